This is an optimization exercise on Yosys and OpenROAD, whose aim is small area, not a production implementation. Function was checked by simulation only, so behaviour that the tests miss may differ from the original. Runs are listed by start time; runs that overlapped did not see each other's results, and the first one shown may already differ from the original design. Not every run is shown, and edits may drop behaviour that the tests do not exercise.

### design.v
module omni_audio (
    input             clk,
    input             rst,
    input             cmd_valid,
    output            cmd_ready,
    input      [4:0]  cmd_op,
    input      [15:0] cmd_arg0,
    input      [15:0] cmd_arg1,
    input      [15:0] cmd_arg2,
    input      [15:0] cmd_arg3,
    input      [15:0] cmd_arg4,
    input             cmd_kind,
    input      [2:0]  cmd_block,
    output reg        mem_req,
    output reg [15:0] mem_addr,
    input             mem_ack,
    input      [7:0]  mem_rdata,
    output reg        chip_we,
    output reg [7:0]  chip_reg,
    output reg [7:0]  chip_val,
    output reg        chip_gen,
    input             chip_svalid,
    input      [15:0] chip_sample,
    output reg        pcm_valid,
    output reg [15:0] pcm_data,
    output reg        resp_valid,
    output reg        resp_some,
    output reg [15:0] resp_id
);
    localparam [15:0] EFFECTS_TICK_RATE = 16'd140;
    localparam [15:0] MUSIC_TICK_RATE   = 16'd560;
    localparam [30:0] TONE_STEP         = 31'd2386364;
    localparam [15:0] TONE_HIGH         = 16'd1000;
    localparam [15:0] TONE_LOW          = -16'sd1000;
    localparam [7:0]  FM_FREQ_LO_REG    = 8'hA0;
    localparam [7:0]  FM_KEY_REG        = 8'hB0;
    localparam [4:0] OP_STARTUP  = 5'h01;
    localparam [4:0] OP_SHUTDOWN = 5'h02;
    localparam [4:0] OP_SETFX    = 5'h03;
    localparam [4:0] OP_SETMUS   = 5'h04;
    localparam [4:0] OP_PLAYFX   = 5'h05;
    localparam [4:0] OP_STOPFX   = 5'h06;
    localparam [4:0] OP_QUERYFX  = 5'h07;
    localparam [4:0] OP_STARTMUS = 5'h08;
    localparam [4:0] OP_STOPMUS  = 5'h09;
    localparam [4:0] OP_PRODUCE  = 5'h10;
    localparam [1:0] DEV_OFF  = 2'd0;
    localparam [1:0] DEV_TONE = 2'd1;
    localparam [1:0] DEV_FM   = 2'd2;
    localparam [4:0] S_IDLE     = 5'd0;
    localparam [4:0] S_MEMRD    = 5'd1;
    localparam [4:0] S_SD1      = 5'd2;
    localparam [4:0] S_SD2      = 5'd3;
    localparam [4:0] S_INS      = 5'd4;
    localparam [4:0] S_INS_W    = 5'd5;
    localparam [4:0] S_INS_C0   = 5'd6;
    localparam [4:0] S_PROD     = 5'd7;
    localparam [4:0] S_TICK     = 5'd8;
    localparam [4:0] S_SEQ      = 5'd9;
    localparam [4:0] S_SEQ_B    = 5'd10;
    localparam [4:0] S_SEQ_AFT  = 5'd11;
    localparam [4:0] S_FX       = 5'd12;
    localparam [4:0] S_TONE_U   = 5'd13;
    localparam [4:0] S_FM_U     = 5'd14;
    localparam [4:0] S_FM_W2    = 5'd15;
    localparam [4:0] S_FM_STOP  = 5'd16;
    localparam [4:0] S_GEN      = 5'd17;
    localparam [4:0] S_GWAIT    = 5'd18;
    reg [4:0]  state;
    reg [4:0]  ret_state;
    reg [7:0]  rd_data;
    reg        life_up;
    reg [15:0] rate;
    reg [8:0]  spp;           
    reg [8:0]  poff;          
    reg        tmode;         
    reg [1:0]  quad;
    reg [1:0]  fxdev;
    reg        musdev;
    reg [15:0] prod_n;        
    reg        t_act;
    reg [15:0] t_id, t_base, t_cur, t_rem, t_pri;
    reg        t_lv;
    reg [7:0]  t_last;
    reg        f_act;
    reg [15:0] f_id, f_base, f_cur, f_rem, f_pri;
    reg        f_lv;
    reg [7:0]  f_last;
    reg [2:0]  f_blk;
    reg        o_en;
    reg [29:0] o_bound;
    reg [29:0] o_acc;
    reg        o_lvl;
    reg        s_act;
    reg [15:0] s_base, s_len, s_ptr, s_rem;
    reg [31:0] s_acc, s_next;
    reg [1:0]  s_byte;
    reg [7:0]  ev_reg, ev_val, ev_dlo;
    reg [15:0] p_id, p_pri, p_base, p_len, p_ins;
    reg [2:0]  p_blk;
    reg [3:0]  ins_idx;
    assign cmd_ready = (state == S_IDLE);
    reg [3:0] ins_ofs;
    reg [7:0] ins_reg;
    always @(*) begin
        case (ins_idx)
            4'd0: begin ins_ofs = 4'd0; ins_reg = 8'h20; end
            4'd1: begin ins_ofs = 4'd2; ins_reg = 8'h40; end
            4'd2: begin ins_ofs = 4'd4; ins_reg = 8'h60; end
            4'd3: begin ins_ofs = 4'd6; ins_reg = 8'h80; end
            4'd4: begin ins_ofs = 4'd8; ins_reg = 8'hE0; end
            4'd5: begin ins_ofs = 4'd1; ins_reg = 8'h23; end
            4'd6: begin ins_ofs = 4'd3; ins_reg = 8'h43; end
            4'd7: begin ins_ofs = 4'd5; ins_reg = 8'h63; end
            4'd8: begin ins_ofs = 4'd7; ins_reg = 8'h83; end
            default: begin ins_ofs = 4'd9; ins_reg = 8'hE3; end
        endcase
    end
    wire [15:0] tone_v  = !o_en ? 16'd0 : (o_lvl ? TONE_HIGH : TONE_LOW);
    wire [30:0] tone_a  = {1'b0, o_acc} + TONE_STEP;
    wire        tone_wr = (tone_a >= {1'b0, o_bound});
    wire [30:0] tone_m  = tone_a % {1'b0, o_bound};
    wire [16:0] mix_sum = {chip_sample[15], chip_sample} + {tone_v[15], tone_v};
    wire [15:0] mix_v   = mix_sum[16:1];
    wire [15:0] spp_fx  = rate / EFFECTS_TICK_RATE;
    wire [15:0] spp_mus = rate / MUSIC_TICK_RATE;
    wire [29:0] tone_period = rate * (14'd60 * rd_data);
    wire        cmd_fire = cmd_valid && cmd_ready;
    always @(posedge clk) begin
        chip_we    <= 1'b0;
        chip_gen   <= 1'b0;
        pcm_valid  <= 1'b0;
        resp_valid <= 1'b0;
        if (rst) begin
            state     <= S_IDLE;
            ret_state <= S_IDLE;
            mem_req   <= 1'b0;
            mem_addr  <= 16'd0;
            chip_reg  <= 8'd0;
            chip_val  <= 8'd0;
            pcm_data  <= 16'd0;
            resp_some <= 1'b0;
            resp_id   <= 16'd0;
            rd_data   <= 8'd0;
            life_up   <= 1'b0;
            rate      <= 16'd0;
            spp       <= 9'd0;
            poff      <= 9'd0;
            tmode     <= 1'b0;
            quad      <= 2'd0;
            fxdev     <= DEV_OFF;
            musdev    <= 1'b0;
            prod_n    <= 16'd0;
            t_act <= 1'b0; t_id <= 16'd0; t_base <= 16'd0; t_cur <= 16'd0;
            t_rem <= 16'd0; t_pri <= 16'd0; t_lv <= 1'b0; t_last <= 8'd0;
            f_act <= 1'b0; f_id <= 16'd0; f_base <= 16'd0; f_cur <= 16'd0;
            f_rem <= 16'd0; f_pri <= 16'd0; f_lv <= 1'b0; f_last <= 8'd0;
            f_blk <= 3'd0;
            o_en <= 1'b0; o_bound <= 30'd0; o_acc <= 30'd0; o_lvl <= 1'b0;
            s_act <= 1'b0; s_base <= 16'd0; s_len <= 16'd0; s_ptr <= 16'd0;
            s_rem <= 16'd0; s_acc <= 32'd0; s_next <= 32'd0; s_byte <= 2'd0;
            ev_reg <= 8'd0; ev_val <= 8'd0; ev_dlo <= 8'd0;
            p_id <= 16'd0; p_pri <= 16'd0; p_base <= 16'd0; p_len <= 16'd0;
            p_ins <= 16'd0; p_blk <= 3'd0; ins_idx <= 4'd0;
        end else begin
            case (state)
            S_IDLE: if (cmd_fire) begin
                case (cmd_op)
                OP_STARTUP: begin
                    life_up <= 1'b1;
                    rate    <= cmd_arg0;
                    fxdev   <= DEV_OFF;
                    musdev  <= 1'b0;
                    tmode   <= 1'b0;
                    spp     <= 9'd0;
                    poff    <= 9'd0;
                    quad    <= 2'd0;
                    t_act <= 1'b0; t_cur <= 16'd0; t_rem <= 16'd0;
                    t_pri <= 16'd0; t_lv <= 1'b0;
                    f_act <= 1'b0; f_cur <= 16'd0; f_rem <= 16'd0;
                    f_pri <= 16'd0; f_lv <= 1'b0;
                    o_en <= 1'b0; o_bound <= 30'd0; o_acc <= 30'd0; o_lvl <= 1'b0;
                    s_act <= 1'b0; s_ptr <= 16'd0; s_rem <= 16'd0;
                    s_acc <= 32'd0; s_next <= 32'd0;
                end
                OP_SHUTDOWN: begin
                    state <= S_SD1;
                end
                OP_SETFX: begin
                    if (fxdev == DEV_TONE) begin
                        t_act <= 1'b0; t_cur <= 16'd0; t_rem <= 16'd0;
                        t_pri <= 16'd0; t_lv <= 1'b0;
                        o_en  <= 1'b0;
                    end else if (fxdev == DEV_FM) begin
                        f_act <= 1'b0; f_cur <= 16'd0; f_rem <= 16'd0;
                        f_pri <= 16'd0; f_lv <= 1'b0;
                        chip_we <= 1'b1; chip_reg <= FM_KEY_REG; chip_val <= 8'h00;
                    end
                    fxdev <= cmd_arg0[1:0];
                end
                OP_SETMUS: begin
                    if (musdev) begin
                        chip_we <= 1'b1; chip_reg <= FM_KEY_REG; chip_val <= 8'h00;
                        s_act   <= 1'b0;
                    end
                    musdev <= cmd_arg0[0];
                end
                OP_PLAYFX: begin
                    if (fxdev == DEV_TONE && !cmd_kind) begin
                        if (!(t_act && t_pri > cmd_arg1)) begin
                            o_en   <= 1'b0;
                            t_act  <= 1'b1;
                            t_id   <= cmd_arg0;
                            t_pri  <= cmd_arg1;
                            t_base <= cmd_arg2;
                            t_rem  <= cmd_arg3;
                            t_cur  <= 16'd0;
                            t_lv   <= 1'b0;
                        end
                    end else if (fxdev == DEV_FM && cmd_kind) begin
                        if (!(f_act && f_pri > cmd_arg1)) begin
                            f_act <= 1'b0; f_cur <= 16'd0; f_rem <= 16'd0;
                            f_pri <= 16'd0; f_lv <= 1'b0;
                            chip_we <= 1'b1; chip_reg <= FM_KEY_REG; chip_val <= 8'h00;
                            p_id    <= cmd_arg0;
                            p_pri   <= cmd_arg1;
                            p_base  <= cmd_arg2;
                            p_len   <= cmd_arg3;
                            p_ins   <= cmd_arg4;
                            p_blk   <= cmd_block;
                            ins_idx <= 4'd0;
                            state   <= S_INS;
                        end
                    end
                end
                OP_STOPFX: begin
                    if (fxdev == DEV_TONE) begin
                        t_act <= 1'b0; t_cur <= 16'd0; t_rem <= 16'd0;
                        t_pri <= 16'd0; t_lv <= 1'b0;
                        o_en  <= 1'b0;
                    end else if (fxdev == DEV_FM) begin
                        f_act <= 1'b0; f_cur <= 16'd0; f_rem <= 16'd0;
                        f_pri <= 16'd0; f_lv <= 1'b0;
                        chip_we <= 1'b1; chip_reg <= FM_KEY_REG; chip_val <= 8'h00;
                    end
                end
                OP_QUERYFX: begin
                    resp_valid <= 1'b1;
                    if (fxdev == DEV_TONE) begin
                        resp_some <= t_act;
                        resp_id   <= t_act ? t_id : 16'd0;
                    end else if (fxdev == DEV_FM) begin
                        resp_some <= f_act;
                        resp_id   <= f_act ? f_id : 16'd0;
                    end else begin
                        resp_some <= 1'b0;
                        resp_id   <= 16'd0;
                    end
                end
                OP_STARTMUS: begin
                    if (musdev) begin
                        chip_we <= 1'b1; chip_reg <= FM_KEY_REG; chip_val <= 8'h00;
                        s_base <= cmd_arg2;
                        s_len  <= cmd_arg3;
                        s_ptr  <= 16'd0;
                        s_rem  <= cmd_arg3;
                        s_acc  <= 32'd0;
                        s_next <= 32'd0;
                        s_act  <= 1'b1;
                    end
                end
                OP_STOPMUS: begin
                    if (musdev) begin
                        chip_we <= 1'b1; chip_reg <= FM_KEY_REG; chip_val <= 8'h00;
                        s_act   <= 1'b0;
                    end
                end
                OP_PRODUCE: begin
                    if (cmd_arg3 != 16'd0) begin
                        prod_n <= cmd_arg3;
                        state  <= S_PROD;
                    end
                end
                default: ;
                endcase
            end
            S_MEMRD: if (mem_ack) begin
                mem_req <= 1'b0;
                rd_data <= mem_rdata;
                state   <= ret_state;
            end
            S_SD1: begin
                if (fxdev == DEV_TONE) begin
                    t_act <= 1'b0; t_cur <= 16'd0; t_rem <= 16'd0;
                    t_pri <= 16'd0; t_lv <= 1'b0;
                    o_en  <= 1'b0;
                end else if (fxdev == DEV_FM) begin
                    f_act <= 1'b0; f_cur <= 16'd0; f_rem <= 16'd0;
                    f_pri <= 16'd0; f_lv <= 1'b0;
                    chip_we <= 1'b1; chip_reg <= FM_KEY_REG; chip_val <= 8'h00;
                end
                state <= S_SD2;
            end
            S_SD2: begin
                if (musdev) begin
                    chip_we <= 1'b1; chip_reg <= FM_KEY_REG; chip_val <= 8'h00;
                    s_act   <= 1'b0;
                end
                life_up <= 1'b0;
                state   <= S_IDLE;
            end
            S_INS: begin
                mem_req   <= 1'b1;
                mem_addr  <= p_ins + {12'd0, ins_ofs};
                ret_state <= S_INS_W;
                state     <= S_MEMRD;
            end
            S_INS_W: begin
                chip_we  <= 1'b1;
                chip_reg <= ins_reg;
                chip_val <= rd_data;
                ins_idx  <= ins_idx + 4'd1;
                state    <= (ins_idx == 4'd9) ? S_INS_C0 : S_INS;
            end
            S_INS_C0: begin
                chip_we  <= 1'b1;
                chip_reg <= 8'hC0;
                chip_val <= 8'h00;
                f_act  <= 1'b1;
                f_id   <= p_id;
                f_pri  <= p_pri;
                f_base <= p_base;
                f_rem  <= p_len;
                f_blk  <= p_blk;
                f_cur  <= 16'd0;
                f_lv   <= 1'b0;
                state  <= S_IDLE;
            end
            S_PROD: begin
                if (prod_n == 16'd0) begin
                    state <= S_IDLE;
                end else if (poff == 9'd0) begin
                    spp <= s_act ? spp_mus[8:0] : spp_fx[8:0];
                    if (s_act && !tmode) quad <= 2'd0;
                    tmode <= s_act;
                    state <= S_TICK;
                end else begin
                    state <= S_GEN;
                end
            end
            S_TICK: state <= tmode ? S_SEQ : S_FX;
            S_SEQ: begin
                if (!s_act) begin
                    state <= S_SEQ_AFT;
                end else if (s_rem != 16'd0 && s_next <= s_acc) begin
                    s_byte    <= 2'd0;
                    mem_req   <= 1'b1;
                    mem_addr  <= s_base + s_ptr;
                    ret_state <= S_SEQ_B;
                    state     <= S_MEMRD;
                end else begin
                    if (s_rem == 16'd0) begin
                        s_ptr  <= 16'd0;
                        s_rem  <= s_len;
                        s_acc  <= 32'd0;
                        s_next <= 32'd0;
                    end else begin
                        s_acc  <= s_acc + 32'd1;
                    end
                    state <= S_SEQ_AFT;
                end
            end
            S_SEQ_B: begin
                case (s_byte)
                    2'd0: ev_reg <= rd_data;
                    2'd1: ev_val <= rd_data;
                    2'd2: ev_dlo <= rd_data;
                    default: ;
                endcase
                if (s_byte == 2'd3) begin
                    chip_we  <= 1'b1;
                    chip_reg <= ev_reg;
                    chip_val <= ev_val;
                    s_ptr  <= s_ptr + 16'd4;
                    s_rem  <= s_rem - 16'd4;
                    s_next <= s_acc + {16'd0, rd_data, ev_dlo};
                    state  <= S_SEQ;
                end else begin
                    s_byte    <= s_byte + 2'd1;
                    mem_req   <= 1'b1;
                    mem_addr  <= s_base + s_ptr + {14'd0, s_byte} + 16'd1;
                    ret_state <= S_SEQ_B;
                    state     <= S_MEMRD;
                end
            end
            S_SEQ_AFT: begin
                quad  <= quad + 2'd1;
                state <= (quad == 2'd0) ? S_FX : S_GEN;
            end
            S_FX: begin
                if (fxdev == DEV_TONE && t_act) begin
                    mem_req   <= 1'b1;
                    mem_addr  <= t_base + t_cur;
                    ret_state <= S_TONE_U;
                    state     <= S_MEMRD;
                end else if (fxdev == DEV_FM && f_act) begin
                    mem_req   <= 1'b1;
                    mem_addr  <= f_base + f_cur;
                    ret_state <= S_FM_U;
                    state     <= S_MEMRD;
                end else begin
                    state <= S_GEN;
                end
            end
            S_TONE_U: begin
                t_cur <= t_cur + 16'd1;
                t_rem <= t_rem - 16'd1;
                if (!t_lv || t_last != rd_data) begin
                    t_lv   <= 1'b1;
                    t_last <= rd_data;
                    if (rd_data == 8'd0) begin
                        o_en <= 1'b0;
                    end else begin
                        o_en    <= 1'b1;
                        o_bound <= tone_period;
                        o_acc   <= 30'd0;
                    end
                end
                if (t_rem == 16'd1) begin
                    t_act <= 1'b0; t_cur <= 16'd0; t_rem <= 16'd0;
                    t_pri <= 16'd0; t_lv <= 1'b0;
                    o_en  <= 1'b0;
                end
                state <= S_GEN;
            end
            S_FM_U: begin
                f_cur <= f_cur + 16'd1;
                f_rem <= f_rem - 16'd1;
                state <= S_FM_STOP;
                if (!f_lv || f_last != rd_data) begin
                    f_lv    <= 1'b1;
                    f_last  <= rd_data;
                    chip_we <= 1'b1;
                    if (rd_data == 8'd0) begin
                        chip_reg <= FM_KEY_REG;
                        chip_val <= 8'h00;
                    end else begin
                        chip_reg <= FM_FREQ_LO_REG;
                        chip_val <= rd_data;
                        state    <= S_FM_W2;
                    end
                end
            end
            S_FM_W2: begin
                chip_we  <= 1'b1;
                chip_reg <= FM_KEY_REG;
                chip_val <= {3'b001, f_blk, 2'b00};
                state    <= S_FM_STOP;
            end
            S_FM_STOP: begin
                if (f_rem == 16'd0) begin
                    f_act <= 1'b0; f_cur <= 16'd0; f_rem <= 16'd0;
                    f_pri <= 16'd0; f_lv <= 1'b0;
                    chip_we <= 1'b1; chip_reg <= FM_KEY_REG; chip_val <= 8'h00;
                end
                state <= S_GEN;
            end
            S_GEN: begin
                chip_gen <= 1'b1;
                state    <= S_GWAIT;
            end
            S_GWAIT: if (chip_svalid) begin
                pcm_valid <= 1'b1;
                if (fxdev == DEV_TONE) begin
                    pcm_data <= mix_v;
                    if (o_en) begin
                        if (tone_wr) begin
                            o_acc <= tone_m[29:0];
                            o_lvl <= ~o_lvl;
                        end else begin
                            o_acc <= tone_a[29:0];
                        end
                    end
                end else begin
                    pcm_data <= chip_sample;
                end
                poff   <= (poff + 9'd1 == spp) ? 9'd0 : poff + 9'd1;
                prod_n <= prod_n - 16'd1;
                state  <= S_PROD;
            end
            default: state <= S_IDLE;
            endcase
        end
    end
endmodule
### run.sh
#!/bin/bash
# synth_recipe.tcl (not shown) runs the flow's synth.tcl, then flattens the netlist and writes it again
# the make line also repeats each setting of config.mk as NAME=value (left out here)
make -C /OpenROAD-flow-scripts/flow DESIGN_CONFIG=/design/flow/config.mk WORK_HOME=/design/flow/orfs CLKGATE_MAP_FILE= SYNTH_SCRIPT=/design/flow/synth_recipe.tcl finish
### config.mk
export PLATFORM = sky130hd
export DESIGN_NAME = omni_audio
export DESIGN_NICKNAME = omni_audio
export VERILOG_FILES = /design/flow/design.v
export SDC_FILE = /design/flow/constraint.sdc
export NUM_CORES = 4
export LEC_CHECK = 0
export CAP_MARGIN = 20
export CORE_MARGIN = 2
export CORE_UTILIZATION = 40
export SLEW_MARGIN = 20
### constraint.sdc
create_clock -name core_clock -period 120.0 [get_ports {clk}]
set_input_delay 24.0000 -clock core_clock [delete_from_list [all_inputs] [get_ports {clk}]]
set_output_delay 24.0000 -clock core_clock [all_outputs]
set_load 0.01 [all_outputs]
==> flow_summary.yaml, run 1 <==
outcome:
  status: "no timing/DRC/antenna violations"
synth:
  syn_avg_cell_area_um2: 7.44
  syn-num-nets: 9716
  seq_area_frac_synth: 0.196
  ys_async_sr_fraction: 0
  synth-edff-count: 0
  ys_types: 105
  synth_area_mm2: 0.0645
  yosys_warnings: 1
  ys.flop_type: "dfxtp_1"
  netlist_instances: 8672
  synth_seq_cells: 631
placed_design:
  gp_congestion: 0.931
  dpl.hpwl_um: 173000
  io_buffers: 188
  dp.cells: 10800
global_route:
  grt_pass1_vias: 60200
  grt_max_degree: 95
  antenna_found_initial: 7
  grt.total_usage: 0.272
  grt-ovfl-total: 0
  grt_pass1_wl_um: 353000
worst_hold_path:
  whs_path_depth: 2
  holdPathEnd: "f_base[2]$_SDFFE_PP0N_"
  min_from: "p_base[2]$_SDFFE_PP0P_"
  min_path_type: "reg -> reg"
floorplan:
  initial_utilization: 0.402
  die_x_um: 406
  core_area_mm2: 0.160
  fp-row-count: 147
  fp.dieH_um: 406
  pin_count: 189
  die_area_mm2: 0.164
detailed_routing:
  dr_total_vias: 64200
  drtIter0Drc: 5487
  wl_per_cell_um: 21.1
  wl_um: 229000
  ant_nets: 0
  via_per_inst: 5.89
  firstDrtPassIters: 6
  drcViolationCount: 0
clock_tree:
  clkSinkCount: 631
  h-tree-depth: 3
  post-cts-setup-buffers: 0
  cts-resized-gates: 0
  cts_tree: "done"
  cts-root-buf: "clkbuf_16"
  holdBufCountCts: 0
  cts_buffers: 70
  clock_path_buffers: 3
  insertion_delay_ns: 0.68
  clk_pin_slew_ns: 0.06
sta:
  finalHoldViolCount: 0
  min_period_ns: 95.03
  clock-skew-final_ns: 0.0423
  fin_setup_tns_ns: 0
  setup_viol: 0
  min_period_over_period: 0.792
  slew_headroom: 0.185
  rsz0062_at_grt: "no"
  slew_violations: 0
  fmax_mhz: 10.5
  worst_slew_pin_slew_ns: 1.22
worst_setup_path:
  r2r_start: "o_bound[29]$_SDFFE_PP0P_"
  critPathMostFrequentCell: "o21a_1"
  cp_max_fo: 35
  cp.arrival_ns: 95.57
  rr_endpoint: "o_acc[21]$_SDFFE_PP0P_"
  cp_data_required_time_ns: 120.54
  crit_path_top_delay_cell: "a41oi_2"
  r2r_cells: 398
  start_kind: "register"
  end_kind: "register"
  critPathMaxStageDelay_ns: 0.91
  crit_type: "reg -> reg"
  r2r_slack_ns: 24.97
finish:
  num-nets-final: 9730
  fillers: 16300
  top_regs: "s_acc (32), s_next (32)"
  num_antenna_cells: 0
  layout-drive-gt1-share: 0.0523
  area_growth_pct: 10.7
  fin_cells: 10900
flow_run:
  drv_cap: 0
## cells in the mapped netlist, drive strengths merged (192+ instances only)
cell type,number,area share
o21ai,427,0.033
nand3,192,0.015
nand2,1055,0.061
xnor2,281,0.038
ha,767,0.15
inv,513,0.030
dfxtp,631,0.20
a21oi,720,0.056
nor2,948,0.055
nor3,367,0.028
o21a,285,0.033
clkbuf,352,0.020
## worst max-delay path by stage
| stage | from | endpoint | slack, ns | cells after the start |
|---|---|---|---|---|
| after floorplan | o_acc[2]$_SDFFE_PP0P_ | o_acc[13]$_SDFFE_PP0P_ | 37.32 | 421 |
| after global placement | o_bound[23]$_SDFFE_PP0P_ | o_acc[21]$_SDFFE_PP0P_ | 29.16 | 399 |
| after detailed placement | o_bound[23]$_SDFFE_PP0P_ | o_acc[21]$_SDFFE_PP0P_ | 26.88 | 398 |
| after CTS | o_bound[23]$_SDFFE_PP0P_ | o_acc[21]$_SDFFE_PP0P_ | 26.46 | 398 |
| after global routing | o_bound[29]$_SDFFE_PP0P_ | o_acc[21]$_SDFFE_PP0P_ | 16.12 | 399 |
| final | o_bound[29]$_SDFFE_PP0P_ | o_acc[21]$_SDFFE_PP0P_ | 24.97 | 398 |
## metrics by stage
step	area, um2	util	hold slack [ns]	worst slack (ns)
finish	71400	0.445	0.448	24.97
global route	71400	0.445	0.463	16.12
CTS	71300	0.445	0.443	26.46
detailed placement	68800	0.429	0.443	26.88
global placement	68800	0.429	0.435	29.16
floorplan	64500	-	0.432	37.32
## kinds of logic (layout without fill, tap and decap cells)
group / after synthesis / after routing / share of synthesized area
AO/OA/AOI/OAI: 2383 / 2383 / 0.241
XOR/XNOR: 409 / 409 / 0.0555
AND/OR/NAND/NOR: 3265 / 3265 / 0.232
multiplexers: 156 / 156 / 0.0253
buffers and inverters: 902 / 966 / 0.0528
flip-flops: 631 / 631 / 0.196
adder cells (fa/ha/maj): 926 / 926 / 0.198
## metal layers
metal / GRT usage / part of all wire / wire, um / up-vias
li1: - / - / - / 30900
met1: 0.396 / 0.48 / 109000 / 30900
met2: 0.426 / 0.43 / 99600 / 2024
met3: 0.0262 / 0.064 / 14600 / 257
met4: 0.0706 / 0.026 / 5900 / 8
met5: 0 / 0.00024 / 55 / -
## area by class of cell
| cell class | count | area (um2) | area share |
|---|---|---|---|
| sequential | 631 | 12600 | 0.177 |
| clock buffer | 95 | 2020 | 0.0283 |
| clock inverter | 27 | 484 | 0.00679 |
| multi-input combinational | 7139 | 48600 | 0.681 |
| tap | 2160 | 2700 | 0.0379 |
| timing repair buffer | 328 | 2960 | 0.0414 |
| inverter | 516 | 1940 | 0.0271 |
## worst max-delay path: cells and delay by family (launching register included)
| family | cells | cell delay (ns) |
|---|---|---|
| mux | 9 | 2.94 |
| simple gates | 33 | 9.36 |
| buf+inv | 7 | 1.38 |
| flops | 1 | 0.36 |
| fa+ha+maj | 28 | 8.59 |
| compound gates | 321 | 72.13 |
## cell usage in the layout, fill, tap and decap left out, types with 127 or more instances in the layout
cell type        instances
xnor2_1                281
nand2_1               1054
dfxtp_1                630
buf_4                  139
o21ai_0                413
clkdlybuf4s50_1        187
nand3_1                190
a22oi_1                160
a21oi_1                720
ha_1                   767
xor2_1                 127
nor3_1                 361
inv_1                  513
nor2_1                 942
fa_1                   159
o21a_1                 285
Power of run 1 is not shown: default switching activity piles up to over one toggle a cycle in this logic, so the estimate is an artifact.
==> inputs of run 2 (changes only) <==
==> design.v (replaced) <==
module omni_audio (
    input             clk,
    input             rst,
    input             cmd_valid,
    output            cmd_ready,
    input      [4:0]  cmd_op,
    input      [15:0] cmd_arg0,
    input      [15:0] cmd_arg1,
    input      [15:0] cmd_arg2,
    input      [15:0] cmd_arg3,
    input      [15:0] cmd_arg4,
    input             cmd_kind,
    input      [2:0]  cmd_block,
    output            mem_req,
    output     [15:0] mem_addr,
    input             mem_ack,
    input      [7:0]  mem_rdata,
    output            chip_we,
    output     [7:0]  chip_reg,
    output     [7:0]  chip_val,
    output            chip_gen,
    input             chip_svalid,
    input      [15:0] chip_sample,
    output            pcm_valid,
    output     [15:0] pcm_data,
    output            resp_valid,
    output            resp_some,
    output     [15:0] resp_id
);
    localparam [27:0] STEP4 = 28'd596591;      
    localparam [4:0] OP_STARTUP  = 5'h01;
    localparam [4:0] OP_SHUTDOWN = 5'h02;
    localparam [4:0] OP_SETFX    = 5'h03;
    localparam [4:0] OP_SETMUS   = 5'h04;
    localparam [4:0] OP_PLAYFX   = 5'h05;
    localparam [4:0] OP_QUERYFX  = 5'h07;
    localparam [4:0] OP_STARTMUS = 5'h08;
    localparam [4:0] OP_PRODUCE  = 5'h10;
    localparam [4:0] S_IDLE    = 5'd0;
    localparam [4:0] S_ACC     = 5'd1;
    localparam [4:0] S_FXSTOP  = 5'd2;
    localparam [4:0] S_SEQSTOP = 5'd3;
    localparam [4:0] S_INS_RD  = 5'd4;
    localparam [4:0] S_INS_P1  = 5'd5;
    localparam [4:0] S_LOADCH  = 5'd6;
    localparam [4:0] S_PCHK    = 5'd7;
    localparam [4:0] S_SEQ     = 5'd8;
    localparam [4:0] S_SR0     = 5'd9;
    localparam [4:0] S_SR1     = 5'd10;
    localparam [4:0] S_SR2     = 5'd11;
    localparam [4:0] S_SR3     = 5'd12;
    localparam [4:0] S_SEQEND  = 5'd13;
    localparam [4:0] S_ADV     = 5'd14;
    localparam [4:0] S_URD     = 5'd15;
    localparam [4:0] S_FMA0    = 5'd16;
    localparam [4:0] S_FMKEY   = 5'd17;
    localparam [4:0] S_FMOFF   = 5'd18;
    localparam [4:0] S_STOPCHK = 5'd19;
    localparam [4:0] S_MUL     = 5'd20;
    localparam [4:0] S_MULEND  = 5'd21;
    localparam [4:0] S_GEN     = 5'd22;
    localparam [4:0] S_GW      = 5'd23;
    localparam [4:0] S_OADD    = 5'd24;
    localparam [4:0] S_OSUB1   = 5'd25;
    localparam [4:0] S_OSUBN   = 5'd26;
    reg [4:0]  st;
    reg [3:0]  k;
    reg [15:0] rate;
    reg [1:0]  fx;           
    reg        mus;
    reg        tmode;        
    reg [1:0]  quad;
    reg [13:0] cnt;          
    reg [15:0] pc;           
    reg [15:0] id, pri, ptr, rem;
    reg        lv;
    reg [7:0]  last;
    reg [2:0]  blk;
    reg        en, lvl;
    reg [27:0] acc, bnd;
    reg        sact;
    reg [15:0] sbase, scur, dt;
    reg [13:0] send;
    wire act   = (rem != 16'd0);
    wire is_sr = (st == S_SR0) || (st == S_SR1) || (st == S_SR2) || (st == S_SR3);
    assign cmd_ready  = (st == S_ACC) || ((st == S_IDLE) && !cmd_valid);
    assign resp_valid = (st == S_ACC) && (cmd_op == OP_QUERYFX);
    assign resp_some  = act;
    assign resp_id    = id;
    assign mem_req  = (st == S_INS_RD) || (st == S_URD) || is_sr;
    assign mem_addr = is_sr ? scur : ptr;
    reg [7:0] ins_reg;
    always @(*) begin
        case (k)
            4'd0: ins_reg = 8'h20;
            4'd1: ins_reg = 8'h40;
            4'd2: ins_reg = 8'h60;
            4'd3: ins_reg = 8'h80;
            4'd4: ins_reg = 8'hE0;
            4'd5: ins_reg = 8'h23;
            4'd6: ins_reg = 8'h43;
            4'd7: ins_reg = 8'h63;
            4'd8: ins_reg = 8'h83;
            default: ins_reg = 8'hE3;
        endcase
    end
    assign chip_we = ((st == S_FXSTOP) && fx[1]) ||
                     ((st == S_SEQSTOP) && mus) ||
                     (st == S_FMOFF) || (st == S_FMA0) || (st == S_FMKEY) ||
                     ((st == S_STOPCHK) && !act && fx[1]) ||
                     ((st == S_LOADCH) && cmd_kind) ||
                     (((st == S_INS_RD) || (st == S_SR1)) && mem_ack);
    assign chip_reg = (st == S_INS_RD) ? ins_reg :
                      (st == S_SR1)    ? dt[7:0] :
                      (st == S_FMA0)   ? 8'hA0 :
                      (st == S_LOADCH) ? 8'hC0 : 8'hB0;
    assign chip_val = ((st == S_INS_RD) || (st == S_SR1)) ? mem_rdata :
                      (st == S_FMA0)  ? last :
                      (st == S_FMKEY) ? {3'b001, blk, 2'b00} : 8'h00;
    assign chip_gen = (st == S_GEN);
    wire [15:0] tone_v  = !en ? 16'd0 : (lvl ? 16'd1000 : -16'sd1000);
    wire [16:0] mix_sum = {chip_sample[15], chip_sample} + {tone_v[15], tone_v};
    assign pcm_valid = (st == S_GW) && chip_svalid;
    assign pcm_data  = (fx == 2'd1) ? mix_sum[16:1] : chip_sample;
    wire        o_step = (st == S_OADD);
    wire        o_sub  = (st == S_OSUB1) || (st == S_OSUBN);
    wire [27:0] o_op   = o_step ? STEP4 : o_sub ? ~bnd : {12'd0, rate};
    wire [28:0] o_sum  = {1'b0, acc} + {1'b0, o_op} + {28'd0, o_sub};
    wire        o_ge   = o_sum[28];
    wire [13:0] c_op   = (st == S_MUL) ? 14'd1 : (tmode ? 14'd140 : 14'd35);
    wire [14:0] c_dif  = {1'b0, cnt} - {1'b0, c_op};
    wire        c_brw  = c_dif[14];
    wire        s_more = (scur[15:2] != send);
    wire [15:0] pc_inc = pc + 16'd1;
    wire        chg    = !lv || (last != mem_rdata);
    always @(posedge clk) begin
        if (rst) begin
            st <= S_IDLE;
        end else begin
            case (st)
            S_IDLE: if (cmd_valid) begin
                case (cmd_op)
                OP_STARTUP: begin
                    rate <= cmd_arg0;
                    fx <= 2'd0; mus <= 1'b0; tmode <= 1'b0; cnt <= 14'd0;
                    rem <= 16'd0; en <= 1'b0; lvl <= 1'b0; sact <= 1'b0;
                    st <= S_ACC;
                end
                OP_SHUTDOWN, OP_SETFX, 5'h06: st <= S_FXSTOP;
                OP_SETMUS, OP_STARTMUS, 5'h09: st <= S_SEQSTOP;
                OP_PLAYFX:
                    if (((fx == 2'd1 && !cmd_kind) || (fx == 2'd2 && cmd_kind)) &&
                        !(act && pri > cmd_arg1))
                        st <= S_FXSTOP;
                    else
                        st <= S_ACC;
                OP_PRODUCE: begin
                    pc <= 16'd0;
                    st <= S_PCHK;
                end
                default: st <= S_ACC;
                endcase
            end
            S_ACC: begin
                if (cmd_op == OP_SETFX)  fx  <= cmd_arg0[1:0];
                if (cmd_op == OP_SETMUS) mus <= cmd_arg0[0];
                st <= S_IDLE;
            end
            S_FXSTOP: begin
                rem <= 16'd0; lv <= 1'b0; en <= 1'b0;
                if (cmd_op == OP_SHUTDOWN)
                    st <= S_SEQSTOP;
                else if (cmd_op == OP_PLAYFX) begin
                    ptr <= cmd_arg4;
                    k   <= 4'd0;
                    st  <= cmd_kind ? S_INS_RD : S_LOADCH;
                end else
                    st <= S_ACC;
            end
            S_SEQSTOP: begin
                sact <= 1'b0;
                if (cmd_op == OP_STARTMUS && mus) begin
                    sact  <= 1'b1;
                    sbase <= cmd_arg2;
                    scur  <= cmd_arg2;
                    send  <= cmd_arg2[15:2] + cmd_arg3[15:2];
                    dt    <= 16'd0;
                end
                st <= S_ACC;
            end
            S_INS_RD: if (mem_ack) begin
                k <= k + 4'd1;
                if (k == 4'd9)
                    st <= S_LOADCH;
                else if (k == 4'd4) begin
                    ptr <= cmd_arg4;
                    st  <= S_INS_P1;
                end else
                    ptr <= ptr + 16'd2;
            end
            S_INS_P1: begin
                ptr <= ptr + 16'd1;
                st  <= S_INS_RD;
            end
            S_LOADCH: begin
                ptr <= cmd_arg2;
                rem <= cmd_arg3;
                id  <= cmd_arg0;
                pri <= cmd_arg1;
                blk <= cmd_block;
                lv  <= 1'b0;
                st  <= S_ACC;
            end
            S_PCHK: begin
                if (pc == cmd_arg3)
                    st <= S_ACC;
                else if (c_brw) begin
                    if (sact && !tmode) quad <= 2'd0;
                    tmode <= sact;
                    cnt   <= rate[15:2];
                    st    <= sact ? S_SEQ : S_ADV;
                end else
                    st <= S_GEN;
            end
            S_SEQ: begin
                if (dt == 16'd0 && s_more)
                    st <= S_SR0;
                else begin
                    if (!s_more) begin
                        scur <= sbase;
                        dt   <= 16'd0;
                    end else
                        dt <= dt - 16'd1;
                    st <= S_SEQEND;
                end
            end
            S_SR0: if (mem_ack) begin
                dt[7:0] <= mem_rdata;
                scur <= scur + 16'd1;
                st <= S_SR1;
            end
            S_SR1: if (mem_ack) begin
                scur <= scur + 16'd1;
                st <= S_SR2;
            end
            S_SR2: if (mem_ack) begin
                dt[7:0] <= mem_rdata;
                scur <= scur + 16'd1;
                st <= S_SR3;
            end
            S_SR3: if (mem_ack) begin
                dt[15:8] <= mem_rdata;
                scur <= scur + 16'd1;
                st <= S_SEQ;
            end
            S_SEQEND: begin
                quad <= quad + 2'd1;
                st <= (quad == 2'd0) ? S_ADV : S_GEN;
            end
            S_ADV: st <= act ? S_URD : S_GEN;
            S_URD: if (mem_ack) begin
                ptr  <= ptr + 16'd1;
                rem  <= rem - 16'd1;
                lv   <= 1'b1;
                last <= mem_rdata;
                st   <= S_STOPCHK;
                if (chg) begin
                    if (fx[1])
                        st <= (mem_rdata == 8'd0) ? S_FMOFF : S_FMA0;
                    else if (mem_rdata == 8'd0)
                        en <= 1'b0;
                    else begin
                        acc <= 28'd0;
                        cnt <= {6'd0, mem_rdata};
                        k   <= 4'd0;
                        st  <= S_MUL;
                    end
                end
            end
            S_FMA0:  st <= S_FMKEY;
            S_FMKEY: st <= S_STOPCHK;
            S_FMOFF: st <= S_STOPCHK;
            S_MUL: begin
                acc <= o_sum[27:0];
                if (k == 4'd14) begin
                    k   <= 4'd0;
                    cnt <= c_dif[13:0];
                    if (c_dif[13:0] == 14'd0) st <= S_MULEND;
                end else
                    k <= k + 4'd1;
            end
            S_MULEND: begin
                bnd <= acc;
                acc <= 28'd0;
                en  <= 1'b1;
                cnt <= rate[15:2];
                st  <= S_STOPCHK;
            end
            S_STOPCHK: begin
                if (!act) begin
                    lv <= 1'b0;
                    en <= 1'b0;
                end
                st <= S_GEN;
            end
            S_GEN: st <= S_GW;
            S_GW: if (chip_svalid) begin
                cnt <= c_dif[13:0];
                pc  <= pc_inc;
                st  <= en ? S_OADD : S_PCHK;
            end
            S_OADD: begin
                acc <= o_sum[27:0];
                st  <= S_OSUB1;
            end
            S_OSUB1: begin
                if (o_ge) begin
                    acc <= o_sum[27:0];
                    lvl <= ~lvl;
                    st  <= S_OSUBN;
                end else
                    st <= S_PCHK;
            end
            S_OSUBN: begin
                if (o_ge)
                    acc <= o_sum[27:0];
                else
                    st <= S_PCHK;
            end
            default: st <= S_IDLE;
            endcase
        end
    end
endmodule
==> run 2 against run 1 <==
  * Non-clock buffer count is 117 lower
  * Sequential share of layout area increased by 20 points
  * Final area decreased by 71%
  * Die area shrank 73%
  * Wire length fell by 78%
  * Clock skew fell by 0.029 ns
  * Clock-buffer cell count shrank 57
  * First-iteration DRC count is 75% lower
==> flow_summary.yaml, run 2 <==
finish:
  num-nets-final: 2153
  fin_cells: 2503
  fillers: 3912
  layout-drive-gt1-share: 0.0616
  top_regs: "acc (28), bnd (28)"
  area_growth_pct: 21.3
  final_common_cell: "edfxtp_1"
  fin_util: 0.492
  num_antenna_cells: 0
  final_cell_mix: "edfxtp_1, nand2_1, clkdlybuf4s50_1"
detailed_routing:
  drtIter0Drc: 1382
  dr_total_vias: 14200
  via_per_inst: 5.67
  drcViolationCount: 0
  firstDrtPassIters: 5
  wl_um: 50400
  ant_nets: 0
  wl_per_cell_um: 20.1
worst_setup_path:
  critPathMostFrequentCell: "o21ai_0"
  cp.arrival_ns: 27.20
  start_kind: "input pin"
  r2r_cells: 19
  cp_max_fo: 3
  critPathMaxStageDelay_ns: 0.58
  crit_type: "in -> out"
  rr_endpoint: "acc[18]$_SDFFCE_PN0P_"
  worstPathCellList: "clkdlybuf4s50_1 -> ha_1 -> inv_1 -> fa_1 -> nor2b_1 -> o21ai_0 -> a21boi_0 -> o21ai_0 -> a21oi_1 -> a41oi_1 -> xor2_1 -> o21ai_0 -> clkdlybuf4s50_1"
  r2r_slack_ns: 114.50
  cp_data_required_time_ns: 96.00
  path_delay_family: "compound AO/OA/AOI/OAI gates"
  critPathBufInv: 3
  crit_start: "chip_sample[3]"
  cp.depth: 13
  r2r_start: "st[3]$_SDFFE_PP0P_"
  end_kind: "primary output"
  crit_path_top_delay_cell: "clkdlybuf4s50_1"
placed_design:
  dp.cells: 2445
  dpl.hpwl_um: 37200
  io_buffers: 188
  gp_congestion: 0.951
  place_ws_ns: 68.82
sta:
  slew_headroom: 0.346
  setup_viol: 0
  clock-skew-final_ns: 0.0131
  finalHoldViolCount: 0
  fmax_mhz: 19.5
  worst_slew_pin_slew_ns: 0.979
  min_period_over_period: 0.427
  slew_violations: 0
  fin_ws_ns: 68.80
  rsz0062_at_grt: "no"
  fin_setup_tns_ns: 0
  min_period_ns: 51.20
global_route:
  grt.total_usage: 0.225
  antenna_found_initial: 1
  grt_pass1_vias: 13800
  grt_max_degree: 40
  grt-ovfl-total: 0
  grt_pass1_wl_um: 78300
clock_tree:
  clk_pin_slew_ns: 0.06
  insertion_delay_ns: 0.59
  cts_tree: "done"
  post-cts-setup-buffers: 0
  cts_buffers: 31
  clock_path_buffers: 3
  holdBufCountCts: 0
  clkSinkCount: 262
  cts-root-buf: "clkbuf_16"
  cts-resized-gates: 0
  h-tree-depth: 1
synth:
  yosys_warnings: 1
  netlist.area_leader.share: 0.446
  syn-num-nets: 1970
  yosysMostFrequentCell: "edfxtp_1"
  yosys-top-cells-area: "edfxtp_1, ha_1, nand2_1"
  ys.flop_type: "edfxtp_1"
  synth_seq_cells: 262
  synth_area_mm2: 0.0170
  syn_avg_cell_area_um2: 9.69
  ys_async_sr_fraction: 0
  synth-edff-count: 253
  netlist_top_cells_count: "edfxtp_1, nand2_1, nor2_1, o21ai_0, a21oi_1"
  ys_types: 84
  seq_area_frac_synth: 0.457
  netlist_instances: 1757
  synth_top_cell_by_area: "edfxtp_1"
floorplan:
  die_area_mm2: 0.0442
  die_x_um: 210
  core_area_mm2: 0.0419
  fp.dieH_um: 210
  fp-row-count: 75
  initial_utilization: 0.406
  pin_count: 189
outcome:
  status: "no timing/DRC/antenna violations"
worst_hold_path:
  min_path_type: "reg -> reg"
  holdPathEnd: "bnd[0]$_DFFE_PP_"
  min_from: "acc[0]$_SDFFCE_PN0P_"
  whs_path_depth: 0
flow_run:
  drv_cap: 0
[run 2: changes by cell type after synthesis, sizes merged, moves of 318 or more]
cell | before | now
dfxtp | 631 | 9
nand2 | 1055 | 230
nor3 | 367 | 49
ha | 767 | 90
inv | 513 | 76
a21oi | 720 | 94
nor2 | 948 | 182
[run 2: layout make-up]
| class | instances | area (um2) | share of cell area |
|---|---|---|---|
| multi-input combinational | 1358 | 8760 | 0.424 |
| clock inverter | 19 | 282 | 0.0136 |
| tap | 539 | 674 | 0.0327 |
| clock buffer | 38 | 802 | 0.0388 |
| inverter | 76 | 285 | 0.0138 |
| sequential | 262 | 7780 | 0.377 |
| timing repair buffer | 211 | 2070 | 0.100 |
[run 2: worst max-delay path by stage]
| stage | to |
|---|---|
| floorplan | pcm_data[13] |
| global placement | pcm_data[12] |
| detailed placement | pcm_data[12] |
| CTS | pcm_data[12] |
| global route | pcm_data[12] |
| finish | pcm_data[12] |
[run 2: cell families after synthesis]
group,Yosys count,synth area share
mux,7,0.00463
buf+inv,137,0.0323
flops,262,0.457
fa+ha+maj,95,0.0720
simple gates,670,0.187
compound gates,435,0.169
xor+xnor,151,0.0777
[run 2: through the flow]
stage                     hold WS (ns)  instance area, um2
final                            0.451               20600
after CTS                        0.453               20600
after detailed placement         0.438               19500
after global routing             0.457               20600
after floorplan                  0.426               17000
after global placement           0.430               19500
[run 2: layer usage]
| layer | share of wire | GRT usage | wire, um | up-vias |
|---|---|---|---|---|
| li1 | - | - | - | 6821 |
| met1 | 0.46 | 0.320 | 23300 | 6835 |
| met2 | 0.44 | 0.354 | 22300 | 472 |
| met3 | 0.074 | 0.0438 | 3720 | 69 |
| met4 | 0.021 | 0.0570 | 1070 | 2 |
| met5 | 0.00024 | 0 | 12 | - |
Power of run 2 is not shown: the default activity estimate is doubtful for this run.
==> inputs of run 3 (changes only) <==
==> design.v (replaced) <==
module omni_audio (
    input             clk,
    input             rst,
    input             cmd_valid,
    output            cmd_ready,
    input      [4:0]  cmd_op,
    input      [15:0] cmd_arg0,
    input      [15:0] cmd_arg1,
    input      [15:0] cmd_arg2,
    input      [15:0] cmd_arg3,
    input      [15:0] cmd_arg4,
    input             cmd_kind,
    input      [2:0]  cmd_block,
    output            mem_req,
    output     [15:0] mem_addr,
    input             mem_ack,
    input      [7:0]  mem_rdata,
    output            chip_we,
    output     [7:0]  chip_reg,
    output     [7:0]  chip_val,
    output            chip_gen,
    input             chip_svalid,
    input      [15:0] chip_sample,
    output            pcm_valid,
    output     [15:0] pcm_data,
    output            resp_valid,
    output            resp_some,
    output     [15:0] resp_id
);
    localparam [31:0] STEP4 = 32'd596591;      
    localparam [4:0] OP_STARTUP  = 5'h01;
    localparam [4:0] OP_SHUTDOWN = 5'h02;
    localparam [4:0] OP_SETFX    = 5'h03;
    localparam [4:0] OP_SETMUS   = 5'h04;
    localparam [4:0] OP_PLAYFX   = 5'h05;
    localparam [4:0] OP_STOPFX   = 5'h06;
    localparam [4:0] OP_QUERYFX  = 5'h07;
    localparam [4:0] OP_STARTMUS = 5'h08;
    localparam [4:0] OP_STOPMUS  = 5'h09;
    localparam [4:0] OP_PRODUCE  = 5'h10;
    localparam [5:0] S_IDLE    = 6'd0;
    localparam [5:0] S_ACC     = 6'd1;
    localparam [5:0] S_STUP    = 6'd2;
    localparam [5:0] S_FXSTOP  = 6'd3;
    localparam [5:0] S_SEQSTOP = 6'd4;
    localparam [5:0] S_LOADSEQ = 6'd5;
    localparam [5:0] S_PRI     = 6'd6;
    localparam [5:0] S_INSADDR = 6'd7;
    localparam [5:0] S_INSRD   = 6'd8;
    localparam [5:0] S_LOADCH  = 6'd9;
    localparam [5:0] S_PLOAD   = 6'd10;
    localparam [5:0] S_PCHK    = 6'd11;
    localparam [5:0] S_LATCH   = 6'd12;
    localparam [5:0] S_SEQ     = 6'd13;
    localparam [5:0] S_SRD     = 6'd14;
    localparam [5:0] S_SINC    = 6'd15;
    localparam [5:0] S_SEQDEC  = 6'd16;
    localparam [5:0] S_URD     = 6'd17;
    localparam [5:0] S_UINC    = 6'd18;
    localparam [5:0] S_FMA0    = 6'd19;
    localparam [5:0] S_FMKEY   = 6'd20;
    localparam [5:0] S_FMOFF   = 6'd21;
    localparam [5:0] S_STOPCHK = 6'd22;
    localparam [5:0] S_GEN     = 6'd23;
    localparam [5:0] S_GW      = 6'd24;
    localparam [5:0] S_SEND    = 6'd25;
    localparam [5:0] S_OSYNC   = 6'd32;
    localparam [5:0] S_OADD    = 6'd33;
    localparam [5:0] S_OSUB1   = 6'd34;
    localparam [5:0] S_OSUBN   = 6'd35;
    localparam [5:0] S_MSYNC   = 6'd36;
    localparam [5:0] S_MUL     = 6'd37;
    localparam [5:0] S_MUL15   = 6'd38;
    localparam [5:0] S_MULEND  = 6'd39;
    reg [5:0]  st;
    reg [3:0]  k;
    reg [4:0]  ph;
    reg [1:0]  fx;           
    reg        mus;
    reg        tmode;        
    reg [1:0]  quad;
    reg        sact;
    reg        act, lv;
    reg [7:0]  last;
    reg [2:0]  blk;
    reg        en, lvl;
    reg [7:0]  rbuf;
    reg        ackd, svd, chgf;
    reg        bf;           
    reg        pz;           
    reg        eqf;          
    reg        dz;           
    reg        gt;           
    reg        c1, c2;       
    reg [15:0] r_rate, r_id, r_pri, r_cnt, r_pc, r_rem, r_send, r_sbase, r_dt;
    reg [15:0] z_ptr, z_scur;
    reg [31:0] acc, bnd;
    reg        cy, cg;
    reg [3:0]  dl;
    wire [3:0] bp    = ph[3:0];
    wire       wend  = (bp == 4'd15);
    wire       b0    = (bp == 4'd0);
    wire       is32  = st[5];
    wire       adv   = is32 ? (ph == 5'd31) : wend;
    wire a0b = cmd_arg0[bp];
    wire a1b = cmd_arg1[bp];
    wire a2b = cmd_arg2[bp];
    wire a3b = cmd_arg3[bp];
    wire a4b = cmd_arg4[bp];
    wire rate_o = r_rate[0];
    wire cnt_o  = r_cnt[0];
    wire pc_o   = r_pc[0];
    wire rem_o  = r_rem[0];
    wire send_o = r_send[0];
    wire sb_o   = r_sbase[0];
    wire dt_o   = r_dt[0];
    wire ptr_o  = z_ptr[0];
    wire scur_o = z_scur[0];
    wire uz = (last == 8'd0);
    assign cmd_ready  = ((st == S_ACC) && wend) || ((st == S_IDLE) && !cmd_valid);
    assign resp_valid = (st == S_ACC) && wend && (cmd_op == OP_QUERYFX);
    assign resp_some  = act;
    assign resp_id    = {r_id[0], r_id[15:1]};
    assign mem_req  = ((st == S_INSRD) || (st == S_SRD) || (st == S_URD)) && !ackd;
    assign mem_addr = (st == S_SRD) ? z_scur : z_ptr;
    reg [7:0] ins_reg;
    reg [3:0] ins_ofs;
    always @(*) begin
        case (k)
            4'd0: begin ins_reg = 8'h20; ins_ofs = 4'd0; end
            4'd1: begin ins_reg = 8'h40; ins_ofs = 4'd2; end
            4'd2: begin ins_reg = 8'h60; ins_ofs = 4'd4; end
            4'd3: begin ins_reg = 8'h80; ins_ofs = 4'd6; end
            4'd4: begin ins_reg = 8'hE0; ins_ofs = 4'd8; end
            4'd5: begin ins_reg = 8'h23; ins_ofs = 4'd1; end
            4'd6: begin ins_reg = 8'h43; ins_ofs = 4'd3; end
            4'd7: begin ins_reg = 8'h63; ins_ofs = 4'd5; end
            4'd8: begin ins_reg = 8'h83; ins_ofs = 4'd7; end
            default: begin ins_reg = 8'hE3; ins_ofs = 4'd9; end
        endcase
    end
    wire rd_w = mem_ack && ((st == S_INSRD) || ((st == S_SRD) && (k[1:0] == 2'd1)));
    assign chip_we = rd_w ||
                     (wend && (((st == S_FXSTOP) && fx[1]) ||
                               ((st == S_SEQSTOP) && mus) ||
                               (st == S_FMOFF) || (st == S_FMA0) || (st == S_FMKEY) ||
                               ((st == S_STOPCHK) && !act && fx[1]) ||
                               ((st == S_LOADCH) && cmd_kind)));
    assign chip_reg = (st == S_INSRD)  ? ins_reg :
                      (st == S_SRD)    ? rbuf :
                      (st == S_FMA0)   ? 8'hA0 :
                      (st == S_LOADCH) ? 8'hC0 : 8'hB0;
    assign chip_val = ((st == S_INSRD) || (st == S_SRD)) ? mem_rdata :
                      (st == S_FMA0)  ? last :
                      (st == S_FMKEY) ? {3'b001, blk, 2'b00} : 8'h00;
    assign chip_gen = (st == S_GEN) && wend;
    wire [15:0] tone_v  = !en ? 16'd0 : (lvl ? 16'd1000 : -16'sd1000);
    wire [16:0] mix_sum = {chip_sample[15], chip_sample} + {tone_v[15], tone_v};
    assign pcm_valid = (st == S_GW) && chip_svalid;
    assign pcm_data  = (fx == 2'd1) ? mix_sum[16:1] : chip_sample;
    wire c1i = b0 ? ((st == S_LOADSEQ) || (st == S_INSADDR) || (st == S_SEND) ? 1'b0 : 1'b1) : c1;
    wire c2i = b0 ? 1'b1 : c2;
    wire [15:0] dval = tmode ? 16'd140 : 16'd35;       
    wire [15:0] dcon = tmode ? 16'd560 : 16'd140;
    wire [15:0] kcon = tmode ? 16'd1120 : 16'd280;
    wire d_b = dcon[bp];
    wire k_b = kcon[bp];
    reg rate_i, id_i, pri_i, cnt_i, pc_i, rem_i, send_i, sb_i, dt_i, ptr_i, scur_i;
    reg ptr_sh, scur_sh;
    reg c1n, c2n;
    always @(*) begin
        rate_i = rate_o; id_i = r_id[0]; pri_i = r_pri[0]; cnt_i = cnt_o;
        pc_i = pc_o; rem_i = rem_o; send_i = send_o; sb_i = sb_o; dt_i = dt_o;
        ptr_i = ptr_o; scur_i = scur_o; ptr_sh = 1'b0; scur_sh = 1'b0;
        c1n = c1i; c2n = c2i;
        case (st)
            S_STUP: rate_i = a0b;
            S_LOADCH: begin
                id_i = a0b; pri_i = a1b; rem_i = a3b;
                ptr_i = a2b; ptr_sh = 1'b1;
            end
            S_INSADDR: begin
                ptr_i = a4b ^ (ins_ofs[bp[1:0]] & (bp < 4'd4)) ^ c1i;
                c1n   = (a4b & (ins_ofs[bp[1:0]] & (bp < 4'd4))) |
                        (c1i & (a4b | (ins_ofs[bp[1:0]] & (bp < 4'd4))));
                ptr_sh = 1'b1;
            end
            S_LOADSEQ: begin
                sb_i = a2b; scur_i = a2b; scur_sh = 1'b1;
                send_i = a2b ^ a3b ^ c1i;
                c1n = (a2b & a3b) | (c1i & (a2b | a3b));
                dt_i = 1'b0;
            end
            S_PLOAD: pc_i = a3b;
            S_LATCH: cnt_i = rate_o;
            S_SEND: begin
                cnt_i = cnt_o ^ d_b ^ c1i;
                c1n   = (~cnt_o & d_b) | (~cnt_o & c1i) | (d_b & c1i);
                pc_i  = pc_o ^ c2i;
                c2n   = ~pc_o & c2i;
            end
            S_UINC: begin
                ptr_i = ptr_o ^ c1i; c1n = ptr_o & c1i; ptr_sh = 1'b1;
                rem_i = rem_o ^ c2i; c2n = ~rem_o & c2i;
            end
            S_SINC: begin
                scur_i = scur_o ^ c1i; c1n = scur_o & c1i; scur_sh = 1'b1;
                if (k[1:0] == 2'd2 && !bp[3]) dt_i = rbuf[bp[2:0]];
                if (k[1:0] == 2'd3 &&  bp[3]) dt_i = rbuf[bp[2:0]];
            end
            S_SEQDEC: begin
                if (eqf) begin
                    scur_i = sb_o; scur_sh = 1'b1;
                    dt_i = 1'b0;
                end else begin
                    dt_i = dt_o ^ c1i; c1n = ~dt_o & c1i;
                end
            end
            default: ;
        endcase
    end
    wire        ph0    = (ph == 5'd0);
    wire        a_o    = acc[0];
    wire        b_o    = bnd[0];
    wire        r_b    = ph[4] ? 1'b0 : rate_o;
    wire        st_b   = STEP4[ph];
    wire        u_b    = last[3'd7 - k[2:0]];
    wire        d1     = ph0 ? 1'b0 : dl[0];
    wire        d4     = (ph < 5'd4) ? 1'b0 : dl[3];
    wire        o_sub  = (st == S_OSUB1) || (st == S_OSUBN);
    reg         x_a, x_b, x_c;
    always @(*) begin
        x_a = a_o; x_b = 1'b0; x_c = ph0 ? 1'b0 : cy;
        case (st)
            S_OADD: x_b = st_b;
            S_OSUB1, S_OSUBN: begin x_b = ~b_o; x_c = ph0 ? 1'b1 : cy; end
            S_MUL: begin x_a = (k == 4'd0) ? 1'b0 : d1; x_b = u_b & r_b; end
            S_MUL15: begin x_a = d4; x_b = ~a_o; x_c = ph0 ? 1'b1 : cy; end
            S_MULEND: begin x_a = 1'b0; x_c = 1'b0; end
            default: ;
        endcase
    end
    wire        a_n    = x_a ^ x_b ^ x_c;
    wire        a_cy   = (x_a & x_b) | (x_a & x_c) | (x_b & x_c);
    wire        a_wr   = (st == S_OADD) || (st == S_MUL) || (st == S_MUL15) ||
                         (st == S_MULEND) || o_sub;
    wire        a_in   = a_wr ? a_n : a_o;
    wire        b_in   = (st == S_MULEND) ? a_o : b_o;
    wire        g_c    = ph0 ? 1'b1 : cg;
    wire        g_n    = (a_in & ~b_o) | (a_in & g_c) | (~b_o & g_c);
    wire gt_n  = (r_pri[0] & ~a1b) | (~(r_pri[0] ^ a1b) & (b0 ? 1'b0 : gt));
    wire accept = ((fx == 2'd1 && !cmd_kind) || (fx == 2'd2 && cmd_kind)) && !(act && gt_n);
    always @(posedge clk) begin
        ph     <= ph + 5'd1;
        r_rate <= {rate_i, r_rate[15:1]};
        r_id   <= {id_i,   r_id[15:1]};
        r_pri  <= {pri_i,  r_pri[15:1]};
        r_cnt  <= {cnt_i,  r_cnt[15:1]};
        r_pc   <= {pc_i,   r_pc[15:1]};
        r_rem  <= {rem_i,  r_rem[15:1]};
        r_send <= {send_i, r_send[15:1]};
        r_sbase<= {sb_i,   r_sbase[15:1]};
        r_dt   <= {dt_i,   r_dt[15:1]};
        if (ptr_sh)  z_ptr  <= {ptr_i,  z_ptr[15:1]};
        if (scur_sh) z_scur <= {scur_i, z_scur[15:1]};
        c1 <= c1n;
        c2 <= c2n;
        acc <= {a_in, acc[31:1]};
        bnd <= {b_in, bnd[31:1]};
        dl  <= {dl[2:0], a_o};
        cy  <= a_cy;
        if (st == S_OADD || o_sub) cg <= g_n;
        if (st == S_PRI) gt <= gt_n;
        if (st == S_SEND) bf <= (~cnt_o & k_b) | (~(cnt_o ^ k_b) & (b0 ? 1'b0 : bf));
        if (st == S_SEND || st == S_PLOAD) pz <= (b0 ? 1'b1 : pz) & ~pc_i;
        if (st == S_UINC) act <= (b0 ? 1'b0 : act) | rem_i;
        if (st == S_LOADSEQ || st == S_SINC)
            eqf <= (b0 ? 1'b1 : eqf) & (scur_i == ((st == S_LOADSEQ) ? send_i : send_o));
        if (st == S_LOADSEQ || st == S_SEQDEC || (st == S_SINC && k[1:0] == 2'd3))
            dz <= (b0 ? 1'b1 : dz) & ~dt_i;
        if (mem_ack) begin
            ackd <= 1'b1;
            if (st == S_SRD) rbuf <= mem_rdata;
            if (st == S_URD) begin
                chgf <= !lv || (last != mem_rdata);
                last <= mem_rdata;
                lv   <= 1'b1;
            end
        end else if (adv)
            ackd <= 1'b0;
        if (chip_svalid)
            svd <= 1'b1;
        else if (adv)
            svd <= 1'b0;
        if (rst) begin
            st <= S_IDLE;
        end else if (adv) begin
            case (st)
            S_IDLE: if (cmd_valid) begin
                case (cmd_op)
                OP_STARTUP: st <= S_STUP;
                OP_SHUTDOWN, OP_SETFX, OP_STOPFX: st <= S_FXSTOP;
                OP_SETMUS, OP_STARTMUS, OP_STOPMUS: st <= S_SEQSTOP;
                OP_PLAYFX:  st <= S_PRI;
                OP_PRODUCE: st <= S_PLOAD;
                default:    st <= S_ACC;
                endcase
            end
            S_STUP: begin
                fx <= 2'd0; mus <= 1'b0; tmode <= 1'b0; en <= 1'b0; lvl <= 1'b0;
                sact <= 1'b0; act <= 1'b0; bf <= 1'b1;
                st <= S_ACC;
            end
            S_ACC: begin
                if (cmd_op == OP_SETFX)  fx  <= cmd_arg0[1:0];
                if (cmd_op == OP_SETMUS) mus <= cmd_arg0[0];
                st <= S_IDLE;
            end
            S_PRI: st <= accept ? S_FXSTOP : S_ACC;
            S_FXSTOP: begin
                act <= 1'b0; lv <= 1'b0; en <= 1'b0;
                k <= 4'd0;
                if (cmd_op == OP_SHUTDOWN)
                    st <= S_SEQSTOP;
                else if (cmd_op == OP_PLAYFX)
                    st <= cmd_kind ? S_INSADDR : S_LOADCH;
                else
                    st <= S_ACC;
            end
            S_SEQSTOP: begin
                sact <= 1'b0;
                st <= (cmd_op == OP_STARTMUS && mus) ? S_LOADSEQ : S_ACC;
            end
            S_LOADSEQ: begin
                sact <= 1'b1;
                st <= S_ACC;
            end
            S_INSADDR: st <= S_INSRD;
            S_INSRD: if (ackd) begin
                k <= k + 4'd1;
                st <= (k == 4'd9) ? S_LOADCH : S_INSADDR;
            end
            S_LOADCH: begin
                act <= 1'b1; lv <= 1'b0; blk <= cmd_block;
                st <= S_ACC;
            end
            S_PLOAD: st <= S_PCHK;
            S_PCHK: begin
                if (pz)
                    st <= S_ACC;
                else if (bf) begin
                    if (sact && !tmode) quad <= 2'd0;
                    tmode <= sact;
                    st <= S_LATCH;
                end else
                    st <= S_GEN;
            end
            S_LATCH: st <= tmode ? S_SEQ : (act ? S_URD : S_GEN);
            S_SEQ: begin
                k <= 4'd0;
                st <= (dz && !eqf) ? S_SRD : S_SEQDEC;
            end
            S_SRD: if (ackd) st <= S_SINC;
            S_SINC: begin
                k <= k + 4'd1;
                st <= (k[1:0] == 2'd3) ? S_SEQ : S_SRD;
            end
            S_SEQDEC: begin
                eqf  <= 1'b0;           
                quad <= quad + 2'd1;
                st <= (quad == 2'd0 && act) ? S_URD : S_GEN;
            end
            S_URD: if (ackd) st <= S_UINC;
            S_UINC: begin
                k <= 4'd0;
                st <= S_STOPCHK;
                if (chgf) begin
                    if (fx[1])
                        st <= uz ? S_FMOFF : S_FMA0;
                    else if (uz)
                        en <= 1'b0;
                    else
                        st <= S_MSYNC;
                end
            end
            S_FMA0:  st <= S_FMKEY;
            S_FMKEY: st <= S_STOPCHK;
            S_FMOFF: st <= S_STOPCHK;
            S_STOPCHK: begin
                if (!act) begin
                    lv <= 1'b0;
                    en <= 1'b0;
                end
                st <= S_GEN;
            end
            S_GEN: st <= S_GW;
            S_GW: if (svd) st <= S_SEND;
            S_SEND: st <= en ? S_OSYNC : S_PCHK;
            S_OSYNC: st <= S_OADD;
            S_OADD:  st <= g_n ? S_OSUB1 : S_PCHK;
            S_OSUB1: begin
                lvl <= ~lvl;
                st  <= g_n ? S_OSUBN : S_PCHK;
            end
            S_OSUBN: st <= g_n ? S_OSUBN : S_PCHK;
            S_MSYNC: st <= S_MUL;
            S_MUL: begin
                k <= k + 4'd1;
                if (k == 4'd7) st <= S_MUL15;
            end
            S_MUL15: st <= S_MULEND;
            S_MULEND: begin
                en <= 1'b1;
                st <= S_STOPCHK;
            end
            default: st <= S_IDLE;
            endcase
        end
    end
endmodule
--- a/config.mk
+++ b/config.mk
@@ -8,4 +8,6 @@
 export CAP_MARGIN = 20
 export CORE_MARGIN = 2
-export CORE_UTILIZATION = 40
+export CORE_UTILIZATION = 60
+export CTS_BUF_LIST = sky130_fd_sc_hd__clkbuf_4
+export PLACE_DENSITY = 0.75
 export SLEW_MARGIN = 20
==> run 3 against run 2 <==
  * Maximum frequency rose by 0.42%
  * Clock skew is 0.024 ns higher
  * Flip-flop and latch count is 46 higher
  * Hold slack lost 0.14 ns
  * Synthesized area down 30%
  * Via count fell by 37%
  * First-iteration DRC count down 54%
  * Sequential share of layout area rose by 8.5 points
  * Core utilization rose by 27 points
  * Critical endpoint is now pcm_data[14]
==> flow_summary.yaml, run 3 <==
placed_design:
  gp_congestion: 0.993
  dpl.hpwl_um: 21900
  dp.cells: 1449
  place_area_mm2: 0.0140
  io_buffers: 188
detailed_routing:
  drcViolationCount: 0
  wl_um: 30700
  ant_nets: 0
  via_per_inst: 5.73
  drtIter0Drc: 638
  wl_per_cell_um: 19.6
  dr_total_vias: 9009
  firstDrtPassIters: 6
clock_tree:
  insertion_delay_ns: 0.67
  clkSinkCount: 308
  clk_pin_slew_ns: 0.07
  cts_tree: "done"
  cts-resized-gates: 0
  holdBufCountCts: 0
  clock_path_buffers: 3
  cts_buffers: 71
  post-cts-setup-buffers: 0
  h-tree-depth: 3
  cts-root-buf: "clkbuf_4"
worst_setup_path:
  critPathMostFrequentCell: "clkdlybuf4s50_1"
  rr_endpoint: "st[0]$_SDFFE_PP0P_"
  critPathBufInv: 3
  worstSetupEndpoint: "pcm_data[14]"
  worstPathCellList: "clkdlybuf4s50_1 -> ha_1 -> inv_1 -> fa_1 -> nor2b_1 -> o21ai_0 -> a21boi_0 -> o21a_1 -> o311a_1 -> nor3_1 -> o31ai_1 -> clkdlybuf4s50_1"
  start_kind: "input pin"
  r2r_start: "ph[0]$_DFF_P_"
  cp.arrival_ns: 26.98
  path_delay_family: "buffers and inverters"
  end_kind: "primary output"
  cp_max_fo: 3
  crit_path_top_delay_cell: "clkdlybuf4s50_1"
  critPathMaxStageDelay_ns: 0.58
  r2r_slack_ns: 115.71
  cp.depth: 12
  cp_data_required_time_ns: 96.00
  r2r_cells: 11
  crit_start: "chip_sample[3]"
  crit_type: "in -> out"
finish:
  num-nets-final: 1423
  final_common_cell: "dfxtp_1"
  regArea_mm2: 0.00686
  multi_input_area_mm2: 0.00467
  final_cell_mix: "dfxtp_1, clkdlybuf4s50_1, nand2_1"
  layout-drive-gt1-share: 0.142
  fillers: 1300
  top_regs: "acc (32), bnd (32)"
  postLayoutCellArea_mm2: 0.0149
  area_growth_pct: 25.3
  fin_cells: 1571
synth:
  ys_types: 89
  synth_area_mm2: 0.0119
  yosys_warnings: 1
  netlist.area_leader.share: 0.403
  ys.flop_type: "dfxtp_1"
  synth-edff-count: 69
  synth_seq_cells: 308
  synth_top_cell_by_area: "dfxtp_1"
  netlist_top_cells_count: "dfxtp_1, nand2_1, edfxtp_1, nor2_1, ha_1"
  yosysMostFrequentCell: "dfxtp_1"
  netlist_instances: 1030
  yosys-top-cells-area: "dfxtp_1, edfxtp_1, ha_1"
  syn-num-nets: 1196
  seq_area_frac_synth: 0.578
  syn_avg_cell_area_um2: 11.5
  ys_async_sr_fraction: 0
flow_run:
  drv_cap: 0
global_route:
  grt_pass1_wl_um: 47800
  grt.total_usage: 0.302
  antenna_found_initial: 0
  grt_pass1_vias: 8926
  grt-ovfl-total: 0
  grt_max_degree: 34
floorplan:
  core_area_mm2: 0.0195
  fp-row-count: 51
  die_area_mm2: 0.0209
  fp.dieH_um: 145
  die_x_um: 145
  pin_count: 189
  initial_utilization: 0.610
sta:
  clock-skew-final_ns: 0.0369
  min_period_over_period: 0.425
  fin_setup_tns_ns: 0
  rsz0062_at_grt: "no"
  fmax_mhz: 19.6
  slew_headroom: 0.310
  finalHoldViolCount: 0
  min_period_ns: 50.98
  setup_viol: 0
  worst_slew_pin_slew_ns: 1.03
  slew_violations: 0
outcome:
  status: "no timing/DRC/antenna violations"
worst_hold_path:
  whs_path_depth: 0
  min_path_type: "reg -> reg"
-- run 3: per-layer routing --
metal,track usage,up-vias,share of wire
met2,0.509,480,0.48
li1,-,4201,-
met1,0.382,4241,0.40
met3,0.0699,87,0.082
met5,0,-,0
met4,0.114,0,0.035
-- run 3: area by class of cell --
cell class,instances,share of cell area
antenna,1,0.000168
inverter,40,0.0102
sequential,308,0.461
clock buffer,109,0.0550
timing repair buffer,198,0.132
clock inverter,12,0.00539
multi-input combinational,638,0.314
tap,265,0.0223
-- run 3: worst min-delay path by stage --
stage / endpoint / start
final: r_rem[6]$_DFF_P_ / r_rem[7]$_DFF_P_
after global routing: r_send[10]$_DFF_P_ / r_send[11]$_DFF_P_
after CTS: r_cnt[13]$_DFF_P_ / r_cnt[14]$_DFF_P_
after detailed placement: bnd[18]$_DFF_P_ / bnd[19]$_DFF_P_
after global placement: r_pc[2]$_DFF_P_ / r_pc[3]$_DFF_P_
after floorplan: acc[0]$_DFF_P_ / acc[1]$_DFF_P_
-- run 3: kinds of logic (layout without fill, tap and decap cells) --
group / Yosys count / count (layout) / synth area share
buffers and inverters: 84 / 359 / 0.0287
adders and majority gates: 49 / 49 / 0.0540
muxes: 54 / 54 / 0.0785
DFF: 308 / 308 / 0.578
AOI/OAI and AO/OA: 183 / 183 / 0.105
and+or+nand+nor: 326 / 326 / 0.137
xor gates and xnor gates: 26 / 26 / 0.0192
other: 0 / 1 / 0
-- run 3: stage by stage --
stage / hold WS [ns] / setup WS [ns] / utilization
floorplan: 0.310 / 70.16 / -
global placement: 0.310 / 69.06 / 0.717
detailed placement: 0.312 / 69.05 / 0.717
CTS: 0.309 / 69.03 / 0.764
global route: 0.313 / 68.85 / 0.764
finish: 0.312 / 69.02 / 0.764
Power of run 3 is not shown: the default activity estimate is doubtful for this run.
==> inputs of run 4 (changes only) <==
==> flow/run.sh (new file) <==
#!/bin/bash
set -euo pipefail
export BUFFER_PORTS_ARGS="-buffer_cell sky130_fd_sc_hd__buf_1"
bash standard.sh > standard_flow.log 2>&1
==> standard.sh (new file) <==
#!/bin/bash
# synth_recipe.tcl (not shown) runs the flow's synth.tcl, then flattens the netlist and writes it again
# the make line also repeats each setting of config.mk as NAME=value (left out here)
make -C /OpenROAD-flow-scripts/flow DESIGN_CONFIG=/design/flow/config.mk WORK_HOME=/design/flow/orfs CLKGATE_MAP_FILE= SYNTH_SCRIPT=/design/flow/synth_recipe.tcl "${@:-finish}"
removed: run.sh
==> run 4 against run 3 <==
  * Still clean
  * Synthesized cell count is the same
  * Maximum frequency grew 1.5%
  * Via count decreased by 1.6%
  * Non-clock buffer count increased by 1
  * First-iteration DRC count is 17% higher
  * Highest routed layer unchanged
==> flow_summary.yaml, run 4 <==
synth:
  synth_area_mm2: 0.0119
  synth-edff-count: 69
  seq_area_frac_synth: 0.578
  ys_types: 89
  synth_seq_cells: 308
  netlist_instances: 1030
  ys.flop_type: "dfxtp_1"
  yosys_warnings: 1
  syn-num-nets: 1196
  yosysMostFrequentCell: "dfxtp_1"
  netlist_top_cells_count: "dfxtp_1, nand2_1, edfxtp_1, nor2_1, ha_1"
  ys_async_sr_fraction: 0
  yosys-top-cells-area: "dfxtp_1, edfxtp_1, ha_1"
  netlist.area_leader.share: 0.403
  syn_avg_cell_area_um2: 11.5
  synth_top_cell_by_area: "dfxtp_1"
detailed_routing:
  drtIter0Drc: 747
  wl_um: 29100
  wl_per_cell_um: 18.4
  ant_nets: 0
  firstDrtPassIters: 6
  via_per_inst: 5.60
  dr_total_vias: 8865
  drcViolationCount: 0
sta:
  min_period_over_period: 0.419
  slew_violations: 0
  rsz0062_at_grt: "no"
  finalHoldViolCount: 0
  fmax_mhz: 19.9
  slew_headroom: 0.289
  fin_setup_tns_ns: 0
  min_period_ns: 50.22
  worst_slew_pin_slew_ns: 1.06
  setup_viol: 0
  clock-skew-final_ns: 0.0541
worst_setup_path:
  start_kind: "input pin"
  end_kind: "primary output"
  critPathMostFrequentCell: "buf_1"
  crit_start: "chip_sample[3]"
  crit_type: "in -> out"
  critPathMaxStageDelay_ns: 0.39
  cp_data_required_time_ns: 96.00
  cp_max_fo: 3
  path_delay_family: "compound AO/OA/AOI/OAI gates"
  crit_path_top_delay_cell: "fa_1"
  critPathBufInv: 3
  cp.arrival_ns: 26.22
  r2r_start: "ph[0]$_DFF_P_"
  worstPathCellList: "buf_1 -> ha_1 -> inv_1 -> fa_1 -> nor2b_1 -> o21ai_0 -> a21boi_0 -> o21a_1 -> o311a_1 -> nor3_1 -> o31ai_1 -> buf_1"
clock_tree:
  clkSinkCount: 308
  cts-root-buf: "clkbuf_4"
  cts_tree: "done"
  cts-resized-gates: 0
  cts_buffers: 74
  clk_pin_slew_ns: 0.07
  post-cts-setup-buffers: 0
  clock_path_buffers: 3
  holdBufCountCts: 0
  insertion_delay_ns: 0.70
  h-tree-depth: 3
finish:
  fillers: 1432
  final_cell_mix: "dfxtp_1, buf_1, nand2_1"
  final_common_cell: "dfxtp_1"
  num-nets-final: 1427
  fin_util: 0.709
  layout-drive-gt1-share: 0.144
  top_regs: "acc (32), bnd (32)"
  area_growth_pct: 16.3
global_route:
  grt_max_degree: 34
  grt.total_usage: 0.281
  antenna_found_initial: 1
  grt_pass1_vias: 8730
  grt_pass1_wl_um: 44700
  grt-ovfl-total: 0
floorplan:
  core_area_mm2: 0.0195
  die_area_mm2: 0.0209
  fp-row-count: 51
  pin_count: 189
  fp.dieH_um: 145
  die_x_um: 145
  initial_utilization: 0.610
placed_design:
  dpl.hpwl_um: 20400
  io_buffers: 188
  gp_congestion: 1.01
worst_hold_path:
  min_from: "r_rate[7]$_DFF_P_"
  min_path_type: "reg -> reg"
outcome:
  status: "no timing/DRC/antenna violations"
flow_run:
  drv_cap: 0
-- run 4: cell count changes in the layout (fill, tap and decap cells not counted), sizes merged --
cell / previous run / this run
bufinv: 1 / 3
clkinvlp: 1 / 0
buf: 10 / 199
clkdlybuf4s50: 188 / 0
clkinv: 9 / 20
-- run 4: through the flow --
stage | std cells | area (um2) | setup slack [ns] | hold WS, ns
floorplan | 1030 | 11900 | 70.16 | 0.310
global route | 1584 | 13800 | 69.58 | 0.317
finish | 1584 | 13800 | 69.78 | 0.306
global placement | 1450 | 12800 | 69.83 | 0.310
CTS | 1583 | 13800 | 69.77 | 0.316
detailed placement | 1450 | 12800 | 69.79 | 0.312
-- run 4: final timing paths --
check                  endpoint  slack [ns]  depth (start not counted)
min           r_rate[6]$_DFF_P_        0.31                          0
max                pcm_data[14]       69.78                         12
min reg2reg   r_rate[6]$_DFF_P_        0.31                          0
max reg2reg  st[0]$_SDFFE_PP0P_      115.64                         11
-- run 4: layout make-up --
cell class                      count  area (um2)  share of cell area
Sequential cell                   308        6860               0.497
Tap cell                          265         332              0.0240
Clock inverter                     24         181              0.0131
Clock buffer                      109         818              0.0593
Inverter                           40         151              0.0110
Timing Repair Buffer              199         788              0.0571
Multi-Input combinational cell    638        4670               0.338
Antenna cell                        1        2.50            0.000181
-- run 4: metal layers --
metal,vias up,share of wire,track usage
li1,4217,-,-
met1,4167,0.42,0.364
met2,402,0.46,0.442
met3,79,0.080,0.0692
met4,0,0.042,0.142
met5,-,0,0
-- run 4: cell families after synthesis --
family                   count (synthesis)  synth area share
AO/OA/AOI/OAI                          183             0.105
XOR/XNOR                                26            0.0192
adder cells (fa/ha/maj)                 49            0.0540
buffers and inverters                   84            0.0287
flip-flops                             308             0.578
multiplexers                            54            0.0785
AND/OR/NAND/NOR                        326             0.137
-- run 4: worst register-to-register path: cells and delay by family, from the launching register on --
| kind | cells | cell delay, ns |
|---|---|---|
| simple gates | 2 | 0.51 |
| buf+inv | 1 | 0.26 |
| compound gates | 5 | 1.23 |
| flops | 1 | 0.94 |
| fa+ha+maj | 3 | 1.26 |
Power of run 4 is not shown: the default activity estimate is doubtful for this run.
==> inputs of run 5 (changes only) <==
==> flow/run.sh (replaced) <==
#!/bin/bash
set -euo pipefail
export BUFFER_PORTS_ARGS="-buffer_cell sky130_fd_sc_hd__buf_1"
export CTS_ARGS="-sink_clustering_enable -repair_clock_nets -buf_list sky130_fd_sc_hd__clkbuf_4 -sink_clustering_size 10 -sink_clustering_max_diameter 40 -dont_use_dummy_load"
bash standard.sh > standard_flow.log 2>&1
==> run 5 against run 4 <==
  * Synthesized area unchanged
  * Flip-flop and latch count unchanged
  * Critical path depth unchanged
  * Worst setup slack about the same
  * Synthesized cell count unchanged
  * Sequential share of layout area up 2.6 points
  * Maximum frequency about the same
  * Wire length down 3.8%
  * Core utilization down 3.5 points
  * Critical path type unchanged
==> flow_summary.yaml, run 5 <==
clock_tree:
  post-cts-setup-buffers: 0
  clk_pin_slew_ns: 0.10
  cts_tree: "done"
  cts-root-buf: "clkbuf_4"
  clock_path_buffers: 3
  cts-resized-gates: 0
  clkSinkCount: 308
  insertion_delay_ns: 0.66
  h-tree-depth: 2
  holdBufCountCts: 0
  cts_buffers: 42
placed_design:
  gp_congestion: 1.01
  io_buffers: 188
  dpl.hpwl_um: 20400
  place_area_mm2: 0.0128
synth:
  ys.flop_type: "dfxtp_1"
  seq_area_frac_synth: 0.578
  yosys-top-cells-area: "dfxtp_1, edfxtp_1, ha_1"
  yosysMostFrequentCell: "dfxtp_1"
  synth_area_mm2: 0.0119
  synth_seq_cells: 308
  yosys_warnings: 1
  netlist.area_leader.share: 0.403
  synth-edff-count: 69
  netlist_top_cells_count: "dfxtp_1, nand2_1, edfxtp_1, nor2_1, ha_1"
  synth_top_cell_by_area: "dfxtp_1"
  syn-num-nets: 1196
  syn_avg_cell_area_um2: 11.5
  netlist_instances: 1030
  ys_async_sr_fraction: 0
  ys_types: 89
global_route:
  grt.total_usage: 0.270
  grt-ovfl-total: 0
  antenna_found_initial: 1
  grt_pass1_wl_um: 43200
  grt_pass1_vias: 8374
  grt_max_degree: 34
floorplan:
  die_x_um: 145
  core_area_mm2: 0.0195
  fp-row-count: 51
  initial_utilization: 0.610
  fp.dieH_um: 145
  pin_count: 189
  die_area_mm2: 0.0209
worst_setup_path:
  cp.arrival_ns: 26.22
  worstPathCellList: "buf_1 -> ha_1 -> inv_1 -> fa_1 -> nor2b_1 -> o21ai_0 -> a21boi_0 -> o21a_1 -> o311a_1 -> nor3_1 -> o31ai_1 -> buf_1"
  cp_max_fo: 3
  critPathMaxStageDelay_ns: 0.39
  end_kind: "primary output"
  start_kind: "input pin"
  crit_type: "in -> out"
  cp_data_required_time_ns: 96.00
  critPathBufInv: 3
  crit_path_top_delay_cell: "fa_1"
  path_delay_family: "compound AO/OA/AOI/OAI gates"
  critPathMostFrequentCell: "buf_1"
sta:
  fmax_mhz: 19.9
  setup_viol: 0
  clock-skew-final_ns: 0.110
  min_period_over_period: 0.419
  rsz0062_at_grt: "no"
  slew_headroom: 0.266
  min_period_ns: 50.22
  slew_violations: 0
  worst_slew_pin_slew_ns: 1.10
  finalHoldViolCount: 0
  fin_setup_tns_ns: 0
detailed_routing:
  wl_per_cell_um: 18.7
  firstDrtPassIters: 7
  drtIter0Drc: 785
  wl_um: 28000
  via_per_inst: 5.76
  dr_total_vias: 8599
  ant_nets: 0
  drcViolationCount: 0
worst_hold_path:
  min_path_type: "reg -> reg"
finish:
  final_cell_mix: "dfxtp_1, buf_1, nand2_1"
  layout-drive-gt1-share: 0.0929
  num-nets-final: 1395
  postLayoutCellArea_mm2: 0.0131
  area_growth_pct: 10.6
  final_common_cell: "dfxtp_1"
  top_regs: "acc (32), bnd (32)"
outcome:
  status: "no timing/DRC/antenna violations"
flow_run:
  drv_cap: 0
## run 5: cell counts after synthesis
No cell type changed its count.
## run 5: cell type report
type	count	area (um2)
multi-input combinational	638	4670
inverter	40	151
timing repair buffer	199	788
sequential	308	6860
tap	265	332
clock buffer	42	315
fill	1522	6340
antenna	2	5.00
## run 5: metrics by stage
stage	util	hold WS, ns	worst slack [ns]	instances
6_report	0.674	0.290	69.78	1494
4_1_cts	0.674	0.262	69.77	1492
3_3_place_gp	0.657	0.310	69.83	1450
5_1_grt	0.674	0.274	69.58	1494
2_1_floorplan	-	0.310	70.16	1030
3_5_place_dp	0.657	0.312	69.79	1450
## run 5: kinds of logic (layout without fill, tap and decap cells)
logic type      count (synthesis)  in the layout  share of synthesized area
fa+ha+maj                      49             49                     0.0540
simple gates                  326            326                      0.137
mux                            54             54                     0.0785
buf+inv                        84            281                     0.0287
other cells                     0              2                          0
xor+xnor                       26             26                     0.0192
compound gates                183            183                      0.105
flops                         308            308                      0.578
## run 5: metal layers
metal	share of wire	vias to the layer above	global-route usage
met2	0.45	407	0.430
met5	0	-	0
met3	0.081	78	0.0507
li1	-	4093	-
met4	0.042	0	0.123
met1	0.43	4021	0.360
## run 5: final timing paths
check                                  startpoint                 end  slack (ns)  cells after the start
worst min register to register  r_rate[1]$_DFF_P_   r_rate[0]$_DFF_P_        0.29                      0
worst max-delay path               chip_sample[3]        pcm_data[14]       69.78                     12
worst min-delay path            r_rate[1]$_DFF_P_   r_rate[0]$_DFF_P_        0.29                      0
worst max register to register      ph[0]$_DFF_P_  st[0]$_SDFFE_PP0P_      115.59                     11
Power of run 5 is not shown: the default activity estimate is doubtful for this run.
==> inputs of run 6 (changes only) <==
--- a/design.v
+++ b/design.v
@@ -86,5 +86,5 @@
     reg        en, lvl;
     reg [7:0]  rbuf;
-    reg        ackd, svd, chgf;
+    reg        ackd, svd;
     reg        bf;           
     reg        pz;           
@@ -96,6 +96,4 @@
     reg [15:0] z_ptr, z_scur;
     reg [31:0] acc, bnd;
-    reg        cy, cg;
-    reg [3:0]  dl;
     wire [3:0] bp    = ph[3:0];
     wire       wend  = (bp == 4'd15);
@@ -117,5 +115,6 @@
     wire ptr_o  = z_ptr[0];
     wire scur_o = z_scur[0];
-    wire uz = (last == 8'd0);
+    wire uz  = (rbuf == 8'd0);
+    wire chg = !lv || (last != rbuf);
     assign cmd_ready  = ((st == S_ACC) && wend) || ((st == S_IDLE) && !cmd_valid);
     assign resp_valid = (st == S_ACC) && wend && (cmd_op == OP_QUERYFX);
@@ -124,20 +123,16 @@
     assign mem_req  = ((st == S_INSRD) || (st == S_SRD) || (st == S_URD)) && !ackd;
     assign mem_addr = (st == S_SRD) ? z_scur : z_ptr;
-    reg [7:0] ins_reg;
-    reg [3:0] ins_ofs;
+    reg [3:0] ins_hi;
     always @(*) begin
-        case (k)
-            4'd0: begin ins_reg = 8'h20; ins_ofs = 4'd0; end
-            4'd1: begin ins_reg = 8'h40; ins_ofs = 4'd2; end
-            4'd2: begin ins_reg = 8'h60; ins_ofs = 4'd4; end
-            4'd3: begin ins_reg = 8'h80; ins_ofs = 4'd6; end
-            4'd4: begin ins_reg = 8'hE0; ins_ofs = 4'd8; end
-            4'd5: begin ins_reg = 8'h23; ins_ofs = 4'd1; end
-            4'd6: begin ins_reg = 8'h43; ins_ofs = 4'd3; end
-            4'd7: begin ins_reg = 8'h63; ins_ofs = 4'd5; end
-            4'd8: begin ins_reg = 8'h83; ins_ofs = 4'd7; end
-            default: begin ins_reg = 8'hE3; ins_ofs = 4'd9; end
+        case (k[2:0])
+            3'd0: ins_hi = 4'h2;
+            3'd1: ins_hi = 4'h4;
+            3'd2: ins_hi = 4'h6;
+            3'd3: ins_hi = 4'h8;
+            default: ins_hi = 4'hE;
         endcase
     end
+    wire [7:0] ins_reg = {ins_hi, 2'b00, k[3], k[3]};
+    wire [3:0] ins_ofs = {k[2:0], k[3]};
     wire rd_w = mem_ack && ((st == S_INSRD) || ((st == S_SRD) && (k[1:0] == 2'd1)));
     assign chip_we = rd_w ||
@@ -226,15 +221,15 @@
     wire        st_b   = STEP4[ph];
     wire        u_b    = last[3'd7 - k[2:0]];
-    wire        d1     = ph0 ? 1'b0 : dl[0];
-    wire        d4     = (ph < 5'd4) ? 1'b0 : dl[3];
+    wire        d1     = ph0 ? 1'b0 : bnd[31];
+    wire        d4     = (ph < 5'd4) ? 1'b0 : bnd[28];
     wire        o_sub  = (st == S_OSUB1) || (st == S_OSUBN);
     reg         x_a, x_b, x_c;
     always @(*) begin
-        x_a = a_o; x_b = 1'b0; x_c = ph0 ? 1'b0 : cy;
+        x_a = a_o; x_b = 1'b0; x_c = ph0 ? 1'b0 : c1;
         case (st)
             S_OADD: x_b = st_b;
-            S_OSUB1, S_OSUBN: begin x_b = ~b_o; x_c = ph0 ? 1'b1 : cy; end
+            S_OSUB1, S_OSUBN: begin x_b = ~b_o; x_c = ph0 ? 1'b1 : c1; end
             S_MUL: begin x_a = (k == 4'd0) ? 1'b0 : d1; x_b = u_b & r_b; end
-            S_MUL15: begin x_a = d4; x_b = ~a_o; x_c = ph0 ? 1'b1 : cy; end
+            S_MUL15: begin x_a = d4; x_b = ~a_o; x_c = ph0 ? 1'b1 : c1; end
             S_MULEND: begin x_a = 1'b0; x_c = 1'b0; end
             default: ;
@@ -246,6 +241,6 @@
                          (st == S_MULEND) || o_sub;
     wire        a_in   = a_wr ? a_n : a_o;
-    wire        b_in   = (st == S_MULEND) ? a_o : b_o;
-    wire        g_c    = ph0 ? 1'b1 : cg;
+    wire        b_in   = ((st == S_MUL) || (st == S_MUL15) || (st == S_MULEND)) ? a_o : b_o;
+    wire        g_c    = ph0 ? 1'b1 : c2;
     wire        g_n    = (a_in & ~b_o) | (a_in & g_c) | (~b_o & g_c);
     wire gt_n  = (r_pri[0] & ~a1b) | (~(r_pri[0] ^ a1b) & (b0 ? 1'b0 : gt));
@@ -264,12 +259,9 @@
         if (ptr_sh)  z_ptr  <= {ptr_i,  z_ptr[15:1]};
         if (scur_sh) z_scur <= {scur_i, z_scur[15:1]};
-        c1 <= c1n;
-        c2 <= c2n;
+        c1 <= is32 ? a_cy : c1n;
+        c2 <= is32 ? g_n  : c2n;
         acc <= {a_in, acc[31:1]};
         bnd <= {b_in, bnd[31:1]};
-        dl  <= {dl[2:0], a_o};
-        cy  <= a_cy;
-        if (st == S_OADD || o_sub) cg <= g_n;
-        if (st == S_PRI) gt <= gt_n;
+        gt <= gt_n;
         if (st == S_SEND) bf <= (~cnt_o & k_b) | (~(cnt_o ^ k_b) & (b0 ? 1'b0 : bf));
         if (st == S_SEND || st == S_PLOAD) pz <= (b0 ? 1'b1 : pz) & ~pc_i;
@@ -281,10 +273,5 @@
         if (mem_ack) begin
             ackd <= 1'b1;
-            if (st == S_SRD) rbuf <= mem_rdata;
-            if (st == S_URD) begin
-                chgf <= !lv || (last != mem_rdata);
-                last <= mem_rdata;
-                lv   <= 1'b1;
-            end
+            rbuf <= mem_rdata;
         end else if (adv)
             ackd <= 1'b0;
@@ -338,6 +325,6 @@
             S_INSADDR: st <= S_INSRD;
             S_INSRD: if (ackd) begin
-                k <= k + 4'd1;
-                st <= (k == 4'd9) ? S_LOADCH : S_INSADDR;
+                k <= (k[2:0] == 3'd4) ? 4'b1000 : k + 4'd1;
+                st <= (k == 4'b1100) ? S_LOADCH : S_INSADDR;
             end
             S_LOADCH: begin
@@ -374,6 +361,8 @@
             S_UINC: begin
                 k <= 4'd0;
+                last <= rbuf;
+                lv <= 1'b1;
                 st <= S_STOPCHK;
-                if (chgf) begin
+                if (chg) begin
                     if (fx[1])
                         st <= uz ? S_FMOFF : S_FMA0;
==> run 6 against run 5 <==
  * Via count rose by 3.4%
  * First-iteration DRC count increased by 12%
  * Sequential share of layout area down 0.96 points
==> flow_summary.yaml, run 6 <==
synth:
  synth-edff-count: 67
  ys_types: 83
  seq_area_frac_synth: 0.565
  ys_async_sr_fraction: 0
  yosys-top-cells-area: "dfxtp_1, edfxtp_1, mux4_2"
  synth_top_cell_by_area: "dfxtp_1"
  netlist_top_cells_count: "dfxtp_1, nand2_1, edfxtp_1, nor2_1, o21ai_0"
  synth_area_mm2: 0.0116
  yosysMostFrequentCell: "dfxtp_1"
  ys.flop_type: "dfxtp_1"
  syn_avg_cell_area_um2: 11.1
  synth_seq_cells: 294
  netlist_instances: 1044
  yosys_warnings: 1
  syn-num-nets: 1205
  netlist.area_leader.share: 0.392
outcome:
  status: "no timing/DRC/antenna violations"
global_route:
  antenna_found_initial: 1
  grt_max_degree: 39
  grt-ovfl-total: 0
  grt.total_usage: 0.289
  grt_pass1_vias: 8382
  grt_pass1_wl_um: 45300
detailed_routing:
  ant_nets: 0
  firstDrtPassIters: 6
  wl_per_cell_um: 19.4
  drcViolationCount: 0
  via_per_inst: 5.97
  drtIter0Drc: 880
  dr_total_vias: 8889
  wl_um: 28900
clock_tree:
  cts_tree: "done"
  post-cts-setup-buffers: 0
  insertion_delay_ns: 0.62
  clock_path_buffers: 3
  holdBufCountCts: 0
  h-tree-depth: 2
  cts-root-buf: "clkbuf_4"
  cts-resized-gates: 0
  cts_buffers: 38
  clkSinkCount: 294
  clk_pin_slew_ns: 0.09
floorplan:
  die_x_um: 143
  fp-row-count: 50
  fp.dieH_um: 143
  core_area_mm2: 0.0188
  pin_count: 189
  die_area_mm2: 0.0205
  initial_utilization: 0.616
finish:
  num-nets-final: 1390
  area_growth_pct: 10.2
  final_common_cell: "dfxtp_1"
  fillers: 1492
  layout-drive-gt1-share: 0.0766
  final_cell_mix: "dfxtp_1, buf_1, nand2_1"
  top_regs: "acc (32), bnd (32)"
  fin_util: 0.679
worst_setup_path:
  end_kind: "primary output"
  cp.arrival_ns: 26.04
  crit_type: "in -> out"
  start_kind: "input pin"
  critPathMostFrequentCell: "buf_1"
  critPathMaxStageDelay_ns: 0.39
  cp_data_required_time_ns: 96.00
  worstPathCellList: "buf_1 -> ha_1 -> inv_1 -> fa_1 -> nor2b_1 -> o21a_1 -> o21ai_0 -> a21o_1 -> a2111o_1 -> o211ai_1 -> buf_1"
  cp_max_fo: 4
  crit_path_top_delay_cell: "fa_1"
worst_hold_path:
  min_path_type: "reg -> reg"
sta:
  setup_viol: 0
  rsz0062_at_grt: "no"
  fmax_mhz: 20.0
  fin_setup_tns_ns: 0
  slew_violations: 0
  slew_headroom: 0.352
  clock-skew-final_ns: 0.0643
  min_period_ns: 50.04
  worst_slew_pin_slew_ns: 0.959
  min_period_over_period: 0.417
  fin_ws_ns: 69.96
  finalHoldViolCount: 0
flow_run:
  drv_cap: 0
placed_design:
  gp_congestion: 1.01
  place_ws_ns: 69.99
  io_buffers: 188
  dpl.hpwl_um: 20900
-- run 6: cell types whose count changed after synthesis, sizes merged, moves of 6 or more --
cell / delta
dfxtp: -12
mux2i: -7
o2bb2ai: +6
buf: +11
nor4: +6
nor3: +11
xnor2: -6
nand2: +7
mux2: -10
-- run 6: final timing paths --
kind,startpoint,endpoint,slack (ns),depth (start not counted)
max,chip_sample[3],pcm_data[12],69.96,11
max reg2reg,ph[0]$_DFF_P_,st[0]$_SDFFE_PP0P_,115.36,13
min,r_dt[1]$_DFF_P_,r_dt[0]$_DFF_P_,0.29,0
min reg2reg,r_dt[1]$_DFF_P_,r_dt[0]$_DFF_P_,0.29,0
-- run 6: layer usage --
metal | up-vias | share of wire | global-route usage | wire length [um]
li1 | 4143 | - | - | -
met1 | 4122 | 0.43 | 0.414 | 12300
met2 | 547 | 0.44 | 0.438 | 12600
met3 | 77 | 0.10 | 0.0553 | 2930
met4 | 0 | 0.036 | 0.110 | 1030
met5 | - | 0 | 0 | 0
-- run 6: logic make-up after synthesis --
kind of cell | share of synthesized area
XOR/XNOR | 0.0151
buffers and inverters | 0.0352
AO/OA/AOI/OAI | 0.116
AND/OR/NAND/NOR | 0.153
flip-flops | 0.565
multiplexers | 0.0667
adder cells (fa/ha/maj) | 0.0490
-- run 6: area by class of cell --
type,count,area (um2),share of cell area
repair buffers,201,808,0.0632
diodes,1,2.50,0.000196
well taps,260,325,0.0255
inverters,43,161,0.0126
flip-flops and latches,294,6560,0.513
multi-input cells,651,4640,0.363
clock buffers,38,285,0.0223
-- run 6: critical path: cells and delay by family --
family,cells,cell delay [ns]
AO/OA/AOI/OAI,5,0.98
buffers and inverters,3,0.31
AND/OR/NAND/NOR,1,0.17
adder cells (fa/ha/maj),2,0.56
-- run 6: through the flow --
| stage | cells | instance area [um2] | hold slack [ns] |
|---|---|---|---|
| CTS | 1486 | 12800 | 0.291 |
| finish | 1488 | 12800 | 0.290 |
| global placement | 1448 | 12500 | 0.310 |
| global route | 1488 | 12800 | 0.290 |
| detailed placement | 1448 | 12500 | 0.312 |
| floorplan | 1044 | 11600 | 0.310 |
Power of run 6 is not shown: the default activity estimate is doubtful for this run.
==> inputs of run 7 (changes only) <==
--- a/config.mk
+++ b/config.mk
@@ -8,6 +8,6 @@
 export CAP_MARGIN = 20
 export CORE_MARGIN = 2
-export CORE_UTILIZATION = 60
+export CORE_UTILIZATION = 70
 export CTS_BUF_LIST = sky130_fd_sc_hd__clkbuf_4
-export PLACE_DENSITY = 0.75
+export PLACE_DENSITY = 0.85
 export SLEW_MARGIN = 20
==> run 7 against run 6 <==
  * Clock skew down 0.0048 ns
  * Critical endpoint unchanged
  * Critical path depth unchanged
  * Final area down 0.45%
  * Largest cell class unchanged
  * Wire length up 8.7%
  * Register-to-register slack better by 0.32 ns
  * Still clean on timing, DRC and antenna
  * Die area down 14%
==> flow_summary.yaml, run 7 <==
clock_tree:
  clock_path_buffers: 3
  cts-resized-gates: 0
  post-cts-setup-buffers: 0
  cts_tree: "done"
  clkSinkCount: 294
  clk_pin_slew_ns: 0.09
  h-tree-depth: 2
  holdBufCountCts: 0
  cts-root-buf: "clkbuf_4"
  cts_buffers: 38
  insertion_delay_ns: 0.62
synth:
  muxShareOfSynthArea: 0.0667
  synthXorXnorAreaFrac: 0.0151
  syn-num-nets: 1205
  syn_avg_cell_area_um2: 11.1
  synth-simple-area-share: 0.153
  ys_async_sr_fraction: 0
  yosysMostFrequentCell: "dfxtp_1"
  synth_top_cell_by_area: "dfxtp_1"
  netlist.area_leader.share: 0.392
  ys_types: 83
  synth_compound_area_frac: 0.116
  seq_area_frac_synth: 0.565
  yosys-top-cells-area: "dfxtp_1, edfxtp_1, mux4_2"
  netlist_instances: 1044
  netlist_top_cells_count: "dfxtp_1, nand2_1, edfxtp_1, nor2_1, o21ai_0"
  synth_seq_cells: 294
  yosys_warnings: 1
  synth-edff-count: 67
  synth_fa_ha_area_frac: 0.0490
  synth_area_mm2: 0.0116
  ys.flop_type: "dfxtp_1"
  synth_comb_area_leader: "simple AND/OR/NAND/NOR gates"
worst_setup_path:
  cp_max_fo: 4
  cp_data_required_time_ns: 96.00
  crit_type: "in -> out"
  r2r_start: "st[3]$_SDFFE_PP0P_"
  r2r_cells: 11
  start_kind: "input pin"
  cp.arrival_ns: 26.09
  rr_endpoint: "st[3]$_SDFFE_PP0P_"
  r2r_slack_ns: 115.68
  end_kind: "primary output"
sta:
  worst_slew_pin_slew_ns: 1.15
  fmax_mhz: 20.0
  finalHoldViolCount: 0
  slew_headroom: 0.211
  setup_viol: 0
  slew_violations: 0
  fin_ws_ns: 69.91
  clock-skew-final_ns: 0.0595
  min_period_ns: 50.09
  min_period_over_period: 0.417
  fin_setup_tns_ns: 0
  rsz0062_at_grt: "no"
global_route:
  grt_pass1_wl_um: 48600
  grt_max_degree: 39
  grt-ovfl-total: 0
  antenna_found_initial: 2
  grt.total_usage: 0.357
  grt_pass1_vias: 9084
floorplan:
  die_area_mm2: 0.0176
  fp.dieH_um: 133
  die_x_um: 133
  fp-row-count: 47
  core_area_mm2: 0.0164
  pin_count: 189
  initial_utilization: 0.707
detailed_routing:
  via_per_inst: 6.40
  ant_nets: 0
  wl_um: 31400
  firstDrtPassIters: 6
  dr_total_vias: 9268
  drcViolationCount: 0
  drtIter0Drc: 1039
  wl_per_cell_um: 21.7
worst_hold_path:
  holdPathEnd: "r_dt[14]$_DFF_P_"
  whs_path_depth: 0
  min_from: "r_dt[15]$_DFF_P_"
  min_path_type: "reg -> reg"
finish:
  final_cell_mix: "dfxtp_1, buf_1, nand2_1"
  layout-drive-gt1-share: 0.0767
  num-nets-final: 1389
  top_regs: "acc (32), bnd (32)"
  area_growth_pct: 9.69
  final_common_cell: "dfxtp_1"
  postLayoutCellArea_mm2: 0.0127
outcome:
  status: "no timing/DRC/antenna violations"
placed_design:
  place_ws_ns: 69.92
  gp_congestion: 1.02
  io_buffers: 188
  dpl.hpwl_um: 23100
  place_area_mm2: 0.0124
flow_run:
  drv_cap: 0
-- run 7: through the flow --
stage | hold WS (ns) | utilization | std cells
final | 0.292 | 0.775 | 1449
after global routing | 0.268 | 0.775 | 1448
after CTS | 0.265 | 0.775 | 1446
after detailed placement | 0.312 | 0.758 | 1408
after global placement | 0.311 | 0.757 | 1408
after floorplan | 0.310 | - | 1044
-- run 7: cells by family after synthesis --
family,Yosys count
XOR/XNOR,20
flip-flops,294
AO/OA/AOI/OAI,196
multiplexers,39
adder cells (fa/ha/maj),43
buffers and inverters,99
AND/OR/NAND/NOR,353
-- run 7: area by class of cell --
type                    instances  area (um2)
repair buffers                200         796
multi-input cells             651        4640
clock buffers                  38         285
well taps                     220         275
diodes                          3        7.51
inverters                      43         161
flip-flops and latches        294        6560
fillers                      1093        3680
-- run 7: metal layers --
layer,up-vias,global-route usage,wire length [um]
met5,-,0,0
met4,0,0.183,1730
met3,128,0.0808,3460
met2,700,0.566,14300
met1,4293,0.465,12000
li1,4147,-,-
-- run 7: critical path: stages --
cell and delay, ns:
buf_1 0.10, ha_1 0.18, inv_1 0.06, fa_1 0.39
nor2b_1 0.17, o21a_1 0.17, o21ai_0 0.13, a21o_1 0.23
a2111o_1 0.38, o211ai_1 0.10, buf_1 0.17
-- run 7: worst max path at each step --
stage,start,end,depth (start not counted)
finish,chip_sample[3],pcm_data[12],11
detailed placement,chip_sample[3],pcm_data[12],11
global placement,chip_sample[3],pcm_data[12],11
floorplan,chip_sample[3],pcm_data[12],9
global route,chip_sample[3],pcm_data[12],11
CTS,chip_sample[3],pcm_data[12],11
Power of run 7 is not shown: the default activity estimate is doubtful for this run.
==> inputs of run 8 (changes only) <==
--- a/design.v
+++ b/design.v
@@ -61,5 +61,4 @@
     localparam [5:0] S_FMKEY   = 6'd20;
     localparam [5:0] S_FMOFF   = 6'd21;
-    localparam [5:0] S_STOPCHK = 6'd22;
     localparam [5:0] S_GEN     = 6'd23;
     localparam [5:0] S_GW      = 6'd24;
@@ -86,5 +85,5 @@
     reg        en, lvl;
     reg [7:0]  rbuf;
-    reg        ackd, svd;
+    reg        ackd;         
     reg        bf;           
     reg        pz;           
@@ -136,9 +135,9 @@
     wire [3:0] ins_ofs = {k[2:0], k[3]};
     wire rd_w = mem_ack && ((st == S_INSRD) || ((st == S_SRD) && (k[1:0] == 2'd1)));
+    wire stopc = (cmd_op != OP_PRODUCE) || !act;    
     assign chip_we = rd_w ||
-                     (wend && (((st == S_FXSTOP) && fx[1]) ||
+                     (wend && (((st == S_FXSTOP) && stopc && fx[1]) ||
                                ((st == S_SEQSTOP) && mus) ||
                                (st == S_FMOFF) || (st == S_FMA0) || (st == S_FMKEY) ||
-                               ((st == S_STOPCHK) && !act && fx[1]) ||
                                ((st == S_LOADCH) && cmd_kind)));
     assign chip_reg = (st == S_INSRD)  ? ins_reg :
@@ -247,5 +246,5 @@
     wire accept = ((fx == 2'd1 && !cmd_kind) || (fx == 2'd2 && cmd_kind)) && !(act && gt_n);
     always @(posedge clk) begin
-        ph     <= ph + 5'd1;
+        ph     <= rst ? 5'd0 : ph + 5'd1;
         r_rate <= {rate_i, r_rate[15:1]};
         r_id   <= {id_i,   r_id[15:1]};
@@ -271,13 +270,10 @@
         if (st == S_LOADSEQ || st == S_SEQDEC || (st == S_SINC && k[1:0] == 2'd3))
             dz <= (b0 ? 1'b1 : dz) & ~dt_i;
-        if (mem_ack) begin
-            ackd <= 1'b1;
+        if (mem_ack)
             rbuf <= mem_rdata;
-        end else if (adv)
-            ackd <= 1'b0;
-        if (chip_svalid)
-            svd <= 1'b1;
+        if (mem_ack || chip_svalid)
+            ackd <= 1'b1;
         else if (adv)
-            svd <= 1'b0;
+            ackd <= 1'b0;
         if (rst) begin
             st <= S_IDLE;
@@ -306,7 +302,11 @@
             S_PRI: st <= accept ? S_FXSTOP : S_ACC;
             S_FXSTOP: begin
-                act <= 1'b0; lv <= 1'b0; en <= 1'b0;
+                if (stopc) begin
+                    act <= 1'b0; lv <= 1'b0; en <= 1'b0;
+                end
                 k <= 4'd0;
-                if (cmd_op == OP_SHUTDOWN)
+                if (cmd_op == OP_PRODUCE)
+                    st <= S_GEN;
+                else if (cmd_op == OP_SHUTDOWN)
                     st <= S_SEQSTOP;
                 else if (cmd_op == OP_PLAYFX)
@@ -363,5 +363,5 @@
                 last <= rbuf;
                 lv <= 1'b1;
-                st <= S_STOPCHK;
+                st <= S_FXSTOP;
                 if (chg) begin
                     if (fx[1])
@@ -374,15 +374,8 @@
             end
             S_FMA0:  st <= S_FMKEY;
-            S_FMKEY: st <= S_STOPCHK;
-            S_FMOFF: st <= S_STOPCHK;
-            S_STOPCHK: begin
-                if (!act) begin
-                    lv <= 1'b0;
-                    en <= 1'b0;
-                end
-                st <= S_GEN;
-            end
+            S_FMKEY: st <= S_FXSTOP;
+            S_FMOFF: st <= S_FXSTOP;
             S_GEN: st <= S_GW;
-            S_GW: if (svd) st <= S_SEND;
+            S_GW: if (ackd) st <= S_SEND;
             S_SEND: st <= en ? S_OSYNC : S_PCHK;
             S_OSYNC: st <= S_OADD;
@@ -401,5 +394,5 @@
             S_MULEND: begin
                 en <= 1'b1;
-                st <= S_STOPCHK;
+                st <= S_FXSTOP;
             end
             default: st <= S_IDLE;
==> run 8 against run 7 <==
  * Still clean
  * Flip-flop and latch count is 1 lower
  * Clock skew grew 0.0098 ns
  * Die area down 0.93%
  * Final cell count is 0.90% lower
  * Critical endpoint is now pcm_data[14]
  * Largest cell class unchanged
==> flow_summary.yaml, run 8 <==
worst_setup_path:
  worstSetupEndpoint: "pcm_data[14]"
  path_delay_family: "compound AO/OA/AOI/OAI gates"
  r2r_slack_ns: 115.91
  cp_data_required_time_ns: 96.00
  r2r_start: "st[5]$_SDFFE_PP0P_"
  rr_endpoint: "st[3]$_SDFFE_PP0P_"
  end_kind: "primary output"
  cp.depth: 11
  cp_max_fo: 4
  cp.arrival_ns: 26.05
  r2r_cells: 11
  critPathBufInv: 3
  start_kind: "input pin"
  crit_path_top_delay_cell: "fa_1"
  crit_type: "in -> out"
  critPathMaxStageDelay_ns: 0.40
  crit_start: "chip_sample[3]"
  worstPathCellList: "buf_1 -> ha_1 -> inv_1 -> fa_1 -> nand2b_1 -> a21oi_1 -> o2111ai_1 -> a21oi_1 -> xnor2_1 -> o21ai_0 -> buf_1"
clock_tree:
  holdBufCountCts: 0
  cts_tree: "done"
  clock_path_buffers: 3
  post-cts-setup-buffers: 0
  cts-root-buf: "clkbuf_4"
  cts_buffers: 38
  h-tree-depth: 2
  clk_pin_slew_ns: 0.10
  insertion_delay_ns: 0.64
  cts-resized-gates: 0
  clkSinkCount: 293
outcome:
  status: "no timing/DRC/antenna violations"
sta:
  clock-skew-final_ns: 0.0693
  worst_slew_pin_slew_ns: 1.13
  slew_headroom: 0.241
  fmax_mhz: 20.0
  min_period_over_period: 0.417
  slew_violations: 0
  whs_ns: 0.278
  min_period_ns: 50.05
  fin_setup_tns_ns: 0
  rsz0062_at_grt: "no"
  setup_viol: 0
  finalHoldViolCount: 0
synth:
  syn_avg_cell_area_um2: 11.2
  ys_types: 82
  netlist_instances: 1028
  synth_seq_cells: 293
  yosys-top-cells-area: "dfxtp_1, edfxtp_1, ha_1"
  seq_area_frac_synth: 0.569
  yosys_warnings: 1
  ys.flop_type: "dfxtp_1"
  netlist_top_cells_count: "dfxtp_1, nand2_1, edfxtp_1, nor2_1, inv_1"
  yosysMostFrequentCell: "dfxtp_1"
  netlist.area_leader.share: 0.394
  syn-num-nets: 1189
  ys_async_sr_fraction: 0
  synth_area_mm2: 0.0115
  synth-edff-count: 67
  synth_top_cell_by_area: "dfxtp_1"
global_route:
  grt_pass1_vias: 9068
  grt.total_usage: 0.368
  grt_pass1_wl_um: 49400
  grt_max_degree: 38
  grt-ovfl-total: 0
  antenna_found_initial: 1
detailed_routing:
  via_per_inst: 6.40
  wl_um: 32300
  drtIter0Drc: 1068
  firstDrtPassIters: 6
  wl_per_cell_um: 22.5
  dr_total_vias: 9184
  drcViolationCount: 0
  ant_nets: 0
flow_run:
  drv_cap: 0
finish:
  final_cell_mix: "dfxtp_1, buf_1, nand2_1"
  num-nets-final: 1381
  fin_cells: 1436
  area_growth_pct: 10.0
  top_regs: "acc (32), bnd (32)"
  layout-drive-gt1-share: 0.0739
  fin_util: 0.793
  final_common_cell: "dfxtp_1"
placed_design:
  gp_congestion: 1.01
  io_buffers: 188
  dp.cells: 1396
  dpl.hpwl_um: 22800
floorplan:
  core_area_mm2: 0.0159
  die_x_um: 132
  pin_count: 189
  die_area_mm2: 0.0175
  fp.dieH_um: 132
  fp-row-count: 46
  initial_utilization: 0.721
worst_hold_path:
  min_path_type: "reg -> reg"
run 8: changes by cell type in the layout (fill, tap and decap cells not counted), sizes merged, moves of 5 or more:
| cell | delta |
|---|---|
| inv | +5 |
| nand2 | -6 |
| xor2 | -10 |
| a211oi | +5 |
| xnor2 | +11 |
| nand2b | +5 |
| nor4 | -6 |
| a21oi | +11 |
| nor3 | -7 |
run 8: per-layer routing:
layer,share of wire,GRT usage,vias to the layer above
met5,0,0,-
met4,0.043,0.138,0
met3,0.10,0.0788,121
met2,0.48,0.630,638
met1,0.38,0.463,4332
li1,-,-,4093
run 8: worst register-to-register path, delay by kind of cell (launching register included):
kind                       cells  cell delay, ns
and+or+nand+nor                3            1.39
DFF                            1            0.31
buffers and inverters          1            0.36
muxes                          1            0.33
adders and majority gates      1            0.49
AOI/OAI and AO/OA              5            1.15
run 8: stage by stage:
step           instance area [um2]  worst slack, ns
3_3_place_gp                 12400            70.09
4_1_cts                      12600            69.97
5_1_grt                      12600            69.75
2_1_floorplan                11500            70.38
3_5_place_dp                 12400            69.99
6_report                     12600            69.95
run 8: logic make-up (layout without fill, tap and decap cells):
| logic type | after synthesis | after routing | share of synthesized area |
|---|---|---|---|
| buffers and inverters | 95 | 285 | 0.0331 |
| muxes | 41 | 41 | 0.0704 |
| DFF | 293 | 293 | 0.569 |
| and+or+nand+nor | 335 | 335 | 0.144 |
| other | 0 | 2 | 0 |
| xor gates and xnor gates | 21 | 21 | 0.0160 |
| adders and majority gates | 43 | 43 | 0.0494 |
| AOI/OAI and AO/OA | 200 | 200 | 0.118 |
run 8: worst min path at each step:
stage | startpoint | endpoint | slack (ns) | cells after the start
CTS | r_cnt[13]$_DFF_P_ | r_cnt[12]$_DFF_P_ | 0.26 | 0
finish | r_cnt[13]$_DFF_P_ | r_cnt[12]$_DFF_P_ | 0.28 | 0
global placement | bnd[30]$_DFF_P_ | bnd[29]$_DFF_P_ | 0.31 | 0
global route | r_cnt[13]$_DFF_P_ | r_cnt[12]$_DFF_P_ | 0.24 | 0
floorplan | acc[1]$_DFF_P_ | acc[0]$_DFF_P_ | 0.31 | 0
detailed placement | acc[17]$_DFF_P_ | acc[16]$_DFF_P_ | 0.31 | 0
run 8: layout make-up:
cell class / instances / area (um2)
Sequential cell: 293 / 6540
Multi-Input combinational cell: 640 / 4570
Fill cell: 992 / 3300
Timing Repair Buffer: 200 / 796
Clock buffer: 38 / 285
Tap cell: 216 / 270
Inverter: 47 / 176
Antenna cell: 2 / 5.00
Power of run 8 is not shown: the default activity estimate is doubtful for this run.
==> inputs of run 9 (changes only) <==
--- a/design.v
+++ b/design.v
@@ -51,5 +51,4 @@
     localparam [5:0] S_PLOAD   = 6'd10;
     localparam [5:0] S_PCHK    = 6'd11;
-    localparam [5:0] S_LATCH   = 6'd12;
     localparam [5:0] S_SEQ     = 6'd13;
     localparam [5:0] S_SRD     = 6'd14;
@@ -60,12 +59,12 @@
     localparam [5:0] S_FMA0    = 6'd19;
     localparam [5:0] S_FMKEY   = 6'd20;
-    localparam [5:0] S_FMOFF   = 6'd21;
     localparam [5:0] S_GEN     = 6'd23;
     localparam [5:0] S_GW      = 6'd24;
     localparam [5:0] S_SEND    = 6'd25;
+    localparam [5:0] S_SWIN    = 6'd26;
+    localparam [5:0] S_SWOUT   = 6'd27;
     localparam [5:0] S_OSYNC   = 6'd32;
     localparam [5:0] S_OADD    = 6'd33;
-    localparam [5:0] S_OSUB1   = 6'd34;
-    localparam [5:0] S_OSUBN   = 6'd35;
+    localparam [5:0] S_OSUB    = 6'd34;
     localparam [5:0] S_MSYNC   = 6'd36;
     localparam [5:0] S_MUL     = 6'd37;
@@ -81,5 +80,6 @@
     reg        sact;
     reg        act, lv;
-    reg [7:0]  last;
+    reg [7:0]  r_last;       
+    reg        cf;           
     reg [2:0]  blk;
     reg        en, lvl;
@@ -92,6 +92,6 @@
     reg        gt;           
     reg        c1, c2;       
-    reg [15:0] r_rate, r_id, r_pri, r_cnt, r_pc, r_rem, r_send, r_sbase, r_dt;
-    reg [15:0] z_ptr, z_scur;
+    reg [15:0] r_rate, r_id, r_pri, r_cnt, r_pc, r_rem, r_send, r_sbase, r_dt, r_scur;
+    reg [15:0] z_ptr;
     reg [31:0] acc, bnd;
     wire [3:0] bp    = ph[3:0];
@@ -113,7 +113,7 @@
     wire dt_o   = r_dt[0];
     wire ptr_o  = z_ptr[0];
-    wire scur_o = z_scur[0];
-    wire uz  = (rbuf == 8'd0);
-    wire chg = !lv || (last != rbuf);
+    wire scur_o = r_scur[0];
+    wire uz  = (rbuf == 8'd0);       
+    wire chg = !lv || cf;
     assign cmd_ready  = ((st == S_ACC) && wend) || ((st == S_IDLE) && !cmd_valid);
     assign resp_valid = (st == S_ACC) && wend && (cmd_op == OP_QUERYFX);
@@ -121,5 +121,5 @@
     assign resp_id    = {r_id[0], r_id[15:1]};
     assign mem_req  = ((st == S_INSRD) || (st == S_SRD) || (st == S_URD)) && !ackd;
-    assign mem_addr = (st == S_SRD) ? z_scur : z_ptr;
+    assign mem_addr = z_ptr;
     reg [3:0] ins_hi;
     always @(*) begin
@@ -139,5 +139,5 @@
                      (wend && (((st == S_FXSTOP) && stopc && fx[1]) ||
                                ((st == S_SEQSTOP) && mus) ||
-                               (st == S_FMOFF) || (st == S_FMA0) || (st == S_FMKEY) ||
+                               (st == S_FMA0) || (st == S_FMKEY) ||
                                ((st == S_LOADCH) && cmd_kind)));
     assign chip_reg = (st == S_INSRD)  ? ins_reg :
@@ -146,6 +146,6 @@
                       (st == S_LOADCH) ? 8'hC0 : 8'hB0;
     assign chip_val = ((st == S_INSRD) || (st == S_SRD)) ? mem_rdata :
-                      (st == S_FMA0)  ? last :
-                      (st == S_FMKEY) ? {3'b001, blk, 2'b00} : 8'h00;
+                      (st == S_FMA0)  ? rbuf :
+                      (st == S_FMKEY && !uz) ? {3'b001, blk, 2'b00} : 8'h00;
     assign chip_gen = (st == S_GEN) && wend;
     wire [15:0] tone_v  = !en ? 16'd0 : (lvl ? 16'd1000 : -16'sd1000);
@@ -161,10 +161,10 @@
     wire k_b = kcon[bp];
     reg rate_i, id_i, pri_i, cnt_i, pc_i, rem_i, send_i, sb_i, dt_i, ptr_i, scur_i;
-    reg ptr_sh, scur_sh;
+    reg ptr_sh;
     reg c1n, c2n;
     always @(*) begin
         rate_i = rate_o; id_i = r_id[0]; pri_i = r_pri[0]; cnt_i = cnt_o;
         pc_i = pc_o; rem_i = rem_o; send_i = send_o; sb_i = sb_o; dt_i = dt_o;
-        ptr_i = ptr_o; scur_i = scur_o; ptr_sh = 1'b0; scur_sh = 1'b0;
+        ptr_i = ptr_o; scur_i = scur_o; ptr_sh = 1'b0;
         c1n = c1i; c2n = c2i;
         case (st)
@@ -181,5 +181,5 @@
             end
             S_LOADSEQ: begin
-                sb_i = a2b; scur_i = a2b; scur_sh = 1'b1;
+                sb_i = a2b; scur_i = a2b;
                 send_i = a2b ^ a3b ^ c1i;
                 c1n = (a2b & a3b) | (c1i & (a2b | a3b));
@@ -187,5 +187,5 @@
             end
             S_PLOAD: pc_i = a3b;
-            S_LATCH: cnt_i = rate_o;
+            S_PCHK: if (!pz && bf) cnt_i = rate_o;
             S_SEND: begin
                 cnt_i = cnt_o ^ d_b ^ c1i;
@@ -198,6 +198,10 @@
                 rem_i = rem_o ^ c2i; c2n = ~rem_o & c2i;
             end
+            S_SWIN, S_SWOUT: begin
+                ptr_i = scur_o; ptr_sh = 1'b1;
+                scur_i = ptr_o;
+            end
             S_SINC: begin
-                scur_i = scur_o ^ c1i; c1n = scur_o & c1i; scur_sh = 1'b1;
+                ptr_i = ptr_o ^ c1i; c1n = ptr_o & c1i; ptr_sh = 1'b1;
                 if (k[1:0] == 2'd2 && !bp[3]) dt_i = rbuf[bp[2:0]];
                 if (k[1:0] == 2'd3 &&  bp[3]) dt_i = rbuf[bp[2:0]];
@@ -205,5 +209,5 @@
             S_SEQDEC: begin
                 if (eqf) begin
-                    scur_i = sb_o; scur_sh = 1'b1;
+                    scur_i = sb_o;
                     dt_i = 1'b0;
                 end else begin
@@ -219,8 +223,8 @@
     wire        r_b    = ph[4] ? 1'b0 : rate_o;
     wire        st_b   = STEP4[ph];
-    wire        u_b    = last[3'd7 - k[2:0]];
+    wire        u_b    = rbuf[3'd7 - k[2:0]];    
     wire        d1     = ph0 ? 1'b0 : bnd[31];
     wire        d4     = (ph < 5'd4) ? 1'b0 : bnd[28];
-    wire        o_sub  = (st == S_OSUB1) || (st == S_OSUBN);
+    wire        o_sub  = (st == S_OSUB);
     reg         x_a, x_b, x_c;
     always @(*) begin
@@ -228,5 +232,5 @@
         case (st)
             S_OADD: x_b = st_b;
-            S_OSUB1, S_OSUBN: begin x_b = ~b_o; x_c = ph0 ? 1'b1 : c1; end
+            S_OSUB: begin x_b = ~b_o; x_c = ph0 ? 1'b1 : c1; end
             S_MUL: begin x_a = (k == 4'd0) ? 1'b0 : d1; x_b = u_b & r_b; end
             S_MUL15: begin x_a = d4; x_b = ~a_o; x_c = ph0 ? 1'b1 : c1; end
@@ -256,6 +260,8 @@
         r_sbase<= {sb_i,   r_sbase[15:1]};
         r_dt   <= {dt_i,   r_dt[15:1]};
+        r_scur <= {scur_i, r_scur[15:1]};
         if (ptr_sh)  z_ptr  <= {ptr_i,  z_ptr[15:1]};
-        if (scur_sh) z_scur <= {scur_i, z_scur[15:1]};
+        r_last <= {(st == S_UINC) ? rbuf[bp[2:0]] : r_last[0], r_last[7:1]};
+        cf     <= (b0 ? 1'b0 : cf) | (r_last[0] ^ rbuf[bp[2:0]]);
         c1 <= is32 ? a_cy : c1n;
         c2 <= is32 ? g_n  : c2n;
@@ -267,5 +273,5 @@
         if (st == S_UINC) act <= (b0 ? 1'b0 : act) | rem_i;
         if (st == S_LOADSEQ || st == S_SINC)
-            eqf <= (b0 ? 1'b1 : eqf) & (scur_i == ((st == S_LOADSEQ) ? send_i : send_o));
+            eqf <= (b0 ? 1'b1 : eqf) & ((st == S_LOADSEQ) ? (scur_i == send_i) : (ptr_i == send_o));
         if (st == S_LOADSEQ || st == S_SEQDEC || (st == S_SINC && k[1:0] == 2'd3))
             dz <= (b0 ? 1'b1 : dz) & ~dt_i;
@@ -339,17 +345,18 @@
                     if (sact && !tmode) quad <= 2'd0;
                     tmode <= sact;
-                    st <= S_LATCH;
+                    st <= sact ? S_SEQ : (act ? S_URD : S_GEN);
                 end else
                     st <= S_GEN;
             end
-            S_LATCH: st <= tmode ? S_SEQ : (act ? S_URD : S_GEN);
             S_SEQ: begin
                 k <= 4'd0;
-                st <= (dz && !eqf) ? S_SRD : S_SEQDEC;
+                st <= (dz && !eqf) ? S_SWIN : S_SEQDEC;
             end
+            S_SWIN:  st <= S_SRD;
+            S_SWOUT: st <= S_SEQ;
             S_SRD: if (ackd) st <= S_SINC;
             S_SINC: begin
                 k <= k + 4'd1;
-                st <= (k[1:0] == 2'd3) ? S_SEQ : S_SRD;
+                st <= (k[1:0] == 2'd3) ? S_SWOUT : S_SRD;
             end
             S_SEQDEC: begin
@@ -361,10 +368,9 @@
             S_UINC: begin
                 k <= 4'd0;
-                last <= rbuf;
                 lv <= 1'b1;
                 st <= S_FXSTOP;
                 if (chg) begin
                     if (fx[1])
-                        st <= uz ? S_FMOFF : S_FMA0;
+                        st <= uz ? S_FMKEY : S_FMA0;
                     else if (uz)
                         en <= 1'b0;
@@ -375,15 +381,13 @@
             S_FMA0:  st <= S_FMKEY;
             S_FMKEY: st <= S_FXSTOP;
-            S_FMOFF: st <= S_FXSTOP;
             S_GEN: st <= S_GW;
             S_GW: if (ackd) st <= S_SEND;
             S_SEND: st <= en ? S_OSYNC : S_PCHK;
             S_OSYNC: st <= S_OADD;
-            S_OADD:  st <= g_n ? S_OSUB1 : S_PCHK;
-            S_OSUB1: begin
-                lvl <= ~lvl;
-                st  <= g_n ? S_OSUBN : S_PCHK;
+            S_OADD: begin
+                if (g_n) lvl <= ~lvl;
+                st <= g_n ? S_OSUB : S_PCHK;
             end
-            S_OSUBN: st <= g_n ? S_OSUBN : S_PCHK;
+            S_OSUB: st <= g_n ? S_OSUB : S_PCHK;
             S_MSYNC: st <= S_MUL;
             S_MUL: begin
--- a/config.mk
+++ b/config.mk
@@ -8,6 +8,6 @@
 export CAP_MARGIN = 20
 export CORE_MARGIN = 2
-export CORE_UTILIZATION = 70
+export CORE_UTILIZATION = 60
 export CTS_BUF_LIST = sky130_fd_sc_hd__clkbuf_4
-export PLACE_DENSITY = 0.85
+export PLACE_DENSITY = 0.75
 export SLEW_MARGIN = 20
==> run 9 against run 8 <==
  * Global-route usage decreased by 9.8 points
  * Hold slack better by 0.0039 ns
  * Synthesized cell count is 6.4% lower
  * Wire length decreased by 19%
  * Largest cell class unchanged
==> flow_summary.yaml, run 9 <==
detailed_routing:
  drtIter0Drc: 738
  firstDrtPassIters: 5
  via_per_inst: 5.88
  wl_um: 26300
  wl_per_cell_um: 19.0
  dr_total_vias: 8138
  ant_nets: 0
  drcViolationCount: 0
worst_setup_path:
  worstPathCellList: "buf_1 -> ha_1 -> a21o_1 -> a21o_1 -> a2111oi_0 -> o31a_1 -> a211oi_1 -> xnor2_1 -> o21ai_0 -> buf_1"
  crit_type: "in -> out"
  cp.arrival_ns: 26.28
  cp_data_required_time_ns: 96.00
  start_kind: "input pin"
  crit_path_top_delay_cell: "a2111oi_0"
  end_kind: "primary output"
  r2r_slack_ns: 115.98
  cp_max_fo: 3
  r2r_cells: 13
  critPathMaxStageDelay_ns: 0.63
finish:
  fin_cells: 1385
  postLayoutCellArea_mm2: 0.0121
  area_growth_pct: 10.8
  top_regs: "acc (32), bnd (32)"
  final_cell_mix: "dfxtp_1, buf_1, nand2_1"
  num-nets-final: 1316
  layout-drive-gt1-share: 0.0918
  final_common_cell: "dfxtp_1"
  fillers: 1433
sta:
  slew_headroom: 0.405
  setup_viol: 0
  min_period_over_period: 0.419
  fin_setup_tns_ns: 0
  finalHoldViolCount: 0
  clock-skew-final_ns: 0.0529
  rsz0062_at_grt: "no"
  fmax_mhz: 19.9
  min_period_ns: 50.28
  fin_ws_ns: 69.72
  slew_violations: 0
  worst_slew_pin_slew_ns: 0.892
synth:
  synth-edff-count: 43
  syn-num-nets: 1121
  synth_seq_cells: 294
  ys_types: 74
  synth_top_cell_by_area: "dfxtp_1"
  yosys-top-cells-area: "dfxtp_1, edfxtp_1, mux4_2"
  syn_avg_cell_area_um2: 11.4
  netlist_instances: 962
  ys.flop_type: "dfxtp_1"
  yosysMostFrequentCell: "dfxtp_1"
  synth_area_mm2: 0.0109
  netlist_top_cells_count: "dfxtp_1, nand2_1, nor2_1, inv_1, edfxtp_1"
  ys_async_sr_fraction: 0
  seq_area_frac_synth: 0.578
  yosys_warnings: 1
  netlist.area_leader.share: 0.460
clock_tree:
  cts_tree: "done"
  cts-resized-gates: 0
  holdBufCountCts: 0
  clkSinkCount: 294
  clk_pin_slew_ns: 0.10
  clock_path_buffers: 3
  cts-root-buf: "clkbuf_4"
  insertion_delay_ns: 0.60
  h-tree-depth: 2
  post-cts-setup-buffers: 0
  cts_buffers: 39
floorplan:
  fp-row-count: 49
  die_x_um: 139
  initial_utilization: 0.611
  core_area_mm2: 0.0179
  fp.dieH_um: 139
  die_area_mm2: 0.0193
  pin_count: 189
worst_hold_path:
  whs_path_depth: 0
  min_path_type: "reg -> reg"
placed_design:
  dp.cells: 1345
  gp_congestion: 0.988
  place_ws_ns: 69.76
  io_buffers: 188
  place_area_mm2: 0.0118
  dpl.hpwl_um: 19200
global_route:
  grt_max_degree: 37
  grt-ovfl-total: 0
  antenna_found_initial: 1
  grt_pass1_vias: 7973
  grt.total_usage: 0.270
  grt_pass1_wl_um: 41500
outcome:
  status: "no timing/DRC/antenna violations"
flow_run:
  drv_cap: 0
## run 9: path summary, 6_finish.rpt
check                     startpoint                 end
setup reg to reg  st[5]$_SDFFE_PP0P_  st[3]$_SDFFE_PP0P_
setup / recovery      chip_sample[4]        pcm_data[13]
hold / removal     r_last[1]$_DFF_P_   r_last[0]$_DFF_P_
hold reg to reg    r_last[1]$_DFF_P_   r_last[0]$_DFF_P_
## run 9: metal layers
layer | vias to the layer above | wire [um] | GRT usage
li1 | 3853 | - | -
met1 | 3789 | 11200 | 0.367
met2 | 448 | 12200 | 0.439
met3 | 48 | 2300 | 0.0525
met4 | 0 | 619 | 0.0936
met5 | - | 0 | 0
## run 9: kinds of logic after synthesis
logic type | synth area share
AO/OA/AOI/OAI | 0.116
adder cells (fa/ha/maj) | 0.0506
flip-flops | 0.578
XOR/XNOR | 0.0160
buffers and inverters | 0.0338
AND/OR/NAND/NOR | 0.132
multiplexers | 0.0745
## run 9: metrics by stage
stage,hold WS [ns],utilization
finish,0.282,0.677
global route,0.281,0.677
CTS,0.283,0.676
detailed placement,0.312,0.660
global placement,0.310,0.660
floorplan,0.310,-
## run 9: layout make-up
cell class | instances | area, um2 | share of cell area
Sequential cell | 294 | 6320 | 0.522
Multi-Input combinational cell | 577 | 4260 | 0.352
Timing Repair Buffer | 197 | 773 | 0.0638
Clock buffer | 39 | 293 | 0.0242
Tap cell | 229 | 287 | 0.0237
Inverter | 48 | 180 | 0.0149
Antenna cell | 1 | 2.50 | 0.000207
## run 9: critical path: cells and delay by family
kind	cells	cell delay, ns
compound gates	6	1.57
fa+ha+maj	1	0.30
buf+inv	2	0.27
xor+xnor	1	0.14
Power of run 9 is not shown: the default activity estimate is doubtful for this run.
==> inputs of run 10 (changes only) <==
--- a/config.mk
+++ b/config.mk
@@ -6,8 +6,8 @@
 export NUM_CORES = 4
 export LEC_CHECK = 0
-export CAP_MARGIN = 20
+export CAP_MARGIN = 0
 export CORE_MARGIN = 2
 export CORE_UTILIZATION = 60
 export CTS_BUF_LIST = sky130_fd_sc_hd__clkbuf_4
 export PLACE_DENSITY = 0.75
-export SLEW_MARGIN = 20
+export SLEW_MARGIN = 0
==> run 10 against run 9 <==
  * Still clean on timing, DRC and antenna
  * Critical path depth unchanged
  * Non-clock buffer count unchanged
  * Wire length decreased by 0.15%
  * Global-route usage unchanged
  * Clock-buffer cell count unchanged
  * First-iteration DRC count decreased by 1.6%
  * Worst setup slack about the same
  * Flip-flop and latch count unchanged
  * Maximum frequency about the same
  * Critical path type unchanged
  * Critical endpoint unchanged
==> flow_summary.yaml, run 10 <==
synth:
  seq_area_frac_synth: 0.578
  ys_types: 74
  ys.flop_type: "dfxtp_1"
  yosys-top-cells-area: "dfxtp_1, edfxtp_1, mux4_2"
  synth_seq_cells: 294
  ys_async_sr_fraction: 0
  yosys_warnings: 1
  syn-num-nets: 1121
  netlist.area_leader.share: 0.460
  netlist_instances: 962
  yosysMostFrequentCell: "dfxtp_1"
  syn_avg_cell_area_um2: 11.4
  synth-edff-count: 43
  synth_top_cell_by_area: "dfxtp_1"
  synth_area_mm2: 0.0109
  netlist_top_cells_count: "dfxtp_1, nand2_1, nor2_1, inv_1, edfxtp_1"
clock_tree:
  cts_buffers: 39
  cts-resized-gates: 0
  holdBufCountCts: 0
  cts-root-buf: "clkbuf_4"
  h-tree-depth: 2
  clk_pin_slew_ns: 0.10
  cts_tree: "done"
  clkSinkCount: 294
  clock_path_buffers: 3
  insertion_delay_ns: 0.61
  post-cts-setup-buffers: 0
detailed_routing:
  wl_um: 26200
  wl_per_cell_um: 19.0
  ant_nets: 0
  drtIter0Drc: 726
  drcViolationCount: 0
  firstDrtPassIters: 5
  dr_total_vias: 8146
  via_per_inst: 5.88
worst_setup_path:
  crit_path_top_delay_cell: "a2111oi_0"
  worstPathCellList: "buf_1 -> ha_1 -> a21o_1 -> a21o_1 -> a2111oi_0 -> o31a_1 -> a211oi_1 -> xnor2_1 -> o21ai_0 -> buf_1"
  cp_data_required_time_ns: 96.00
  start_kind: "input pin"
  crit_type: "in -> out"
  cp_max_fo: 3
  critPathMaxStageDelay_ns: 0.63
  cp.arrival_ns: 26.28
  end_kind: "primary output"
sta:
  finalHoldViolCount: 0
  fmax_mhz: 19.9
  min_period_over_period: 0.419
  fin_ws_ns: 69.72
  rsz0062_at_grt: "no"
  fin_setup_tns_ns: 0
  setup_viol: 0
  clock-skew-final_ns: 0.0579
  slew_violations: 0
  worst_slew_pin_slew_ns: 1.08
  min_period_ns: 50.28
  slew_headroom: 0.279
floorplan:
  die_x_um: 139
  pin_count: 189
  fp-row-count: 49
  fp.dieH_um: 139
  core_area_mm2: 0.0179
  die_area_mm2: 0.0193
  initial_utilization: 0.611
placed_design:
  gp_congestion: 0.988
  io_buffers: 188
  place_ws_ns: 69.76
  dpl.hpwl_um: 19200
  dp.cells: 1345
global_route:
  grt_max_degree: 37
  grt-ovfl-total: 0
  met3_usage: 0.0525
  grt_pass1_wl_um: 41500
  grtUsageMet2: 0.439
  use_met1: 0.367
  grt_pass1_vias: 7973
  top_usage_layer: "met2"
  grt.total_usage: 0.270
  antenna_found_initial: 1
finish:
  num-nets-final: 1316
  fin_cells: 1385
  top_regs: "acc (32), bnd (32)"
  area_growth_pct: 10.7
  final_common_cell: "dfxtp_1"
  layout-drive-gt1-share: 0.0918
  final_cell_mix: "dfxtp_1, buf_1, nand2_1"
worst_hold_path:
  min_path_type: "reg -> reg"
flow_run:
  drv_cap: 0
outcome:
  status: "no timing/DRC/antenna violations"
[run 10: layout make-up]
cell class	instances	area, um2
Multi-Input combinational cell	577	4250
Clock buffer	39	293
Antenna cell	1	2.50
Tap cell	229	287
Sequential cell	294	6320
Fill cell	1433	5800
Timing Repair Buffer	197	773
Inverter	48	180
[run 10: logic make-up (layout without fill, tap and decap cells)]
family,after synthesis,after routing,synth area share
simple gates,284,284,0.132
other cells,0,1,0
flops,294,294,0.578
fa+ha+maj,42,42,0.0506
mux,44,44,0.0745
xor+xnor,20,20,0.0160
compound gates,187,187,0.116
buf+inv,91,284,0.0338
[run 10: worst max-delay path, delay by kind of cell]
kind            cells  cell delay (ns)
xor+xnor            1             0.14
compound gates      6             1.57
fa+ha+maj           1             0.30
buf+inv             2             0.27
[run 10: through the flow]
step | util | hold WS [ns] | cell area (um2)
floorplan | - | 0.310 | 10900
global placement | 0.660 | 0.310 | 11800
detailed placement | 0.660 | 0.312 | 11800
CTS | 0.676 | 0.283 | 12100
global route | 0.676 | 0.281 | 12100
finish | 0.676 | 0.281 | 12100
[run 10: metal layers]
layer	part of all wire	wire length (um)
met4	0.030	799
met3	0.084	2210
met1	0.43	11200
met2	0.46	12000
met5	0	0
[run 10: path summary, 6_finish.rpt]
| path | start | slack, ns | depth (start not counted) | end |
|---|---|---|---|---|
| setup reg to reg | st[5]$_SDFFE_PP0P_ | 115.99 | 13 | st[3]$_SDFFE_PP0P_ |
| hold / removal | r_last[1]$_DFF_P_ | 0.28 | 0 | r_last[0]$_DFF_P_ |
| setup / recovery | chip_sample[4] | 69.72 | 10 | pcm_data[13] |
| hold reg to reg | r_last[1]$_DFF_P_ | 0.28 | 0 | r_last[0]$_DFF_P_ |
Power of run 10 is not shown: the default activity estimate is doubtful for this run.
==> inputs of run 11 (changes only) <==
==> flow/run.sh (replaced) <==
#!/bin/bash
set -euo pipefail
here=$(pwd)
mkdir -p "$here/scripts"
for f in "$FLOW_HOME"/scripts/*; do
  ln -sfn "$f" "$here/scripts/"
done
rm -f "$here/scripts/abc_area.script"
cp "$here/flow/abc_area.script" "$here/scripts/abc_area.script"
export SCRIPTS_DIR="$here/scripts"
export BUFFER_PORTS_ARGS="-buffer_cell sky130_fd_sc_hd__buf_1"
export CTS_ARGS="-sink_clustering_enable -repair_clock_nets -buf_list sky130_fd_sc_hd__clkbuf_4 -sink_clustering_size 10 -sink_clustering_max_diameter 40 -dont_use_dummy_load"
bash standard.sh > standard_flow.log 2>&1
==> flow/abc_area.script (new file) <==
strash
dch
amap
topo
--- a/config.mk
+++ b/config.mk
@@ -6,8 +6,9 @@
 export NUM_CORES = 4
 export LEC_CHECK = 0
-export CAP_MARGIN = 0
+export ABC_AREA = 1
+export CAP_MARGIN = 20
 export CORE_MARGIN = 2
 export CORE_UTILIZATION = 60
 export CTS_BUF_LIST = sky130_fd_sc_hd__clkbuf_4
 export PLACE_DENSITY = 0.75
-export SLEW_MARGIN = 0
+export SLEW_MARGIN = 20
==> run 11 against run 10 <==
  * Final area fell by 4.6%
  * Critical path type unchanged
  * Non-clock buffer count fell by 3
  * Sequential share of layout area increased by 2.5 points
  * Critical endpoint is now pcm_data[14]
  * Global-route usage grew 1.5 points
  * Clock skew about the same
==> flow_summary.yaml, run 11 <==
outcome:
  status: "no timing/DRC/antenna violations"
synth:
  netlist_instances: 964
  ys.flop_type: "dfxtp_1"
  netlist_top_cells_count: "dfxtp_1, nor2_1, clkinv_1, nand2_1, o21ai_0"
  ys_types: 49
  synth-simple-area-share: 0.112
  synthXorXnorAreaFrac: 0.000856
  ys_async_sr_fraction: 0
  seq_area_frac_synth: 0.617
  netlist.area_leader.share: 0.491
  synth_fa_ha_area_frac: 0.0530
  synth_seq_cells: 294
  syn_avg_cell_area_um2: 10.6
  yosysMostFrequentCell: "dfxtp_1"
  syn-num-nets: 1123
  synth_area_mm2: 0.0102
  yosys-top-cells-area: "dfxtp_1, edfxtp_1, ha_1"
  muxShareOfSynthArea: 0
  synth_compound_area_frac: 0.179
  synth_top_cell_by_area: "dfxtp_1"
  synth_comb_area_leader: "compound AO/OA/AOI/OAI gates"
  yosys_warnings: 1
  synth-edff-count: 43
detailed_routing:
  firstDrtPassIters: 6
  dr_total_vias: 8216
  drtIter0Drc: 695
  ant_nets: 0
  wl_um: 26100
  top_layer: "met4"
  drcViolationCount: 0
  wl_per_cell_um: 18.4
  via_per_inst: 5.80
  dr_wl_met3_um: 2070
  wl_met2_um: 12100
  wl_met1_um: 11200
sta:
  slew_headroom: 0.410
  fmax_mhz: 19.7
  min_period_over_period: 0.423
  worst_slew_pin_slew_ns: 0.882
  finalHoldViolCount: 0
  min_period_ns: 50.76
  fin_setup_tns_ns: 0
  clock-skew-final_ns: 0.0576
  whs_ns: 0.293
  rsz0062_at_grt: "no"
  setup_viol: 0
  fin_ws_ns: 69.24
  slew_violations: 0
clock_tree:
  insertion_delay_ns: 0.63
  cts-resized-gates: 0
  h-tree-depth: 2
  clkSinkCount: 294
  cts-root-buf: "clkbuf_4"
  holdBufCountCts: 0
  clk_pin_slew_ns: 0.10
  clock_path_buffers: 3
  cts_buffers: 39
  post-cts-setup-buffers: 0
  cts_tree: "done"
placed_design:
  io_buffers: 188
  dpl.hpwl_um: 19200
  gp_congestion: 0.953
  place_ws_ns: 69.25
global_route:
  grt_pass1_vias: 7798
  grt.total_usage: 0.286
  grt_max_degree: 52
  grt_pass1_wl_um: 40500
  antenna_found_initial: 1
  grt-ovfl-total: 0
flow_run:
  drv_cap: 0
finish:
  multi_input_area_mm2: 0.00353
  num-nets-final: 1356
  layout-drive-gt1-share: 0.0385
  final_cell_mix: "dfxtp_1, buf_1, nor2_1"
  regArea_mm2: 0.00632
  final_common_cell: "dfxtp_1"
  fillers: 1302
  top_regs: "acc (32), bnd (32)"
  area_growth_pct: 12.8
worst_setup_path:
  cp.arrival_ns: 26.76
  end_kind: "primary output"
  cp_max_fo: 3
  r2r_start: "ph[1]$_SDFF_PP0_"
  crit_type: "in -> out"
  start_kind: "input pin"
  cp_data_required_time_ns: 96.00
  crit_start: "chip_sample[3]"
floorplan:
  fp.dieH_um: 135
  core_area_mm2: 0.0166
  initial_utilization: 0.615
  die_x_um: 135
  pin_count: 189
  die_area_mm2: 0.0181
  fp-row-count: 47
worst_hold_path:
  min_path_type: "reg -> reg"
  min_from: "r_sbase[2]$_DFF_P_"
-- run 11: changes by cell type in the layout (fill, tap and decap cells not counted), moves of 11 or more --
cell      before  now
a22oi_1        4   43
a31oi_1       15    4
and3_1        13    1
clkinv_1       0  101
inv_1         45    0
mux4_2        29    0
nand2_1       87   58
nand2b_1      13    1
nor2_1        60  123
o221ai_1       2   13
o22a_1         0   31
o22ai_1        9   21
xnor2_1       11    0
-- run 11: final timing paths --
path	end	slack [ns]	cells after the start
max	pcm_data[14]	69.24	20
min	r_sbase[1]$_DFF_P_	0.29	0
max reg2reg	st[3]$_SDFFE_PP0P_	114.77	18
min reg2reg	r_sbase[1]$_DFF_P_	0.29	0
-- run 11: metal layers --
layer  global-route usage  up-vias
met5                    0        -
met4               0.0994        0
met3               0.0507       64
met2                0.465      409
met1                0.388     3783
li1                     -     3960
-- run 11: layout make-up --
class | instances | area share
multi-input cells | 567 | 0.306
flip-flops and latches | 294 | 0.547
diodes | 1 | 0.000217
clock buffers | 39 | 0.0254
inverters | 101 | 0.0328
well taps | 220 | 0.0238
repair buffers | 194 | 0.0650
-- run 11: cell families after synthesis --
logic type / count (synthesis)
flops: 294
compound gates: 263
simple gates: 262
buf+inv: 103
fa+ha+maj: 41
xor+xnor: 1
-- run 11: critical path, cell delays in order --
cell and delay (ns):
buf_1 0.10, ha_1 0.19, clkinv_1 0.09, fa_1 0.37, clkinv_1 0.06, nand2_1 0.06
nand2_1 0.07, a21oi_1 0.08, nor2_1 0.13, o21a_1 0.12, nor2_1 0.06, o31ai_1 0.27
clkinv_1 0.14, o31ai_1 0.34, a21oi_1 0.12, nor2_1 0.10, nor2_1 0.06, a21oi_1 0.14
o22a_1 0.12, buf_1 0.14
-- run 11: stage by stage --
stage,util,cell area (um2),std cells
2_1_floorplan,-,10200,964
3_3_place_gp,0.676,11300,1376
3_5_place_dp,0.676,11300,1376
4_1_cts,0.694,11500,1415
5_1_grt,0.694,11500,1416
6_report,0.694,11500,1416
Power of run 11 is not shown: the default activity estimate is doubtful for this run.
==> inputs of run 12 (changes only) <==
--- a/flow/run.sh
+++ b/flow/run.sh
@@ -9,4 +9,5 @@
 cp "$here/flow/abc_area.script" "$here/scripts/abc_area.script"
 export SCRIPTS_DIR="$here/scripts"
+export ADDER_MAP_FILE=
 export BUFFER_PORTS_ARGS="-buffer_cell sky130_fd_sc_hd__buf_1"
 export CTS_ARGS="-sink_clustering_enable -repair_clock_nets -buf_list sky130_fd_sc_hd__clkbuf_4 -sink_clustering_size 10 -sink_clustering_max_diameter 40 -dont_use_dummy_load"
==> run 12 against run 11 <==
  * Still clean on timing, DRC and antenna
  * Clock-buffer cell count is 1 lower
  * Synthesized area is 4.5% lower
  * Wire length is 4.9% lower
  * Hold slack better by 0.0094 ns
  * Register-to-register slack better by 0.55 ns
  * Core utilization is 0.38 points higher
  * Non-clock buffer count is 1 higher
  * Flip-flop and latch count stayed put
  * Die area is 4.3% lower
  * Critical path type unchanged
  * Critical endpoint is now pcm_data[15]
==> flow_summary.yaml, run 12 <==
outcome:
  status: "no timing/DRC/antenna violations"
worst_setup_path:
  cp_max_fo: 3
  start_kind: "input pin"
  crit_start: "chip_sample[4]"
  rr_endpoint: "st[3]$_SDFFE_PP0P_"
  r2r_start: "ph[2]$_SDFF_PP0_"
  cp.arrival_ns: 26.99
  crit_type: "in -> out"
  r2r_cells: 17
  r2r_slack_ns: 115.32
  cp_data_required_time_ns: 96.00
  end_kind: "primary output"
synth:
  yosys-top-cells-area: "dfxtp_1, edfxtp_1, nor2_1"
  synth-edff-count: 43
  synth-simple-area-share: 0.128
  synth_fa_ha_area_frac: 0
  netlist.area_leader.share: 0.514
  ys_async_sr_fraction: 0
  synth_area_mm2: 0.00978
  netlist_instances: 950
  synth_seq_cells: 294
  yosys_warnings: 1
  ys_types: 43
  ys.flop_type: "dfxtp_1"
  synth_compound_area_frac: 0.188
  yosysMostFrequentCell: "dfxtp_1"
  muxShareOfSynthArea: 0
  synth_top_cell_by_area: "dfxtp_1"
  netlist_top_cells_count: "dfxtp_1, nor2_1, clkinv_1, nand2_1, a21oi_1"
  synth_comb_area_leader: "compound AO/OA/AOI/OAI gates"
  syn-num-nets: 1068
  syn_avg_cell_area_um2: 10.3
  seq_area_frac_synth: 0.646
  synthXorXnorAreaFrac: 0
clock_tree:
  cts-root-buf: "clkbuf_4"
  clkSinkCount: 294
  cts_tree: "done"
  holdBufCountCts: 0
  h-tree-depth: 2
  cts-resized-gates: 0
  post-cts-setup-buffers: 0
  cts_buffers: 38
  insertion_delay_ns: 0.62
  clock_path_buffers: 3
  clk_pin_slew_ns: 0.09
sta:
  rsz0062_at_grt: "no"
  fmax_mhz: 19.6
  clock-skew-final_ns: 0.0623
  setup_viol: 0
  fin_setup_tns_ns: 0
  finalHoldViolCount: 0
  slew_violations: 0
  min_period_ns: 50.99
  min_period_over_period: 0.425
  whs_ns: 0.303
  worst_slew_pin_slew_ns: 0.872
  slew_headroom: 0.417
detailed_routing:
  wl_per_cell_um: 17.7
  dr_total_vias: 8126
  wl_um: 24800
  drcViolationCount: 0
  via_per_inst: 5.81
  ant_nets: 0
  firstDrtPassIters: 7
  drtIter0Drc: 795
finish:
  fin_util: 0.698
  final_cell_mix: "dfxtp_1, buf_1, nor2_1"
  top_regs: "acc (32), bnd (32)"
  area_growth_pct: 13.3
  final_common_cell: "dfxtp_1"
  num-nets-final: 1301
  postLayoutCellArea_mm2: 0.0111
  layout-drive-gt1-share: 0.0381
placed_design:
  gp_congestion: 1.00
  dpl.hpwl_um: 18400
  place_area_mm2: 0.0108
  io_buffers: 188
worst_hold_path:
  whs_path_depth: 0
  min_path_type: "reg -> reg"
  holdPathEnd: "r_rem[3]$_DFF_P_"
  min_from: "r_rem[4]$_DFF_P_"
floorplan:
  die_x_um: 132
  fp.dieH_um: 132
  die_area_mm2: 0.0173
  core_area_mm2: 0.0159
  initial_utilization: 0.616
  pin_count: 189
  fp-row-count: 46
global_route:
  antenna_found_initial: 1
  grt-ovfl-total: 0
  grt_pass1_wl_um: 39300
  grt_pass1_vias: 7553
  grt.total_usage: 0.283
  grt_max_degree: 22
flow_run:
  drv_cap: 0
==> run 12: changes by cell type in the layout (fill, tap and decap cells not counted), sizes merged, moves of 9 or more <==
cell / delta
a21oi: +17
ha: -37
o22a: -20
a22o: +11
a222oi: +9
nor2: +26
a22oi: -38
==> run 12: worst max path at each step <==
stage	depth (start not counted)	slack (ns)	endpoint
after floorplan	15	69.56	pcm_data[15]
after global placement	18	69.18	pcm_data[15]
after detailed placement	18	69.07	pcm_data[15]
after CTS	18	69.06	pcm_data[15]
after global routing	18	68.68	pcm_data[15]
final	18	69.01	pcm_data[15]
==> run 12: kinds of logic after synthesis <==
| group | Yosys count |
|---|---|
| compound gates | 268 |
| simple gates | 290 |
| buf+inv | 98 |
| flops | 294 |
==> run 12: final cells by class <==
class	instances	area [um2]
Sequential cell	294	6320
Tap cell	216	270
Inverter	96	360
Multi-Input combinational cell	558	3090
Timing Repair Buffer	195	758
Fill cell	1234	4800
Clock buffer	38	285
Antenna cell	1	2.50
==> run 12: routing by layer <==
layer | up-vias | GRT usage | wire length (um)
met5 | - | 0 | 0
met4 | 0 | 0.107 | 778
met3 | 67 | 0.0559 | 2330
met2 | 416 | 0.447 | 11200
li1 | 3912 | - | -
met1 | 3731 | 0.389 | 10500
==> run 12: critical path, stage by stage <==
cell and delay [ns]:
buf_1 0.14, nand2_1 0.08, o21ai_0 0.17, nor2_1 0.09
nor2_1 0.16, clkinv_1 0.11, a311o_1 0.41, a221oi_1 0.40
nor3_1 0.08, nor2_1 0.19, o311a_1 0.19, nor2_1 0.05
a21oi_1 0.19, o21ai_0 0.15, nor2_1 0.17, a21oi_1 0.06
o21ai_0 0.16, buf_1 0.17
==> run 12: stage by stage <==
stage,std cells,setup WS (ns)
after floorplan,950,69.56
after global routing,1398,68.68
after global placement,1359,69.18
after CTS,1397,69.06
final,1398,69.01
after detailed placement,1359,69.07
Power of run 12 is not shown: the default activity estimate is doubtful for this run.
==> inputs of run 13 (changes only) <==
--- a/design.v
+++ b/design.v
@@ -90,5 +90,4 @@
     reg        eqf;          
     reg        dz;           
-    reg        gt;           
     reg        c1, c2;       
     reg [15:0] r_rate, r_id, r_pri, r_cnt, r_pc, r_rem, r_send, r_sbase, r_dt, r_scur;
@@ -155,4 +154,5 @@
     wire c1i = b0 ? ((st == S_LOADSEQ) || (st == S_INSADDR) || (st == S_SEND) ? 1'b0 : 1'b1) : c1;
     wire c2i = b0 ? 1'b1 : c2;
+    wire gt_n = (r_pri[0] & ~a1b) | (~(r_pri[0] ^ a1b) & (b0 ? 1'b0 : c2));
     wire [15:0] dval = tmode ? 16'd140 : 16'd35;       
     wire [15:0] dcon = tmode ? 16'd560 : 16'd140;
@@ -187,4 +187,5 @@
             end
             S_PLOAD: pc_i = a3b;
+            S_PRI: c2n = gt_n;
             S_PCHK: if (!pz && bf) cnt_i = rate_o;
             S_SEND: begin
@@ -247,5 +248,4 @@
     wire        g_c    = ph0 ? 1'b1 : c2;
     wire        g_n    = (a_in & ~b_o) | (a_in & g_c) | (~b_o & g_c);
-    wire gt_n  = (r_pri[0] & ~a1b) | (~(r_pri[0] ^ a1b) & (b0 ? 1'b0 : gt));
     wire accept = ((fx == 2'd1 && !cmd_kind) || (fx == 2'd2 && cmd_kind)) && !(act && gt_n);
     always @(posedge clk) begin
@@ -268,5 +268,4 @@
         acc <= {a_in, acc[31:1]};
         bnd <= {b_in, bnd[31:1]};
-        gt <= gt_n;
         if (st == S_SEND) bf <= (~cnt_o & k_b) | (~(cnt_o ^ k_b) & (b0 ? 1'b0 : bf));
         if (st == S_SEND || st == S_PLOAD) pz <= (b0 ? 1'b1 : pz) & ~pc_i;
--- a/config.mk
+++ b/config.mk
@@ -9,6 +9,6 @@
 export CAP_MARGIN = 20
 export CORE_MARGIN = 2
-export CORE_UTILIZATION = 60
+export CORE_UTILIZATION = 70
 export CTS_BUF_LIST = sky130_fd_sc_hd__clkbuf_4
-export PLACE_DENSITY = 0.75
+export PLACE_DENSITY = 0.85
 export SLEW_MARGIN = 20
==> run 13 against run 12 <==
  * Sequential share of layout area up 0.21 points
  * Synthesized area fell by 0.23%
  * Non-clock buffer count decreased by 2
  * Hold slack better by 0.0027 ns
  * Clock skew increased by 0.033 ns
  * Register-to-register slack worse by 1.6 ns
  * Still clean
  * Maximum frequency decreased by 0.98%
  * Synthesized cell count decreased by 0.11%
  * First-iteration DRC count rose by 67%
  * Die area decreased by 14%
  * Final area shrank 0.68%
==> flow_summary.yaml, run 13 <==
sta:
  slew_headroom: 0.262
  min_period_ns: 51.50
  min_period_over_period: 0.429
  finalHoldViolCount: 0
  worst_slew_pin_slew_ns: 1.10
  clock-skew-final_ns: 0.0948
  setup_viol: 0
  rsz0062_at_grt: "no"
  fin_setup_tns_ns: 0
  fmax_mhz: 19.4
  slew_violations: 0
detailed_routing:
  ant_nets: 0
  firstDrtPassIters: 7
  drtIter0Drc: 1324
  drcViolationCount: 0
  dr_total_vias: 8918
  wl_per_cell_um: 22.2
  wl_um: 30200
  via_per_inst: 6.56
finish:
  layout-drive-gt1-share: 0.0373
  final_common_cell: "dfxtp_1"
  final_cell_mix: "dfxtp_1, buf_1, nor2_1"
  top_regs: "acc (32), bnd (32)"
  fillers: 834
  num-nets-final: 1299
  area_growth_pct: 12.8
clock_tree:
  clk_pin_slew_ns: 0.11
  insertion_delay_ns: 0.67
  h-tree-depth: 2
  cts_tree: "done"
  cts-resized-gates: 0
  holdBufCountCts: 0
  clkSinkCount: 293
  cts-root-buf: "clkbuf_4"
  clock_path_buffers: 3
  cts_buffers: 39
  post-cts-setup-buffers: 0
placed_design:
  gp_congestion: 1.12
  io_buffers: 188
  dpl.hpwl_um: 22100
worst_setup_path:
  crit_path_top_delay_cell: "o31ai_1"
  start_kind: "input pin"
  cp.depth: 13
  critPathBufInv: 3
  critPathMaxStageDelay_ns: 0.76
  crit_type: "in -> out"
  r2r_cells: 19
  cp_data_required_time_ns: 96.00
  path_delay_family: "compound AO/OA/AOI/OAI gates"
  cp.arrival_ns: 27.50
  end_kind: "primary output"
  cp_max_fo: 4
  worstPathCellList: "buf_1 -> nor2b_1 -> nor2_1 -> clkinv_1 -> o31ai_1 -> a211oi_1 -> o311a_1 -> o311a_1 -> o311ai_0 -> nand2_1 -> o21ai_0 -> o22a_1 -> buf_1"
synth:
  yosys_warnings: 1
  synthXorXnorAreaFrac: 0
  netlist.area_leader.share: 0.513
  synth_area_mm2: 0.00976
  synth-simple-area-share: 0.128
  synth_fa_ha_area_frac: 0
  synth-edff-count: 43
  netlist_instances: 949
  muxShareOfSynthArea: 0
  synth_compound_area_frac: 0.186
  ys_async_sr_fraction: 0
  yosys-top-cells-area: "dfxtp_1, edfxtp_1, nor2_1"
  seq_area_frac_synth: 0.645
  syn_avg_cell_area_um2: 10.3
  ys_types: 44
  ys.flop_type: "dfxtp_1"
  yosysMostFrequentCell: "dfxtp_1"
  synth_top_cell_by_area: "dfxtp_1"
  synth_seq_cells: 293
  syn-num-nets: 1067
  synth_comb_area_leader: "compound AO/OA/AOI/OAI gates"
  netlist_top_cells_count: "dfxtp_1, nor2_1, clkinv_1, nand2_1, o21ai_0"
global_route:
  grt_pass1_vias: 8762
  grt_pass1_wl_um: 47200
  grt_max_degree: 22
  grt.total_usage: 0.420
  grt-ovfl-total: 0
  antenna_found_initial: 1
outcome:
  status: "no timing/DRC/antenna violations"
flow_run:
  drv_cap: 0
floorplan:
  pin_count: 189
  die_area_mm2: 0.0149
  fp-row-count: 43
  core_area_mm2: 0.0137
  fp.dieH_um: 122
  die_x_um: 122
  initial_utilization: 0.711
worst_hold_path:
  min_path_type: "reg -> reg"
  whs_path_depth: 0
[run 13: worst paths after layout]
path,startpoint,slack [ns],endpoint
setup reg to reg,ph[0]$_SDFF_PP0_,113.70,st[3]$_SDFFE_PP0P_
setup / recovery,chip_sample[5],68.50,pcm_data[13]
hold reg to reg,r_send[14]$_DFF_P_,0.31,r_send[13]$_DFF_P_
hold / removal,r_send[14]$_DFF_P_,0.31,r_send[13]$_DFF_P_
[run 13: layout make-up]
class	instances	area, um2	area share
diodes	1	2.50	0.000227
clock buffers	39	293	0.0266
inverters	103	387	0.0351
multi-input cells	551	3060	0.278
flip-flops and latches	293	6300	0.572
well taps	180	225	0.0205
repair buffers	193	743	0.0675
[run 13: kinds of logic (layout without fill, tap and decap cells)]
| family | count (synthesis) | after routing |
|---|---|---|
| flops | 293 | 293 |
| buf+inv | 105 | 335 |
| other cells | 0 | 1 |
| simple gates | 289 | 289 |
| compound gates | 262 | 262 |
[run 13: layer usage]
layer / part of all wire / track usage / routed length [um]
met5: 0 / 0 / 0
met4: 0.065 / 0.246 / 1980
met3: 0.11 / 0.106 / 3330
met2: 0.46 / 0.670 / 14000
met1: 0.36 / 0.518 / 10800
[run 13: stage by stage]
step                setup WS (ns)  std cells   util  hold slack (ns)  area, um2
floorplan                   69.73        949      -            0.310       9760
global placement            69.41       1320  0.781            0.310      10700
detailed placement          68.86       1320  0.781            0.312      10700
CTS                         68.82       1359  0.802            0.308      11000
global route                68.23       1360  0.802            0.316      11000
finish                      68.50       1360  0.802            0.306      11000
Power of run 13 is not shown: the default activity estimate is doubtful for this run.
==> inputs of run 14 (changes only) <==
--- a/flow/run.sh
+++ b/flow/run.sh
@@ -11,4 +11,4 @@
 export ADDER_MAP_FILE=
 export BUFFER_PORTS_ARGS="-buffer_cell sky130_fd_sc_hd__buf_1"
-export CTS_ARGS="-sink_clustering_enable -repair_clock_nets -buf_list sky130_fd_sc_hd__clkbuf_4 -sink_clustering_size 10 -sink_clustering_max_diameter 40 -dont_use_dummy_load"
+export CTS_ARGS="-sink_clustering_enable -repair_clock_nets -buf_list sky130_fd_sc_hd__clkbuf_4 -sink_clustering_size 12 -sink_clustering_max_diameter 40 -dont_use_dummy_load"
 bash standard.sh > standard_flow.log 2>&1
==> run 14 against run 13 <==
  * Still clean
  * First-iteration DRC count decreased by 12%
  * Die area unchanged
  * Global-route usage decreased by 1.2 points
  * Critical path type unchanged
  * Critical endpoint unchanged
  * Largest cell class unchanged
==> flow_summary.yaml, run 14 <==
global_route:
  grt.total_usage: 0.408
  grt_pass1_wl_um: 45800
  antenna_found_initial: 1
  grt-ovfl-total: 0
  grt_pass1_vias: 8649
  grt_max_degree: 22
worst_setup_path:
  worstPathCellList: "buf_1 -> nor2b_1 -> nor2_1 -> clkinv_1 -> o31ai_1 -> a211oi_1 -> o311a_1 -> o311a_1 -> o311ai_0 -> nand2_1 -> o21ai_0 -> o22a_1 -> buf_1"
  end_kind: "primary output"
  cp.arrival_ns: 27.50
  cp_data_required_time_ns: 96.00
  r2r_start: "ph[0]$_SDFF_PP0_"
  r2r_cells: 19
  critPathMaxStageDelay_ns: 0.73
  crit_path_top_delay_cell: "o31ai_1"
  crit_type: "in -> out"
  crit_start: "chip_sample[5]"
  start_kind: "input pin"
  cp_max_fo: 4
  rr_endpoint: "st[3]$_SDFFE_PP0P_"
  r2r_slack_ns: 113.81
  path_delay_family: "compound AO/OA/AOI/OAI gates"
  critPathBufInv: 3
clock_tree:
  cts-root-buf: "clkbuf_4"
  holdBufCountCts: 0
  clock_path_buffers: 3
  clkSinkCount: 293
  cts-resized-gates: 0
  h-tree-depth: 2
  clk_pin_slew_ns: 0.12
  post-cts-setup-buffers: 0
  insertion_delay_ns: 0.65
  cts_buffers: 36
  cts_tree: "done"
detailed_routing:
  wl_um: 29800
  wl_per_cell_um: 22.0
  drcViolationCount: 0
  via_per_inst: 6.49
  dr_total_vias: 8813
  wl_met1_um: 10800
  dr_wl_met3_um: 3360
  drtIter0Drc: 1161
  ant_nets: 0
  top_layer: "met4"
  firstDrtPassIters: 8
  wl_met2_um: 13700
synth:
  syn-num-nets: 1067
  yosysMostFrequentCell: "dfxtp_1"
  yosys_warnings: 1
  synth_seq_cells: 293
  ys_types: 44
  seq_area_frac_synth: 0.645
  netlist_top_cells_count: "dfxtp_1, nor2_1, clkinv_1, nand2_1, o21ai_0"
  synth-edff-count: 43
  yosys-top-cells-area: "dfxtp_1, edfxtp_1, nor2_1"
  synth_top_cell_by_area: "dfxtp_1"
  netlist.area_leader.share: 0.513
  ys_async_sr_fraction: 0
  synth_area_mm2: 0.00976
  ys.flop_type: "dfxtp_1"
  syn_avg_cell_area_um2: 10.3
  netlist_instances: 949
sta:
  fin_setup_tns_ns: 0
  fmax_mhz: 19.4
  rsz0062_at_grt: "no"
  worst_slew_pin_slew_ns: 1.12
  min_period_over_period: 0.429
  finalHoldViolCount: 0
  slew_violations: 0
  min_period_ns: 51.50
  setup_viol: 0
  slew_headroom: 0.252
  clock-skew-final_ns: 0.0774
finish:
  fillers: 851
  area_growth_pct: 12.6
  layout-drive-gt1-share: 0.0349
  top_regs: "acc (32), bnd (32)"
  final_common_cell: "dfxtp_1"
  final_cell_mix: "dfxtp_1, buf_1, nor2_1"
  fin_cells: 1357
  num-nets-final: 1296
flow_run:
  drv_cap: 0
floorplan:
  die_area_mm2: 0.0149
  fp.dieH_um: 122
  initial_utilization: 0.711
  die_x_um: 122
  pin_count: 189
  core_area_mm2: 0.0137
  fp-row-count: 43
placed_design:
  gp_congestion: 1.12
  dpl.hpwl_um: 22100
  dp.cells: 1320
  io_buffers: 188
worst_hold_path:
  whs_path_depth: 0
  holdPathEnd: "r_last[6]$_DFF_P_"
  min_path_type: "reg -> reg"
  min_from: "r_last[7]$_DFF_P_"
outcome:
  status: "no timing/DRC/antenna violations"
## run 14: cell families (layout without fill, tap and decap cells)
kind of cell           count (synthesis)  in the layout  share of synthesized area
flip-flops                           293            293                      0.645
AO/OA/AOI/OAI                        262            262                      0.186
other                                  0              1                          0
AND/OR/NAND/NOR                      289            289                      0.128
buffers and inverters                105            332                     0.0408
## run 14: stage by stage
stage,setup slack [ns],cell area (um2),utilization,hold slack [ns]
after CTS,68.75,11000,0.801,0.294
after detailed placement,68.86,10700,0.781,0.312
after global routing,68.38,11000,0.801,0.291
final,68.50,11000,0.801,0.295
after global placement,69.41,10700,0.781,0.310
after floorplan,69.73,9760,-,0.310
## run 14: cell type report
class	instances	area, um2	share of cell area
diodes	1	2.50	0.000228
clock buffers	36	270	0.0246
inverters	103	387	0.0352
multi-input cells	551	3060	0.279
flip-flops and latches	293	6300	0.573
well taps	180	225	0.0205
repair buffers	193	743	0.0677
## run 14: how the worst max path moves through the flow
stage,end,slack (ns),cells after the start
after floorplan,pcm_data[15],69.73,13
after global placement,pcm_data[13],69.41,13
after detailed placement,pcm_data[13],68.86,13
after CTS,pcm_data[13],68.75,13
after global routing,pcm_data[13],68.38,13
final,pcm_data[13],68.50,13
## run 14: metal layers
metal | vias up | track usage
li1 | 3887 | -
met1 | 4037 | 0.508
met2 | 727 | 0.655
met3 | 162 | 0.0861
met4 | 0 | 0.245
met5 | - | 0
## run 14: worst register-to-register path: stages (launching register included)
cell	delay, ns
dfxtp_1	0.41
nor2_1	0.89
clkinv_1	0.41
nor2_1	0.55
clkinv_1	0.46
nor2_1	0.43
a31oi_1	0.17
a32oi_1	0.28
o21ai_0	0.17
and2_0	0.24
nor2_1	0.16
a211oi_1	0.11
a21oi_1	0.24
nor2_1	0.10
a21oi_1	0.23
o221ai_1	0.20
a2111oi_0	0.67
nor2_1	0.08
a21oi_1	0.15
nor2_1	0.07
Power of run 14 is not shown: the default activity estimate is doubtful for this run.

-- static timing again, ports no longer ideal --
The flow's constraints put no driver on any port. The routed layouts listed below were extracted and timed again, unchanged, in two steps.
Step 1 (the two cells are an assumption about what drives the block):
set clk [get_ports {clk}]
set_driving_cell -lib_cell sky130_fd_sc_hd__clkbuf_16 $clk
set_driving_cell -lib_cell sky130_fd_sc_hd__buf_2 [delete_from_list [all_inputs] $clk]
Step 2 also shifts input and output timing later by t, the mid clock arrival at the registers, as if the neighbouring blocks saw the same clock.
Three values: ideal ports, drivers, drivers and shift; two values: the first two.
run | shift t [ns] | slack for setup (ns) | latest minus earliest clock arrival (ns)
run 1 | 0.742 | 24.972 / 24.972 / 24.972 | 0.043 / 0.043
run 2 | 0.631 | 68.803 / 68.780 / 68.780 | 0.016 / 0.016
run 3 | 0.698 | 69.016 / 68.976 / 68.976 | 0.041 / 0.042
run 4 | 0.711 | 69.778 / 69.756 / 69.756 | 0.057 / 0.058
run 5 | 0.651 | 69.778 / 69.756 / 69.756 | 0.110 / 0.110
run 6 | 0.629 | 69.963 / 69.941 / 69.941 | 0.068 / 0.067
run 7 | 0.633 | 69.913 / 69.888 / 69.888 | 0.061 / 0.061
run 8 | 0.643 | 69.951 / 69.922 / 69.922 | 0.070 / 0.070
run 9 | 0.619 | 69.717 / 69.688 / 69.688 | 0.053 / 0.053
run 10 | 0.624 | 69.718 / 69.688 / 69.688 | 0.058 / 0.058
run 11 | 0.642 | 69.243 / 69.217 / 69.217 | 0.068 / 0.068
run 12 | 0.633 | 69.011 / 68.990 / 68.990 | 0.062 / 0.062
run 13 | 0.665 | 68.505 / 68.480 / 68.480 | 0.098 / 0.097
run 14 | 0.652 | 68.503 / 68.479 / 68.479 | 0.078 / 0.078
After both steps every run listed still meets setup and hold. For run 3, which loses most, drivers alone change the setup slack by -0.040 ns; drivers and shift together by -0.040 ns.
